This is an optimization exercise on Yosys and OpenROAD, whose aim is small area, a short achievable clock period and few clock cycles, not a production implementation.
Where RTL was checked, it was by simulation tests only, not by an equivalence proof against the original.
Order is by start time. A run may have started before the one above it ended, and the first run may already hold edits.
Some runs may be left out. An edit can pass the tests and still lose a function that they never use.
No functional check of the RTL was part of run 5.
No activity file was given, so power comes from the tool's default toggle rates.

**flow/design.v**
```verilog
module fx_sin (
    input  wire [7:0]  angle,
    output wire [15:0] value
);
    wire [1:0] quad = angle[7:6];
    wire [5:0] low  = angle[5:0];
    wire [6:0] idx = quad[0] ? (7'd64 - {1'b0, low}) : {1'b0, low};
    reg [8:0] rom;
    always @(*) begin
        case (idx)
            7'd0: rom = 9'd0;
            7'd1: rom = 9'd6;
            7'd2: rom = 9'd13;
            7'd3: rom = 9'd19;
            7'd4: rom = 9'd25;
            7'd5: rom = 9'd31;
            7'd6: rom = 9'd38;
            7'd7: rom = 9'd44;
            7'd8: rom = 9'd50;
            7'd9: rom = 9'd56;
            7'd10: rom = 9'd62;
            7'd11: rom = 9'd68;
            7'd12: rom = 9'd74;
            7'd13: rom = 9'd80;
            7'd14: rom = 9'd86;
            7'd15: rom = 9'd92;
            7'd16: rom = 9'd98;
            7'd17: rom = 9'd104;
            7'd18: rom = 9'd109;
            7'd19: rom = 9'd115;
            7'd20: rom = 9'd121;
            7'd21: rom = 9'd126;
            7'd22: rom = 9'd132;
            7'd23: rom = 9'd137;
            7'd24: rom = 9'd142;
            7'd25: rom = 9'd147;
            7'd26: rom = 9'd152;
            7'd27: rom = 9'd157;
            7'd28: rom = 9'd162;
            7'd29: rom = 9'd167;
            7'd30: rom = 9'd172;
            7'd31: rom = 9'd177;
            7'd32: rom = 9'd181;
            7'd33: rom = 9'd185;
            7'd34: rom = 9'd190;
            7'd35: rom = 9'd194;
            7'd36: rom = 9'd198;
            7'd37: rom = 9'd202;
            7'd38: rom = 9'd206;
            7'd39: rom = 9'd209;
            7'd40: rom = 9'd213;
            7'd41: rom = 9'd216;
            7'd42: rom = 9'd220;
            7'd43: rom = 9'd223;
            7'd44: rom = 9'd226;
            7'd45: rom = 9'd229;
            7'd46: rom = 9'd231;
            7'd47: rom = 9'd234;
            7'd48: rom = 9'd237;
            7'd49: rom = 9'd239;
            7'd50: rom = 9'd241;
            7'd51: rom = 9'd243;
            7'd52: rom = 9'd245;
            7'd53: rom = 9'd247;
            7'd54: rom = 9'd248;
            7'd55: rom = 9'd250;
            7'd56: rom = 9'd251;
            7'd57: rom = 9'd252;
            7'd58: rom = 9'd253;
            7'd59: rom = 9'd254;
            7'd60: rom = 9'd255;
            7'd61: rom = 9'd255;
            7'd62: rom = 9'd256;
            7'd63: rom = 9'd256;
            7'd64: rom = 9'd256;
            default: rom = 9'd0;
        endcase
    end
    wire [15:0] mag = {7'd0, rom};
    assign value = quad[1] ? (16'd0 - mag) : mag;
endmodule
module fx_mul (
    input  wire [15:0] a,
    input  wire [15:0] b,
    output wire [15:0] p
);
    wire signed [31:0] prod = $signed(a) * $signed(b);
    assign p = prod[23:8];
endmodule
module fx_vertex (
    input  wire [15:0] x,
    input  wire [15:0] y,
    input  wire [15:0] z,
    input  wire [15:0] sx, cx,
    input  wire [15:0] sy, cy,
    input  wire [15:0] sz, cz,
    input  wire [15:0] zoom,
    output wire [15:0] x3,
    output wire [15:0] y3,
    output wire [15:0] z2,
    output wire [7:0]  px,
    output wire [7:0]  py
);
    wire [15:0] m_xcy, m_zsy, m_xsy, m_zcy;
    fx_mul u_xcy (.a(x), .b(cy), .p(m_xcy));
    fx_mul u_zsy (.a(z), .b(sy), .p(m_zsy));
    fx_mul u_xsy (.a(x), .b(sy), .p(m_xsy));
    fx_mul u_zcy (.a(z), .b(cy), .p(m_zcy));
    wire [15:0] x1 = m_xcy - m_zsy;
    wire [15:0] z1 = m_xsy + m_zcy;
    wire [15:0] m_ycx, m_z1sx, m_ysx, m_z1cx;
    fx_mul u_ycx  (.a(y),  .b(cx), .p(m_ycx));
    fx_mul u_z1sx (.a(z1), .b(sx), .p(m_z1sx));
    fx_mul u_ysx  (.a(y),  .b(sx), .p(m_ysx));
    fx_mul u_z1cx (.a(z1), .b(cx), .p(m_z1cx));
    wire [15:0] y2 = m_ycx - m_z1sx;
    assign z2 = m_ysx + m_z1cx;
    wire [15:0] m_x1cz, m_y2sz, m_x1sz, m_y2cz;
    fx_mul u_x1cz (.a(x1), .b(cz), .p(m_x1cz));
    fx_mul u_y2sz (.a(y2), .b(sz), .p(m_y2sz));
    fx_mul u_x1sz (.a(x1), .b(sz), .p(m_x1sz));
    fx_mul u_y2cz (.a(y2), .b(cz), .p(m_y2cz));
    assign x3 = m_x1cz - m_y2sz;
    assign y3 = m_x1sz + m_y2cz;
    wire [15:0] m_xz, m_yz;
    fx_mul u_xz (.a(x3), .b(zoom), .p(m_xz));
    fx_mul u_yz (.a(y3), .b(zoom), .p(m_yz));
    assign px = m_xz[15:8] + 8'd32;
    assign py = m_yz[15:8] + 8'd16;
endmodule
module rast_geom (
    input  wire        clk,
    input  wire        rst,           
    input  wire [47:0] cmd_word,
    input  wire        cmd_valid,
    output wire        cmd_ready,
    input  wire [12:0] rd_addr,
    output reg  [7:0]  rd_data
);
    localparam OP_TOFIX = 8'h30;
    localparam OP_TOINT = 8'h31;
    localparam OP_MUL   = 8'h32;
    localparam OP_SIN   = 8'h33;
    localparam OP_COS   = 8'h34;
    localparam OP_WREG  = 8'h40;
    localparam OP_XFORM = 8'h41;
    reg [15:0] res;
    reg [7:0]  angx, angy, angz;
    reg [15:0] zoom;
    reg [127:0] p3x, p3y, p3z;       
    reg [63:0]  p2x, p2y;            
    reg        busy;
    reg        trig_done;            
    reg [2:0]  vidx;
    reg [15:0] sx, cx, sy, cy, sz, cz;
    assign cmd_ready = ~busy & ~rst;
    wire accept = cmd_valid & cmd_ready;
    wire [7:0]  opcode = cmd_word[7:0];
    wire [7:0]  fa     = cmd_word[15:8];
    wire [15:0] fh     = cmd_word[23:8];
    wire [15:0] fg_h2  = cmd_word[39:24];
    wire [15:0] fg_bh  = cmd_word[31:16];
    wire [15:0] mul_res;
    fx_mul u_mul (.a(fh), .b(fg_h2), .p(mul_res));
    wire [7:0]  sc_angle = (opcode == OP_COS) ? fa + 8'd64 : fa;
    wire [15:0] sc_res;
    fx_sin u_sc (.angle(sc_angle), .value(sc_res));
    wire [15:0] t_sx, t_cx, t_sy, t_cy, t_sz, t_cz;
    fx_sin u_sx (.angle(angx),         .value(t_sx));
    fx_sin u_cx (.angle(angx + 8'd64), .value(t_cx));
    fx_sin u_sy (.angle(angy),         .value(t_sy));
    fx_sin u_cy (.angle(angy + 8'd64), .value(t_cy));
    fx_sin u_sz (.angle(angz),         .value(t_sz));
    fx_sin u_cz (.angle(angz + 8'd64), .value(t_cz));
    wire [15:0] vx = vidx[0] ? 16'h0800 : 16'hF800;
    wire [15:0] vy = vidx[1] ? 16'h0800 : 16'hF800;
    wire [15:0] vz = vidx[2] ? 16'h0800 : 16'hF800;
    wire [15:0] x3, y3, z2;
    wire [7:0]  px, py;
    fx_vertex u_vtx (
        .x(vx), .y(vy), .z(vz),
        .sx(sx), .cx(cx), .sy(sy), .cy(cy), .sz(sz), .cz(cz),
        .zoom(zoom),
        .x3(x3), .y3(y3), .z2(z2), .px(px), .py(py)
    );
    always @(posedge clk) begin
        if (rst) begin
            res       <= 16'h0000;
            angx      <= 8'h00;
            angy      <= 8'h00;
            angz      <= 8'h00;
            zoom      <= 16'h0100;
            p3x       <= 128'd0;
            p3y       <= 128'd0;
            p3z       <= 128'd0;
            p2x       <= 64'd0;
            p2y       <= 64'd0;
            busy      <= 1'b0;
            trig_done <= 1'b0;
            vidx      <= 3'd0;
            sx <= 16'd0; cx <= 16'd0;
            sy <= 16'd0; cy <= 16'd0;
            sz <= 16'd0; cz <= 16'd0;
        end else if (busy) begin
            if (!trig_done) begin
                sx <= t_sx; cx <= t_cx;
                sy <= t_sy; cy <= t_cy;
                sz <= t_sz; cz <= t_cz;
                vidx      <= 3'd0;
                trig_done <= 1'b1;
            end else begin
                p3x[16*vidx +: 16] <= x3;
                p3y[16*vidx +: 16] <= y3;
                p3z[16*vidx +: 16] <= z2;
                p2x[8*vidx +: 8]   <= px;
                p2y[8*vidx +: 8]   <= py;
                vidx <= vidx + 3'd1;
                if (vidx == 3'd7) begin
                    busy      <= 1'b0;
                    trig_done <= 1'b0;
                end
            end
        end else if (accept) begin
            case (opcode)
                OP_TOFIX: res <= {fh[7:0], 8'h00};
                OP_TOINT: res <= {{8{fh[15]}}, fh[15:8]};
                OP_MUL:   res <= mul_res;
                OP_SIN:   res <= sc_res;
                OP_COS:   res <= sc_res;
                OP_WREG: begin
                    case (fa)
                        8'd0: angx <= fg_bh[7:0];
                        8'd1: angy <= fg_bh[7:0];
                        8'd2: angz <= fg_bh[7:0];
                        8'd3: zoom <= fg_bh;
                        default: ;
                    endcase
                end
                OP_XFORM: begin
                    busy      <= 1'b1;
                    trig_done <= 1'b0;
                end
                default: ;    
            endcase
        end
    end
    wire [6:0] p3_off = rd_addr[6:0] - 7'h40;    
    wire [6:0] p3_vtx = p3_off / 7'd6;
    wire [6:0] p3_byte = p3_off % 7'd6;
    reg  [15:0] p3_word;
    always @(*) begin
        case (p3_byte[2:1])
            2'd0:    p3_word = p3x[16*p3_vtx +: 16];
            2'd1:    p3_word = p3y[16*p3_vtx +: 16];
            default: p3_word = p3z[16*p3_vtx +: 16];
        endcase
    end
    always @(*) begin
        rd_data = 8'h00;
        if (rd_addr == 13'h0800)
            rd_data = {7'd0, busy | rst};
        else if (rd_addr == 13'h0801)
            rd_data = angx;
        else if (rd_addr == 13'h0802)
            rd_data = angy;
        else if (rd_addr == 13'h0803)
            rd_data = angz;
        else if (rd_addr == 13'h0804)
            rd_data = zoom[7:0];
        else if (rd_addr == 13'h0805)
            rd_data = zoom[15:8];
        else if (rd_addr == 13'h0806)
            rd_data = res[7:0];
        else if (rd_addr == 13'h0807)
            rd_data = res[15:8];
        else if (rd_addr[12:4] == 9'h082)
            rd_data = rd_addr[0] ? p2y[8*rd_addr[3:1] +: 8] : p2x[8*rd_addr[3:1] +: 8];
        else if (rd_addr >= 13'h0840 && rd_addr <= 13'h086F)
            rd_data = p3_byte[0] ? p3_word[15:8] : p3_word[7:0];
    end
endmodule
```
**flow/run.sh**
```bash
#!/bin/bash
# synth_recipe.tcl (not shown) runs the flow's synth.tcl, then flattens the netlist and writes it again
# the make line also repeats each setting of config.mk as NAME=value (left out here)
make -C /OpenROAD-flow-scripts/flow DESIGN_CONFIG=/design/flow/config.mk WORK_HOME=/design/flow/orfs CLKGATE_MAP_FILE= SYNTH_SCRIPT=/design/flow/synth_recipe.tcl finish
```
**flow/config.mk**
```make
export PLATFORM = sky130hd
export DESIGN_NAME = rast_geom
export DESIGN_NICKNAME = rast_geom
export VERILOG_FILES = /design/flow/design.v
export SDC_FILE = /design/flow/constraint.sdc
export NUM_CORES = 4
export LEC_CHECK = 0
export CAP_MARGIN = 20
export CORE_MARGIN = 2
export CORE_UTILIZATION = 40
export SLEW_MARGIN = 20
```
**flow/constraint.sdc**
```tcl
create_clock -name core_clock -period 28.0 [get_ports {clk}]
set_input_delay 5.6000 -clock core_clock [delete_from_list [all_inputs] [get_ports {clk}]]
set_output_delay 5.6000 -clock core_clock [all_outputs]
set_load 0.01 [all_outputs]
```
==> results of run 1 <==
worst min-delay path by stage:
stage	from	end	slack, ps	cells past startpoint
floorplan	p2x[39]$_SDFFE_PP0P_	p2x[39]$_SDFFE_PP0P_	440	2
finish	zoom[13]$_SDFFE_PP0P_	zoom[13]$_SDFFE_PP0P_	460	2
detailed placement	zoom[13]$_SDFFE_PP0P_	zoom[13]$_SDFFE_PP0P_	460	2
global route	zoom[13]$_SDFFE_PP0P_	zoom[13]$_SDFFE_PP0P_	480	2
CTS	zoom[13]$_SDFFE_PP0P_	zoom[13]$_SDFFE_PP0P_	470	2
global placement	cz[0]$_SDFFE_PP0P_	cz[0]$_SDFFE_PP0P_	450	2
per-stage QoR:
stage               std cells  power (mW)  utilization, %  setup WS (ps)  hold slack (ps)
CTS                     15850       3.213           43.19          154.9            465.1
global route            15855       3.383           43.31         -4.846            479.7
floorplan               12501       1.854               -           1108            442.1
finish                  15858       3.197           43.31           1237            462.2
global placement        15723       2.222           42.28          419.7            446.0
detailed placement      15723       2.223           42.28          294.5            456.9
kinds of logic (layout without fill, tap and decap cells):
logic type	after synthesis	in the layout
XOR/XNOR	591	591
multiplexers	231	231
buffers and inverters	2946	2748
AND/OR/NAND/NOR	3616	3616
AO/OA/AOI/OAI	1750	1750
flip-flops	633	633
other	0	3
adder cells (fa/ha/maj)	2734	2734
worst reg2reg max path, delay by kind of cell (launching register included):
family | cells | cell delay, ps
XOR/XNOR | 17 | 3920
adder cells (fa/ha/maj) | 32 | 13640
buffers and inverters | 24 | 2080
AND/OR/NAND/NOR | 13 | 2160
flip-flops | 1 | 310
AO/OA/AOI/OAI | 26 | 4620
what timing repair did:
item,in CTS,in global routing
setup buffers,0,4
resized for setup,0,61
endpoints found under the setup margin,0,32
hold buffers,0,0
layer usage:
layer / global-route usage (%) / up-vias
met5: 0 / -
met4: 8.010 / 0
met3: 2.085 / 391
met2: 37.16 / 2252
met1: 31.24 / 41720
li1: - / 38962
final cells by class:
class                           count  area (um2)
Tap cell                         3552        4444
Timing Repair Buffer              385        3107
Fill cell                       26781      152000
Multi-Input combinational cell   8922       85090
Sequential cell                   633       12680
Inverter                         2236        8393
Clock buffer                      106        2131
Antenna cell                        3       7.507
Clock inverter                     21       304.0
sequential cells by signal, indices dropped and copies added (netlist names):
signal,cells
p3x,128
trig_done,1
cy,10
angy,8
angz,8
zoom,16
p3z,128
p3y,128
res,16
cz,10
sz,10
angx,8
sx,10
cx,10
p2x,64
vidx,3
sy,10
busy,1
p2y,64
layout by cell type (no fill, tap or decap), types with 16 or more instances in the layout:
| master | synthesis | layout |
|---|---|---|
| a22oi_1 | 505 | 505 |
| o221ai_1 | 19 | 19 |
| nor2b_1 | 138 | 132 |
| xnor2_2 | 0 | 37 |
| xnor2_1 | 429 | 389 |
| clkdlybuf4s50_1 | 0 | 61 |
| a21oi_1 | 405 | 390 |
| nor2_1 | 1123 | 1108 |
| mux2i_1 | 169 | 169 |
| mux4_2 | 57 | 57 |
| xor2_1 | 145 | 130 |
| a211oi_1 | 121 | 117 |
| nand2_1 | 1113 | 1107 |
| or2_2 | 16 | 16 |
| and2_1 | 791 | 787 |
| clkbuf_16 | 0 | 73 |
| or3_1 | 18 | 18 |
| o21ai_0 | 242 | 236 |
| o21bai_1 | 41 | 41 |
| dfxtp_1 | 633 | 632 |
| a31oi_1 | 41 | 38 |
| nor3_1 | 144 | 139 |
| fa_1 | 1725 | 1724 |
| o211ai_1 | 74 | 74 |
| clkbuf_8 | 0 | 19 |
| buf_4 | 0 | 318 |
| nand3_1 | 76 | 72 |
| and3_1 | 40 | 40 |
| o22ai_1 | 17 | 17 |
| a21o_1 | 55 | 55 |
| nand2b_1 | 76 | 76 |
| nand4_1 | 20 | 20 |
| o21a_1 | 44 | 43 |
| inv_1 | 2232 | 2231 |
| o311ai_0 | 19 | 19 |
| ha_1 | 1009 | 1004 |
power by group:
group	internal [mW]	switching (mW)	total, mW	leakage [nW]
clock	0.570	0.417	0.987	1.20
combinational	0.536	0.773	1.31	46.3
sequential	0.901	0.000259	0.901	5.10
==> metrics.cfg, run 1 <==
[power_and_ir_drop]
p_leak_nw=52.62
cellPowerDensity_nw_per_um2=27.52
ir_worst_vdd_mv=0.1222

[place]
postPlaceCellArea_um2=113400
portBuffers=64
routabilityCongestion=0.8709
dp_hpwl_um=232700

[timing]
fin_worst_skew_ps=51.48
period_needed_ps=26760
setup_tns_ps=0
fmax_ghz=0.03736
drv_slew=0
hold_viol=0
worstMarginPinSlew_ps=1224
post-route-period-util_pct=95.58
finalSetupViolations=0
max_slew_margin_pct=18.17

[grt]
grt_first_pass_wirelength_um=488800
grt_pass1_vias=84328
grt_max_degree=167
track_usage_pct=22.66
antenna_found_initial=10
overflow=0

[synthesis]
synth_comb_area_leader=adder cells
syn_area_um2=107900
yosysWarnings=2
async_reset_ff_share_pct=0
synth_compound_area_share_pct=10.87
avgSynthCellArea_um2=8.635
netlist_top_cells_area=fa_1 (32%), dfxtp_1 (12%), ha_1 (12%), inv_1 (7.8%), and2_1 (4.6%)
syn_inst=12501
synth-xor-area-share_pct=5.016
yosysSeqAreaShare_pct=11.74
synth.net_count=15299
synth_top_area_share_pct=31.99
yosys.area.top_type=fa_1
synthAdderAreaFrac_pct=43.69
synth-main-ff-cell=dfxtp_1
ys_top_cells_by_count=inv_1 (2232), fa_1 (1725), nor2_1 (1123), nand2_1 (1113), ha_1 (1009)
synthSimpleGateAreaFrac_pct=15.61
synth_edf_count=0
synth_mux_area_share_pct=2.808
synth_most_common_cell=inv_1
ys_ff_latch=633
ys_types=88

[route]
wl_um=305500
drc=0
vias=83325
top_layer=met4
met2WireLength_um=141300
drtPass1Iterations=6
dr_wl_met3_um=16960
antenna_left=0
drt-initial-drc-count=6089
wl_met1_um=135300
wire_per_inst_um=19.27
viasPerCell=5.254

[worst_setup_path]
rrSetupSlack_ps=1240
cp_num_cells=112
critPathMaxFanout=9
start_kind=register
crit_top_cell=fa_1
startpoint=vidx[2]$_SDFFE_PP0P_
slowest_stage=fa_1
cp-end-kind=register
ff2ff_path_depth=112
r2r-end=p2x[63]$_SDFFE_PP0P_
slowest_delay_ps=560
criticalPathCategory=reg -> reg
cpLargestDelayFamily=adder cells
setup.worst_path.end=p2x[63]$_SDFFE_PP0P_
cp.arrival_ps=27340
critPathBufInv=24
cp.required_ps=28580
r2r-start=vidx[2]$_SDFFE_PP0P_

[floorplanning]
rows=190
floorplan.initialDensity_pct=40.26
core_um2=268200
die_h_um=523.5
die_w_um=523.5
top_level_ports=73
dieArea_um2=274000

[clock_network]
cts_max_level=3
clock_latency_ps=680
clockBufferDepth=3
cts.sinks=633
clkTransAtPathRegs_ps=60
cts_tree=built
cts_buffers=73
cts_root_buffer=clkbuf_16

[layout]
nNetsFinal=15049
area_growth_pct=7.598
finalInstanceArea_um2=116200
drive_gt1_share_pct=5.495

[flow_run]
drv_cap=0

[run_status]
status=finished clean

[worst_hold_path]
worstHoldPathType=reg -> reg

Testbench counts, summed over its fixed seeds: cycles 13,913.
==> run 2: changes to the inputs <==
==> flow/design.v (replaced) <==
module fx_sin (
    input  wire [7:0] angle,
    output wire [9:0] value
);
    wire [1:0] quad = angle[7:6];
    wire [5:0] low  = angle[5:0];
    wire [6:0] idx = quad[0] ? (7'd64 - {1'b0, low}) : {1'b0, low};
    reg [8:0] rom;
    always @(*) begin
        case (idx)
            7'd0: rom = 9'd0;
            7'd1: rom = 9'd6;
            7'd2: rom = 9'd13;
            7'd3: rom = 9'd19;
            7'd4: rom = 9'd25;
            7'd5: rom = 9'd31;
            7'd6: rom = 9'd38;
            7'd7: rom = 9'd44;
            7'd8: rom = 9'd50;
            7'd9: rom = 9'd56;
            7'd10: rom = 9'd62;
            7'd11: rom = 9'd68;
            7'd12: rom = 9'd74;
            7'd13: rom = 9'd80;
            7'd14: rom = 9'd86;
            7'd15: rom = 9'd92;
            7'd16: rom = 9'd98;
            7'd17: rom = 9'd104;
            7'd18: rom = 9'd109;
            7'd19: rom = 9'd115;
            7'd20: rom = 9'd121;
            7'd21: rom = 9'd126;
            7'd22: rom = 9'd132;
            7'd23: rom = 9'd137;
            7'd24: rom = 9'd142;
            7'd25: rom = 9'd147;
            7'd26: rom = 9'd152;
            7'd27: rom = 9'd157;
            7'd28: rom = 9'd162;
            7'd29: rom = 9'd167;
            7'd30: rom = 9'd172;
            7'd31: rom = 9'd177;
            7'd32: rom = 9'd181;
            7'd33: rom = 9'd185;
            7'd34: rom = 9'd190;
            7'd35: rom = 9'd194;
            7'd36: rom = 9'd198;
            7'd37: rom = 9'd202;
            7'd38: rom = 9'd206;
            7'd39: rom = 9'd209;
            7'd40: rom = 9'd213;
            7'd41: rom = 9'd216;
            7'd42: rom = 9'd220;
            7'd43: rom = 9'd223;
            7'd44: rom = 9'd226;
            7'd45: rom = 9'd229;
            7'd46: rom = 9'd231;
            7'd47: rom = 9'd234;
            7'd48: rom = 9'd237;
            7'd49: rom = 9'd239;
            7'd50: rom = 9'd241;
            7'd51: rom = 9'd243;
            7'd52: rom = 9'd245;
            7'd53: rom = 9'd247;
            7'd54: rom = 9'd248;
            7'd55: rom = 9'd250;
            7'd56: rom = 9'd251;
            7'd57: rom = 9'd252;
            7'd58: rom = 9'd253;
            7'd59: rom = 9'd254;
            7'd60: rom = 9'd255;
            7'd61: rom = 9'd255;
            7'd62: rom = 9'd256;
            7'd63: rom = 9'd256;
            7'd64: rom = 9'd256;
            default: rom = 9'd0;
        endcase
    end
    assign value = quad[1] ? (10'd0 - {1'b0, rom}) : {1'b0, rom};
endmodule
module fx_mul (
    input  wire [15:0] a,
    input  wire [15:0] b,
    output wire [23:0] p
);
    wire signed [31:0] prod = $signed(a) * $signed(b);
    assign p = prod[23:0];
endmodule
module fx_mul_s (
    input  wire [12:0] a,
    input  wire [9:0]  b,
    output wire [23:0] p
);
    wire signed [22:0] prod = $signed(a) * $signed(b);
    assign p = {{1{prod[22]}}, prod};
endmodule
module fx_vertex (
    input  wire [12:0] g,
    input  wire        gnz,
    input  wire [23:0] w,
    input  wire [9:0]  t,
    input  wire        n,
    input  wire        sub,
    output wire [12:0] out,
    output wire [12:0] outa,
    output wire [2:0]  e
);
    wire [23:0] wa  = (n ? {{14{t[9]}}, t} : 24'd0) - w;
    wire [12:0] h   = w[20:8];
    wire [12:0] ha  = wa[20:8];
    wire [12:0] ng  = ~g + {12'd0, ~gnz};
    assign out  = sub ? g  - h  : g  + h;
    assign outa = sub ? ng - ha : ng + ha;
    assign e    = out[2:0] + outa[2:0];
endmodule
module rast_geom (
    input  wire        clk,
    input  wire        rst,           
    input  wire [47:0] cmd_word,
    input  wire        cmd_valid,
    output wire        cmd_ready,
    input  wire [12:0] rd_addr,
    output reg  [7:0]  rd_data
);
    localparam OP_TOFIX = 8'h30;
    localparam OP_TOINT = 8'h31;
    localparam OP_MUL   = 8'h32;
    localparam OP_SIN   = 8'h33;
    localparam OP_COS   = 8'h34;
    localparam OP_WREG  = 8'h40;
    localparam OP_XFORM = 8'h41;
    reg [15:0] res;
    reg [7:0]  angx, angy, angz;
    reg [15:0] zoom;
    reg [103:0] p3x, p3y, p3z;       
    reg [63:0]  p2x, p2y;            
    reg         pv;                  
    reg [9:0] sx, cx, sz, cz, ra, rb;
    reg        busy;
    reg [3:0]  step;                 
    reg [12:0] fs1, fs0;             
    reg        ns1, ns0;             
    reg [12:0] gc, gs;               
    reg        gcn, gsn;
    reg [12:0] xr, yr;               
    reg [2:0]  exr, eyr;             
    assign cmd_ready = ~busy & ~rst;
    wire accept = cmd_valid & cmd_ready;
    wire [7:0]  opcode = cmd_word[7:0];
    wire [7:0]  fa     = cmd_word[15:8];
    wire [15:0] fh     = cmd_word[23:8];
    wire [15:0] fg_h2  = cmd_word[39:24];
    wire [15:0] fg_bh  = cmd_word[31:16];
    wire [7:0]  fg     = cmd_word[23:16];
    wire [7:0] t1a = cmd_word[6] ? fg : (cmd_word[2] ? {fa[7:6] + 2'd1, fa[5:0]} : fa);
    wire [7:0] t2a = {fg[7:6] + 2'd1, fg[5:0]};
    wire [9:0] t1v, t2v;
    fx_sin u_t1 (.angle(t1a), .value(t1v));
    fx_sin u_t2 (.angle(t2a), .value(t2v));
    wire s0  = (step == 4'd0);
    wire s1  = (step == 4'd1);
    wire s2  = (step == 4'd2);
    wire s5  = (step == 4'd5);
    wire s6  = (step == 4'd6);
    wire s7  = (step == 4'd7);
    wire s11 = (step == 4'd11);
    wire w_step = (step == 4'd1) | (step == 4'd2) | (step == 4'd3) | (step == 4'd4) |
                  (step == 4'd7) | (step == 4'd8) | (step == 4'd9) | (step == 4'd10);
    wire w_x    = step[0];                         
    wire [1:0] w_b = (step == 4'd1 || step == 4'd2) ? 2'd3 :
                     (step == 4'd3 || step == 4'd4) ? 2'd2 :
                     (step == 4'd7 || step == 4'd8) ? 2'd1 : 2'd0;    
    wire w_half = w_b[1];                          
    wire w_ey   = w_b[0];                          
    wire z_step = (step == 4'd3) | (step == 4'd4) | (step == 4'd5) | (step == 4'd6) |
                  (step == 4'd8) | (step == 4'd9) | (step == 4'd10) | (step == 4'd11);
    wire z_x    = (step == 4'd3) | (step == 4'd5) | (step == 4'd8) | (step == 4'd10);
    wire [1:0] z_b = (step == 4'd3 || step == 4'd4) ? 2'd3 :
                     (step == 4'd5 || step == 4'd6) ? 2'd2 :
                     (step == 4'd8 || step == 4'd9) ? 2'd1 : 2'd0;
    wire [12:0] cx8 = {cx, 3'b000};
    wire [12:0] y2  = (w_ey ? cx8 : (13'd0 - cx8)) - (w_half ? fs1 : fs0);
    wire [12:0] nra = 13'd0 - {{3{ra[9]}}, ra};
    reg [15:0] m1a, m1b;
    always @(*) begin
        if (s0) begin
            m1a = cmd_word[6] ? {{6{rb[9]}}, rb} : fh;
            m1b = cmd_word[6] ? {{6{sx[9]}}, sx} : fg_h2;
        end else if (s1 | s2) begin
            m1a = {{6{ra[9]}}, ra};
            m1b = s1 ? {{6{cz[9]}}, cz} : {{6{sz[9]}}, sz};
        end else if (s7) begin
            m1a = {{6{rb[9]}}, rb};
            m1b = {{6{cx[9]}}, cx};
        end else begin
            m1a = z_x ? {{3{xr[12]}}, xr} : {{3{yr[12]}}, yr};
            m1b = zoom;
        end
    end
    wire [23:0] m1p;
    fx_mul u_m1 (.a(m1a), .b(m1b), .p(m1p));
    reg [12:0] m2a;
    reg [9:0]  m2b;
    always @(*) begin
        if (s0 | s11)
            m2a = nra;
        else if (s5 | s6)
            m2a = {{3{rb[9]}}, rb};
        else
            m2a = y2;
        if (s0)
            m2b = sx;
        else if (s11)
            m2b = cx;
        else if (s5 | (w_step & ~w_x))
            m2b = cz;
        else
            m2b = sz;
    end
    wire [23:0] m2p;
    fx_mul_s u_m2 (.a(m2a), .b(m2b), .p(m2p));
    wire [12:0] g_v   = (s1 | s2) ? m1p[17:5] : (w_x ? gc : gs);
    wire        g_nz  = (s1 | s2) ? (m1p[4:0] != 5'd0) : (w_x ? gcn : gsn);
    wire [12:0] w_out, w_outa;
    wire [2:0]  w_e;
    fx_vertex u_fin (
        .g(g_v), .gnz(g_nz), .w(m2p), .t(m2b), .n(w_half ? ns1 : ns0), .sub(w_x),
        .out(w_out), .outa(w_outa), .e(w_e)
    );
    wire [2:0]  z_e   = z_x ? exr : eyr;
    wire [23:0] z_ez  = $signed(z_e) * $signed(zoom);
    wire [23:0] z_pa  = z_ez - m1p;
    wire [7:0]  z_off = z_x ? 8'd32 : 8'd16;
    wire [7:0]  p2_b  = m1p[23:16] + z_off;
    wire [7:0]  p2_a  = z_pa[23:16] + z_off;
    wire [23:0] c_p   = s7 ? m1p : m2p;
    wire [12:0] c_f   = c_p[17:5];
    wire [12:0] c_nf  = ~c_f + {12'd0, (c_p[4:0] == 5'd0)};
    wire [12:0] sx8   = {sx, 3'b000};
    wire [12:0] z2_bp = c_f + sx8;        
    wire [12:0] z2_bm = c_f - sx8;        
    wire [12:0] z2_ap = c_nf - sx8;       
    wire [12:0] z2_am = c_nf + sx8;       
    integer i;
    always @(posedge clk) begin
        if (rst) begin
            res   <= 16'h0000;
            angx  <= 8'h00;
            angy  <= 8'h00;
            angz  <= 8'h00;
            zoom  <= 16'h0100;
            sx    <= 10'd0;
            cx    <= 10'd256;
            sz    <= 10'd0;
            cz    <= 10'd256;
            ra    <= 10'd256;
            rb    <= 10'd256;
            pv    <= 1'b0;
            busy  <= 1'b0;
            step  <= 4'd0;
        end else if (busy) begin
            step <= step + 4'd1;
            if (s11) begin
                busy <= 1'b0;
                step <= 4'd0;
            end
        end else if (accept) begin
            case (opcode)
                OP_TOFIX: res <= {fh[7:0], 8'h00};
                OP_TOINT: res <= {{8{fh[15]}}, fh[15:8]};
                OP_MUL:   res <= m1p[23:8];
                OP_SIN:   res <= {{6{t1v[9]}}, t1v};
                OP_COS:   res <= {{6{t1v[9]}}, t1v};
                OP_WREG: begin
                    case (fa)
                        8'd0: begin angx <= fg; sx <= t1v; cx <= t2v; end
                        8'd1: begin angy <= fg; ra <= t2v - t1v; rb <= t2v + t1v; end
                        8'd2: begin angz <= fg; sz <= t1v; cz <= t2v; end
                        8'd3: zoom <= fg_bh;
                        default: ;
                    endcase
                end
                OP_XFORM: begin
                    busy <= 1'b1;
                    step <= 4'd1;
                    pv   <= 1'b1;
                end
                default: ;    
            endcase
        end
    end
    always @(posedge clk) begin
        if (s0) begin
            fs1 <= m1p[17:5];
            ns1 <= (m1p[4:0] != 5'd0);
            fs0 <= m2p[17:5];
            ns0 <= (m2p[4:0] != 5'd0);
        end
        if (s1) begin gc <= m1p[17:5]; gcn <= (m1p[4:0] != 5'd0); end
        if (s2) begin gs <= m1p[17:5]; gsn <= (m1p[4:0] != 5'd0); end
        if (s5) begin gc <= m2p[17:5]; gcn <= (m2p[4:0] != 5'd0); end
        if (s6) begin gs <= m2p[17:5]; gsn <= (m2p[4:0] != 5'd0); end
        if (w_step & w_x)  begin xr <= w_out; exr <= w_e; end
        if (w_step & ~w_x) begin yr <= w_out; eyr <= w_e; end
        for (i = 0; i < 4; i = i + 1) begin
            if (w_step & w_x & (w_b == i)) begin
                p3x[13*(2*i+1) +: 13] <= w_out;
                p3x[13*(6-2*i) +: 13] <= w_outa;
            end
            if (w_step & ~w_x & (w_b == i)) begin
                p3y[13*(2*i+1) +: 13] <= w_out;
                p3y[13*(6-2*i) +: 13] <= w_outa;
            end
            if (z_step & z_x & (z_b == i)) begin
                p2x[8*(2*i+1) +: 8] <= p2_b;
                p2x[8*(6-2*i) +: 8] <= p2_a;
            end
            if (z_step & ~z_x & (z_b == i)) begin
                p2y[8*(2*i+1) +: 8] <= p2_b;
                p2y[8*(6-2*i) +: 8] <= p2_a;
            end
        end
        if (s7) begin
            p3z[13*7 +: 13] <= z2_bp;
            p3z[13*5 +: 13] <= z2_bm;
            p3z[13*0 +: 13] <= z2_ap;
            p3z[13*2 +: 13] <= z2_am;
        end
        if (s11) begin
            p3z[13*3 +: 13] <= z2_bp;
            p3z[13*1 +: 13] <= z2_bm;
            p3z[13*4 +: 13] <= z2_ap;
            p3z[13*6 +: 13] <= z2_am;
        end
    end
    wire       in_p3  = (rd_addr[12:6] == 7'b0100001) && (rd_addr[5:4] != 2'b11);
    wire [5:0] p3_off = rd_addr[5:0];                  
    wire [2:0] p3_vtx = p3_off / 6'd6;
    wire [2:0] p3_byte = p3_off % 6'd6;
    reg  [12:0] p3_word;
    always @(*) begin
        case (p3_byte[2:1])
            2'd0:    p3_word = p3x[13*p3_vtx +: 13];
            2'd1:    p3_word = p3y[13*p3_vtx +: 13];
            default: p3_word = p3z[13*p3_vtx +: 13];
        endcase
    end
    always @(*) begin
        rd_data = 8'h00;
        if (rd_addr == 13'h0800)
            rd_data = {7'd0, busy | rst};
        else if (rd_addr == 13'h0801)
            rd_data = angx;
        else if (rd_addr == 13'h0802)
            rd_data = angy;
        else if (rd_addr == 13'h0803)
            rd_data = angz;
        else if (rd_addr == 13'h0804)
            rd_data = zoom[7:0];
        else if (rd_addr == 13'h0805)
            rd_data = zoom[15:8];
        else if (rd_addr == 13'h0806)
            rd_data = res[7:0];
        else if (rd_addr == 13'h0807)
            rd_data = res[15:8];
        else if (rd_addr[12:4] == 9'h082)
            rd_data = pv ? (rd_addr[0] ? p2y[8*rd_addr[3:1] +: 8] : p2x[8*rd_addr[3:1] +: 8]) : 8'h00;
        else if (in_p3)
            rd_data = pv ? (p3_byte[0] ? {{3{p3_word[12]}}, p3_word[12:8]} : p3_word[7:0]) : 8'h00;
    end
endmodule
==> metrics.cfg, run 2 <==
[run_status]
status=finished clean

[flow_run]
drv_cap=0  ; unchanged

[clock_network]
clock_latency_ps=630  ; -50 ps
clockBufferDepth=3  ; unchanged
cts_tree=built
cts_root_buffer=clkbuf_16
holdBufCountCts=0  ; unchanged
clkTransAtPathRegs_ps=70  ; about the same
post_cts_buffers=0  ; unchanged
cts.sinks=633  ; unchanged
cts_buffers=66  ; -9.6%
cts_resized=0  ; unchanged
cts_max_level=3  ; unchanged

[floorplanning]
rows=129  ; -32%
die_w_um=358.3  ; -32%
top_level_ports=73  ; unchanged
dieArea_um2=128400  ; -53%
die_h_um=358.3  ; -32%
core_um2=124100  ; -54%
floorplan.initialDensity_pct=40.46  ; +0.20 points

[place]
portBuffers=64  ; unchanged
routabilityCongestion=0.9286  ; +6.6%
place_inst=6774  ; -57%
dp_hpwl_um=117100  ; -50%
postPlaceCellArea_um2=53020  ; -53%

[synthesis]
yosys.area.top_type=edfxtp_1
synth.net_count=5906  ; -61%
async_reset_ff_share_pct=0  ; unchanged
ys_ff_latch=633  ; unchanged
synth_edf_count=512  ; +512
synth_top_area_share_pct=30.62  ; -1.4 points
ys_types=113  ; +28%
yosysSeqAreaShare_pct=35.44  ; +24 points
avgSynthCellArea_um2=9.651  ; +12%
netlist_top_cells_area=edfxtp_1 (31%), fa_1 (13%), ha_1 (7.9%), dfxtp_1 (4.8%), inv_1 (4.3%)
syn_inst=5203  ; -58%
syn_area_um2=50210  ; -53%
yosysWarnings=2  ; unchanged
synth_most_common_cell=inv_1
synth-main-ff-cell=edfxtp_1
ys_top_cells_by_count=inv_1 (577), nand2_1 (569), nor2_1 (523), edfxtp_1 (512), fa_1 (322)

[layout]
n_fill_cell=11828  ; -56%
final_common_cell=inv_1
drive_gt1_share_pct=7.745  ; +2.3 points
reg_top3=p3x (104), p3y (104), p3z (88)
finalInstanceArea_um2=55150  ; -53%
postLayoutCoreUtil_pct=44.43  ; +1.1 points
nNetsFinal=5910  ; -61%
stdcell_count=6893  ; -57%
area_growth_pct=9.827
mostFrequentLayoutCells=inv_1 (575), nand2_1 (569), nor2_1 (512), edfxtp_1 (512), fa_1 (322)

[route]
wire_per_inst_um=23.36  ; +21%
drc=0  ; unchanged
wl_um=161000  ; -47%
vias=40051  ; -52%
drt-initial-drc-count=4590  ; -25%
antenna_left=0  ; unchanged
drtPass1Iterations=6  ; unchanged
viasPerCell=5.810  ; +11%

[worst_setup_path]
critPathMaxFanout=65  ; +56
critPathBufInv=6  ; -75%
cpLargestDelayFamily=buffers and inverters
cp-end-kind=primary output
cp.required_ps=22400  ; -6180 ps
rrSetupSlack_ps=13300  ; +12060 ps
start_kind=input pin
cp.arrival_ps=11390  ; -15950 ps
criticalPathCategory=in -> out
crit_top_cell=buf_4
crit_chain=buf_2 -> buf_4 -> inv_1 -> nand4_1 -> o221ai_1 -> a21oi_4 -> buf_4 -> buf_4 -> o22ai_1 -> o311ai_0 -> nand3_1 -> a31oi_1 -> o21ai_0 -> a31oi_1 -> clkdlybuf4s50_1
slowest_stage=buf_4
slowest_delay_ps=650  ; +90 ps

[timing]
max_slew_margin_pct=25.02  ; +6.8 points
setup_tns_ps=0  ; unchanged
period_needed_ps=16990  ; -9775 ps
rsz0062_at_grt=false
fin_worst_skew_ps=37.03  ; -14.45 ps
hold_slack_ps=452.6  ; -9.579 ps
drv_slew=0  ; unchanged
finalSetupViolations=0  ; unchanged
fmax_ghz=0.05887  ; +58%
hold_viol=0  ; unchanged
worstMarginPinSlew_ps=1122  ; -102.5 ps
post-route-period-util_pct=60.67  ; -35 points

[power_and_ir_drop]
ir_worst_vdd_mv=0.1860  ; +52%
p_leak_nw=22.04  ; -58%
cellPowerDensity_nw_per_um2=78.00  ; +180%

[worst_hold_path]
worstHoldPathType=reg -> reg

[grt]
grt_max_degree=111  ; -34%
grt_pass1_vias=39313  ; -53%
overflow=0  ; unchanged
grt_first_pass_wirelength_um=244800  ; -50%
track_usage_pct=25.11  ; +2.5 points
antenna_found_initial=5  ; -5

run 2: per-layer routing:
metal	vias to the layer above	track usage, %	share of wire, %
met2	1690	40.57	46
met3	241	3.787	8.8
met5	-	0	0
met1	19927	34.72	42
met4	0	7.824	3.0
li1	18193	-	-
run 2: layout make-up:
type | instances | area [um2] | share of cell area, %
multi-input cells | 3727 | 29430 | 53.36
flip-flops and latches | 633 | 17800 | 32.27
inverters | 591 | 2221 | 4.027
well taps | 1637 | 2048 | 3.714
clock buffers | 83 | 1725 | 3.129
repair buffers | 188 | 1573 | 2.852
clock inverters | 33 | 352.8 | 0.6398
diodes | 1 | 2.502 | 0.004538
run 2: worst reg2reg max path: cells and delay by family, from the launching register on:
family                     cells  cell delay [ps]
muxes                          2              650
xor gates and xnor gates       7             2280
adders and majority gates     10             4530
buffers and inverters          6             1560
and+or+nand+nor               14             2440
DFF                            1              310
AOI/OAI and AO/OA             12             2600
run 2: worst paths after layout:
path                          end                 start  depth (start not counted)
max reg2reg     p3x[38]$_DFFE_PP_  step[0]$_SDFFE_PP0P_                         51
min reg2reg  angx[1]$_SDFFE_PP0P_  angx[1]$_SDFFE_PP0P_                          2
min          angx[1]$_SDFFE_PP0P_  angx[1]$_SDFFE_PP0P_                          2
max                    rd_data[7]            rd_addr[1]                         15
run 2: power by group:
group	switching, mW	total, mW	internal [mW]	leakage, nW
clock	0.386	0.867	0.481	1.01
combinational	1.39	1.98	0.591	15.4
sequential	0.00324	1.46	1.45	5.67
total	1.78	4.30	2.53	22.0
run 2: through the flow:
stage	power [mW]	setup slack [ps]
CTS	4.274	10960
detailed placement	3.410	10980
global route	4.535	10860
global placement	3.374	10990
finish	4.302	11010
floorplan	2.627	12170
run 2: cells by family (layout without fill, tap and decap cells):
kind of cell               after synthesis  after routing  share of synthesized area [%]
xor gates and xnor gates               237            237                          4.273
other                                    0              1                              0
and+or+nand+nor                       1567           1567                          14.03
adders and majority gates              640            640                          20.76
muxes                                  138            138                          3.947
buffers and inverters                  843            895                          6.381
AOI/OAI and AO/OA                     1145           1145                          15.17
DFF                                    633            633                          35.44
Testbench counts for the RTL of run 2, summed over its fixed seeds: cycles 14,681.
==> run 3: changes to the inputs <==
==> flow/design.v (replaced) <==
module fx_sin (
    input  wire [7:0] angle,
    output wire [9:0] value
);
    wire [1:0] quad = angle[7:6];
    wire [5:0] low  = angle[5:0];
    wire [6:0] idx = quad[0] ? (7'd64 - {1'b0, low}) : {1'b0, low};
    reg [8:0] rom;
    always @(*) begin
        case (idx)
            7'd0: rom = 9'd0;
            7'd1: rom = 9'd6;
            7'd2: rom = 9'd13;
            7'd3: rom = 9'd19;
            7'd4: rom = 9'd25;
            7'd5: rom = 9'd31;
            7'd6: rom = 9'd38;
            7'd7: rom = 9'd44;
            7'd8: rom = 9'd50;
            7'd9: rom = 9'd56;
            7'd10: rom = 9'd62;
            7'd11: rom = 9'd68;
            7'd12: rom = 9'd74;
            7'd13: rom = 9'd80;
            7'd14: rom = 9'd86;
            7'd15: rom = 9'd92;
            7'd16: rom = 9'd98;
            7'd17: rom = 9'd104;
            7'd18: rom = 9'd109;
            7'd19: rom = 9'd115;
            7'd20: rom = 9'd121;
            7'd21: rom = 9'd126;
            7'd22: rom = 9'd132;
            7'd23: rom = 9'd137;
            7'd24: rom = 9'd142;
            7'd25: rom = 9'd147;
            7'd26: rom = 9'd152;
            7'd27: rom = 9'd157;
            7'd28: rom = 9'd162;
            7'd29: rom = 9'd167;
            7'd30: rom = 9'd172;
            7'd31: rom = 9'd177;
            7'd32: rom = 9'd181;
            7'd33: rom = 9'd185;
            7'd34: rom = 9'd190;
            7'd35: rom = 9'd194;
            7'd36: rom = 9'd198;
            7'd37: rom = 9'd202;
            7'd38: rom = 9'd206;
            7'd39: rom = 9'd209;
            7'd40: rom = 9'd213;
            7'd41: rom = 9'd216;
            7'd42: rom = 9'd220;
            7'd43: rom = 9'd223;
            7'd44: rom = 9'd226;
            7'd45: rom = 9'd229;
            7'd46: rom = 9'd231;
            7'd47: rom = 9'd234;
            7'd48: rom = 9'd237;
            7'd49: rom = 9'd239;
            7'd50: rom = 9'd241;
            7'd51: rom = 9'd243;
            7'd52: rom = 9'd245;
            7'd53: rom = 9'd247;
            7'd54: rom = 9'd248;
            7'd55: rom = 9'd250;
            7'd56: rom = 9'd251;
            7'd57: rom = 9'd252;
            7'd58: rom = 9'd253;
            7'd59: rom = 9'd254;
            7'd60: rom = 9'd255;
            7'd61: rom = 9'd255;
            7'd62: rom = 9'd256;
            7'd63: rom = 9'd256;
            7'd64: rom = 9'd256;
            default: rom = 9'd0;
        endcase
    end
    assign value = quad[1] ? (10'd0 - {1'b0, rom}) : {1'b0, rom};
endmodule
module fx_mul #(parameter AW = 16, BW = 16, PW = 24) (
    input  wire [AW-1:0] a,
    input  wire [BW-1:0] b,
    output wire [PW-1:0] p
);
    localparam ND = BW / 2;
    localparam W  = AW + 1;              
    wire [BW:0]  bx = {b, 1'b0};
    wire [W-1:0] a1 = {a[AW-1], a};
    wire [W-1:0] a2 = {a, 1'b0};
    function [PW-1:0] kconst;
        input integer dummy;
        integer j;
        reg [PW+W+2*ND:0] c;
        begin
            c = 0;
            for (j = 0; j < ND; j = j + 1)
                c = c + ({{(PW+2*ND){1'b0}}, 1'b1} << (W + 2*j));
            kconst = ~c[PW-1:0] + 1'b1;
        end
    endfunction
    localparam [PW-1:0] K = kconst(0);
    reg [PW-1:0]       acc;
    reg [W-1:0]        mag, pp;
    reg [PW+2*ND+W:0]  term;
    reg                neg, one, two;
    integer j;
    always @(*) begin
        acc = K;
        for (j = 0; j < ND; j = j + 1) begin
            neg  = bx[2*j+2] & ~(bx[2*j+1] & bx[2*j]);
            one  = bx[2*j+1] ^ bx[2*j];
            two  = (bx[2*j+2] & ~bx[2*j+1] & ~bx[2*j]) | (~bx[2*j+2] & bx[2*j+1] & bx[2*j]);
            mag  = one ? a1 : (two ? a2 : {W{1'b0}});
            pp   = neg ? ~mag : mag;
            term = {{(PW+2*ND){1'b0}}, ~pp[W-1], pp} << (2*j);
            acc  = acc + term[PW-1:0] + ({{(PW-1){1'b0}}, neg} << (2*j));
        end
    end
    assign p = acc;
endmodule
module fx_vertex (
    input  wire [12:0] g,
    input  wire        gnz,
    input  wire [23:0] w,
    input  wire [9:0]  t,
    input  wire        n,
    input  wire        sub,
    output wire [12:0] out,
    output wire [12:0] outa,
    output wire [2:0]  e
);
    wire [23:0] wa  = (n ? {{14{t[9]}}, t} : 24'd0) - w;
    wire [12:0] h   = w[20:8];
    wire [12:0] ha  = wa[20:8];
    wire [12:0] ng  = ~g + {12'd0, ~gnz};
    assign out  = sub ? g  - h  : g  + h;
    assign outa = sub ? ng - ha : ng + ha;
    assign e    = out[2:0] + outa[2:0];
endmodule
module rast_geom (
    input  wire        clk,
    input  wire        rst,           
    input  wire [47:0] cmd_word,
    input  wire        cmd_valid,
    output wire        cmd_ready,
    input  wire [12:0] rd_addr,
    output wire [7:0]  rd_data
);
    localparam OP_TOFIX = 8'h30;
    localparam OP_TOINT = 8'h31;
    localparam OP_MUL   = 8'h32;
    localparam OP_SIN   = 8'h33;
    localparam OP_COS   = 8'h34;
    localparam OP_WREG  = 8'h40;
    localparam OP_XFORM = 8'h41;
    reg [15:0] res;
    reg [7:0]  angx, angy, angz;
    reg [15:0] zoom;
    reg [12:0] p3x [0:7];            
    reg [12:0] p3y [0:7];
    reg [12:0] p3z [0:7];
    reg [7:0]  p2x [0:7];
    reg [7:0]  p2y [0:7];
    reg        pv;                   
    reg [9:0] sx, cx, sz, cz, ra, rb;
    reg [11:1] st;
    wire       busy = |st;
    reg [12:0] fs1, fs0;             
    reg        ns1, ns0;             
    reg [12:0] gc, gs;               
    reg        gcn, gsn;
    reg [12:0] y2r;                  
    reg [12:0] xr, yr;               
    reg [2:0]  exr, eyr;             
    assign cmd_ready = ~busy & ~rst;
    wire accept = cmd_valid & cmd_ready;
    wire [7:0]  opcode = cmd_word[7:0];
    wire [7:0]  fa     = cmd_word[15:8];
    wire [15:0] fh     = cmd_word[23:8];
    wire [15:0] fg_h2  = cmd_word[39:24];
    wire [15:0] fg_bh  = cmd_word[31:16];
    wire [7:0]  fg     = cmd_word[23:16];
    wire [7:0] t1a = cmd_word[6] ? fg : (cmd_word[2] ? {fa[7:6] + 2'd1, fa[5:0]} : fa);
    wire [7:0] t2a = {fg[7:6] + 2'd1, fg[5:0]};
    wire [9:0] t1v, t2v;
    fx_sin u_t1 (.angle(t1a), .value(t1v));
    fx_sin u_t2 (.angle(t2a), .value(t2v));
    wire s0 = ~busy;
    wire w_xs = st[1] | st[3] | st[7] | st[9];      
    wire w_ys = st[2] | st[4] | st[8] | st[10];     
    wire w_h1 = st[1] | st[2] | st[3] | st[4];      
    wire z_xs = st[3] | st[5] | st[8] | st[10];     
    wire z_ys = st[4] | st[6] | st[9] | st[11];     
    wire [9:0] nra = 10'd0 - ra;
    wire [15:0] m1a =
        ({16{s0 &  cmd_word[6]}} & {{6{nra[9]}}, nra}) |
        ({16{s0 & ~cmd_word[6]}} & fh) |
        ({16{st[1] | st[2]}}     & {{6{ra[9]}}, ra}) |
        ({16{st[7]}}             & {{6{rb[9]}}, rb}) |
        ({16{z_xs}}              & {{3{xr[12]}}, xr}) |
        ({16{z_ys}}              & {{3{yr[12]}}, yr});
    wire [15:0] m1b =
        ({16{s0 &  cmd_word[6]}} & {{6{sx[9]}}, sx}) |
        ({16{s0 & ~cmd_word[6]}} & fg_h2) |
        ({16{st[1]}}             & {{6{cz[9]}}, cz}) |
        ({16{st[2]}}             & {{6{sz[9]}}, sz}) |
        ({16{st[7]}}             & {{6{cx[9]}}, cx}) |
        ({16{z_xs | z_ys}}       & zoom);
    wire [23:0] m1p;
    fx_mul #(.AW(16), .BW(16), .PW(24)) u_m1 (.a(m1a), .b(m1b), .p(m1p));
    wire [12:0] m2a =
        ({13{s0 | st[5] | st[6]}} & {{3{rb[9]}}, rb}) |
        ({13{st[11]}}             & {{3{nra[9]}}, nra}) |
        ({13{w_xs | w_ys}}        & y2r);
    wire [9:0] m2b =
        ({10{s0}}            & sx) |
        ({10{st[11]}}        & cx) |
        ({10{st[5] | w_ys}}  & cz) |
        ({10{st[6] | w_xs}}  & sz);
    wire [23:0] m2p;
    fx_mul #(.AW(13), .BW(10), .PW(24)) u_m2 (.a(m2a), .b(m2b), .p(m2p));
    wire [12:0] g_v  = (st[1] | st[2]) ? m1p[17:5] : (w_xs ? gc : gs);
    wire        g_nz = (st[1] | st[2]) ? (m1p[4:0] != 5'd0) : (w_xs ? gcn : gsn);
    wire [12:0] w_out, w_outa;
    wire [2:0]  w_e;
    fx_vertex u_fin (
        .g(g_v), .gnz(g_nz), .w(m2p), .t(m2b), .n(w_h1 ? ns1 : ns0), .sub(w_xs),
        .out(w_out), .outa(w_outa), .e(w_e)
    );
    wire [12:0] cx8   = {cx, 3'b000};
    wire [12:0] y2_fs = s0 ? m2p[17:5] : (st[2] ? fs1 : fs0);
    wire        y2_ep = s0 | st[4];
    wire [12:0] y2_n  = (y2_ep ? cx8 : (13'd0 - cx8)) - y2_fs;
    wire [2:0]  z_e   = z_xs ? exr : eyr;
    wire [23:0] z_ez  = $signed(z_e) * $signed(zoom);
    wire [23:0] z_pa  = z_ez - m1p;
    wire [7:0]  z_off = z_xs ? 8'd32 : 8'd16;
    wire [7:0]  p2_b  = m1p[23:16] + z_off;
    wire [7:0]  p2_a  = z_pa[23:16] + z_off;
    wire [23:0] c_p   = st[7] ? m1p : m2p;
    wire [12:0] c_f   = c_p[17:5];
    wire [12:0] c_nf  = ~c_f + {12'd0, (c_p[4:0] == 5'd0)};
    wire [12:0] sx8   = {sx, 3'b000};
    wire [12:0] z2_bp = c_f + sx8;        
    wire [12:0] z2_bm = c_f - sx8;        
    wire [12:0] z2_ap = c_nf - sx8;       
    wire [12:0] z2_am = c_nf + sx8;       
    always @(posedge clk) begin
        if (rst) begin
            res   <= 16'h0000;
            angx  <= 8'h00;
            angy  <= 8'h00;
            angz  <= 8'h00;
            zoom  <= 16'h0100;
            sx    <= 10'd0;
            cx    <= 10'd256;
            sz    <= 10'd0;
            cz    <= 10'd256;
            ra    <= 10'd256;
            rb    <= 10'd256;
            pv    <= 1'b0;
            st    <= 11'd0;
        end else if (busy) begin
            st <= {st[10:1], 1'b0};
        end else if (accept) begin
            case (opcode)
                OP_TOFIX: res <= {fh[7:0], 8'h00};
                OP_TOINT: res <= {{8{fh[15]}}, fh[15:8]};
                OP_MUL:   res <= m1p[23:8];
                OP_SIN:   res <= {{6{t1v[9]}}, t1v};
                OP_COS:   res <= {{6{t1v[9]}}, t1v};
                OP_WREG: begin
                    case (fa)
                        8'd0: begin angx <= fg; sx <= t1v; cx <= t2v; end
                        8'd1: begin angy <= fg; ra <= t2v - t1v; rb <= t2v + t1v; end
                        8'd2: begin angz <= fg; sz <= t1v; cz <= t2v; end
                        8'd3: zoom <= fg_bh;
                        default: ;
                    endcase
                end
                OP_XFORM: begin
                    st <= 11'd1;
                    pv <= 1'b1;
                end
                default: ;    
            endcase
        end
    end
    always @(posedge clk) begin
        if (s0) begin
            fs0 <= m1p[17:5];
            ns0 <= (m1p[4:0] != 5'd0);
            fs1 <= m2p[17:5];
            ns1 <= (m2p[4:0] != 5'd0);
        end
        if (s0 | st[2] | st[4] | st[8]) y2r <= y2_n;
        if (st[1]) begin gc <= m1p[17:5]; gcn <= (m1p[4:0] != 5'd0); end
        if (st[2]) begin gs <= m1p[17:5]; gsn <= (m1p[4:0] != 5'd0); end
        if (st[5]) begin gc <= m2p[17:5]; gcn <= (m2p[4:0] != 5'd0); end
        if (st[6]) begin gs <= m2p[17:5]; gsn <= (m2p[4:0] != 5'd0); end
        if (w_xs) begin xr <= w_out; exr <= w_e; end
        if (w_ys) begin yr <= w_out; eyr <= w_e; end
        if (st[1])  begin p3x[7] <= w_out; p3x[0] <= w_outa; end
        if (st[3])  begin p3x[5] <= w_out; p3x[2] <= w_outa; end
        if (st[7])  begin p3x[3] <= w_out; p3x[4] <= w_outa; end
        if (st[9])  begin p3x[1] <= w_out; p3x[6] <= w_outa; end
        if (st[2])  begin p3y[7] <= w_out; p3y[0] <= w_outa; end
        if (st[4])  begin p3y[5] <= w_out; p3y[2] <= w_outa; end
        if (st[8])  begin p3y[3] <= w_out; p3y[4] <= w_outa; end
        if (st[10]) begin p3y[1] <= w_out; p3y[6] <= w_outa; end
        if (st[3])  begin p2x[7] <= p2_b; p2x[0] <= p2_a; end
        if (st[5])  begin p2x[5] <= p2_b; p2x[2] <= p2_a; end
        if (st[8])  begin p2x[3] <= p2_b; p2x[4] <= p2_a; end
        if (st[10]) begin p2x[1] <= p2_b; p2x[6] <= p2_a; end
        if (st[4])  begin p2y[7] <= p2_b; p2y[0] <= p2_a; end
        if (st[6])  begin p2y[5] <= p2_b; p2y[2] <= p2_a; end
        if (st[9])  begin p2y[3] <= p2_b; p2y[4] <= p2_a; end
        if (st[11]) begin p2y[1] <= p2_b; p2y[6] <= p2_a; end
        if (st[7]) begin
            p3z[7] <= z2_bp; p3z[5] <= z2_bm; p3z[0] <= z2_ap; p3z[2] <= z2_am;
        end
        if (st[11]) begin
            p3z[3] <= z2_bp; p3z[1] <= z2_bm; p3z[4] <= z2_ap; p3z[6] <= z2_am;
        end
    end
    reg [7:0] tbl;
    integer k;
    always @(*) begin
        tbl = 8'h00;
        case (rd_addr[6:0])
            7'h00: tbl = {7'd0, busy | rst};
            7'h01: tbl = angx;
            7'h02: tbl = angy;
            7'h03: tbl = angz;
            7'h04: tbl = zoom[7:0];
            7'h05: tbl = zoom[15:8];
            7'h06: tbl = res[7:0];
            7'h07: tbl = res[15:8];
            default: ;
        endcase
        for (k = 0; k < 8; k = k + 1) begin
            if (rd_addr[6:0] == 7'h20 + 2*k) tbl = p2x[k];
            if (rd_addr[6:0] == 7'h21 + 2*k) tbl = p2y[k];
            if (rd_addr[6:0] == 7'h40 + 6*k) tbl = p3x[k][7:0];
            if (rd_addr[6:0] == 7'h41 + 6*k) tbl = {{3{p3x[k][12]}}, p3x[k][12:8]};
            if (rd_addr[6:0] == 7'h42 + 6*k) tbl = p3y[k][7:0];
            if (rd_addr[6:0] == 7'h43 + 6*k) tbl = {{3{p3y[k][12]}}, p3y[k][12:8]};
            if (rd_addr[6:0] == 7'h44 + 6*k) tbl = p3z[k][7:0];
            if (rd_addr[6:0] == 7'h45 + 6*k) tbl = {{3{p3z[k][12]}}, p3z[k][12:8]};
        end
    end
    wire rd_hit  = (rd_addr[12:7] == 6'b010000);
    wire rd_pblk = (rd_addr[6:5] != 2'b00);            
    assign rd_data = tbl & {8{rd_hit & (pv | ~rd_pblk)}};
endmodule
==> metrics.cfg, run 3 <==
[run_status]
status=finished clean

[route]
drc=0  ; unchanged
vias=42418  ; +5.9%
wl_um=193500  ; +20%
drt-initial-drc-count=6816  ; +48%
wire_per_inst_um=28.61  ; +22%
drtPass1Iterations=7  ; +1
viasPerCell=6.271  ; +7.9%
antenna_left=0  ; unchanged

[layout]
n_fill_cell=11328  ; -4.2%
final_common_cell=edfxtp_1
drive_gt1_share_pct=8.640  ; +0.90 points
regArea_um2=18330  ; +3.0%
reg_top3=p3x (104), p3y (104), p3z (88)
mostFrequentLayoutCells=edfxtp_1 (525), nand2_1 (520), a21oi_1 (459)
area_growth_pct=11.22
multiInputGateArea_um2=27450  ; -6.7%
nNetsFinal=5610  ; -5.1%

[timing]
fmax_ghz=0.05709  ; -3.0%
post-route-period-util_pct=62.56  ; +1.9 points
drv_slew=0  ; unchanged
rsz0062_at_grt=false
worstMarginPinSlew_ps=1236  ; +113.7 ps
period_needed_ps=17520  ; +528.2 ps
fin_worst_skew_ps=41.61  ; +4.581 ps
hold_viol=0  ; unchanged
max_slew_margin_pct=17.53  ; -7.5 points
setup_tns_ps=0  ; unchanged
finalSetupViolations=0  ; unchanged

[synthesis]
synth_top_area_share_pct=32.91  ; +2.3 points
synth-main-ff-cell=edfxtp_1
ys_types=115  ; +1.8%
async_reset_ff_share_pct=0  ; unchanged
ys_top_cells_by_count=edfxtp_1 (525), nand2_1 (520), a21oi_1 (459), nor2_1 (435), inv_1 (326)
syn_area_um2=47910  ; -4.6%
yosys.area.top_type=edfxtp_1
yosysSeqAreaShare_pct=38.21  ; +2.8 points
netlist_top_cells_area=edfxtp_1 (33%), ha_1 (7.8%), fa_1 (6.0%), dfxtp_1 (5.3%), a21oi_1 (4.8%)
syn_inst=5082  ; -2.3%
ys_ff_latch=652  ; +3.0%
avgSynthCellArea_um2=9.427  ; -2.3%
yosysWarnings=9  ; +7
synth_most_common_cell=edfxtp_1
synth_edf_count=525  ; +2.5%
synth.net_count=5587  ; -5.4%

[floorplanning]
core_um2=118400  ; -4.6%
dieArea_um2=122600  ; -4.5%
rows=126  ; -2.3%
top_level_ports=73  ; unchanged
die_h_um=350.1  ; -2.3%
die_w_um=350.1  ; -2.3%
floorplan.initialDensity_pct=40.47  ; about the same

[clock_network]
cts_root_buffer=clkbuf_16
cts_buffers=71  ; +7.6%
clockBufferDepth=3  ; unchanged
holdBufCountCts=0  ; unchanged
post_cts_buffers=0  ; unchanged
cts_tree=built
clkTransAtPathRegs_ps=60  ; about the same
clock_latency_ps=670  ; +40 ps
cts.sinks=652  ; +3.0%
cts_resized=0  ; unchanged
cts_max_level=3  ; unchanged

[worst_hold_path]
hold_depth=2  ; unchanged
worstHoldPathType=reg -> reg
hp-start=angz[6]$_SDFFE_PP0P_
min_to=angz[6]$_SDFFE_PP0P_

[worst_setup_path]
cp-end-kind=primary output
crit_chain=buf_2 -> buf_4 -> nor2b_1 -> nand2_1 -> o21ai_0 -> a211oi_1 -> a221oi_1 -> o21bai_1 -> a211o_1 -> a21oi_1 -> o22ai_1 -> a2111oi_0 -> o21ai_1 -> a21oi_1 -> o21a_1 -> clkdlybuf4s50_1
critPathMaxFanout=40  ; -38%
rrSetupSlack_ps=14420  ; +1120 ps
slowest_delay_ps=900  ; +250 ps
criticalPathCategory=in -> out
ff2ff_path_depth=41  ; -20%
r2r-end=p3y[2][12]$_DFFE_PP_
crit_top_cell=a21oi_1
cp.arrival_ps=11920  ; +530 ps
start_kind=input pin
cpLargestDelayFamily=compound AO/OA/AOI/OAI gates
critPathBufInv=3  ; -3
cp.required_ps=22400  ; about the same
slowest_stage=a2111oi_0
cp_num_cells=16  ; +1
r2r-start=st[3]$_SDFFE_PP0P_

[grt]
track_usage_pct=30.86  ; +5.7 points
grt_max_degree=75  ; -32%
antenna_found_initial=10  ; +5
overflow=0  ; unchanged
grt_first_pass_wirelength_um=276100  ; +13%
grt_pass1_vias=39261  ; -0.13%

[place]
routabilityCongestion=1.023  ; +10%
portBuffers=64  ; unchanged
dp_hpwl_um=142900  ; +22%

[flow_run]
drv_cap=0  ; unchanged

==> run 3: cell count changes in the layout (fill, tap and decap cells not counted), moves of 39 or more <==
cell and delta:
nand2_1 -49, nor2_1 -81, xor2_1 +87, inv_1 -249
a21oi_1 +179, fa_1 -179, and2_1 -39, o221ai_1 -69
mux4_2 -42, xnor2_1 +59, a22oi_1 +145, buf_4 +40
==> run 3: cell families after synthesis <==
family / Yosys count / synth area share (%)
flip-flops: 652 / 38.21
adder cells (fa/ha/maj): 442 / 13.78
AND/OR/NAND/NOR: 1464 / 14.19
multiplexers: 73 / 1.674
XOR/XNOR: 397 / 7.482
buffers and inverters: 615 / 4.967
AO/OA/AOI/OAI: 1439 / 19.69
==> run 3: cell type report <==
type	instances	share of cell area (%)
antenna	2	0.009392
clock buffer	84	3.541
clock inverter	46	0.9486
inverter	337	2.374
multi-input combinational	3815	51.51
sequential	652	34.40
tap	1600	3.757
timing repair buffer	228	3.468
==> run 3: through the flow <==
step / setup slack (ps) / util [%] / hold WS [ps] / cell area (um2) / instances
5_1_grt: 10630 / 45.00 / 472.3 / 53280 / 6762
2_1_floorplan: 13240 / - / 419.9 / 47910 / 5082
4_1_cts: 10890 / 44.97 / 449.7 / 53250 / 6760
3_5_place_dp: 10920 / 42.95 / 441.3 / 50860 / 6630
6_report: 10480 / 45.01 / 451.7 / 53290 / 6764
3_3_place_gp: 10940 / 42.95 / 435.9 / 50860 / 6630
==> run 3: worst min-delay path, delay by kind of cell, from the launching register on <==
| family | cells | cell delay, ps |
|---|---|---|
| compound gates | 1 | 50 |
| flops | 1 | 310 |
| simple gates | 1 | 50 |
==> run 3: layer usage <==
metal,GRT usage [%],share of wire (%),routed length (um)
met5,0,0.042,81
met1,42.85,40,77720
met3,8.456,13,25530
met4,13.73,5.0,9620
met2,44.72,42,80590
==> run 3: worst max path at each step <==
stage,start,endpoint,slack [ps]
finish,rd_addr[0],rd_data[4],10480
global route,rd_addr[0],rd_data[4],10630
CTS,rd_addr[0],rd_data[4],10890
detailed placement,rd_addr[0],rd_data[4],10920
global placement,rd_addr[0],rd_data[4],10940
floorplan,cmd_word[6],p2x[0][7]$_DFFE_PP_,13240
Testbench counts for the RTL of run 3, summed over its fixed seeds: cycles 14,681.
Power of run 3 is not shown: the default activity estimate is doubtful for this run.
==> run 4: changes to the inputs <==
==> flow/design.v (replaced) <==
module fx_sin (
    input  wire [7:0] angle,
    output wire [9:0] value
);
    wire [1:0] quad = angle[7:6];
    wire [5:0] low  = angle[5:0];
    wire [6:0] idx = quad[0] ? (7'd64 - {1'b0, low}) : {1'b0, low};
    reg [8:0] rom;
    always @(*) begin
        case (idx)
            7'd0: rom = 9'd0;
            7'd1: rom = 9'd6;
            7'd2: rom = 9'd13;
            7'd3: rom = 9'd19;
            7'd4: rom = 9'd25;
            7'd5: rom = 9'd31;
            7'd6: rom = 9'd38;
            7'd7: rom = 9'd44;
            7'd8: rom = 9'd50;
            7'd9: rom = 9'd56;
            7'd10: rom = 9'd62;
            7'd11: rom = 9'd68;
            7'd12: rom = 9'd74;
            7'd13: rom = 9'd80;
            7'd14: rom = 9'd86;
            7'd15: rom = 9'd92;
            7'd16: rom = 9'd98;
            7'd17: rom = 9'd104;
            7'd18: rom = 9'd109;
            7'd19: rom = 9'd115;
            7'd20: rom = 9'd121;
            7'd21: rom = 9'd126;
            7'd22: rom = 9'd132;
            7'd23: rom = 9'd137;
            7'd24: rom = 9'd142;
            7'd25: rom = 9'd147;
            7'd26: rom = 9'd152;
            7'd27: rom = 9'd157;
            7'd28: rom = 9'd162;
            7'd29: rom = 9'd167;
            7'd30: rom = 9'd172;
            7'd31: rom = 9'd177;
            7'd32: rom = 9'd181;
            7'd33: rom = 9'd185;
            7'd34: rom = 9'd190;
            7'd35: rom = 9'd194;
            7'd36: rom = 9'd198;
            7'd37: rom = 9'd202;
            7'd38: rom = 9'd206;
            7'd39: rom = 9'd209;
            7'd40: rom = 9'd213;
            7'd41: rom = 9'd216;
            7'd42: rom = 9'd220;
            7'd43: rom = 9'd223;
            7'd44: rom = 9'd226;
            7'd45: rom = 9'd229;
            7'd46: rom = 9'd231;
            7'd47: rom = 9'd234;
            7'd48: rom = 9'd237;
            7'd49: rom = 9'd239;
            7'd50: rom = 9'd241;
            7'd51: rom = 9'd243;
            7'd52: rom = 9'd245;
            7'd53: rom = 9'd247;
            7'd54: rom = 9'd248;
            7'd55: rom = 9'd250;
            7'd56: rom = 9'd251;
            7'd57: rom = 9'd252;
            7'd58: rom = 9'd253;
            7'd59: rom = 9'd254;
            7'd60: rom = 9'd255;
            7'd61: rom = 9'd255;
            7'd62: rom = 9'd256;
            7'd63: rom = 9'd256;
            7'd64: rom = 9'd256;
            default: rom = 9'd0;
        endcase
    end
    assign value = quad[1] ? (10'd0 - {1'b0, rom}) : {1'b0, rom};
endmodule
module fx_mul #(parameter AW = 16, BW = 16, PW = 24) (
    input  wire [AW-1:0] a,
    input  wire [BW-1:0] b,
    output wire [PW-1:0] p
);
    localparam ND = BW / 2;
    localparam W  = AW + 1;              
    wire [BW:0]  bx = {b, 1'b0};
    wire [W-1:0] a1 = {a[AW-1], a};
    wire [W-1:0] a2 = {a, 1'b0};
    function [PW-1:0] kconst;
        input integer dummy;
        integer j;
        reg [PW+W+2*ND:0] c;
        begin
            c = 0;
            for (j = 0; j < ND; j = j + 1)
                c = c + ({{(PW+2*ND){1'b0}}, 1'b1} << (W + 2*j));
            kconst = ~c[PW-1:0] + 1'b1;
        end
    endfunction
    localparam [PW-1:0] K = kconst(0);
    reg [PW-1:0]       acc;
    reg [W-1:0]        mag, pp;
    reg [PW+2*ND+W:0]  term;
    reg                neg, one, two;
    integer j;
    always @(*) begin
        acc = K;
        for (j = 0; j < ND; j = j + 1) begin
            neg  = bx[2*j+2] & ~(bx[2*j+1] & bx[2*j]);
            one  = bx[2*j+1] ^ bx[2*j];
            two  = (bx[2*j+2] & ~bx[2*j+1] & ~bx[2*j]) | (~bx[2*j+2] & bx[2*j+1] & bx[2*j]);
            mag  = one ? a1 : (two ? a2 : {W{1'b0}});
            pp   = neg ? ~mag : mag;
            term = {{(PW+2*ND){1'b0}}, ~pp[W-1], pp} << (2*j);
            acc  = acc + term[PW-1:0] + ({{(PW-1){1'b0}}, neg} << (2*j));
        end
    end
    assign p = acc;
endmodule
module fx_vertex (
    input  wire [12:0] g,
    input  wire        gnz,
    input  wire [23:0] w,
    input  wire [9:0]  t,
    input  wire        n,
    input  wire        sub,
    output wire [12:0] out,
    output wire [12:0] outa,
    output wire [2:0]  e
);
    wire [23:0] wa  = (n ? {{14{t[9]}}, t} : 24'd0) - w;
    wire [12:0] h   = w[20:8];
    wire [12:0] ha  = wa[20:8];
    wire [12:0] ng  = ~g + {12'd0, ~gnz};
    assign out  = sub ? g  - h  : g  + h;
    assign outa = sub ? ng - ha : ng + ha;
    assign e    = out[2:0] + outa[2:0];
endmodule
module rast_geom (
    input  wire        clk,
    input  wire        rst,           
    input  wire [47:0] cmd_word,
    input  wire        cmd_valid,
    output wire        cmd_ready,
    input  wire [12:0] rd_addr,
    output wire [7:0]  rd_data
);
    localparam OP_TOFIX = 8'h30;
    localparam OP_TOINT = 8'h31;
    localparam OP_MUL   = 8'h32;
    localparam OP_SIN   = 8'h33;
    localparam OP_COS   = 8'h34;
    localparam OP_WREG  = 8'h40;
    localparam OP_XFORM = 8'h41;
    reg [15:0] res;
    reg [7:0]  angx, angy, angz;
    reg [15:0] zoom;
    reg [12:0] p3x [0:7];            
    reg [12:0] p3y [0:7];
    reg [12:0] p3z [0:7];
    reg [7:0]  p2x [0:7];
    reg [7:0]  p2y [0:7];
    reg        pv;                   
    reg [9:0] sx, cx, sz, cz, ra, rb;
    reg [12:1] st;
    wire       busy = |st;
    reg [23:0] m1r, m2r;             
    reg        mulp;                 
    reg [12:0] fs1, fs0;             
    reg        ns1, ns0;             
    reg [12:0] gc, gs;               
    reg        gcn, gsn;
    reg [12:0] xr, yr;               
    reg [2:0]  exr, eyr;             
    reg [2:0]  ezr;                  
    assign cmd_ready = ~busy & ~rst;
    wire accept = cmd_valid & cmd_ready;
    wire [7:0]  opcode = cmd_word[7:0];
    wire [7:0]  fa     = cmd_word[15:8];
    wire [15:0] fh     = cmd_word[23:8];
    wire [15:0] fg_h2  = cmd_word[39:24];
    wire [15:0] fg_bh  = cmd_word[31:16];
    wire [7:0]  fg     = cmd_word[23:16];
    wire [7:0] t1a = cmd_word[6] ? fg : (cmd_word[2] ? {fa[7:6] + 2'd1, fa[5:0]} : fa);
    wire [7:0] t2a = {fg[7:6] + 2'd1, fg[5:0]};
    wire [9:0] t1v, t2v;
    fx_sin u_t1 (.angle(t1a), .value(t1v));
    fx_sin u_t2 (.angle(t2a), .value(t2v));
    wire s0 = ~busy;
    wire [9:0] nra = 10'd0 - ra;
    wire m1_xz = st[4] | st[6] | st[8] | st[10];
    wire m1_yz = st[5] | st[7] | st[9] | st[11];
    wire [15:0] m1a =
        ({16{s0 &  cmd_word[6]}} & {{6{nra[9]}}, nra}) |
        ({16{s0 & ~cmd_word[6]}} & fh) |
        ({16{st[1] | st[2]}}     & {{6{ra[9]}}, ra}) |
        ({16{st[3]}}             & {{6{rb[9]}}, rb}) |
        ({16{m1_xz}}             & {{3{xr[12]}}, xr}) |
        ({16{m1_yz}}             & {{3{yr[12]}}, yr});
    wire [15:0] m1b =
        ({16{s0 &  cmd_word[6]}} & {{6{sx[9]}}, sx}) |
        ({16{s0 & ~cmd_word[6]}} & fg_h2) |
        ({16{st[1] | st[3]}}     & {{6{cz[9]}}, cz}) |
        ({16{st[2]}}             & {{6{sz[9]}}, sz}) |
        ({16{m1_xz | m1_yz}}     & zoom);
    wire [23:0] m1p;
    fx_mul #(.AW(16), .BW(16), .PW(24)) u_m1 (.a(m1a), .b(m1b), .p(m1p));
    wire m2_xs = st[1] | st[3] | st[5] | st[8];     
    wire m2_ys = st[2] | st[4] | st[7] | st[9];     
    wire [12:0] cx8   = {cx, 3'b000};
    wire        y2_h1 = st[1] | st[2] | st[3] | st[4];
    wire [12:0] y2_fs = st[1] ? m2r[17:5] : (y2_h1 ? fs1 : fs0);
    wire        y2_ep = st[1] | st[2] | st[5] | st[7];
    wire [12:0] y2    = (y2_ep ? cx8 : (13'd0 - cx8)) - y2_fs;
    wire [12:0] m2a =
        ({13{s0 | st[6] | st[10]}} & {{3{rb[9]}}, rb}) |
        ({13{st[11]}}              & {{3{nra[9]}}, nra}) |
        ({13{m2_xs | m2_ys}}       & y2);
    wire [9:0] m2b =
        ({10{s0}}                & sx) |
        ({10{st[10] | st[11]}}   & cx) |
        ({10{m2_ys}}             & cz) |
        ({10{st[6] | m2_xs}}     & sz);
    wire [23:0] m2p;
    fx_mul #(.AW(13), .BW(10), .PW(24)) u_m2 (.a(m2a), .b(m2b), .p(m2p));
    wire f_x  = st[2] | st[4] | st[6] | st[9];      
    wire f_y  = st[3] | st[5] | st[8] | st[10];     
    wire f_h1 = st[2] | st[3] | st[4] | st[5];      
    wire f_zx = st[5] | st[7] | st[9] | st[11];     
    wire f_zy = st[6] | st[8] | st[10] | st[12];    
    wire [12:0] g_v  = (st[2] | st[3]) ? m1r[17:5] : (f_x ? gc : gs);
    wire        g_nz = (st[2] | st[3]) ? (m1r[4:0] != 5'd0) : (f_x ? gcn : gsn);
    wire [12:0] w_out, w_outa;
    wire [2:0]  w_e;
    fx_vertex u_fin (
        .g(g_v), .gnz(g_nz), .w(m2r), .t(f_x ? sz : cz), .n(f_h1 ? ns1 : ns0), .sub(f_x),
        .out(w_out), .outa(w_outa), .e(w_e)
    );
    wire [2:0]  z_e   = ezr;
    wire [23:0] z_ez  = $signed(z_e) * $signed(zoom);
    wire [23:0] z_pa  = z_ez - m1r;
    wire [7:0]  z_off = f_zx ? 8'd32 : 8'd16;
    wire [7:0]  p2_b  = m1r[23:16] + z_off;
    wire [7:0]  p2_a  = z_pa[23:16] + z_off;
    wire [12:0] c_f   = m2r[17:5];
    wire [12:0] c_nf  = ~c_f + {12'd0, (m2r[4:0] == 5'd0)};
    wire [12:0] sx8   = {sx, 3'b000};
    wire [12:0] z2_bp = c_f + sx8;        
    wire [12:0] z2_bm = c_f - sx8;        
    wire [12:0] z2_ap = c_nf - sx8;       
    wire [12:0] z2_am = c_nf + sx8;       
    always @(posedge clk) begin
        if (rst) begin
            res   <= 16'h0000;
            mulp  <= 1'b0;
            angx  <= 8'h00;
            angy  <= 8'h00;
            angz  <= 8'h00;
            zoom  <= 16'h0100;
            sx    <= 10'd0;
            cx    <= 10'd256;
            sz    <= 10'd0;
            cz    <= 10'd256;
            ra    <= 10'd256;
            rb    <= 10'd256;
            pv    <= 1'b0;
            st    <= 12'd0;
        end else begin
            if (mulp) begin
                res  <= m1r[23:8];
                mulp <= 1'b0;
            end
            if (busy) begin
                st <= {st[11:1], 1'b0};
            end else if (accept) begin
                case (opcode)
                    OP_TOFIX: res <= {fh[7:0], 8'h00};
                    OP_TOINT: res <= {{8{fh[15]}}, fh[15:8]};
                    OP_MUL:   mulp <= 1'b1;
                    OP_SIN:   res <= {{6{t1v[9]}}, t1v};
                    OP_COS:   res <= {{6{t1v[9]}}, t1v};
                    OP_WREG: begin
                        case (fa)
                            8'd0: begin angx <= fg; sx <= t1v; cx <= t2v; end
                            8'd1: begin angy <= fg; ra <= t2v - t1v; rb <= t2v + t1v; end
                            8'd2: begin angz <= fg; sz <= t1v; cz <= t2v; end
                            8'd3: zoom <= fg_bh;
                            default: ;
                        endcase
                    end
                    OP_XFORM: begin
                        st <= 12'd1;
                        pv <= 1'b1;
                    end
                    default: ;    
                endcase
            end
        end
    end
    always @(posedge clk) begin
        m1r <= m1p;
        m2r <= m2p;
        ezr <= m1_xz ? exr : eyr;
        if (st[1]) begin
            fs0 <= m1r[17:5];
            ns0 <= (m1r[4:0] != 5'd0);
            fs1 <= m2r[17:5];
            ns1 <= (m2r[4:0] != 5'd0);
        end
        if (st[2]) begin gc <= m1r[17:5]; gcn <= (m1r[4:0] != 5'd0); end
        if (st[3]) begin gs <= m1r[17:5]; gsn <= (m1r[4:0] != 5'd0); end
        if (st[4]) begin gc <= m1r[17:5]; gcn <= (m1r[4:0] != 5'd0); end
        if (st[7]) begin gs <= m2r[17:5]; gsn <= (m2r[4:0] != 5'd0); end
        if (f_x) begin xr <= w_out; exr <= w_e; end
        if (f_y) begin yr <= w_out; eyr <= w_e; end
        if (st[2])  begin p3x[7] <= w_out; p3x[0] <= w_outa; end
        if (st[4])  begin p3x[5] <= w_out; p3x[2] <= w_outa; end
        if (st[6])  begin p3x[3] <= w_out; p3x[4] <= w_outa; end
        if (st[9])  begin p3x[1] <= w_out; p3x[6] <= w_outa; end
        if (st[3])  begin p3y[7] <= w_out; p3y[0] <= w_outa; end
        if (st[5])  begin p3y[5] <= w_out; p3y[2] <= w_outa; end
        if (st[8])  begin p3y[3] <= w_out; p3y[4] <= w_outa; end
        if (st[10]) begin p3y[1] <= w_out; p3y[6] <= w_outa; end
        if (st[5])  begin p2x[7] <= p2_b; p2x[0] <= p2_a; end
        if (st[7])  begin p2x[5] <= p2_b; p2x[2] <= p2_a; end
        if (st[9])  begin p2x[3] <= p2_b; p2x[4] <= p2_a; end
        if (st[11]) begin p2x[1] <= p2_b; p2x[6] <= p2_a; end
        if (st[6])  begin p2y[7] <= p2_b; p2y[0] <= p2_a; end
        if (st[8])  begin p2y[5] <= p2_b; p2y[2] <= p2_a; end
        if (st[10]) begin p2y[3] <= p2_b; p2y[4] <= p2_a; end
        if (st[12]) begin p2y[1] <= p2_b; p2y[6] <= p2_a; end
        if (st[11]) begin
            p3z[7] <= z2_bp; p3z[5] <= z2_bm; p3z[0] <= z2_ap; p3z[2] <= z2_am;
        end
        if (st[12]) begin
            p3z[3] <= z2_bp; p3z[1] <= z2_bm; p3z[4] <= z2_ap; p3z[6] <= z2_am;
        end
    end
    wire [15:0] res_v = mulp ? m1r[23:8] : res;
    wire [1023:0] tbl;
    genvar gi;
    generate
        for (gi = 0; gi < 128; gi = gi + 1) begin : g_tbl
            if (gi == 0)
                assign tbl[8*gi +: 8] = {7'd0, busy | rst};
            else if (gi == 1) assign tbl[8*gi +: 8] = angx;
            else if (gi == 2) assign tbl[8*gi +: 8] = angy;
            else if (gi == 3) assign tbl[8*gi +: 8] = angz;
            else if (gi == 4) assign tbl[8*gi +: 8] = zoom[7:0];
            else if (gi == 5) assign tbl[8*gi +: 8] = zoom[15:8];
            else if (gi == 6) assign tbl[8*gi +: 8] = res_v[7:0];
            else if (gi == 7) assign tbl[8*gi +: 8] = res_v[15:8];
            else if (gi >= 32 && gi < 48 && (gi % 2) == 0)
                assign tbl[8*gi +: 8] = p2x[(gi - 32) / 2];
            else if (gi >= 32 && gi < 48)
                assign tbl[8*gi +: 8] = p2y[(gi - 32) / 2];
            else if (gi >= 64 && gi < 112 && ((gi - 64) % 6) == 0)
                assign tbl[8*gi +: 8] = p3x[(gi - 64) / 6][7:0];
            else if (gi >= 64 && gi < 112 && ((gi - 64) % 6) == 1)
                assign tbl[8*gi +: 8] = {{3{p3x[(gi - 64) / 6][12]}}, p3x[(gi - 64) / 6][12:8]};
            else if (gi >= 64 && gi < 112 && ((gi - 64) % 6) == 2)
                assign tbl[8*gi +: 8] = p3y[(gi - 64) / 6][7:0];
            else if (gi >= 64 && gi < 112 && ((gi - 64) % 6) == 3)
                assign tbl[8*gi +: 8] = {{3{p3y[(gi - 64) / 6][12]}}, p3y[(gi - 64) / 6][12:8]};
            else if (gi >= 64 && gi < 112 && ((gi - 64) % 6) == 4)
                assign tbl[8*gi +: 8] = p3z[(gi - 64) / 6][7:0];
            else if (gi >= 64 && gi < 112)
                assign tbl[8*gi +: 8] = {{3{p3z[(gi - 64) / 6][12]}}, p3z[(gi - 64) / 6][12:8]};
            else
                assign tbl[8*gi +: 8] = 8'h00;
        end
    endgenerate
    wire [7:0] tbl_v   = tbl[{rd_addr[6:0], 3'b000} +: 8];
    wire       rd_hit  = (rd_addr[12:7] == 6'b010000);
    wire       rd_pblk = (rd_addr[6:5] != 2'b00);      
    assign rd_data = tbl_v & {8{rd_hit & (pv | ~rd_pblk)}};
endmodule
--- a/flow/config.mk
+++ b/flow/config.mk
@@ -7,5 +7,5 @@
 export LEC_CHECK = 0
 export CAP_MARGIN = 20
 export CORE_MARGIN = 2
-export CORE_UTILIZATION = 40
+export CORE_UTILIZATION = 60
 export SLEW_MARGIN = 20
==> metrics.cfg, run 4 <==
[power_and_ir_drop]
p_leak_nw=20.29
ir_worst_vdd_mv=0.6314
cellPowerDensity_nw_per_um2=75.78

[worst_setup_path]
critPathMaxFanout=81  ; +100%
cp.arrival_ps=10100  ; -1820 ps
slowest_delay_ps=690  ; -210 ps
start_kind=input pin
crit_chain=clkbuf_8 -> buf_4 -> buf_4 -> mux4_2 -> mux4_2 -> nor2_1 -> o21ai_0 -> a22oi_1 -> a211oi_1 -> clkdlybuf4s50_1
cp-end-kind=primary output
slowest_stage=buf_4
criticalPathCategory=in -> out
cp.required_ps=22400  ; about the same

[clock_network]
cts_max_level=3  ; unchanged
cts_tree=built
cts.sinks=689  ; +5.7%
clkTransAtPathRegs_ps=60  ; about the same
cts_buffers=73  ; +2.8%
clockBufferDepth=3  ; unchanged
cts_resized=0  ; unchanged
cts_root_buffer=clkbuf_16
clock_latency_ps=660  ; about the same
post_cts_buffers=0  ; unchanged
holdBufCountCts=0  ; unchanged

[timing]
hold_slack_ps=451.2  ; -0.5170 ps
fin_worst_skew_ps=41.59  ; -0.01650 ps
fmax_ghz=0.06368  ; +12%
hold_viol=0  ; unchanged
worstMarginPinSlew_ps=1148  ; -88.03 ps
worst_slack_ps=12300  ; +1811 ps
finalSetupViolations=0  ; unchanged
drv_slew=0  ; unchanged
period_needed_ps=15700  ; -1811 ps
max_slew_margin_pct=22.94  ; +5.4 points
setup_tns_ps=0  ; unchanged
rsz0062_at_grt=false
post-route-period-util_pct=56.09  ; -6.5 points

[worst_hold_path]
worstHoldPathType=reg -> reg

[route]
drc=0  ; unchanged
wire_per_inst_um=25.90  ; -9.5%
antenna_left=0  ; unchanged
vias=37268  ; -12%
drtPass1Iterations=6  ; -1
viasPerCell=6.443  ; +2.7%
wl_um=149800  ; -23%
drt-initial-drc-count=4433  ; -35%

[layout]
mostFrequentLayoutCells=edfxtp_1 (512), nand2_1 (445), inv_1 (376)
nNetsFinal=5182  ; -7.6%
area_growth_pct=8.933
finalInstanceArea_um2=52320  ; -1.8%
postLayoutCoreUtil_pct=66.12  ; +21 points
final_common_cell=edfxtp_1
drive_gt1_share_pct=9.279  ; +0.64 points
reg_top3=p3x (104), p3y (104), p3z (88)

[synthesis]
async_reset_ff_share_pct=0  ; unchanged
synth-main-ff-cell=edfxtp_1
ys_ff_latch=689  ; +5.7%
netlist_top_cells_area=edfxtp_1 (32%), ha_1 (7.9%), dfxtp_1 (7.4%), fa_1 (5.9%), xnor2_1 (4.9%)
ys_top_cells_by_count=edfxtp_1 (512), nand2_1 (445), inv_1 (376), a21oi_1 (307), ha_1 (303)
ys_types=100  ; -13%
yosysWarnings=9  ; unchanged
synth_edf_count=512  ; -2.5%
syn_area_um2=48030  ; +0.25%
syn_inst=4701  ; -7.5%
avgSynthCellArea_um2=10.22  ; +8.4%
yosys.area.top_type=edfxtp_1
synth_top_area_share_pct=32.01  ; -0.90 points
synth.net_count=5210  ; -6.7%
synth_most_common_cell=edfxtp_1
yosysSeqAreaShare_pct=39.39  ; +1.2 points

[place]
dp_hpwl_um=108600  ; -24%
portBuffers=64  ; unchanged
routabilityCongestion=0.9819  ; -4.0%
postPlaceCellArea_um2=49720  ; -2.2%
post-place-ws_ps=12200  ; +1277 ps

[floorplanning]
core_um2=79130  ; -33%
die_h_um=286.9  ; -18%
die_w_um=286.9  ; -18%
rows=103  ; -18%
floorplan.initialDensity_pct=60.70  ; +20 points
dieArea_um2=82330  ; -33%
top_level_ports=73  ; unchanged

[grt]
antenna_found_initial=6  ; -4
grt_max_degree=82  ; +9.3%
track_usage_pct=36.42  ; +5.6 points
overflow=0  ; unchanged
grt_first_pass_wirelength_um=223600  ; -19%
grt_pass1_vias=35709  ; -9.0%

[run_status]
status=finished clean

[flow_run]
drv_cap=0  ; unchanged

==> run 4: cell count changes after synthesis, sizes merged, moves of 47 or more <==
cell	delta
a22oi	-49
dfxtp	+50
a21oi	-155
nand2	-77
nor2	-144
mux4	+98
inv	+47
mux2i	+63
==> run 4: area by class of cell <==
type	count	area [um2]
multi-input combinational	3359	26650
tap	1050	1314
sequential	689	18940
clock buffer	94	1987
inverter	383	1438
fill	6362	26810
antenna	3	7.507
clock inverter	39	586.8
timing repair buffer	167	1404
==> run 4: where the power goes <==
part	switching, mW	internal [mW]	total (mW)
clock	0.422	0.603	1.02
sequential	0.0428	1.19	1.24
combinational	1.11	0.598	1.70
total	1.57	2.39	3.97
==> run 4: path summary, 6_finish.rpt <==
| kind | startpoint | endpoint | slack [ps] | cells past startpoint |
|---|---|---|---|---|
| setup reg to reg | st[4]$_SDFFE_PP0P_ | m1r[23]$_DFF_P_ | 17670 | 24 |
| hold reg to reg | angx[4]$_SDFFE_PP0P_ | angx[4]$_SDFFE_PP0P_ | 450 | 2 |
| hold / removal | angx[4]$_SDFFE_PP0P_ | angx[4]$_SDFFE_PP0P_ | 450 | 2 |
| setup / recovery | rd_addr[0] | rd_data[0] | 12300 | 10 |
==> run 4: kinds of logic (layout without fill, tap and decap cells) <==
kind of cell / after synthesis / in the layout / share of synthesized area (%)
and+or+nand+nor: 1147 / 1147 / 11.01
xor gates and xnor gates: 392 / 392 / 7.221
DFF: 689 / 689 / 39.39
adders and majority gates: 446 / 446 / 13.83
AOI/OAI and AO/OA: 1110 / 1110 / 15.04
other: 0 / 3 / 0
muxes: 264 / 264 / 8.274
buffers and inverters: 653 / 683 / 5.233
==> run 4: worst max-delay path, delay by kind of cell <==
| family | cells | cell delay [ps] |
|---|---|---|
| buffers and inverters | 4 | 2340 |
| multiplexers | 2 | 1090 |
| AO/OA/AOI/OAI | 3 | 860 |
| AND/OR/NAND/NOR | 1 | 90 |
==> run 4: through the flow <==
step,power (mW),cells
after floorplan,2.246,4701
after global placement,2.934,5647
after detailed placement,2.953,5647
after CTS,3.976,5780
after global routing,4.164,5783
final,3.965,5784
==> run 4: routing by layer <==
metal / vias up / wire length (um) / global-route usage, %
li1: 16928 / - / -
met1: 18202 / 59540 / 48.54
met2: 1804 / 68990 / 58.75
met3: 332 / 13100 / 5.397
met4: 2 / 8133 / 17.34
met5: - / 16 / 0
Testbench counts for the RTL of run 4, summed over its fixed seeds: cycles 15,065.
==> run 5: changes to the inputs <==
--- a/flow/design.v
+++ b/flow/design.v
@@ -1,82 +1,84 @@
 module fx_sin (
     input  wire [7:0] angle,
-    output wire [9:0] value
+    output wire [9:0] sin_v,
+    output wire [9:0] cos_v
 );
-    wire [1:0] quad = angle[7:6];
-    wire [5:0] low  = angle[5:0];
-    wire [6:0] idx = quad[0] ? (7'd64 - {1'b0, low}) : {1'b0, low};
-    reg [8:0] rom;
+    reg [8:0] r0, r1;                
     always @(*) begin
-        case (idx)
-            7'd0: rom = 9'd0;
-            7'd1: rom = 9'd6;
-            7'd2: rom = 9'd13;
-            7'd3: rom = 9'd19;
-            7'd4: rom = 9'd25;
-            7'd5: rom = 9'd31;
-            7'd6: rom = 9'd38;
-            7'd7: rom = 9'd44;
-            7'd8: rom = 9'd50;
-            7'd9: rom = 9'd56;
-            7'd10: rom = 9'd62;
-            7'd11: rom = 9'd68;
-            7'd12: rom = 9'd74;
-            7'd13: rom = 9'd80;
-            7'd14: rom = 9'd86;
-            7'd15: rom = 9'd92;
-            7'd16: rom = 9'd98;
-            7'd17: rom = 9'd104;
-            7'd18: rom = 9'd109;
-            7'd19: rom = 9'd115;
-            7'd20: rom = 9'd121;
-            7'd21: rom = 9'd126;
-            7'd22: rom = 9'd132;
-            7'd23: rom = 9'd137;
-            7'd24: rom = 9'd142;
-            7'd25: rom = 9'd147;
-            7'd26: rom = 9'd152;
-            7'd27: rom = 9'd157;
-            7'd28: rom = 9'd162;
-            7'd29: rom = 9'd167;
-            7'd30: rom = 9'd172;
-            7'd31: rom = 9'd177;
-            7'd32: rom = 9'd181;
-            7'd33: rom = 9'd185;
-            7'd34: rom = 9'd190;
-            7'd35: rom = 9'd194;
-            7'd36: rom = 9'd198;
-            7'd37: rom = 9'd202;
-            7'd38: rom = 9'd206;
-            7'd39: rom = 9'd209;
-            7'd40: rom = 9'd213;
-            7'd41: rom = 9'd216;
-            7'd42: rom = 9'd220;
-            7'd43: rom = 9'd223;
-            7'd44: rom = 9'd226;
-            7'd45: rom = 9'd229;
-            7'd46: rom = 9'd231;
-            7'd47: rom = 9'd234;
-            7'd48: rom = 9'd237;
-            7'd49: rom = 9'd239;
-            7'd50: rom = 9'd241;
-            7'd51: rom = 9'd243;
-            7'd52: rom = 9'd245;
-            7'd53: rom = 9'd247;
-            7'd54: rom = 9'd248;
-            7'd55: rom = 9'd250;
-            7'd56: rom = 9'd251;
-            7'd57: rom = 9'd252;
-            7'd58: rom = 9'd253;
-            7'd59: rom = 9'd254;
-            7'd60: rom = 9'd255;
-            7'd61: rom = 9'd255;
-            7'd62: rom = 9'd256;
-            7'd63: rom = 9'd256;
-            7'd64: rom = 9'd256;
-            default: rom = 9'd0;
+        case (angle[5:0])
+            6'd0: begin r0 = 9'd0; r1 = 9'd256; end
+            6'd1: begin r0 = 9'd6; r1 = 9'd256; end
+            6'd2: begin r0 = 9'd13; r1 = 9'd256; end
+            6'd3: begin r0 = 9'd19; r1 = 9'd255; end
+            6'd4: begin r0 = 9'd25; r1 = 9'd255; end
+            6'd5: begin r0 = 9'd31; r1 = 9'd254; end
+            6'd6: begin r0 = 9'd38; r1 = 9'd253; end
+            6'd7: begin r0 = 9'd44; r1 = 9'd252; end
+            6'd8: begin r0 = 9'd50; r1 = 9'd251; end
+            6'd9: begin r0 = 9'd56; r1 = 9'd250; end
+            6'd10: begin r0 = 9'd62; r1 = 9'd248; end
+            6'd11: begin r0 = 9'd68; r1 = 9'd247; end
+            6'd12: begin r0 = 9'd74; r1 = 9'd245; end
+            6'd13: begin r0 = 9'd80; r1 = 9'd243; end
+            6'd14: begin r0 = 9'd86; r1 = 9'd241; end
+            6'd15: begin r0 = 9'd92; r1 = 9'd239; end
+            6'd16: begin r0 = 9'd98; r1 = 9'd237; end
+            6'd17: begin r0 = 9'd104; r1 = 9'd234; end
+            6'd18: begin r0 = 9'd109; r1 = 9'd231; end
+            6'd19: begin r0 = 9'd115; r1 = 9'd229; end
+            6'd20: begin r0 = 9'd121; r1 = 9'd226; end
+            6'd21: begin r0 = 9'd126; r1 = 9'd223; end
+            6'd22: begin r0 = 9'd132; r1 = 9'd220; end
+            6'd23: begin r0 = 9'd137; r1 = 9'd216; end
+            6'd24: begin r0 = 9'd142; r1 = 9'd213; end
+            6'd25: begin r0 = 9'd147; r1 = 9'd209; end
+            6'd26: begin r0 = 9'd152; r1 = 9'd206; end
+            6'd27: begin r0 = 9'd157; r1 = 9'd202; end
+            6'd28: begin r0 = 9'd162; r1 = 9'd198; end
+            6'd29: begin r0 = 9'd167; r1 = 9'd194; end
+            6'd30: begin r0 = 9'd172; r1 = 9'd190; end
+            6'd31: begin r0 = 9'd177; r1 = 9'd185; end
+            6'd32: begin r0 = 9'd181; r1 = 9'd181; end
+            6'd33: begin r0 = 9'd185; r1 = 9'd177; end
+            6'd34: begin r0 = 9'd190; r1 = 9'd172; end
+            6'd35: begin r0 = 9'd194; r1 = 9'd167; end
+            6'd36: begin r0 = 9'd198; r1 = 9'd162; end
+            6'd37: begin r0 = 9'd202; r1 = 9'd157; end
+            6'd38: begin r0 = 9'd206; r1 = 9'd152; end
+            6'd39: begin r0 = 9'd209; r1 = 9'd147; end
+            6'd40: begin r0 = 9'd213; r1 = 9'd142; end
+            6'd41: begin r0 = 9'd216; r1 = 9'd137; end
+            6'd42: begin r0 = 9'd220; r1 = 9'd132; end
+            6'd43: begin r0 = 9'd223; r1 = 9'd126; end
+            6'd44: begin r0 = 9'd226; r1 = 9'd121; end
+            6'd45: begin r0 = 9'd229; r1 = 9'd115; end
+            6'd46: begin r0 = 9'd231; r1 = 9'd109; end
+            6'd47: begin r0 = 9'd234; r1 = 9'd104; end
+            6'd48: begin r0 = 9'd237; r1 = 9'd98; end
+            6'd49: begin r0 = 9'd239; r1 = 9'd92; end
+            6'd50: begin r0 = 9'd241; r1 = 9'd86; end
+            6'd51: begin r0 = 9'd243; r1 = 9'd80; end
+            6'd52: begin r0 = 9'd245; r1 = 9'd74; end
+            6'd53: begin r0 = 9'd247; r1 = 9'd68; end
+            6'd54: begin r0 = 9'd248; r1 = 9'd62; end
+            6'd55: begin r0 = 9'd250; r1 = 9'd56; end
+            6'd56: begin r0 = 9'd251; r1 = 9'd50; end
+            6'd57: begin r0 = 9'd252; r1 = 9'd44; end
+            6'd58: begin r0 = 9'd253; r1 = 9'd38; end
+            6'd59: begin r0 = 9'd254; r1 = 9'd31; end
+            6'd60: begin r0 = 9'd255; r1 = 9'd25; end
+            6'd61: begin r0 = 9'd255; r1 = 9'd19; end
+            6'd62: begin r0 = 9'd256; r1 = 9'd13; end
+            6'd63: begin r0 = 9'd256; r1 = 9'd6; end
+            default: begin r0 = 9'd0; r1 = 9'd0; end
         endcase
     end
-    assign value = quad[1] ? (10'd0 - {1'b0, rom}) : {1'b0, rom};
+    wire [8:0] ms = angle[6] ? r1 : r0;
+    wire [8:0] mc = angle[6] ? r0 : r1;
+    wire       ns = angle[7];
+    wire       nc = angle[7] ^ angle[6];
+    assign sin_v = ns ? (10'd0 - {1'b0, ms}) : {1'b0, ms};
+    assign cos_v = nc ? (10'd0 - {1'b0, mc}) : {1'b0, mc};
 endmodule
 module fx_mul #(parameter AW = 16, BW = 16, PW = 24) (
     input  wire [AW-1:0] a,
@@ -183,11 +185,9 @@
     wire [15:0] fg_h2  = cmd_word[39:24];
     wire [15:0] fg_bh  = cmd_word[31:16];
     wire [7:0]  fg     = cmd_word[23:16];
-    wire [7:0] t1a = cmd_word[6] ? fg : (cmd_word[2] ? {fa[7:6] + 2'd1, fa[5:0]} : fa);
-    wire [7:0] t2a = {fg[7:6] + 2'd1, fg[5:0]};
-    wire [9:0] t1v, t2v;
-    fx_sin u_t1 (.angle(t1a), .value(t1v));
-    fx_sin u_t2 (.angle(t2a), .value(t2v));
+    wire [7:0] t_a = cmd_word[6] ? fg : fa;
+    wire [9:0] t_s, t_c;
+    fx_sin u_t (.angle(t_a), .sin_v(t_s), .cos_v(t_c));
     wire s0 = ~busy;
     wire [9:0] nra = 10'd0 - ra;
     wire m1_xz = st[4] | st[6] | st[8] | st[10];
@@ -279,13 +279,13 @@
                     OP_TOFIX: res <= {fh[7:0], 8'h00};
                     OP_TOINT: res <= {{8{fh[15]}}, fh[15:8]};
                     OP_MUL:   mulp <= 1'b1;
-                    OP_SIN:   res <= {{6{t1v[9]}}, t1v};
-                    OP_COS:   res <= {{6{t1v[9]}}, t1v};
+                    OP_SIN:   res <= {{6{t_s[9]}}, t_s};
+                    OP_COS:   res <= {{6{t_c[9]}}, t_c};
                     OP_WREG: begin
                         case (fa)
-                            8'd0: begin angx <= fg; sx <= t1v; cx <= t2v; end
-                            8'd1: begin angy <= fg; ra <= t2v - t1v; rb <= t2v + t1v; end
-                            8'd2: begin angz <= fg; sz <= t1v; cz <= t2v; end
+                            8'd0: begin angx <= fg; sx <= t_s; cx <= t_c; end
+                            8'd1: begin angy <= fg; ra <= t_c - t_s; rb <= t_c + t_s; end
+                            8'd2: begin angz <= fg; sz <= t_s; cz <= t_c; end
                             8'd3: zoom <= fg_bh;
                             default: ;
                         endcase
==> flow/flow/run.sh (new file) <==
#!/bin/bash
# Standard layout, with timing repair asked for 10 ns of extra setup slack.
set -euo pipefail
bash standard.sh SETUP_SLACK_MARGIN=10 finish > standard_flow.log 2>&1
==> flow/standard.sh (new file) <==
#!/bin/bash
# synth_recipe.tcl (not shown) runs the flow's synth.tcl, then flattens the netlist and writes it again
# the make line also repeats each setting of config.mk as NAME=value (left out here)
make -C /OpenROAD-flow-scripts/flow DESIGN_CONFIG=/design/flow/config.mk WORK_HOME=/design/flow/orfs CLKGATE_MAP_FILE= SYNTH_SCRIPT=/design/flow/synth_recipe.tcl "${@:-finish}"
removed: flow/run.sh
==> metrics.cfg, run 5 <==
[worst_setup_path]
cp-end-kind=primary output
slowest_stage=a2111oi_0
criticalPathCategory=in -> out
cp.required_ps=22400  ; about the same
cp.arrival_ps=10060  ; -40 ps
crit_chain=buf_6 -> buf_4 -> buf_4 -> a221oi_1 -> a2111oi_0 -> a21oi_1 -> nor3_1 -> a21oi_1 -> nor2_1 -> clkdlybuf4s50_1
cpLargestDelayFamily=buffers and inverters
start_kind=input pin
critPathMaxFanout=62  ; -23%
critPathBufInv=4  ; unchanged
slowest_delay_ps=930  ; +240 ps

[synthesis]
avgSynthCellArea_um2=10.28  ; +0.65%
yosys.area.top_type=edfxtp_1
syn_area_um2=47030  ; -2.1%
synth_edf_count=512  ; unchanged
synth.net_count=5066  ; -2.8%
synth_most_common_cell=edfxtp_1
synth-main-ff-cell=edfxtp_1
ys_types=96  ; -4.0%
syn_inst=4573  ; -2.7%
ys_top_cells_by_count=edfxtp_1 (512), nand2_1 (481), inv_1 (365), a21oi_1 (337), ha_1 (288)
async_reset_ff_share_pct=0  ; unchanged
yosysSeqAreaShare_pct=40.23  ; +0.84 points
netlist_top_cells_area=edfxtp_1 (33%), ha_1 (7.7%), dfxtp_1 (7.5%), fa_1 (6.0%), xnor2_1 (4.8%)
synth_top_area_share_pct=32.69  ; +0.68 points
ys_ff_latch=689  ; unchanged
yosysWarnings=9  ; unchanged

[clock_network]
post_cts_buffers=0  ; unchanged
cts_buffers=75  ; +2.7%
cts_root_buffer=clkbuf_16
cts_resized=0  ; unchanged
cts_max_level=3  ; unchanged
holdBufCountCts=0  ; unchanged
clkTransAtPathRegs_ps=60  ; about the same
clock_latency_ps=640  ; -20 ps
cts.sinks=689  ; unchanged
cts_tree=built
clockBufferDepth=3  ; unchanged

[timing]
max_slew_margin_pct=17.38  ; -5.6 points
drv_slew=0  ; unchanged
fin_worst_skew_ps=34.48  ; -7.114 ps
period_needed_ps=15660  ; -47.00 ps
hold_viol=0  ; unchanged
fmax_ghz=0.06387  ; +0.30%
worstMarginPinSlew_ps=1230  ; +82.70 ps
setup_tns_ps=0  ; unchanged
post-route-period-util_pct=55.92  ; -0.17 points
finalSetupViolations=0  ; unchanged
rsz0062_at_grt=false

[layout]
regArea_um2=18940  ; about the same
multiInputGateArea_um2=25720  ; -3.5%
mostFrequentLayoutCells=edfxtp_1 (512), nand2_1 (481), inv_1 (365)
area_growth_pct=8.756
final_common_cell=edfxtp_1
reg_top3=p3x (104), p3y (104), p3z (88)
postLayoutCoreUtil_pct=66.02  ; -0.10 points
drive_gt1_share_pct=9.132  ; -0.15 points
nNetsFinal=5042  ; -2.7%
n_fill_cell=6290  ; -1.1%

[floorplanning]
die_w_um=284.0  ; -1.0%
floorplan.initialDensity_pct=60.70  ; about the same
top_level_ports=73  ; unchanged
dieArea_um2=80630  ; -2.1%
die_h_um=284.0  ; -1.0%
rows=102  ; -0.97%
core_um2=77470  ; -2.1%

[grt]
overflow=0  ; unchanged
grt_first_pass_wirelength_um=222600  ; -0.44%
antenna_found_initial=10  ; +4
grt_max_degree=86  ; +4.9%
grt_pass1_vias=34890  ; -2.3%
track_usage_pct=36.88  ; +0.46 points

[power_and_ir_drop]
ir_worst_vdd_mv=0.4819  ; -24%
clkPwrFrac_pct=25.8  ; about the same
combPwrFrac_pct=40.8  ; -2.2 points
switching_share_pct=39.92  ; +0.32 points
p_leak_nw=19.95  ; -1.7%
p_switching_mw=1.488  ; -5.2%
power.internal_mw=2.239  ; -6.5%
cellPowerDensity_nw_per_um2=72.88  ; -3.8%
seq_power_share_pct=33.4  ; +2.2 points

[route]
viasPerCell=6.405  ; -0.59%
drtPass1Iterations=8  ; +2
antenna_left=0  ; unchanged
drt-initial-drc-count=4014  ; -9.5%
drc=0  ; unchanged
wire_per_inst_um=26.29  ; +1.5%
wl_um=148700  ; -0.75%
vias=36221  ; -2.8%

[place]
portBuffers=64  ; unchanged
dp_hpwl_um=106900  ; -1.6%
routabilityCongestion=1.001  ; +1.9%

[worst_hold_path]
worstHoldPathType=reg -> reg

[flow_run]
drv_cap=0  ; unchanged

[run_status]
status=finished clean

## run 5: changes by cell type in the layout (fill, tap and decap cells not counted), moves of 12 or more
cell | before | now
o22ai_1 | 55 | 31
o21ai_0 | 203 | 223
ha_1 | 303 | 288
nor2_1 | 291 | 263
a211oi_1 | 63 | 44
a21oi_1 | 306 | 336
nand2_1 | 445 | 481
nor3_1 | 87 | 71
xnor2_1 | 268 | 256
## run 5: kinds of logic (layout without fill, tap and decap cells)
kind of cell             after synthesis  after routing  share of synthesized area, %
adder cells (fa/ha/maj)              430            430                         13.69
multiplexers                         261            261                         8.299
flip-flops                           689            689                         40.23
buffers and inverters                635            672                         5.226
AND/OR/NAND/NOR                     1084           1084                         10.33
AO/OA/AOI/OAI                       1082           1082                         14.81
XOR/XNOR                             392            392                         7.421
other                                  0              5                             0
## run 5: layout make-up
cell class / instances / area share [%]
multi-input combinational: 3249 / 50.30
sequential: 689 / 37.03
clock buffer: 103 / 3.993
inverter: 373 / 2.747
timing repair buffer: 161 / 2.681
tap: 1040 / 2.544
clock inverter: 35 / 0.6850
antenna: 5 / 0.02446
## run 5: metrics by stage
stage                     area, um2  setup WS (ps)  hold WS (ps)  instances  total power, mW
after floorplan               47030          14160         428.6       4573            2.161
after global placement        48720          12330         435.2       5512            2.760
after detailed placement      48720          12370         442.4       5512            2.777
after CTS                     51110          12340         449.1       5650            3.734
after global routing          51130          12170         464.3       5650            3.922
final                         51140          12340         446.7       5655            3.727
## run 5: path summary, 6_finish.rpt
check	start	end	slack [ps]	depth (start not counted)
setup / recovery	rd_addr[1]	rd_data[1]	12340	10
hold / removal	angy[4]$_SDFFE_PP0P_	angy[4]$_SDFFE_PP0P_	450	2
setup reg to reg	st[7]$_SDFFE_PP0P_	m1r[21]$_DFF_P_	17280	27
hold reg to reg	angy[4]$_SDFFE_PP0P_	angy[4]$_SDFFE_PP0P_	450	2
## run 5: layer usage
metal  GRT usage [%]  vias to the layer above  wire (um)
li1                -                    16379          -
met3           5.844                      334      12920
met5               0                        -         25
met1           49.73                    17752      59550
met4           16.73                        4       7861
met2           58.94                     1752      68310
## run 5: power by group through the flow
stage	combinational (mW)	clock (mW)	sequential [mW]
CTS	1.52	0.969	1.25
global placement	1.49	0	1.27
floorplan	0.932	0	1.23
detailed placement	1.51	0	1.27
global route	1.67	1.01	1.25
finish	1.52	0.961	1.25
## run 5: worst register-to-register path: cells and delay by family (launching register included)
kind | cells | cell delay (ps)
xor+xnor | 2 | 1150
fa+ha+maj | 6 | 2910
flops | 1 | 310
buf+inv | 6 | 1110
simple gates | 7 | 2690
compound gates | 6 | 2330
==> run 6: changes to the inputs <==
--- a/flow/design.v
+++ b/flow/design.v
@@ -167,7 +167,8 @@
     reg        pv;                   
     reg [9:0] sx, cx, sz, cz, ra, rb;
     reg [12:1] st;
-    wire       busy = |st;
+    wire       busy = |st[11:1];      
+    reg        sok;                  
     reg [23:0] m1r, m2r;             
     reg        mulp;                 
     reg [12:0] fs1, fs0;             
@@ -189,37 +190,40 @@
     wire [9:0] t_s, t_c;
     fx_sin u_t (.angle(t_a), .sin_v(t_s), .cos_v(t_c));
     wire s0 = ~busy;
+    wire xf1 = s0 & sok & cmd_word[6] & cmd_word[0];
+    wire p1  = st[1] | xf1;
+    wire ps0 = s0 & ~xf1;
     wire [9:0] nra = 10'd0 - ra;
     wire m1_xz = st[4] | st[6] | st[8] | st[10];
     wire m1_yz = st[5] | st[7] | st[9] | st[11];
     wire [15:0] m1a =
-        ({16{s0 &  cmd_word[6]}} & {{6{nra[9]}}, nra}) |
-        ({16{s0 & ~cmd_word[6]}} & fh) |
-        ({16{st[1] | st[2]}}     & {{6{ra[9]}}, ra}) |
+        ({16{ps0 &  cmd_word[6]}} & {{6{nra[9]}}, nra}) |
+        ({16{s0  & ~cmd_word[6]}} & fh) |
+        ({16{p1 | st[2]}}         & {{6{ra[9]}}, ra}) |
         ({16{st[3]}}             & {{6{rb[9]}}, rb}) |
         ({16{m1_xz}}             & {{3{xr[12]}}, xr}) |
         ({16{m1_yz}}             & {{3{yr[12]}}, yr});
     wire [15:0] m1b =
-        ({16{s0 &  cmd_word[6]}} & {{6{sx[9]}}, sx}) |
-        ({16{s0 & ~cmd_word[6]}} & fg_h2) |
-        ({16{st[1] | st[3]}}     & {{6{cz[9]}}, cz}) |
+        ({16{ps0 &  cmd_word[6]}} & {{6{sx[9]}}, sx}) |
+        ({16{s0  & ~cmd_word[6]}} & fg_h2) |
+        ({16{p1 | st[3]}}         & {{6{cz[9]}}, cz}) |
         ({16{st[2]}}             & {{6{sz[9]}}, sz}) |
         ({16{m1_xz | m1_yz}}     & zoom);
     wire [23:0] m1p;
     fx_mul #(.AW(16), .BW(16), .PW(24)) u_m1 (.a(m1a), .b(m1b), .p(m1p));
-    wire m2_xs = st[1] | st[3] | st[5] | st[8];     
+    wire m2_xs = p1 | st[3] | st[5] | st[8];        
     wire m2_ys = st[2] | st[4] | st[7] | st[9];     
     wire [12:0] cx8   = {cx, 3'b000};
-    wire        y2_h1 = st[1] | st[2] | st[3] | st[4];
-    wire [12:0] y2_fs = st[1] ? m2r[17:5] : (y2_h1 ? fs1 : fs0);
-    wire        y2_ep = st[1] | st[2] | st[5] | st[7];
+    wire        y2_h1 = p1 | st[2] | st[3] | st[4];
+    wire [12:0] y2_fs = p1 ? m2r[17:5] : (y2_h1 ? fs1 : fs0);
+    wire        y2_ep = p1 | st[2] | st[5] | st[7];
     wire [12:0] y2    = (y2_ep ? cx8 : (13'd0 - cx8)) - y2_fs;
     wire [12:0] m2a =
-        ({13{s0 | st[6] | st[10]}} & {{3{rb[9]}}, rb}) |
+        ({13{ps0 | st[6] | st[10]}} & {{3{rb[9]}}, rb}) |
         ({13{st[11]}}              & {{3{nra[9]}}, nra}) |
         ({13{m2_xs | m2_ys}}       & y2);
     wire [9:0] m2b =
-        ({10{s0}}                & sx) |
+        ({10{ps0}}               & sx) |
         ({10{st[10] | st[11]}}   & cx) |
         ({10{m2_ys}}             & cz) |
         ({10{st[6] | m2_xs}}     & sz);
@@ -267,14 +271,16 @@
             rb    <= 10'd256;
             pv    <= 1'b0;
             st    <= 12'd0;
+            sok   <= 1'b0;
         end else begin
+            sok <= s0 & cmd_word[6] & ~xf1 &
+                   ~(accept & (opcode == OP_WREG) & (fa[7:1] == 7'd0));
             if (mulp) begin
                 res  <= m1r[23:8];
                 mulp <= 1'b0;
             end
-            if (busy) begin
-                st <= {st[11:1], 1'b0};
-            end else if (accept) begin
+            st <= {st[11:1], 1'b0};
+            if (~busy & accept) begin
                 case (opcode)
                     OP_TOFIX: res <= {fh[7:0], 8'h00};
                     OP_TOINT: res <= {{8{fh[15]}}, fh[15:8]};
@@ -291,7 +297,7 @@
                         endcase
                     end
                     OP_XFORM: begin
-                        st <= 12'd1;
+                        st <= sok ? 12'd2 : 12'd1;
                         pv <= 1'b1;
                     end
                     default: ;    
@@ -303,7 +309,7 @@
         m1r <= m1p;
         m2r <= m2p;
         ezr <= m1_xz ? exr : eyr;
-        if (st[1]) begin
+        if (s0 | st[1]) begin
             fs0 <= m1r[17:5];
             ns0 <= (m1r[4:0] != 5'd0);
             fs1 <= m2r[17:5];
@@ -339,6 +345,19 @@
         end
     end
     wire [15:0] res_v = mulp ? m1r[23:8] : res;
+    reg [7:0]  p2y_v [0:7];
+    reg [12:0] p3z_v [0:7];
+    integer vi;
+    always @(*) begin
+        for (vi = 0; vi < 8; vi = vi + 1) begin
+            p2y_v[vi] = p2y[vi];
+            p3z_v[vi] = p3z[vi];
+        end
+        if (st[12]) begin
+            p2y_v[1] = p2_b;  p2y_v[6] = p2_a;
+            p3z_v[3] = z2_bp; p3z_v[1] = z2_bm; p3z_v[4] = z2_ap; p3z_v[6] = z2_am;
+        end
+    end
     wire [1023:0] tbl;
     genvar gi;
     generate
@@ -355,7 +374,7 @@
             else if (gi >= 32 && gi < 48 && (gi % 2) == 0)
                 assign tbl[8*gi +: 8] = p2x[(gi - 32) / 2];
             else if (gi >= 32 && gi < 48)
-                assign tbl[8*gi +: 8] = p2y[(gi - 32) / 2];
+                assign tbl[8*gi +: 8] = p2y_v[(gi - 32) / 2];
             else if (gi >= 64 && gi < 112 && ((gi - 64) % 6) == 0)
                 assign tbl[8*gi +: 8] = p3x[(gi - 64) / 6][7:0];
             else if (gi >= 64 && gi < 112 && ((gi - 64) % 6) == 1)
@@ -365,9 +384,9 @@
             else if (gi >= 64 && gi < 112 && ((gi - 64) % 6) == 3)
                 assign tbl[8*gi +: 8] = {{3{p3y[(gi - 64) / 6][12]}}, p3y[(gi - 64) / 6][12:8]};
             else if (gi >= 64 && gi < 112 && ((gi - 64) % 6) == 4)
-                assign tbl[8*gi +: 8] = p3z[(gi - 64) / 6][7:0];
+                assign tbl[8*gi +: 8] = p3z_v[(gi - 64) / 6][7:0];
             else if (gi >= 64 && gi < 112)
-                assign tbl[8*gi +: 8] = {{3{p3z[(gi - 64) / 6][12]}}, p3z[(gi - 64) / 6][12:8]};
+                assign tbl[8*gi +: 8] = {{3{p3z_v[(gi - 64) / 6][12]}}, p3z_v[(gi - 64) / 6][12:8]};
             else
                 assign tbl[8*gi +: 8] = 8'h00;
         end
==> flow/flow/run.sh (replaced) <==
#!/bin/bash
# Standard layout, with timing repair asked for 15 ns of extra setup slack.
set -euo pipefail
bash standard.sh SETUP_SLACK_MARGIN=15 finish > standard_flow.log 2>&1
==> metrics.cfg, run 6 <==
[run_status]
status=finished clean

[worst_setup_path]
cp-end-kind=primary output
r2r-start=st[8]$_SDFF_PP0_
start_kind=input pin
startpoint=rd_addr[1]
criticalPathCategory=in -> out
critPathMaxFanout=26  ; -58%
cp.arrival_ps=8050  ; -2010 ps
cp.required_ps=22400  ; about the same

[power_and_ir_drop]
ir_worst_vdd_mv=0.1418  ; -71%
p_switching_mw=1.511  ; +1.5%
p_leak_nw=21.81  ; +9.3%
switching_share_pct=38.47  ; -1.5 points
clkPwrFrac_pct=25.5  ; -0.3 points
seq_power_share_pct=32.4  ; -1.0 points
fin_total_pwr_mw=3.927  ; +5.4%
combPwrFrac_pct=42.1  ; +1.3 points
cellPowerDensity_nw_per_um2=71.34  ; -2.1%
power.internal_mw=2.416  ; +7.9%

[place]
portBuffers=64  ; unchanged
post-place-ws_ps=13000  ; +632.3 ps
routabilityCongestion=0.9582  ; -4.2%
dp_hpwl_um=111300  ; +4.1%
postPlaceCellArea_um2=50160  ; +2.9%

[layout]
n_fill_cell=6321  ; +0.49%
reg_top3=p3x (104), p3y (104), p3z (96)
nNetsFinal=5473  ; +8.5%
finalInstanceArea_um2=55040  ; +7.6%
diodes=0  ; -5
mostFrequentLayoutCells=nand2_1 (528), edfxtp_1 (452), inv_1 (352)
final_common_cell=nand2_1
area_growth_pct=13.46
drive_gt1_share_pct=14.10  ; +5.0 points

[grt]
grt_pass1_vias=37856  ; +8.5%
grt_util_met1_pct=52.39  ; +2.7 points
grt_first_pass_wirelength_um=244000  ; +9.6%
grt_max_degree=80  ; -7.0%
grt_use_met3_pct=7.006  ; +1.2 points
track_usage_pct=39.59  ; +2.7 points
grt_busiest_layer=met2
use_met2_pct=63.32  ; +4.4 points
antenna_found_initial=1  ; -9
overflow=0  ; unchanged

[synthesis]
ys_top_cells_by_count=nand2_1 (535), edfxtp_1 (452), inv_1 (357), nor2_1 (325), a21oi_1 (323)
synth.net_count=5420  ; +7.0%
avgSynthCellArea_um2=9.847  ; -4.2%
syn_inst=4927  ; +7.7%
async_reset_ff_share_pct=0  ; unchanged
ys_types=107  ; +11%
yosys.area.top_type=edfxtp_1
yosysWarnings=11  ; +2
synth_most_common_cell=nand2_1
synth_edf_count=452  ; -12%
ys_ff_latch=698  ; +1.3%
yosysSeqAreaShare_pct=38.13  ; -2.1 points
netlist_top_cells_area=edfxtp_1 (28%), dfxtp_1 (10%), ha_1 (7.4%), fa_1 (5.9%), xnor2_1 (4.6%)
synth_top_area_share_pct=27.98  ; -4.7 points
syn_area_um2=48520  ; +3.2%
synth-main-ff-cell=edfxtp_1

[floorplanning]
die_h_um=288.4  ; +1.5%
die_w_um=288.4  ; +1.5%
dieArea_um2=83150  ; +3.1%
rows=104  ; +2.0%
core_um2=80290  ; +3.6%
top_level_ports=73  ; unchanged
floorplan.initialDensity_pct=60.43  ; -0.28 points

[clock_network]
cts_buffers=76  ; +1.3%
cts_root_buffer=clkbuf_16
cts.sinks=698  ; +1.3%
cts_max_level=3  ; unchanged
clkTransAtPathRegs_ps=60  ; about the same
clock_latency_ps=640  ; about the same
clockBufferDepth=3  ; unchanged
cts_tree=built

[timing]
setup_tns_ps=0  ; unchanged
worstMarginPinSlew_ps=1292  ; +61.22 ps
fmax_ghz=0.07328  ; +15%
max_slew_margin_pct=13.57  ; -3.8 points
hold_slack_ps=455.4  ; +8.670 ps
hold_viol=0  ; unchanged
drv_slew=0  ; unchanged
post-route-period-util_pct=48.74  ; -7.2 points
rsz0062_at_grt=true
fin_worst_skew_ps=26.70  ; -7.782 ps
finalSetupViolations=0  ; unchanged
period_needed_ps=13650  ; -2011 ps
worst_slack_ps=14350  ; +2011 ps

[route]
viasPerCell=6.582  ; +2.8%
wl_um=166900  ; +12%
antenna_left=0  ; unchanged
wire_per_inst_um=27.35  ; +4.0%
drc=0  ; unchanged
drtPass1Iterations=6  ; -2
vias=40171  ; +11%
drt-initial-drc-count=5031  ; +25%

[flow_run]
drv_cap=0  ; unchanged

[worst_hold_path]
worstHoldPathType=reg -> reg
hp-start=angz[3]$_SDFFE_PP0P_

run 6: cell types whose count changed after synthesis, sizes merged, moves of 22 or more:
cell,delta
nand3,+27
a211oi,+22
nand2,+55
mux4,-22
nor2,+60
edfxtp,-60
a31oi,+31
a22oi,+31
dfxtp,+69
mux2,+30
buf,+27
run 6: area by class of cell:
cell class / instances / area, um2 / share of cell area [%]
tap: 1060 / 1326 / 2.409
sequential: 698 / 18550 / 33.70
clock inverter: 39 / 439.2 / 0.7979
timing repair inverter: 2 / 13.76 / 0.02500
timing repair buffer: 280 / 2995 / 5.442
multi-input combinational: 3557 / 28280 / 51.37
inverter: 365 / 1411 / 2.564
clock buffer: 102 / 2031 / 3.689
run 6: final timing paths:
| path | to | slack (ps) | depth (start not counted) |
|---|---|---|---|
| worst min register to register | angz[3]$_SDFFE_PP0P_ | 460 | 2 |
| worst max-delay path | rd_data[4] | 14350 | 9 |
| worst max register to register | m1r[23]$_DFF_P_ | 19090 | 28 |
| worst min-delay path | angz[3]$_SDFFE_PP0P_ | 460 | 2 |
run 6: kinds of logic (layout without fill, tap and decap cells):
group                    count (synthesis)  after routing  share of synthesized area [%]
AND/OR/NAND/NOR                       1265           1265                          11.72
AO/OA/AOI/OAI                         1197           1198                          16.43
flip-flops                             698            698                          38.13
buffers and inverters                  673            788                          5.470
adder cells (fa/ha/maj)                429            429                          13.26
XOR/XNOR                               378            378                          6.896
multiplexers                           287            287                          8.090
run 6: timing repair:
action / in CTS / in global routing
gates resized for setup: 235 / 71
endpoints found under the setup margin: 22 / 18
hold buffers: 0 / 0
pin swaps: 56 / 28
setup buffers: 74 / 17
cloned: 22 / 1
run 6: per-layer routing:
layer | routed length (um) | vias to the layer above
met3 | 17340 | 524
met2 | 75820 | 2340
met1 | 64320 | 19506
li1 | - | 17801
met4 | 9410 | 0
met5 | 0 | -
run 6: per-stage QoR:
| step | util, % | instances |
|---|---|---|
| floorplan | - | 4927 |
| global placement | 62.46 | 5848 |
| detailed placement | 62.47 | 5848 |
| CTS | 67.99 | 6085 |
| global route | 68.56 | 6103 |
| finish | 68.56 | 6103 |
run 6: power groups by stage:
stage / clock network [mW] / logic (mW) / registers, mW
6_report: 1.00 / 1.65 / 1.27
5_1_grt: 1.04 / 1.79 / 1.27
4_1_cts: 1.00 / 1.58 / 1.27
3_5_place_dp: 0 / 1.50 / 1.29
3_3_place_gp: 0 / 1.48 / 1.29
2_1_floorplan: 0 / 1.03 / 1.26
run 6: worst max-delay path: stages:
cell and delay (ps):
buf_16 140, buf_4 160, bufbuf_16 320, a21oi_2 260, nor2_1 90, a2111oi_2 430
a311oi_2 120, a211oi_2 300, clkdlybuf4s50_1 610
Testbench counts for the RTL of run 6, summed over its fixed seeds: cycles 14,297.
==> run 7: changes to the inputs <==
==> flow/flow/run.sh (replaced) <==
#!/bin/bash
# Standard layout; ports buffered with buf_4 and timing repair asked for
# 15 ns of extra setup slack.
set -euo pipefail
bash standard.sh "BUFFER_PORTS_ARGS=-buffer_cell sky130_fd_sc_hd__buf_4" SETUP_SLACK_MARGIN=15 finish > standard_flow.log 2>&1
==> metrics.cfg, run 7 <==
[route]
antenna_left=0  ; unchanged
drc=0  ; unchanged
vias=39920  ; -0.62%
dr_wl_met3_um=16950  ; -2.2%
top_layer=met5
wl_met1_um=64810  ; +0.77%
met2WireLength_um=75130  ; -0.91%
drtPass1Iterations=7  ; +1
drt-initial-drc-count=4982  ; -0.97%
wl_um=166500  ; -0.22%
wire_per_inst_um=27.35  ; about the same
viasPerCell=6.557  ; -0.38%

[timing]
worst_slack_ps=14470  ; +114.5 ps
finalSetupViolations=0  ; unchanged
rsz0062_at_grt=true
setup_tns_ps=0  ; unchanged
drv_slew=0  ; unchanged
max_slew_margin_pct=7.274  ; -6.3 points
fmax_ghz=0.07390  ; +0.85%
hold_viol=0  ; unchanged
period_needed_ps=13530  ; -114.5 ps
fin_worst_skew_ps=26.38  ; -0.3197 ps
worstMarginPinSlew_ps=1379  ; +87.77 ps
post-route-period-util_pct=48.33  ; -0.41 points

[layout]
final_common_cell=nand2_1
postLayoutCoreUtil_pct=68.26  ; -0.30 points
mostFrequentLayoutCells=nand2_1 (529), edfxtp_1 (452), inv_1 (351)
drive_gt1_share_pct=14.88  ; +0.78 points
area_growth_pct=12.97
diodes=0  ; unchanged
reg_top3=p3x (104), p3y (104), p3z (96)
n_fill_cell=6264  ; -0.90%
nNetsFinal=5459  ; -0.26%

[flow_run]
drv_cap=0  ; unchanged

[power_and_ir_drop]
ir_worst_vdd_mv=0.1325  ; -6.5%
seq_power_share_pct=32.4  ; about the same
switching_share_pct=38.00  ; -0.47 points
cellPowerDensity_nw_per_um2=71.64  ; +0.42%
p_switching_mw=1.492  ; -1.2%
clkPwrFrac_pct=26.5  ; +1.0 points
combPwrFrac_pct=41.2  ; -0.9 points
power.internal_mw=2.435  ; +0.75%
p_leak_nw=21.79  ; about the same

[clock_network]
cts_max_level=3  ; unchanged
cts_buffers=75  ; -1.3%
clockBufferDepth=3  ; unchanged
clkTransAtPathRegs_ps=70  ; about the same
cts_tree=built
holdBufCountCts=0  ; unchanged
cts.sinks=698  ; unchanged
clock_latency_ps=650  ; about the same
cts_root_buffer=clkbuf_16

[synthesis]
synth_edf_count=452  ; unchanged
synth_top_area_share_pct=27.98  ; unchanged
yosys.area.top_type=edfxtp_1
synth-main-ff-cell=edfxtp_1
yosysWarnings=11  ; unchanged
synth.net_count=5420  ; unchanged
async_reset_ff_share_pct=0  ; unchanged
ys_ff_latch=698  ; unchanged
ys_top_cells_by_count=nand2_1 (535), edfxtp_1 (452), inv_1 (357), nor2_1 (325), a21oi_1 (323)
avgSynthCellArea_um2=9.847  ; unchanged
ys_types=107  ; unchanged
yosysSeqAreaShare_pct=38.13  ; unchanged
syn_area_um2=48520  ; unchanged
syn_inst=4927  ; unchanged
netlist_top_cells_area=edfxtp_1 (28%), dfxtp_1 (10%), ha_1 (7.4%), fa_1 (5.9%), xnor2_1 (4.6%)
synth_most_common_cell=nand2_1

[worst_setup_path]
slowest_delay_ps=530  ; -80 ps
cp.required_ps=22400  ; about the same
cp.arrival_ps=7930  ; -120 ps
slowest_stage=fa_1
critPathMaxFanout=3  ; -88%
crit_top_cell=o21ai_2
cp-end-kind=primary output
criticalPathCategory=reg -> out
start_kind=register

[worst_hold_path]
worstHoldPathType=reg -> reg

[grt]
grt_first_pass_wirelength_um=242500  ; -0.64%
overflow=0  ; unchanged
track_usage_pct=39.31  ; -0.27 points
antenna_found_initial=4  ; +3
grt_pass1_vias=37605  ; -0.66%
grt_max_degree=80  ; unchanged

[floorplanning]
rows=104  ; unchanged
top_level_ports=73  ; unchanged
core_um2=80290  ; unchanged
dieArea_um2=83150  ; unchanged
die_w_um=288.4  ; unchanged
die_h_um=288.4  ; unchanged
floorplan.initialDensity_pct=60.43  ; unchanged

[place]
portBuffers=64  ; unchanged
post-place-ws_ps=12870  ; -137.8 ps
routabilityCongestion=0.9844  ; +2.7%
dp_hpwl_um=111400  ; about the same

[run_status]
status=finished clean

==> run 7: cells by family after synthesis <==
family | after synthesis | share of synthesized area (%)
AOI/OAI and AO/OA | 1197 | 16.43
xor gates and xnor gates | 378 | 6.896
adders and majority gates | 429 | 13.26
buffers and inverters | 673 | 5.470
DFF | 698 | 38.13
muxes | 287 | 8.090
and+or+nand+nor | 1265 | 11.72
==> run 7: worst paths after layout <==
path,start,to,slack (ps),cells after the start
worst max-delay path,zoom[2]$_SDFFE_PP0P_,rd_data[5],14470,36
worst min-delay path,angz[4]$_SDFFE_PP0P_,angz[4]$_SDFFE_PP0P_,450,2
worst max register to register,st[4]$_SDFF_PP0_,m1r[23]$_DFF_P_,18480,26
worst min register to register,angz[4]$_SDFFE_PP0P_,angz[4]$_SDFFE_PP0P_,450,2
==> run 7: area by class of cell <==
cell class	instances	area [um2]	area share, %
multi-input combinational	3557	28080	51.23
sequential	698	18550	33.84
timing repair buffer	269	2841	5.185
clock buffer	98	2096	3.824
inverter	365	1400	2.555
tap	1060	1326	2.420
clock inverter	41	518.0	0.9451
==> run 7: critical path: cells and delay by family, from the launching register on <==
kind                     cells  cell delay (ps)
XOR/XNOR                     2              300
multiplexers                 3             1000
flip-flops                   1              370
buffers and inverters        5              580
AO/OA/AOI/OAI               16             2390
adder cells (fa/ha/maj)      5             2010
AND/OR/NAND/NOR              5              620
==> run 7: metal layers <==
layer | track usage (%) | vias to the layer above
li1 | - | 17755
met1 | 52.80 | 19383
met2 | 61.47 | 2305
met3 | 6.975 | 475
met4 | 19.92 | 2
met5 | 0 | -
==> run 7: power by group through the flow <==
stage / logic, mW / clock network [mW] / registers (mW)
after detailed placement: 1.51 / 0 / 1.29
after global placement: 1.48 / 0 / 1.29
final: 1.62 / 1.04 / 1.27
after CTS: 1.57 / 1.04 / 1.27
after global routing: 1.77 / 1.08 / 1.27
after floorplan: 1.03 / 0 / 1.26
==> run 7: metrics by stage <==
step | cell area (um2) | instances | hold slack [ps] | power (mW)
floorplan | 48600 | 4927 | 406.4 | 2.290
global placement | 49900 | 5837 | 440.5 | 2.768
detailed placement | 49910 | 5838 | 445.8 | 2.797
CTS | 54210 | 6060 | 455.0 | 3.877
global route | 54810 | 6088 | 464.2 | 4.126
finish | 54810 | 6088 | 455.0 | 3.927
==> run 7: repair_timing <==
item                       in CTS  in global routing
setup buffers                  67                 21
gates resized for setup       171                 76
pin swaps                      56                 34
setup endpoints to repair      16                 15
cloned                         16                  6
==> run 8: changes to the inputs <==
--- a/flow/design.v
+++ b/flow/design.v
@@ -177,7 +177,7 @@
     reg        gcn, gsn;
     reg [12:0] xr, yr;               
     reg [2:0]  exr, eyr;             
-    reg [2:0]  ezr;                  
+    reg [17:0] ezv;                  
     assign cmd_ready = ~busy & ~rst;
     wire accept = cmd_valid & cmd_ready;
     wire [7:0]  opcode = cmd_word[7:0];
@@ -242,9 +242,9 @@
         .g(g_v), .gnz(g_nz), .w(m2r), .t(f_x ? sz : cz), .n(f_h1 ? ns1 : ns0), .sub(f_x),
         .out(w_out), .outa(w_outa), .e(w_e)
     );
-    wire [2:0]  z_e   = ezr;
-    wire [23:0] z_ez  = $signed(z_e) * $signed(zoom);
-    wire [23:0] z_pa  = z_ez - m1r;
+    wire [2:0]  z_e   = m1_xz ? exr : eyr;
+    wire [17:0] z_ez  = $signed(z_e) * $signed(zoom);
+    wire [23:0] z_pa  = {{6{ezv[17]}}, ezv} - m1r;
     wire [7:0]  z_off = f_zx ? 8'd32 : 8'd16;
     wire [7:0]  p2_b  = m1r[23:16] + z_off;
     wire [7:0]  p2_a  = z_pa[23:16] + z_off;
@@ -308,7 +308,7 @@
     always @(posedge clk) begin
         m1r <= m1p;
         m2r <= m2p;
-        ezr <= m1_xz ? exr : eyr;
+        ezv <= z_ez;
         if (s0 | st[1]) begin
             fs0 <= m1r[17:5];
             ns0 <= (m1r[4:0] != 5'd0);
==> metrics.cfg, run 8 <==
[clock_network]
clock_latency_ps=660  ; about the same
cts_buffers=78  ; +4.0%
holdBufCountCts=0  ; unchanged
cts_root_buffer=clkbuf_16
clkTransAtPathRegs_ps=70  ; about the same
cts_tree=built
clockBufferDepth=3  ; unchanged
cts_max_level=3  ; unchanged
cts.sinks=714  ; +2.3%

[power_and_ir_drop]
p_switching_mw=1.657  ; +11%
switching_share_pct=39.75  ; +1.8 points
power.internal_mw=2.512  ; +3.2%
seq_power_share_pct=30.7  ; -1.7 points
ir_worst_vdd_mv=0.1432  ; +8.1%
p_leak_nw=21.67  ; -0.57%
fin_total_pwr_mw=4.170  ; +6.2%
cellPowerDensity_nw_per_um2=76.80  ; +7.2%
combPwrFrac_pct=43.6  ; +2.4 points
clkPwrFrac_pct=25.7  ; -0.8 points

[timing]
hold_viol=0  ; unchanged
rsz0062_at_grt=true
post-route-period-util_pct=47.91  ; -0.42 points
period_needed_ps=13410  ; -117.4 ps
fin_worst_skew_ps=47.57  ; +21.19 ps
worstMarginPinSlew_ps=1232  ; -147.6 ps
fmax_ghz=0.07455  ; +0.87%
hold_slack_ps=449.0  ; -5.944 ps
worst_slack_ps=14590  ; +117.4 ps
max_slew_margin_pct=17.57  ; +10 points
setup_tns_ps=0  ; unchanged
finalSetupViolations=0  ; unchanged
drv_slew=0  ; unchanged

[place]
post-place-ws_ps=13170  ; +302.4 ps
place_inst=5772  ; -1.1%
postPlaceCellArea_um2=49690  ; -0.44%
dp_hpwl_um=112000  ; +0.50%
portBuffers=64  ; unchanged
routabilityCongestion=0.9538  ; -3.1%

[synthesis]
synth_top_area_share_pct=28.20  ; +0.22 points
avgSynthCellArea_um2=9.946  ; +1.0%
netlist_top_cells_area=edfxtp_1 (28%), dfxtp_1 (11%), ha_1 (7.4%), fa_1 (5.9%), xnor2_1 (4.9%)
yosysSeqAreaShare_pct=39.03  ; +0.90 points
ys_types=104  ; -2.8%
synth_mux_area_share_pct=7.934  ; -0.16 points
synth_comb_area_leader=compound AO/OA/AOI/OAI gates
synthSimpleGateAreaFrac_pct=11.31  ; -0.41 points
ys_ff_latch=714  ; +2.3%
synth_edf_count=453  ; +0.22%
synth_most_common_cell=nand2_1
yosys.area.top_type=edfxtp_1
syn_area_um2=48240  ; -0.57%
synth.net_count=5340  ; -1.5%
synth-main-ff-cell=edfxtp_1
yosysWarnings=11  ; unchanged
synth_compound_area_share_pct=15.86  ; -0.58 points
syn_inst=4850  ; -1.6%
synth-xor-area-share_pct=7.478  ; +0.58 points
async_reset_ff_share_pct=0  ; unchanged
ys_top_cells_by_count=nand2_1 (516), edfxtp_1 (453), inv_1 (349), nor2_1 (336), a21oi_1 (331)
synthAdderAreaFrac_pct=13.24  ; -0.017 points

[layout]
regArea_um2=18850  ; +1.6%
mostFrequentLayoutCells=nand2_1 (511), edfxtp_1 (453), inv_1 (347)
finalInstanceArea_um2=54290  ; -0.93%
final_common_cell=nand2_1
postLayoutCoreUtil_pct=68.50  ; +0.24 points
area_growth_pct=12.55
nNetsFinal=5362  ; -1.8%
reg_top3=p3x (104), p3y (104), p3z (97)
multiInputGateArea_um2=27610  ; -1.7%
stdcell_count=5988  ; -1.6%
n_fill_cell=6126  ; -2.2%
drive_gt1_share_pct=13.79  ; -1.1 points

[worst_setup_path]
crit_chain=buf_16 -> buf_16 -> mux4_2 -> mux4_2 -> a21oi_4 -> nor2_2 -> o21ai_1 -> a31oi_2 -> buf_4
cp.arrival_ps=7810  ; -120 ps
cp.required_ps=22400  ; about the same
critPathMaxFanout=5  ; +2
slowest_stage=mux4_2
start_kind=input pin
cpLargestDelayFamily=multiplexers
slowest_delay_ps=530  ; about the same
criticalPathCategory=in -> out
cp-end-kind=primary output
critPathBufInv=3  ; -2

[grt]
track_usage_pct=38.96  ; -0.35 points
grt_max_degree=78  ; -2.5%
overflow=0  ; unchanged
grt_pass1_vias=36628  ; -2.6%
grt_first_pass_wirelength_um=237700  ; -2.0%
antenna_found_initial=4  ; unchanged

[route]
drtPass1Iterations=9  ; +2
wire_per_inst_um=27.41  ; +0.22%
antenna_left=0  ; unchanged
wl_um=164100  ; -1.4%
vias=39047  ; -2.2%
drc=0  ; unchanged
drt-initial-drc-count=4996  ; +0.28%
viasPerCell=6.521  ; -0.55%

[floorplanning]
die_h_um=287.5  ; -0.28%
rows=103  ; -0.96%
die_w_um=287.5  ; -0.28%
top_level_ports=73  ; unchanged
core_um2=79260  ; -1.3%
floorplan.initialDensity_pct=60.86  ; +0.44 points
dieArea_um2=82680  ; -0.56%

[worst_hold_path]
worstHoldPathType=reg -> reg

[flow_run]
drv_cap=0  ; unchanged

[run_status]
status=finished clean

## run 8: cell types whose count changed after synthesis, sizes merged, moves of 12 or more
| cell | previous run | this run |
|---|---|---|
| buf | 92 | 71 |
| nand4 | 5 | 17 |
| nand2b | 40 | 21 |
| a22oi | 143 | 117 |
| nor2b | 52 | 40 |
| nand2 | 537 | 517 |
| a31oi | 59 | 41 |
| a221oi | 48 | 36 |
| dfxtp | 246 | 261 |
| a21boi | 23 | 8 |
| xor2 | 118 | 136 |
| o22ai | 11 | 25 |
| and2 | 28 | 15 |
## run 8: final timing paths
check,slack [ps],depth (start not counted),start,to
worst max register to register,18970,32,st[7]$_SDFF_PP0_,m2r[20]$_DFF_P_
worst min-delay path,450,1,sok$_SDFF_PP0_,st[1]$_SDFF_PP0_
worst min register to register,450,1,sok$_SDFF_PP0_,st[1]$_SDFF_PP0_
worst max-delay path,14590,9,rd_addr[0],rd_data[4]
## run 8: cells by family after synthesis
logic type | Yosys count
xor gates and xnor gates | 407
DFF | 714
buffers and inverters | 642
muxes | 278
adders and majority gates | 426
AOI/OAI and AO/OA | 1159
and+or+nand+nor | 1224
## run 8: repair_timing
| action | 4_1_cts | 5_1_grt |
|---|---|---|
| pin swaps | 19 | 39 |
| gates cloned | 13 | 9 |
| setup buffers | 23 | 24 |
| resized for setup | 108 | 81 |
| setup endpoints to repair | 16 | 16 |
## run 8: power by group through the flow
stage,Sequential (mW),Clock (mW),Combinational (mW)
floorplan,1.29,0,1.05
global placement,1.30,0,1.65
detailed placement,1.30,0,1.66
CTS,1.28,1.07,1.73
global route,1.28,1.12,1.94
finish,1.28,1.07,1.82
## run 8: cell type report
class,instances,share of cell area (%)
Antenna cell,1,0.004609
Tap cell,1050,2.420
Clock inverter,45,1.025
Timing Repair Buffer,228,4.528
Multi-Input combinational cell,3494,50.85
Sequential cell,714,34.71
Inverter,356,2.523
Clock buffer,100,3.934
## run 8: metal layers
metal	vias to the layer above	share of wire (%)	track usage (%)
met5	-	0	0
met2	2146	45	61.81
met4	0	6.9	21.07
li1	17473	-	-
met1	18962	38	50.67
met3	466	9.8	7.322
Testbench counts for the RTL of run 8, summed over its fixed seeds: cycles 14,297.
==> run 9: changes to the inputs <==
--- a/flow/design.v
+++ b/flow/design.v
@@ -86,7 +86,7 @@
     output wire [PW-1:0] p
 );
     localparam ND = BW / 2;
-    localparam W  = AW + 1;              
+    localparam W  = AW + 1;
     wire [BW:0]  bx = {b, 1'b0};
     wire [W-1:0] a1 = {a[AW-1], a};
     wire [W-1:0] a2 = {a, 1'b0};
@@ -102,22 +102,30 @@
         end
     endfunction
     localparam [PW-1:0] K = kconst(0);
-    reg [PW-1:0]       acc;
-    reg [W-1:0]        mag, pp;
-    reg [PW+2*ND+W:0]  term;
-    reg                neg, one, two;
+    reg [PW-1:0] rows [0:ND];
+    reg [W-1:0]  mag, pp;
+    reg [PW+2*ND+W+2:0] t;
+    reg neg, one, two, nprev;
     integer j;
     always @(*) begin
-        acc = K;
+        nprev = 1'b0;
         for (j = 0; j < ND; j = j + 1) begin
             neg  = bx[2*j+2] & ~(bx[2*j+1] & bx[2*j]);
             one  = bx[2*j+1] ^ bx[2*j];
             two  = (bx[2*j+2] & ~bx[2*j+1] & ~bx[2*j]) | (~bx[2*j+2] & bx[2*j+1] & bx[2*j]);
             mag  = one ? a1 : (two ? a2 : {W{1'b0}});
             pp   = neg ? ~mag : mag;
-            term = {{(PW+2*ND){1'b0}}, ~pp[W-1], pp} << (2*j);
-            acc  = acc + term[PW-1:0] + ({{(PW-1){1'b0}}, neg} << (2*j));
+            t = ({{(PW+2*ND+2){1'b0}}, ~pp[W-1], pp} << 2) | {{(PW+2*ND+W+2){1'b0}}, nprev};
+            if (j == 0) rows[j] = t[PW+1:2];
+            else        rows[j] = t[PW-1:0] << (2*j-2);
+            nprev = neg;
         end
+        rows[ND] = K + ({{(PW-1){1'b0}}, nprev} << (2*ND-2));
+    end
+    reg [PW-1:0] acc;
+    always @(*) begin
+        acc = {PW{1'b0}};
+        for (j = 0; j <= ND; j = j + 1) acc = acc + rows[j];
     end
     assign p = acc;
 endmodule
@@ -132,13 +140,13 @@
     output wire [12:0] outa,
     output wire [2:0]  e
 );
-    wire [23:0] wa  = (n ? {{14{t[9]}}, t} : 24'd0) - w;
-    wire [12:0] h   = w[20:8];
-    wire [12:0] ha  = wa[20:8];
-    wire [12:0] ng  = ~g + {12'd0, ~gnz};
-    assign out  = sub ? g  - h  : g  + h;
-    assign outa = sub ? ng - ha : ng + ha;
-    assign e    = out[2:0] + outa[2:0];
+    wire [12:0] h  = w[20:8];
+    wire [10:0] cl = (n ? {t[9], t} : 11'd0) - {3'b000, w[7:0]};
+    wire [2:0]  c  = {cl[10], cl[9:8]};                   
+    wire [2:0]  d  = (sub ? (3'd0 - c) : c) - {2'b00, gnz};
+    assign out  = sub ? g - h : g + h;
+    assign outa = ~out + {{10{d[2]}}, d} + 13'd1;
+    assign e    = d;
 endmodule
 module rast_geom (
     input  wire        clk,
@@ -249,12 +257,12 @@
     wire [7:0]  p2_b  = m1r[23:16] + z_off;
     wire [7:0]  p2_a  = z_pa[23:16] + z_off;
     wire [12:0] c_f   = m2r[17:5];
-    wire [12:0] c_nf  = ~c_f + {12'd0, (m2r[4:0] == 5'd0)};
+    wire        c_z   = (m2r[4:0] == 5'd0);
     wire [12:0] sx8   = {sx, 3'b000};
-    wire [12:0] z2_bp = c_f + sx8;        
-    wire [12:0] z2_bm = c_f - sx8;        
-    wire [12:0] z2_ap = c_nf - sx8;       
-    wire [12:0] z2_am = c_nf + sx8;       
+    wire [12:0] z2_bp = c_f + sx8;                    
+    wire [12:0] z2_bm = c_f - sx8;                    
+    wire [12:0] z2_ap = ~z2_bp + {12'd0, c_z};        
+    wire [12:0] z2_am = ~z2_bm + {12'd0, c_z};        
     always @(posedge clk) begin
         if (rst) begin
             res   <= 16'h0000;
==> metrics.cfg, run 9 <==
[synthesis]
synth-main-ff-cell=edfxtp_1
synth_compound_area_share_pct=15.59  ; -0.26 points
synthAdderAreaFrac_pct=12.53  ; -0.71 points
synth.net_count=5015  ; -6.1%
synth_edf_count=452  ; -0.22%
yosysSeqAreaShare_pct=40.21  ; +1.2 points
ys_ff_latch=713  ; -0.14%
ys_top_cells_by_count=edfxtp_1 (452), nand2_1 (436), inv_1 (321), nor2_1 (295), a21oi_1 (285)
syn_inst=4563  ; -5.9%
synth_most_common_cell=edfxtp_1
syn_area_um2=46750  ; -3.1%
synth_mux_area_share_pct=8.250  ; +0.32 points
avgSynthCellArea_um2=10.25  ; +3.0%
synth_comb_area_leader=compound AO/OA/AOI/OAI gates
synth-xor-area-share_pct=6.875  ; -0.60 points
synthSimpleGateAreaFrac_pct=11.30  ; -0.013 points
synth_top_area_share_pct=29.03  ; +0.83 points
yosys.area.top_type=edfxtp_1
async_reset_ff_share_pct=0  ; unchanged
yosysWarnings=13  ; +2
ys_types=123  ; +18%
netlist_top_cells_area=edfxtp_1 (29%), dfxtp_1 (11%), ha_1 (6.8%), fa_1 (5.7%), xnor2_1 (4.2%)

[timing]
period_needed_ps=13460  ; +41.20 ps
fin_worst_skew_ps=50.46  ; +2.892 ps
setup_tns_ps=0  ; unchanged
post-route-period-util_pct=48.06  ; +0.15 points
hold_viol=0  ; unchanged
fmax_ghz=0.07432  ; -0.31%
max_slew_margin_pct=23.98  ; +6.4 points
worstMarginPinSlew_ps=1132  ; -100.2 ps
rsz0062_at_grt=true
drv_slew=0  ; unchanged
finalSetupViolations=0  ; unchanged

[grt]
antenna_found_initial=5  ; +1
grt_first_pass_wirelength_um=228400  ; -3.9%
grt_max_degree=92  ; +18%
grt_pass1_vias=35406  ; -3.3%
overflow=0  ; unchanged
track_usage_pct=37.78  ; -1.2 points

[worst_setup_path]
crit_chain=buf_16 -> buf_12 -> buf_16 -> o22ai_4 -> a222oi_1 -> a221oi_2 -> nor2_1 -> a221o_1 -> a2111oi_4 -> buf_4
cpLargestDelayFamily=compound AO/OA/AOI/OAI gates
cp_num_cells=10  ; +1
r2r-start=st[4]$_SDFF_PP0_
ff2ff_path_depth=29  ; -9.4%
r2r-end=m1r[22]$_DFF_P_
cp.arrival_ps=7860  ; +50 ps
critPathBufInv=4  ; +1
slowest_stage=a221o_1
startpoint=rd_addr[0]
setup.worst_path.end=rd_data[7]
cp.required_ps=22400  ; about the same
critPathMaxFanout=26  ; +21
criticalPathCategory=in -> out
rrSetupSlack_ps=18750  ; -220 ps
crit_top_cell=buf_16
cp-end-kind=primary output
start_kind=input pin
slowest_delay_ps=420  ; -110 ps

[layout]
reg_top3=p3x (104), p3y (104), p3z (96)
final_common_cell=edfxtp_1
area_growth_pct=12.28
postLayoutCoreUtil_pct=67.88  ; -0.63 points
drive_gt1_share_pct=14.49  ; +0.70 points
mostFrequentLayoutCells=edfxtp_1 (452), nand2_1 (430), inv_1 (319)
nNetsFinal=5024  ; -6.3%

[flow_run]
drv_cap=0  ; unchanged

[place]
routabilityCongestion=0.9950  ; +4.3%
portBuffers=64  ; unchanged
dp_hpwl_um=104900  ; -6.3%

[power_and_ir_drop]
ir_worst_vdd_mv=0.1099  ; -23%
cellPowerDensity_nw_per_um2=74.12  ; -3.5%
p_leak_nw=20.96  ; -3.3%

[worst_hold_path]
hold_depth=2  ; +1
worstHoldPathType=reg -> reg

[route]
viasPerCell=6.481  ; -0.61%
antenna_left=0  ; unchanged
drtPass1Iterations=9  ; unchanged
met2WireLength_um=68720  ; -6.9%
wl_um=153900  ; -6.2%
vias=36806  ; -5.7%
wl_met1_um=61810  ; -1.9%
drc=0  ; unchanged
wire_per_inst_um=27.11  ; -1.1%
dr_wl_met3_um=15430  ; -4.1%
drt-initial-drc-count=4371  ; -13%
top_layer=met5

[floorplanning]
dieArea_um2=80170  ; -3.0%
floorplan.initialDensity_pct=60.45  ; -0.41 points
top_level_ports=73  ; unchanged
die_h_um=283.2  ; -1.5%
die_w_um=283.2  ; -1.5%
core_um2=77340  ; -2.4%
rows=102  ; -0.97%

[clock_network]
clock_latency_ps=660  ; about the same
holdBufCountCts=0  ; unchanged
cts.sinks=713  ; -0.14%
cts_buffers=78  ; unchanged
clockBufferDepth=3  ; unchanged
cts_max_level=3  ; unchanged
cts_root_buffer=clkbuf_16
cts_tree=built
clkTransAtPathRegs_ps=60  ; about the same

[run_status]
status=finished clean

[run 9: changes by cell type after synthesis, sizes merged, moves of 15 or more]
cell and change:
a21oi -48, a22oi +21, nand2 -80, o21ai -35
ha -31, nor2 -36, clkbuf -32, buf +28
o22ai -15, mux2 -15, xnor2 -42, inv -29
[run 9: worst register-to-register path, delay by kind of cell (launching register included)]
| family | cells | cell delay, ps |
|---|---|---|
| compound gates | 10 | 2280 |
| xor+xnor | 2 | 570 |
| fa+ha+maj | 6 | 2360 |
| buf+inv | 5 | 940 |
| flops | 1 | 480 |
| simple gates | 6 | 2500 |
[run 9: cells by family (layout without fill, tap and decap cells)]
kind of cell | Yosys count | after routing
AO/OA/AOI/OAI | 1069 | 1069
XOR/XNOR | 362 | 362
adder cells (fa/ha/maj) | 388 | 388
buffers and inverters | 613 | 687
flip-flops | 713 | 713
multiplexers | 278 | 278
other | 0 | 2
AND/OR/NAND/NOR | 1140 | 1140
[run 9: what timing repair did]
action | CTS | global route
endpoints found under the setup margin | 13 | 13
resized for setup | 107 | 48
cloned | 13 | 3
pin swaps | 20 | 12
setup buffers | 26 | 9
[run 9: layout make-up]
class | instances | area (um2)
multi-input cells | 3237 | 26080
fillers | 6060 | 24850
flip-flops and latches | 713 | 18820
repair buffers | 211 | 2225
clock buffers | 104 | 2150
well taps | 1040 | 1301
inverters | 331 | 1290
clock inverters | 41 | 624.3
diodes | 2 | 5.005
[run 9: metal layers]
metal / GRT usage, % / vias up
li1: - / 16508
met1: 51.95 / 17902
met2: 58.44 / 1995
met3: 6.699 / 397
met4: 17.67 / 4
met5: 0 / -
[run 9: through the flow]
step                hold slack [ps]  cell area [um2]  cells  setup slack (ps)  power [mW]
global placement              436.5            48240   5481             13000       2.729
detailed placement            442.6            48240   5481             13020       2.742
finish                        456.0            52490   5679             14540       3.891
CTS                           454.6            52120   5665             14610       3.859
floorplan                     421.6            46890   4563             14960       2.274
global route                  464.9            52490   5677             14560       4.081
[run 9: worst min path at each step]
stage	startpoint	to
4_1_cts	angx[2]$_SDFFE_PP0P_	angx[2]$_SDFFE_PP0P_
6_report	angx[3]$_SDFFE_PP0P_	angx[3]$_SDFFE_PP0P_
2_1_floorplan	p3z[6][3]$_DFF_P_	p3z[6][3]$_DFF_P_
5_1_grt	angx[3]$_SDFFE_PP0P_	angx[3]$_SDFFE_PP0P_
3_3_place_gp	p3z[6][11]$_DFF_P_	p3z[6][11]$_DFF_P_
3_5_place_dp	p3z[4][3]$_DFF_P_	p3z[4][3]$_DFF_P_
[run 9: power by group]
part / switching [mW] / total (mW) / internal, mW
registers: 0.0507 / 1.28 / 1.23
logic: 0.930 / 1.51 / 0.584
clock network: 0.457 / 1.10 / 0.644
total: 1.44 / 3.89 / 2.45
Testbench counts for the RTL of run 9, summed over its fixed seeds: cycles 14,297.
==> run 10: changes to the inputs <==
==> flow/flow/run.sh (replaced) <==
#!/bin/bash
set -euo pipefail
bash standard.sh "BUFFER_PORTS_ARGS=-buffer_cell sky130_fd_sc_hd__buf_4" SETUP_SLACK_MARGIN=15 \
  "CTS_ARGS=-sink_clustering_enable -repair_clock_nets -dont_use_dummy_load -sink_clustering_size 30 -sink_clustering_max_diameter 100" \
  finish > standard_flow.log 2>&1
==> metrics.cfg, run 10 <==
[run_status]
status=finished clean

[worst_setup_path]
cp-end-kind=primary output
critPathMaxFanout=10  ; -62%
criticalPathCategory=in -> out
start_kind=input pin
startpoint=rd_addr[1]
cp.required_ps=22400  ; about the same
rrSetupSlack_ps=18640  ; -110 ps
cp.arrival_ps=7820  ; -40 ps
r2r-start=st[4]$_SDFF_PP0_

[synthesis]
synth.net_count=5015  ; unchanged
netlist_top_cells_area=edfxtp_1 (29%), dfxtp_1 (11%), ha_1 (6.8%), fa_1 (5.7%), xnor2_1 (4.2%)
ys_types=123  ; unchanged
synth_mux_area_share_pct=8.250  ; unchanged
synth-xor-area-share_pct=6.875  ; unchanged
yosysWarnings=13  ; unchanged
async_reset_ff_share_pct=0  ; unchanged
yosys.area.top_type=edfxtp_1
synthAdderAreaFrac_pct=12.53  ; unchanged
synth_comb_area_leader=compound AO/OA/AOI/OAI gates
yosysSeqAreaShare_pct=40.21  ; unchanged
synth_most_common_cell=edfxtp_1
synth_top_area_share_pct=29.03  ; unchanged
synth_compound_area_share_pct=15.59  ; unchanged
syn_area_um2=46750  ; unchanged
synth_edf_count=452  ; unchanged
avgSynthCellArea_um2=10.25  ; unchanged
synth-main-ff-cell=edfxtp_1
ys_top_cells_by_count=edfxtp_1 (452), nand2_1 (436), inv_1 (321), nor2_1 (295), a21oi_1 (285)
syn_inst=4563  ; unchanged
synthSimpleGateAreaFrac_pct=11.30  ; unchanged
ys_ff_latch=713  ; unchanged

[timing]
rsz0062_at_grt=true
period_needed_ps=13420  ; -35.10 ps
hold_slack_ps=462.2  ; +6.142 ps
setup_tns_ps=0  ; unchanged
worstMarginPinSlew_ps=1188  ; +56.22 ps
worst_slack_ps=14580  ; +35.10 ps
finalSetupViolations=0  ; unchanged
drv_slew=0  ; unchanged
fmax_ghz=0.07451  ; +0.26%
fin_worst_skew_ps=115.6  ; +65.15 ps
max_slew_margin_pct=20.81  ; -3.2 points
hold_viol=0  ; unchanged
post-route-period-util_pct=47.93  ; -0.13 points

[layout]
area_growth_pct=7.477
mostFrequentLayoutCells=edfxtp_1 (452), nand2_1 (430), inv_1 (319)
n_fill_cell=6360  ; +5.0%
nNetsFinal=4965  ; -1.2%
stdcell_count=5552  ; -2.2%
final_common_cell=edfxtp_1
postLayoutCoreUtil_pct=64.97  ; -2.9 points
regArea_um2=18820  ; unchanged
multiInputGateArea_um2=26010  ; -0.29%
reg_top3=p3x (104), p3y (104), p3z (96)
drive_gt1_share_pct=12.39  ; -2.1 points
finalInstanceArea_um2=50250  ; -4.3%

[power_and_ir_drop]
cellPowerDensity_nw_per_um2=65.96  ; -11%
ir_worst_vdd_mv=0.1101  ; +0.12%
fin_total_pwr_mw=3.314  ; -15%
p_leak_nw=19.86  ; -5.2%

[route]
drc=0  ; unchanged
wire_per_inst_um=27.09  ; about the same
drtPass1Iterations=8  ; -1
wl_um=150400  ; -2.3%
vias=36297  ; -1.4%
antenna_left=0  ; unchanged
drt-initial-drc-count=4173  ; -4.5%
viasPerCell=6.538  ; +0.87%

[grt]
grt_max_degree=92  ; unchanged
overflow=0  ; unchanged
track_usage_pct=36.97  ; -0.81 points
grt_first_pass_wirelength_um=224000  ; -2.0%
antenna_found_initial=3  ; -2
grt_pass1_vias=34621  ; -2.2%

[clock_network]
clock_latency_ps=630  ; -30 ps
cts.sinks=713  ; unchanged
cts_tree=built
cts_max_level=2  ; -1
clockBufferDepth=3  ; unchanged
cts_buffers=34  ; -56%
clkTransAtPathRegs_ps=110  ; +50 ps
cts_root_buffer=clkbuf_16

[floorplanning]
rows=102  ; unchanged
die_w_um=283.2  ; unchanged
dieArea_um2=80170  ; unchanged
floorplan.initialDensity_pct=60.45  ; unchanged
core_um2=77340  ; unchanged
die_h_um=283.2  ; unchanged
top_level_ports=73  ; unchanged

[place]
portBuffers=64  ; unchanged
place_inst=5481  ; unchanged
post-place-ws_ps=13020  ; unchanged
dp_hpwl_um=104900  ; unchanged
routabilityCongestion=0.9950  ; unchanged
postPlaceCellArea_um2=48240  ; unchanged

[flow_run]
drv_cap=0  ; unchanged

[worst_hold_path]
hp-start=angx[5]$_SDFFE_PP0P_
worstHoldPathType=reg -> reg

-- run 10: cell counts after synthesis --
No cell type changed its count.
-- run 10: layout make-up --
| cell class | count | share of cell area, % |
|---|---|---|
| inverters | 331 | 2.567 |
| clock buffers | 34 | 1.693 |
| diodes | 1 | 0.004980 |
| multi-input cells | 3237 | 51.76 |
| repair buffers | 196 | 3.944 |
| well taps | 1040 | 2.590 |
| flip-flops and latches | 713 | 37.45 |
-- run 10: power breakdown --
group | internal (mW) | switching (mW) | total (mW)
combinational | 0.579 | 0.919 | 1.50
clock | 0.219 | 0.323 | 0.542
sequential | 1.22 | 0.0504 | 1.27
-- run 10: cell families (layout without fill, tap and decap cells) --
kind of cell	after synthesis	in the layout
buffers and inverters	613	561
multiplexers	278	278
AO/OA/AOI/OAI	1069	1069
XOR/XNOR	362	362
flip-flops	713	713
adder cells (fa/ha/maj)	388	388
other	0	1
AND/OR/NAND/NOR	1140	1140
-- run 10: per-layer routing --
layer | track usage [%] | part of all wire, % | vias to the layer above
li1 | - | - | 16298
met1 | 51.10 | 41 | 17843
met4 | 14.78 | 4.6 | 4
met5 | 0 | 0.017 | -
met2 | 58.31 | 45 | 1841
met3 | 6.216 | 9.6 | 311
-- run 10: timing repair --
action                     in CTS  in global routing
setup endpoints to repair      13                 13
setup buffers                  19                  5
resized for setup              86                 44
hold buffers                    0                  0
pin swaps                      13                 12
cloned                          9                  3
-- run 10: critical path: stages --
cell        delay (ps)
buf_16             100
clkinvlp_4         100
buf_12             160
nand2_2             90
nor4_2              50
nor4b_2            180
a211o_1            290
a21o_1             210
a21o_1             160
a221o_1            380
a2111oi_4          310
buf_4              170
-- run 10: final timing paths --
path / end / depth (start not counted)
min: angx[5]$_SDFFE_PP0P_ / 2
max: rd_data[7] / 12
min reg2reg: angx[5]$_SDFFE_PP0P_ / 2
max reg2reg: m1r[22]$_DFF_P_ / 30
==> run 11: changes to the inputs <==
==> flow/flow/run.sh (replaced) <==
#!/bin/bash
set -euo pipefail
bash standard.sh "BUFFER_PORTS_ARGS=-buffer_cell sky130_fd_sc_hd__buf_4" SETUP_SLACK_MARGIN=15 \
  "CTS_ARGS=-sink_clustering_enable -repair_clock_nets -dont_use_dummy_load -buf_list sky130_fd_sc_hd__clkbuf_8 -sink_clustering_size 16 -sink_clustering_max_diameter 60" \
  finish > standard_flow.log 2>&1
==> metrics.cfg, run 11 <==
[power_and_ir_drop]
cellPowerDensity_nw_per_um2=65.24  ; -1.1%
p_leak_nw=20.07  ; +1.0%
ir_worst_vdd_mv=0.1113  ; +1.1%

[route]
antenna_left=0  ; unchanged
vias=36513  ; +0.60%
drt-initial-drc-count=4190  ; +0.41%
drc=0  ; unchanged
drtPass1Iterations=10  ; +2
viasPerCell=6.518  ; -0.30%
wl_um=152900  ; +1.7%
wire_per_inst_um=27.30  ; +0.76%

[layout]
mostFrequentLayoutCells=edfxtp_1 (452), nand2_1 (430), inv_1 (319)
area_growth_pct=8.280
nNetsFinal=5014  ; +0.99%
n_fill_cell=6308  ; -0.82%
drive_gt1_share_pct=13.55  ; +1.2 points
final_common_cell=edfxtp_1
finalInstanceArea_um2=50630  ; +0.75%
reg_top3=p3x (104), p3y (104), p3z (96)

[worst_setup_path]
slowest_delay_ps=380  ; about the same
cpLargestDelayFamily=compound AO/OA/AOI/OAI gates
slowest_stage=a221o_1
crit_chain=buf_16 -> clkinvlp_4 -> buf_12 -> buf_12 -> buf_6 -> o21ai_2 -> a211o_1 -> a21o_1 -> a21o_1 -> a221o_1 -> a2111oi_4 -> buf_4
cp.required_ps=22400  ; about the same
critPathBufInv=6  ; +2
cp-end-kind=primary output
critPathMaxFanout=6  ; -4
start_kind=input pin
startpoint=rd_addr[1]
criticalPathCategory=in -> out
r2r-start=st[4]$_SDFF_PP0_
cp.arrival_ps=7840  ; +20 ps

[synthesis]
ys_ff_latch=713  ; unchanged
syn_inst=4563  ; unchanged
async_reset_ff_share_pct=0  ; unchanged
synth_top_area_share_pct=29.03  ; unchanged
yosysWarnings=13  ; unchanged
ys_types=123  ; unchanged
synth_most_common_cell=edfxtp_1
synth-main-ff-cell=edfxtp_1
netlist_top_cells_area=edfxtp_1 (29%), dfxtp_1 (11%), ha_1 (6.8%), fa_1 (5.7%), xnor2_1 (4.2%)
avgSynthCellArea_um2=10.25  ; unchanged
synth.net_count=5015  ; unchanged
yosysSeqAreaShare_pct=40.21  ; unchanged
ys_top_cells_by_count=edfxtp_1 (452), nand2_1 (436), inv_1 (321), nor2_1 (295), a21oi_1 (285)
syn_area_um2=46750  ; unchanged
yosys.area.top_type=edfxtp_1
synth_edf_count=452  ; unchanged

[clock_network]
cts_root_buffer=clkbuf_8
clkTransAtPathRegs_ps=80  ; -30 ps
cts_buffers=59  ; +74%
clock_latency_ps=760  ; +130 ps
clockBufferDepth=3  ; unchanged
cts_max_level=2  ; unchanged
cts.sinks=713  ; unchanged
cts_tree=built

[timing]
setup_tns_ps=0  ; unchanged
drv_slew=0  ; unchanged
period_needed_ps=13440  ; +23.30 ps
fin_worst_skew_ps=122.7  ; +7.121 ps
fmax_ghz=0.07439  ; -0.17%
worstMarginPinSlew_ps=1151  ; -36.78 ps
max_slew_margin_pct=23.26  ; +2.5 points
post-route-period-util_pct=48.01  ; +0.083 points
rsz0062_at_grt=true
finalSetupViolations=0  ; unchanged
hold_viol=0  ; unchanged

[run_status]
status=finished clean

[place]
routabilityCongestion=0.9950  ; unchanged
postPlaceCellArea_um2=48240  ; unchanged
dp_hpwl_um=104900  ; unchanged
portBuffers=64  ; unchanged

[floorplanning]
floorplan.initialDensity_pct=60.45  ; unchanged
rows=102  ; unchanged
dieArea_um2=80170  ; unchanged
die_h_um=283.2  ; unchanged
top_level_ports=73  ; unchanged
core_um2=77340  ; unchanged
die_w_um=283.2  ; unchanged

[grt]
grt_pass1_vias=34959  ; +0.98%
track_usage_pct=37.20  ; +0.23 points
overflow=0  ; unchanged
antenna_found_initial=7  ; +4
grt_max_degree=92  ; unchanged
grt_first_pass_wirelength_um=225300  ; +0.59%

[worst_hold_path]
hp-start=angz[4]$_SDFFE_PP0P_
worstHoldPathType=reg -> reg

[flow_run]
drv_cap=0  ; unchanged

==> run 11: through the flow <==
step	instances	hold slack [ps]	utilization, %	worst slack [ps]	power (mW)
after floorplan	4563	421.6	-	14960	2.274
after global placement	5481	436.5	62.38	13000	2.729
after detailed placement	5481	442.6	62.38	13020	2.742
after CTS	5571	457.4	64.58	14600	3.266
after global routing	5601	471.5	65.46	14510	3.488
final	5602	459.2	65.46	14560	3.303
==> run 11: metal layers <==
layer	track usage (%)	part of all wire (%)	vias to the layer above	wire [um]
met5	0	0.018	-	27
li1	-	-	16407	-
met2	57.56	44	1954	67580
met1	51.27	40	17760	61440
met3	6.554	10	388	15550
met4	17.17	5.4	4	8329
==> run 11: cells by family after synthesis <==
| family | after synthesis | synth area share [%] |
|---|---|---|
| DFF | 713 | 40.21 |
| and+or+nand+nor | 1140 | 11.30 |
| AOI/OAI and AO/OA | 1069 | 15.59 |
| buffers and inverters | 613 | 5.242 |
| muxes | 278 | 8.250 |
| xor gates and xnor gates | 362 | 6.875 |
| adders and majority gates | 388 | 12.53 |
==> run 11: path summary, 6_finish.rpt <==
path / end / slack [ps] / cells after the start
setup reg to reg: m1r[22]$_DFF_P_ / 18660 / 29
setup / recovery: rd_data[7] / 14560 / 12
hold / removal: angz[4]$_SDFFE_PP0P_ / 460 / 2
hold reg to reg: angz[4]$_SDFFE_PP0P_ / 460 / 2
==> run 11: final cells by class <==
| class | count | area (um2) | area share (%) |
|---|---|---|---|
| antenna | 2 | 5.005 | 0.009886 |
| clock buffer | 59 | 812.0 | 1.604 |
| inverter | 331 | 1290 | 2.548 |
| multi-input combinational | 3237 | 26120 | 51.59 |
| sequential | 713 | 18820 | 37.17 |
| tap | 1040 | 1301 | 2.570 |
| timing repair buffer | 220 | 2283 | 4.510 |
==> run 11: tightest hold or removal path: stages, from the launching register on <==
cell     delay (ps)
dfxtp_1         310
nand2_1          50
a21oi_1          50
==> run 11: power by group <==
part | switching [mW] | total, mW | internal [mW] | leakage, nW
sequential | 0.0504 | 1.27 | 1.22 | 6.27
clock | 0.332 | 0.518 | 0.187 | 0.424
combinational | 0.927 | 1.51 | 0.584 | 13.4
total | 1.31 | 3.30 | 1.99 | 20.1
==> run 11: what timing repair did <==
action / in CTS / in global routing
endpoints found under the setup margin: 11 / 13
pin swaps: 12 / 19
endpoints found under the hold margin: 0 / 0
hold buffers: 0 / 0
gates cloned: 11 / 6
setup buffers: 20 / 22
resized for setup: 86 / 67
==> run 12: changes to the inputs <==
==> flow/flow/run.sh (replaced) <==
#!/bin/bash
# The standard layout (standard.sh, standard synthesis unchanged) with:
#  - port buffers of buf_4 instead of the default smallest buffer,
#  - timing repair asked for 15 ns of extra setup slack (the clock stays at
#    the design's period; the repair just works harder on the slow paths),
#  - a clock tree of clkbuf_8 cells over sink clusters of up to 16 flops,
#    without dummy balancing loads.
# make's output goes to standard_flow.log; ORFS keeps each step's log under
# orfs/logs/.
set -euo pipefail
bash standard.sh "BUFFER_PORTS_ARGS=-buffer_cell sky130_fd_sc_hd__buf_4" SETUP_SLACK_MARGIN=15 \
  "CTS_ARGS=-sink_clustering_enable -repair_clock_nets -dont_use_dummy_load -buf_list sky130_fd_sc_hd__clkbuf_8 -sink_clustering_size 16 -sink_clustering_max_diameter 60" \
  finish > standard_flow.log 2>&1
==> metrics.cfg, run 12 <==
[run_status]
status=finished clean

[timing]
rsz0062_at_grt=true
finalSetupViolations=0  ; unchanged
setup_tns_ps=0  ; unchanged
hold_viol=0  ; unchanged
period_needed_ps=13440  ; unchanged
worstMarginPinSlew_ps=1151  ; unchanged
hold_slack_ps=459.2  ; unchanged
drv_slew=0  ; unchanged
fin_worst_skew_ps=122.7  ; unchanged
fmax_ghz=0.07439  ; unchanged
post-route-period-util_pct=48.01  ; unchanged
max_slew_margin_pct=23.26  ; unchanged

[layout]
drive_gt1_share_pct=13.55  ; unchanged
mostFrequentLayoutCells=edfxtp_1 (452), nand2_1 (430), inv_1 (319)
postLayoutCoreUtil_pct=65.46  ; unchanged
final_common_cell=edfxtp_1
nNetsFinal=5014  ; unchanged
n_fill_cell=6308  ; unchanged
area_growth_pct=8.280  ; unchanged
reg_top3=p3x (104), p3y (104), p3z (96)

[clock_network]
clock_latency_ps=760  ; about the same
holdBufCountCts=0  ; unchanged
clkTransAtPathRegs_ps=80  ; about the same
clockBufferDepth=3  ; unchanged
cts_buffers=59  ; unchanged
cts_tree=built
cts_root_buffer=clkbuf_8
cts_max_level=2  ; unchanged
cts.sinks=713  ; unchanged

[synthesis]
syn_inst=4563  ; unchanged
yosys.area.top_type=edfxtp_1
avgSynthCellArea_um2=10.25  ; unchanged
synth_top_area_share_pct=29.03  ; unchanged
synth.net_count=5015  ; unchanged
synth_most_common_cell=edfxtp_1
async_reset_ff_share_pct=0  ; unchanged
yosysWarnings=13  ; unchanged
ys_top_cells_by_count=edfxtp_1 (452), nand2_1 (436), inv_1 (321), nor2_1 (295), a21oi_1 (285)
syn_area_um2=46750  ; unchanged
ys_types=123  ; unchanged
netlist_top_cells_area=edfxtp_1 (29%), dfxtp_1 (11%), ha_1 (6.8%), fa_1 (5.7%), xnor2_1 (4.2%)
ys_ff_latch=713  ; unchanged
synth-main-ff-cell=edfxtp_1
synth_edf_count=452  ; unchanged
yosysSeqAreaShare_pct=40.21  ; unchanged

[route]
drc=0  ; unchanged
drtPass1Iterations=10  ; unchanged
met2WireLength_um=67580  ; unchanged
vias=36513  ; unchanged
drt-initial-drc-count=4190  ; unchanged
viasPerCell=6.518  ; unchanged
dr_wl_met3_um=15550  ; unchanged
antenna_left=0  ; unchanged
wl_um=152900  ; unchanged
wire_per_inst_um=27.30  ; unchanged
top_layer=met5
wl_met1_um=61440  ; unchanged

[worst_setup_path]
r2r-start=st[4]$_SDFF_PP0_
startpoint=rd_addr[1]
slowest_stage=a221o_1
critPathMaxFanout=6  ; unchanged
slowest_delay_ps=380  ; about the same
cp.arrival_ps=7840  ; about the same
cp.required_ps=22400  ; about the same
crit_chain=buf_16 -> clkinvlp_4 -> buf_12 -> buf_12 -> buf_6 -> o21ai_2 -> a211o_1 -> a21o_1 -> a21o_1 -> a221o_1 -> a2111oi_4 -> buf_4
cp-end-kind=primary output
start_kind=input pin
criticalPathCategory=in -> out

[grt]
track_usage_pct=37.20  ; unchanged
grt_first_pass_wirelength_um=225300  ; unchanged
antenna_found_initial=7  ; unchanged
grt_max_degree=92  ; unchanged
grt_pass1_vias=34959  ; unchanged
overflow=0  ; unchanged

[power_and_ir_drop]
cellPowerDensity_nw_per_um2=65.24  ; unchanged
p_leak_nw=20.07  ; unchanged
ir_worst_vdd_mv=0.1113  ; unchanged

[floorplanning]
core_um2=77340  ; unchanged
top_level_ports=73  ; unchanged
rows=102  ; unchanged
die_w_um=283.2  ; unchanged
die_h_um=283.2  ; unchanged
floorplan.initialDensity_pct=60.45  ; unchanged
dieArea_um2=80170  ; unchanged

[flow_run]
drv_cap=0  ; unchanged

[worst_hold_path]
hp-start=angz[4]$_SDFFE_PP0P_
worstHoldPathType=reg -> reg

[place]
routabilityCongestion=0.9950  ; unchanged
portBuffers=64  ; unchanged
dp_hpwl_um=104900  ; unchanged

==> run 12: per-stage QoR <==
stage | power (mW) | area [um2] | setup slack (ps) | std cells
after floorplan | 2.274 | 46890 | 14960 | 4563
after global placement | 2.729 | 48240 | 13000 | 5481
after detailed placement | 2.742 | 48240 | 13020 | 5481
after CTS | 3.266 | 49940 | 14600 | 5571
after global routing | 3.488 | 50620 | 14510 | 5601
final | 3.303 | 50630 | 14560 | 5602
==> run 12: cell families (layout without fill, tap and decap cells) <==
logic type | Yosys count | in the layout | share of synthesized area, %
buf+inv | 613 | 610 | 5.242
flops | 713 | 713 | 40.21
other cells | 0 | 2 | 0
simple gates | 1140 | 1140 | 11.30
compound gates | 1069 | 1069 | 15.59
xor+xnor | 362 | 362 | 6.875
mux | 278 | 278 | 8.250
fa+ha+maj | 388 | 388 | 12.53
==> run 12: per-layer routing <==
metal  track usage [%]  vias up
li1                  -    16407
met1             51.27    17760
met2             57.56     1954
met3             6.554      388
met4             17.17        4
met5                 0        -
==> run 12: critical path: cells and delay by family <==
kind                   cells  cell delay, ps
buffers and inverters      6             760
AO/OA/AOI/OAI              6            1460
==> run 12: final timing paths <==
path         cells after the start                    to  slack, ps
max reg2reg                     29       m1r[22]$_DFF_P_      18660
min                              2  angz[4]$_SDFFE_PP0P_        460
max                             12            rd_data[7]      14560
min reg2reg                      2  angz[4]$_SDFFE_PP0P_        460
==> run 12: what timing repair did <==
item | 4_1_cts | 5_1_grt
setup endpoints to repair | 11 | 13
resized for setup | 86 | 67
pin swaps | 12 | 19
cloned | 11 | 6
setup buffers | 20 | 22
==> run 12: report_power, final <==
| part | total (mW) | switching (mW) | internal, mW | leakage, nW |
|---|---|---|---|---|
| Combinational | 1.51 | 0.927 | 0.584 | 13.4 |
| Sequential | 1.27 | 0.0504 | 1.22 | 6.27 |
| Clock | 0.518 | 0.332 | 0.187 | 0.424 |
==> run 12: area by class of cell <==
class	count	area [um2]	share of cell area, %
Multi-Input combinational cell	3237	26120	51.59
Sequential cell	713	18820	37.17
Timing Repair Buffer	220	2283	4.510
Tap cell	1040	1301	2.570
Inverter	331	1290	2.548
Clock buffer	59	812.0	1.604
Antenna cell	2	5.005	0.009886
==> run 13: changes to the inputs <==
--- a/flow/flow/run.sh
+++ b/flow/flow/run.sh
@@ -8,6 +8,6 @@
 # make's output goes to standard_flow.log; ORFS keeps each step's log under
 # orfs/logs/.
 set -euo pipefail
-bash standard.sh "BUFFER_PORTS_ARGS=-buffer_cell sky130_fd_sc_hd__buf_4" SETUP_SLACK_MARGIN=15 \
+bash standard.sh "BUFFER_PORTS_ARGS=-buffer_cell sky130_fd_sc_hd__buf_4" SETUP_SLACK_MARGIN=14.5 \
   "CTS_ARGS=-sink_clustering_enable -repair_clock_nets -dont_use_dummy_load -buf_list sky130_fd_sc_hd__clkbuf_8 -sink_clustering_size 16 -sink_clustering_max_diameter 60" \
   finish > standard_flow.log 2>&1
==> metrics.cfg, run 13 <==
[run_status]
status=finished clean

[power_and_ir_drop]
power.internal_mw=1.993  ; about the same
seq_power_share_pct=38.8  ; +0.2 points
p_leak_nw=19.93  ; -0.65%
p_switching_mw=1.292  ; -1.2%
cellPowerDensity_nw_per_um2=65.53  ; +0.45%
clkPwrFrac_pct=16.0  ; +0.3 points
switching_share_pct=39.33  ; -0.29 points
combPwrFrac_pct=45.1  ; -0.6 points
ir_worst_vdd_mv=0.09710  ; -13%

[clock_network]
cts_tree=built
holdBufCountCts=0  ; unchanged
cts.sinks=713  ; unchanged
clockBufferDepth=3  ; unchanged
cts_buffers=60  ; +1.7%
cts_root_buffer=clkbuf_8
clock_latency_ps=790  ; +30 ps
clkTransAtPathRegs_ps=90  ; about the same
cts_max_level=2  ; unchanged

[worst_setup_path]
critPathBufInv=3  ; -3
critPathMaxFanout=9  ; +3
cpLargestDelayFamily=multiplexers
slowest_stage=mux4_2
criticalPathCategory=in -> out
slowest_delay_ps=550  ; +170 ps
crit_chain=buf_16 -> buf_16 -> mux4_2 -> mux4_2 -> a21o_1 -> a21oi_2 -> nand4_1 -> buf_4
cp-end-kind=primary output
start_kind=input pin
cp.required_ps=22400  ; about the same
cp.arrival_ps=7920  ; +80 ps

[layout]
final_common_cell=edfxtp_1
n_fill_cell=6477  ; +2.7%
area_growth_pct=7.233
reg_top3=p3x (104), p3y (104), p3z (96)
stdcell_count=5590  ; -0.21%
nNetsFinal=5000  ; -0.28%
postLayoutCoreUtil_pct=64.83  ; -0.63 points
mostFrequentLayoutCells=edfxtp_1 (452), nand2_1 (430), inv_1 (319)
drive_gt1_share_pct=12.67  ; -0.88 points

[synthesis]
synth_most_common_cell=edfxtp_1
async_reset_ff_share_pct=0  ; unchanged
avgSynthCellArea_um2=10.25  ; unchanged
yosys.area.top_type=edfxtp_1
synth_edf_count=452  ; unchanged
ys_ff_latch=713  ; unchanged
netlist_top_cells_area=edfxtp_1 (29%), dfxtp_1 (11%), ha_1 (6.8%), fa_1 (5.7%), xnor2_1 (4.2%)
ys_top_cells_by_count=edfxtp_1 (452), nand2_1 (436), inv_1 (321), nor2_1 (295), a21oi_1 (285)
syn_area_um2=46750  ; unchanged
synth_top_area_share_pct=29.03  ; unchanged
yosysWarnings=13  ; unchanged
synth-main-ff-cell=edfxtp_1
yosysSeqAreaShare_pct=40.21  ; unchanged
syn_inst=4563  ; unchanged
synth.net_count=5015  ; unchanged
ys_types=123  ; unchanged

[route]
drtPass1Iterations=8  ; -2
wl_um=153200  ; +0.18%
drc=0  ; unchanged
wire_per_inst_um=27.41  ; +0.40%
viasPerCell=6.540  ; +0.34%
vias=36557  ; +0.12%
antenna_left=0  ; unchanged
drt-initial-drc-count=4498  ; +7.4%

[grt]
overflow=0  ; unchanged
grt_first_pass_wirelength_um=227200  ; +0.87%
antenna_found_initial=6  ; -1
grt_pass1_vias=34596  ; -1.0%
track_usage_pct=37.62  ; +0.42 points
grt_max_degree=75  ; -18%

[timing]
post-route-period-util_pct=48.30  ; +0.29 points
fmax_ghz=0.07394  ; -0.59%
setup_tns_ps=0  ; unchanged
period_needed_ps=13520  ; +80.20 ps
max_slew_margin_pct=24.38  ; +1.1 points
finalSetupViolations=0  ; unchanged
rsz0062_at_grt=true
fin_worst_skew_ps=172.7  ; +50.01 ps
hold_viol=0  ; unchanged
hold_slack_ps=460.7  ; +1.501 ps
drv_slew=0  ; unchanged
worstMarginPinSlew_ps=1126  ; -24.90 ps

[floorplanning]
rows=102  ; unchanged
core_um2=77340  ; unchanged
die_h_um=283.2  ; unchanged
dieArea_um2=80170  ; unchanged
top_level_ports=73  ; unchanged
floorplan.initialDensity_pct=60.45  ; unchanged
die_w_um=283.2  ; unchanged

[place]
portBuffers=64  ; unchanged
routabilityCongestion=0.9433  ; -5.2%
dp_hpwl_um=106400  ; +1.4%
place_inst=5492  ; +0.20%

[worst_hold_path]
worstHoldPathType=reg -> reg

[flow_run]
drv_cap=0  ; unchanged

-- run 13: cell counts after synthesis --
Identical to the previous run, type by type.
-- run 13: area by class of cell --
class	count	area, um2	area share (%)
multi-input cells	3237	25830	51.52
repair buffers	205	2072	4.133
inverters	331	1280	2.553
flip-flops and latches	713	18820	37.53
diodes	4	10.01	0.01996
well taps	1040	1301	2.595
clock buffers	60	825.8	1.647
-- run 13: metal layers --
layer	up-vias	track usage (%)	wire length, um
met5	-	0	13
met2	1921	57.60	68390
met1	17964	53.01	61600
li1	16360	-	-
met4	2	17.59	8357
met3	310	5.499	14840
-- run 13: power by group through the flow --
stage	combinational (mW)	clock, mW	sequential, mW
finish	1.48	0.526	1.28
global route	1.63	0.563	1.27
CTS	1.46	0.529	1.27
detailed placement	1.43	0	1.30
global placement	1.41	0	1.30
floorplan	1.01	0	1.26
-- run 13: logic make-up after synthesis --
logic type,Yosys count,synth area share (%)
AO/OA/AOI/OAI,1069,15.59
XOR/XNOR,362,6.875
adder cells (fa/ha/maj),388,12.53
buffers and inverters,613,5.242
flip-flops,713,40.21
multiplexers,278,8.250
AND/OR/NAND/NOR,1140,11.30
-- run 13: final timing paths --
path                        start                    to  slack, ps  cells after the start
max reg2reg      st[8]$_SDFF_PP0_       m1r[23]$_DFF_P_      18500                     30
min reg2reg  angy[6]$_SDFFE_PP0P_  angy[6]$_SDFFE_PP0P_        460                      2
min          angy[6]$_SDFFE_PP0P_  angy[6]$_SDFFE_PP0P_        460                      2
max                    rd_addr[0]            rd_data[4]      14480                      8
-- run 13: metrics by stage --
stage          total power, mW  cell area, um2  setup WS [ps]
3_3_place_gp             2.711           48260          12860
5_1_grt                  3.463           50140          14450
2_1_floorplan            2.272           46770          14460
6_report                 3.285           50140          14480
4_1_cts                  3.259           49900          14500
3_5_place_dp             2.727           48260          12890
-- run 13: worst reg2reg max path: cells and delay by family, from the launching register on --
kind,cells,cell delay (ps)
AND/OR/NAND/NOR,4,720
buffers and inverters,6,1490
AO/OA/AOI/OAI,12,2820
flip-flops,1,790
adder cells (fa/ha/maj),6,2930
XOR/XNOR,2,610
-- run 13: what timing repair did --
| item | in CTS | in global routing |
|---|---|---|
| endpoints found under the setup margin | 8 | 9 |
| setup buffers | 12 | 8 |
| gates resized for setup | 74 | 32 |
| gates cloned | 12 | 2 |
| pin swaps | 10 | 11 |
==> run 14: changes to the inputs <==
--- a/flow/flow/run.sh
+++ b/flow/flow/run.sh
@@ -8,6 +8,6 @@
 # make's output goes to standard_flow.log; ORFS keeps each step's log under
 # orfs/logs/.
 set -euo pipefail
-bash standard.sh "BUFFER_PORTS_ARGS=-buffer_cell sky130_fd_sc_hd__buf_4" SETUP_SLACK_MARGIN=14.5 \
+bash standard.sh "BUFFER_PORTS_ARGS=-buffer_cell sky130_fd_sc_hd__buf_4" SETUP_SLACK_MARGIN=15 \
   "CTS_ARGS=-sink_clustering_enable -repair_clock_nets -dont_use_dummy_load -buf_list sky130_fd_sc_hd__clkbuf_8 -sink_clustering_size 16 -sink_clustering_max_diameter 60" \
   finish > standard_flow.log 2>&1
--- a/flow/config.mk
+++ b/flow/config.mk
@@ -5,7 +5,7 @@
 export SDC_FILE = /design/flow/constraint.sdc
 export NUM_CORES = 4
 export LEC_CHECK = 0
-export CAP_MARGIN = 20
+export CAP_MARGIN = 5
 export CORE_MARGIN = 2
 export CORE_UTILIZATION = 60
-export SLEW_MARGIN = 20
+export SLEW_MARGIN = 5
==> metrics.cfg, run 14 <==
[run_status]
status=finished clean

[route]
viasPerCell=6.535  ; about the same
drtPass1Iterations=6  ; -2
antenna_left=0  ; unchanged
drc=0  ; unchanged
wl_um=152600  ; -0.41%
drt-initial-drc-count=4213  ; -6.3%
wire_per_inst_um=27.26  ; -0.52%
vias=36568  ; +0.030%

[synthesis]
avgSynthCellArea_um2=10.25  ; unchanged
synth.net_count=5015  ; unchanged
ys_types=123  ; unchanged
netlist_top_cells_area=edfxtp_1 (29%), dfxtp_1 (11%), ha_1 (6.8%), fa_1 (5.7%), xnor2_1 (4.2%)
yosysWarnings=13  ; unchanged
async_reset_ff_share_pct=0  ; unchanged
synth_top_area_share_pct=29.03  ; unchanged
syn_inst=4563  ; unchanged
yosys.area.top_type=edfxtp_1
synth_most_common_cell=edfxtp_1
synth-main-ff-cell=edfxtp_1
synth_edf_count=452  ; unchanged
ys_top_cells_by_count=edfxtp_1 (452), nand2_1 (436), inv_1 (321), nor2_1 (295), a21oi_1 (285)
ys_ff_latch=713  ; unchanged
yosysSeqAreaShare_pct=40.21  ; unchanged
syn_area_um2=46750  ; unchanged

[layout]
area_growth_pct=8.010
reg_top3=p3x (104), p3y (104), p3z (96)
mostFrequentLayoutCells=edfxtp_1 (452), nand2_1 (431), inv_1 (319)
final_common_cell=edfxtp_1
drive_gt1_share_pct=13.24  ; +0.57 points
n_fill_cell=6330  ; -2.3%
nNetsFinal=5008  ; +0.16%

[timing]
max_slew_margin_pct=16.92  ; -7.5 points
hold_slack_ps=459.9  ; -0.7330 ps
post-route-period-util_pct=48.05  ; -0.25 points
worstMarginPinSlew_ps=1237  ; +110.5 ps
hold_viol=0  ; unchanged
fin_worst_skew_ps=136.9  ; -35.82 ps
finalSetupViolations=0  ; unchanged
fmax_ghz=0.07432  ; +0.51%
drv_slew=0  ; unchanged
setup_tns_ps=0  ; unchanged
rsz0062_at_grt=true
period_needed_ps=13450  ; -68.90 ps

[worst_setup_path]
cp_num_cells=10  ; +2
start_kind=input pin
cpLargestDelayFamily=compound AO/OA/AOI/OAI gates
ff2ff_path_depth=29  ; -3.3%
slowest_delay_ps=430  ; -120 ps
critPathBufInv=4  ; +1
cp.arrival_ps=7850  ; -70 ps
crit_chain=buf_16 -> clkinvlp_4 -> buf_6 -> nor2_4 -> o21ai_0 -> o21ai_0 -> nor2_1 -> a221o_1 -> a2111oi_4 -> buf_4
critPathMaxFanout=39  ; +30
crit_top_cell=o21ai_0
criticalPathCategory=in -> out
slowest_stage=a221o_1
cp-end-kind=primary output
cp.required_ps=22400  ; about the same

[floorplanning]
die_w_um=283.2  ; unchanged
rows=102  ; unchanged
top_level_ports=73  ; unchanged
floorplan.initialDensity_pct=60.45  ; unchanged
die_h_um=283.2  ; unchanged
core_um2=77340  ; unchanged
dieArea_um2=80170  ; unchanged

[flow_run]
drv_cap=0  ; unchanged

[grt]
overflow=0  ; unchanged
track_usage_pct=37.20  ; -0.42 points
grt_max_degree=92  ; +23%
antenna_found_initial=7  ; +1
grt_pass1_vias=34959  ; +1.0%
grt_first_pass_wirelength_um=225300  ; -0.86%

[place]
portBuffers=64  ; unchanged
dp_hpwl_um=104900  ; -1.4%
routabilityCongestion=0.9950  ; +5.5%

[clock_network]
cts_tree=built
cts_buffers=59  ; -1.7%
cts.sinks=713  ; unchanged
clkTransAtPathRegs_ps=80  ; about the same
cts_max_level=2  ; unchanged
clock_latency_ps=770  ; -20 ps
holdBufCountCts=0  ; unchanged
cts_root_buffer=clkbuf_8
clockBufferDepth=3  ; unchanged

[worst_hold_path]
hold_depth=2  ; unchanged
worstHoldPathType=reg -> reg

[power_and_ir_drop]
ir_worst_vdd_mv=0.1120  ; +15%
p_leak_nw=20.02  ; +0.41%
cellPowerDensity_nw_per_um2=65.29  ; -0.36%

-- run 14: through the flow --
step / setup WS [ps] / power [mW] / cell area (um2) / std cells / utilization [%]
3_3_place_gp: 13000 / 2.729 / 48240 / 5481 / 62.38
6_report: 14550 / 3.297 / 50500 / 5596 / 65.30
3_5_place_dp: 13020 / 2.742 / 48240 / 5481 / 62.38
2_1_floorplan: 14960 / 2.274 / 46890 / 4563 / -
5_1_grt: 14500 / 3.486 / 50500 / 5595 / 65.29
4_1_cts: 14600 / 3.266 / 49940 / 5571 / 64.58
-- run 14: repair_timing --
| action | in CTS | in global routing |
|---|---|---|
| gates cloned | 11 | 5 |
| gates resized for setup | 86 | 48 |
| setup buffers | 20 | 18 |
| pin swaps | 12 | 9 |
| setup endpoints to repair | 11 | 13 |
-- run 14: final timing paths --
check,start,to,slack [ps]
worst max-delay path,rd_addr[3],rd_data[7],14550
worst min-delay path,angz[4]$_SDFFE_PP0P_,angz[4]$_SDFFE_PP0P_,460
worst max register to register,st[4]$_SDFF_PP0_,m1r[22]$_DFF_P_,18670
worst min register to register,angz[4]$_SDFFE_PP0P_,angz[4]$_SDFFE_PP0P_,460
-- run 14: logic make-up after synthesis --
| family | Yosys count | share of synthesized area [%] |
|---|---|---|
| xor gates and xnor gates | 362 | 6.875 |
| muxes | 278 | 8.250 |
| buffers and inverters | 613 | 5.242 |
| and+or+nand+nor | 1140 | 11.30 |
| adders and majority gates | 388 | 12.53 |
| DFF | 713 | 40.21 |
| AOI/OAI and AO/OA | 1069 | 15.59 |
-- run 14: area by class of cell --
class                           count  area (um2)  share of cell area [%]
Inverter                          331        1290                   2.554
Tap cell                         1040        1301                   2.577
Antenna cell                        2       5.005                0.009911
Timing Repair Buffer              214        2236                   4.428
Sequential cell                   713       18820                   37.26
Clock buffer                       59       812.0                   1.608
Multi-Input combinational cell   3237       26040                   51.56
-- run 14: worst register-to-register path, delay by kind of cell, from the launching register on --
family | cells | cell delay [ps]
fa+ha+maj | 6 | 2370
flops | 1 | 500
xor+xnor | 2 | 560
buf+inv | 5 | 940
simple gates | 6 | 2470
compound gates | 10 | 2410
-- run 14: where the power goes --
part	switching (mW)	internal, mW
Sequential	0.0503	1.22
Combinational	0.924	0.582
Clock	0.331	0.187
-- run 14: per-layer routing --
layer | vias up | part of all wire [%] | GRT usage, %
met5 | - | 0.018 | 0
li1 | 16383 | - | -
met3 | 387 | 10 | 6.554
met1 | 17820 | 40 | 51.27
met2 | 1974 | 44 | 57.56
met4 | 4 | 5.6 | 17.17
==> run 15: changes to the inputs <==
--- a/flow/design.v
+++ b/flow/design.v
@@ -317,7 +317,7 @@
         m1r <= m1p;
         m2r <= m2p;
         ezv <= z_ez;
-        if (s0 | st[1]) begin
+        if ((xf1 & accept & (opcode == OP_XFORM)) | st[1]) begin
             fs0 <= m1r[17:5];
             ns0 <= (m1r[4:0] != 5'd0);
             fs1 <= m2r[17:5];
@@ -332,11 +332,11 @@
         if (st[2])  begin p3x[7] <= w_out; p3x[0] <= w_outa; end
         if (st[4])  begin p3x[5] <= w_out; p3x[2] <= w_outa; end
         if (st[6])  begin p3x[3] <= w_out; p3x[4] <= w_outa; end
-        if (st[9])  begin p3x[1] <= w_out; p3x[6] <= w_outa; end
+        if (st[9])  p3x[6] <= w_outa;                 
         if (st[3])  begin p3y[7] <= w_out; p3y[0] <= w_outa; end
         if (st[5])  begin p3y[5] <= w_out; p3y[2] <= w_outa; end
         if (st[8])  begin p3y[3] <= w_out; p3y[4] <= w_outa; end
-        if (st[10]) begin p3y[1] <= w_out; p3y[6] <= w_outa; end
+        if (st[10]) p3y[6] <= w_outa;                 
         if (st[5])  begin p2x[7] <= p2_b; p2x[0] <= p2_a; end
         if (st[7])  begin p2x[5] <= p2_b; p2x[2] <= p2_a; end
         if (st[9])  begin p2x[3] <= p2_b; p2x[4] <= p2_a; end
@@ -346,21 +346,31 @@
         if (st[10]) begin p2y[3] <= p2_b; p2y[4] <= p2_a; end
         if (st[12]) begin p2y[1] <= p2_b; p2y[6] <= p2_a; end
         if (st[11]) begin
-            p3z[7] <= z2_bp; p3z[5] <= z2_bm; p3z[0] <= z2_ap; p3z[2] <= z2_am;
+            gc <= z2_bp; fs1 <= z2_bm; p3z[0] <= z2_ap; p3z[2] <= z2_am;
         end
         if (st[12]) begin
-            p3z[3] <= z2_bp; p3z[1] <= z2_bm; p3z[4] <= z2_ap; p3z[6] <= z2_am;
+            gs <= z2_bp; fs0 <= z2_bm; p3z[4] <= z2_ap; p3z[6] <= z2_am;
         end
     end
     wire [15:0] res_v = mulp ? m1r[23:8] : res;
     reg [7:0]  p2y_v [0:7];
     reg [12:0] p3z_v [0:7];
+    reg [12:0] p3x_v [0:7];
+    reg [12:0] p3y_v [0:7];
     integer vi;
     always @(*) begin
         for (vi = 0; vi < 8; vi = vi + 1) begin
             p2y_v[vi] = p2y[vi];
             p3z_v[vi] = p3z[vi];
+            p3x_v[vi] = p3x[vi];
+            p3y_v[vi] = p3y[vi];
         end
+        p3x_v[1] = xr;
+        p3y_v[1] = yr;
+        p3z_v[7] = gc;
+        p3z_v[5] = fs1;
+        p3z_v[3] = gs;
+        p3z_v[1] = fs0;
         if (st[12]) begin
             p2y_v[1] = p2_b;  p2y_v[6] = p2_a;
             p3z_v[3] = z2_bp; p3z_v[1] = z2_bm; p3z_v[4] = z2_ap; p3z_v[6] = z2_am;
@@ -384,13 +394,13 @@
             else if (gi >= 32 && gi < 48)
                 assign tbl[8*gi +: 8] = p2y_v[(gi - 32) / 2];
             else if (gi >= 64 && gi < 112 && ((gi - 64) % 6) == 0)
-                assign tbl[8*gi +: 8] = p3x[(gi - 64) / 6][7:0];
+                assign tbl[8*gi +: 8] = p3x_v[(gi - 64) / 6][7:0];
             else if (gi >= 64 && gi < 112 && ((gi - 64) % 6) == 1)
-                assign tbl[8*gi +: 8] = {{3{p3x[(gi - 64) / 6][12]}}, p3x[(gi - 64) / 6][12:8]};
+                assign tbl[8*gi +: 8] = {{3{p3x_v[(gi - 64) / 6][12]}}, p3x_v[(gi - 64) / 6][12:8]};
             else if (gi >= 64 && gi < 112 && ((gi - 64) % 6) == 2)
-                assign tbl[8*gi +: 8] = p3y[(gi - 64) / 6][7:0];
+                assign tbl[8*gi +: 8] = p3y_v[(gi - 64) / 6][7:0];
             else if (gi >= 64 && gi < 112 && ((gi - 64) % 6) == 3)
-                assign tbl[8*gi +: 8] = {{3{p3y[(gi - 64) / 6][12]}}, p3y[(gi - 64) / 6][12:8]};
+                assign tbl[8*gi +: 8] = {{3{p3y_v[(gi - 64) / 6][12]}}, p3y_v[(gi - 64) / 6][12:8]};
             else if (gi >= 64 && gi < 112 && ((gi - 64) % 6) == 4)
                 assign tbl[8*gi +: 8] = p3z_v[(gi - 64) / 6][7:0];
             else if (gi >= 64 && gi < 112)
--- a/flow/config.mk
+++ b/flow/config.mk
@@ -5,7 +5,7 @@
 export SDC_FILE = /design/flow/constraint.sdc
 export NUM_CORES = 4
 export LEC_CHECK = 0
-export CAP_MARGIN = 5
+export CAP_MARGIN = 20
 export CORE_MARGIN = 2
 export CORE_UTILIZATION = 60
-export SLEW_MARGIN = 5
+export SLEW_MARGIN = 20
==> metrics.cfg, run 15 <==
[grt]
grt_use_met3_pct=7.228  ; +0.67 points
grt_max_degree=69  ; -25%
antenna_found_initial=4  ; -3
grt_first_pass_wirelength_um=231700  ; +2.9%
track_usage_pct=40.19  ; +3.0 points
grt_busiest_layer=met2
grt_util_met1_pct=56.50  ; +5.2 points
use_met2_pct=60.80  ; +3.2 points
grt_pass1_vias=35144  ; +0.53%
overflow=0  ; unchanged

[worst_setup_path]
crit_chain=buf_16 -> clkinvlp_4 -> nor2_4 -> buf_4 -> a221oi_1 -> a21oi_1 -> nor2_1 -> a211oi_1 -> nand2_1 -> o22ai_2 -> buf_4
crit_top_cell=buf_4
ff2ff_path_depth=28  ; -3.4%
cp-end-kind=primary output
cp.required_ps=22400  ; about the same
criticalPathCategory=in -> out
slowest_delay_ps=320  ; -110 ps
critPathMaxFanout=7  ; -82%
start_kind=input pin
cp.arrival_ps=7730  ; -120 ps
slowest_stage=a21oi_1

[timing]
post-route-period-util_pct=47.62  ; -0.43 points
hold_viol=0  ; unchanged
fin_worst_skew_ps=152.8  ; +15.91 ps
period_needed_ps=13330  ; -120.1 ps
setup_tns_ps=0  ; unchanged
finalSetupViolations=0  ; unchanged
worst_slack_ps=14670  ; +120.1 ps
worstMarginPinSlew_ps=1140  ; -97.05 ps
max_slew_margin_pct=23.48  ; +6.6 points
rsz0062_at_grt=true
drv_slew=0  ; unchanged
fmax_ghz=0.07499  ; +0.90%

[place]
post-place-ws_ps=12700  ; -319.7 ps
portBuffers=64  ; unchanged
dp_hpwl_um=109100  ; +4.0%
postPlaceCellArea_um2=46490  ; -3.6%
routabilityCongestion=0.9771  ; -1.8%
place_inst=5474  ; -0.13%

[layout]
area_growth_pct=9.567
nNetsFinal=5100  ; +1.8%
mostFrequentLayoutCells=nand2_1 (509), edfxtp_1 (404), inv_1 (309)
final_common_cell=nand2_1
reg_top3=p3x (91), p3y (91)
stdcell_count=5616  ; +0.36%
finalInstanceArea_um2=49410  ; -2.2%
drive_gt1_share_pct=13.71  ; +0.47 points

[floorplanning]
top_level_ports=73  ; unchanged
dieArea_um2=77370  ; -3.5%
core_um2=74450  ; -3.7%
floorplan.initialDensity_pct=60.57  ; +0.12 points
die_w_um=278.2  ; -1.8%
rows=100  ; -2.0%
die_h_um=278.2  ; -1.8%

[clock_network]
clock_latency_ps=760  ; about the same
cts_root_buffer=clkbuf_8
holdBufCountCts=0  ; unchanged
cts_buffers=56  ; -5.1%
cts.sinks=639  ; -10%
cts_tree=built
clockBufferDepth=3  ; unchanged
clkTransAtPathRegs_ps=70  ; about the same
cts_max_level=2  ; unchanged

[synthesis]
synth-main-ff-cell=edfxtp_1
synth.net_count=5094  ; +1.6%
netlist_top_cells_area=edfxtp_1 (27%), dfxtp_1 (10%), ha_1 (7.0%), fa_1 (5.9%), nand2_1 (4.3%)
yosys.area.top_type=edfxtp_1
synth_most_common_cell=nand2_1
ys_types=97  ; -21%
yosysSeqAreaShare_pct=37.33  ; -2.9 points
avgSynthCellArea_um2=9.715  ; -5.2%
ys_top_cells_by_count=nand2_1 (515), edfxtp_1 (404), a21oi_1 (319), inv_1 (312), nor2_1 (296)
yosysWarnings=15  ; +2
synth_edf_count=404  ; -11%
syn_area_um2=45100  ; -3.5%
ys_ff_latch=639  ; -10%
async_reset_ff_share_pct=0  ; unchanged
syn_inst=4642  ; +1.7%
synth_top_area_share_pct=26.90  ; -2.1 points

[route]
drc=0  ; unchanged
wire_per_inst_um=28.31  ; +3.8%
drt-initial-drc-count=5173  ; +23%
wl_um=159000  ; +4.2%
antenna_left=0  ; unchanged
drtPass1Iterations=8  ; +2
viasPerCell=6.758  ; +3.4%
vias=37952  ; +3.8%

[flow_run]
drv_cap=0  ; unchanged

[power_and_ir_drop]
cellPowerDensity_nw_per_um2=61.46  ; -5.9%
fin_total_pwr_mw=3.037  ; -7.9%
ir_worst_vdd_mv=0.1070  ; -4.5%
p_leak_nw=19.48  ; -2.7%

[run_status]
status=finished clean

[worst_hold_path]
worstHoldPathType=reg -> reg
hold_depth=2  ; unchanged

[run 15: cell count changes in the layout (fill, tap and decap cells not counted), sizes merged, moves of 12 or more]
cell | previous run | this run
a22oi | 138 | 115
nand2 | 437 | 515
a21oi | 288 | 319
buf | 202 | 234
a21o | 43 | 55
nand4 | 23 | 11
edfxtp | 452 | 404
o21ai | 198 | 233
dfxtp | 261 | 235
inv | 327 | 314
[run 15: cells by family after synthesis]
family | count (synthesis) | synth area share, %
AOI/OAI and AO/OA | 1160 | 17.01
xor gates and xnor gates | 360 | 7.009
adders and majority gates | 388 | 13.00
buffers and inverters | 619 | 5.283
DFF | 639 | 37.33
muxes | 281 | 8.437
and+or+nand+nor | 1195 | 11.93
[run 15: cell type report]
type | count | area [um2]
diodes | 1 | 2.502
clock buffers | 56 | 770.7
fillers | 6028 | 25040
inverters | 320 | 1215
multi-input cells | 3384 | 26700
flip-flops and latches | 639 | 16850
well taps | 969 | 1212
repair buffers | 247 | 2655
[run 15: path summary, 6_finish.rpt]
check                         endpoint  slack, ps                 start
hold reg to reg   angy[0]$_SDFFE_PP0P_        450  angy[0]$_SDFFE_PP0P_
hold / removal    angy[0]$_SDFFE_PP0P_        450  angy[0]$_SDFFE_PP0P_
setup reg to reg       m1r[23]$_DFF_P_      18960      st[8]$_SDFF_PP0_
setup / recovery            rd_data[6]      14670            rd_addr[2]
[run 15: power breakdown]
part           leakage [nW]  internal (mW)  switching [mW]  total (mW)
clock                 0.403          0.177           0.304       0.481
combinational          13.5          0.542           0.883        1.42
sequential             5.61           1.10          0.0352        1.13
total                  19.5           1.81            1.22        3.04
[run 15: what timing repair did]
item / CTS / global route
setup endpoints to repair: 12 / 15
setup buffers: 33 / 31
resized for setup: 147 / 85
cloned: 17 / 4
pin swaps: 40 / 48
[run 15: layer usage]
metal,up-vias,share of wire (%),routed length [um]
li1,16664,-,-
met2,2454,43,68970
met5,-,0.0069,11
met3,404,12,18470
met1,18428,40,63200
met4,2,5.2,8324
[run 15: critical path, delay by kind of cell]
kind	cells	cell delay (ps)
AOI/OAI and AO/OA	4	880
buffers and inverters	4	750
and+or+nand+nor	3	460
[run 15: per-stage QoR]
| step | utilization (%) | hold WS, ps |
|---|---|---|
| floorplan | - | 406.4 |
| global placement | 62.45 | 435.4 |
| detailed placement | 62.45 | 435.0 |
| CTS | 65.38 | 456.5 |
| global route | 66.37 | 473.7 |
| finish | 66.37 | 455.0 |
Testbench counts for the RTL of run 15, summed over its fixed seeds: cycles 14,297.
==> run 16: changes to the inputs <==
--- a/flow/config.mk
+++ b/flow/config.mk
@@ -7,5 +7,5 @@
 export LEC_CHECK = 0
 export CAP_MARGIN = 20
 export CORE_MARGIN = 2
-export CORE_UTILIZATION = 60
+export CORE_UTILIZATION = 65
 export SLEW_MARGIN = 20
==> metrics.cfg, run 16 <==
[worst_hold_path]
worstHoldPathType=reg -> reg
hold_depth=2  ; unchanged
hp-start=angx[2]$_SDFFE_PP0P_
min_to=angx[2]$_SDFFE_PP0P_

[synthesis]
syn_inst=4642  ; unchanged
netlist_top_cells_area=edfxtp_1 (27%), dfxtp_1 (10%), ha_1 (7.0%), fa_1 (5.9%), nand2_1 (4.3%)
synth_edf_count=404  ; unchanged
async_reset_ff_share_pct=0  ; unchanged
yosysSeqAreaShare_pct=37.33  ; unchanged
synth.net_count=5094  ; unchanged
avgSynthCellArea_um2=9.715  ; unchanged
synth_most_common_cell=nand2_1
synth-main-ff-cell=edfxtp_1
yosys.area.top_type=edfxtp_1
syn_area_um2=45100  ; unchanged
ys_ff_latch=639  ; unchanged
ys_top_cells_by_count=nand2_1 (515), edfxtp_1 (404), a21oi_1 (319), inv_1 (312), nor2_1 (296)
synth_top_area_share_pct=26.90  ; unchanged
ys_types=97  ; unchanged
yosysWarnings=15  ; unchanged

[power_and_ir_drop]
cellPowerDensity_nw_per_um2=62.10  ; +1.0%
ir_worst_vdd_mv=0.1142  ; +6.8%
fin_total_pwr_mw=3.026  ; -0.35%
p_leak_nw=19.22  ; -1.3%

[timing]
setup_tns_ps=0  ; unchanged
drv_slew=0  ; unchanged
post-route-period-util_pct=47.96  ; +0.33 points
rsz0062_at_grt=true
period_needed_ps=13430  ; +92.80 ps
worst_slack_ps=14570  ; -92.80 ps
finalSetupViolations=0  ; unchanged
fin_worst_skew_ps=107.4  ; -45.47 ps
max_slew_margin_pct=20.69  ; -2.8 points
worstMarginPinSlew_ps=1174  ; +34.60 ps
hold_slack_ps=459.0  ; +4.001 ps
hold_viol=0  ; unchanged
fmax_ghz=0.07447  ; -0.69%

[worst_setup_path]
r2r-start=st[9]$_SDFF_PP0_
slowest_stage=mux2_2
ff2ff_path_depth=32  ; +14%
r2r-end=m1r[23]$_DFF_P_
crit_top_cell=buf_16
cp.required_ps=22400  ; about the same
criticalPathCategory=in -> out
cp.arrival_ps=7830  ; +100 ps
rrSetupSlack_ps=18790  ; -170 ps
cp-end-kind=primary output
crit_chain=buf_16 -> buf_16 -> mux2_2 -> o21ai_0 -> nor2_1 -> a211oi_1 -> a31oi_1 -> a31o_2 -> a211oi_4 -> a211oi_2 -> buf_4
critPathMaxFanout=14  ; +7
start_kind=input pin
slowest_delay_ps=360  ; +40 ps
critPathBufInv=3  ; -1
cpLargestDelayFamily=compound AO/OA/AOI/OAI gates

[layout]
nNetsFinal=5064  ; -0.71%
drive_gt1_share_pct=12.56  ; -1.2 points
reg_top3=p3x (91), p3y (91)
area_growth_pct=8.074
final_common_cell=nand2_1
stdcell_count=5543  ; -1.3%
mostFrequentLayoutCells=nand2_1 (509), edfxtp_1 (404), inv_1 (309)

[run_status]
status=finished clean

[route]
viasPerCell=6.852  ; +1.4%
drc=0  ; unchanged
drtPass1Iterations=8  ; unchanged
vias=37983  ; +0.082%
drt-initial-drc-count=5500  ; +6.3%
wire_per_inst_um=27.94  ; -1.3%
antenna_left=0  ; unchanged
wl_um=154800  ; -2.6%

[clock_network]
cts_max_level=2  ; unchanged
cts_tree=built
clock_latency_ps=710  ; -50 ps
cts.sinks=639  ; unchanged
clkTransAtPathRegs_ps=70  ; about the same
cts_root_buffer=clkbuf_8
cts_buffers=52  ; -7.1%
clockBufferDepth=3  ; unchanged
holdBufCountCts=0  ; unchanged

[floorplanning]
floorplan.initialDensity_pct=65.75  ; +5.2 points
rows=96  ; -4.0%
core_um2=68590  ; -7.9%
die_w_um=267.4  ; -3.9%
top_level_ports=73  ; unchanged
dieArea_um2=71500  ; -7.6%
die_h_um=267.4  ; -3.9%

[grt]
grt_util_met1_pct=58.67  ; +2.2 points
use_met2_pct=63.22  ; +2.4 points
antenna_found_initial=8  ; +4
overflow=0  ; unchanged
grt_busiest_layer=met2
grt_first_pass_wirelength_um=228100  ; -1.5%
grt_use_met3_pct=9.516  ; +2.3 points
grt_max_degree=79  ; +14%
track_usage_pct=42.91  ; +2.7 points
grt_pass1_vias=35565  ; +1.2%

[place]
portBuffers=64  ; unchanged
post-place-ws_ps=12920  ; +212.0 ps
dp_hpwl_um=106600  ; -2.3%
routabilityCongestion=1.015  ; +3.9%
place_inst=5432  ; -0.77%

[flow_run]
drv_cap=0  ; unchanged

[run 16: cell types whose count changed in the layout (fill, tap and decap cells not counted), moves of 4 or more]
cell     before  now
buf_4       192  167
o21ai_0     201  205
buf_12       12    7
buf_16       17   10
[run 16: kinds of logic (layout without fill, tap and decap cells)]
group | after synthesis | in the layout | synth area share, %
xor+xnor | 360 | 360 | 7.009
mux | 281 | 281 | 8.437
simple gates | 1195 | 1195 | 11.93
other cells | 0 | 2 | 0
compound gates | 1160 | 1160 | 17.01
buf+inv | 619 | 587 | 5.283
fa+ha+maj | 388 | 388 | 13.00
flops | 639 | 639 | 37.33
[run 16: worst reg2reg max path: cells and delay by family (launching register included)]
family	cells	cell delay (ps)
compound gates	12	2500
fa+ha+maj	6	2850
flops	1	320
simple gates	4	1410
buf+inv	8	1590
xor+xnor	2	390
[run 16: power by group]
part / switching, mW / leakage, nW / internal [mW]
registers: 0.0422 / 5.61 / 1.10
logic: 0.876 / 13.2 / 0.545
clock network: 0.302 / 0.374 / 0.165
total: 1.22 / 19.2 / 1.81
[run 16: metal layers]
metal	up-vias	share of wire [%]
met2	2675	42
li1	16589	-
met1	18189	38
met3	524	13
met5	-	0.030
met4	6	6.5
[run 16: layout make-up]
cell class	instances	area, um2
multi-input cells	3384	26510
fillers	5222	19850
flip-flops and latches	639	16850
repair buffers	214	2270
inverters	320	1216
well taps	931	1165
clock buffers	52	715.7
repair inverters	1	5.005
diodes	2	5.005
[run 16: per-stage QoR]
stage | util, % | area, um2
global placement | 67.66 | 46410
CTS | 70.65 | 48460
global route | 71.06 | 48730
floorplan | - | 45210
finish | 71.06 | 48740
detailed placement | 67.68 | 46420
[run 16: worst max path at each step]
stage | depth (start not counted) | startpoint | endpoint | slack [ps]
floorplan | 8 | rd_addr[2] | rd_data[6] | 15000
global placement | 10 | rd_addr[0] | rd_data[2] | 12960
detailed placement | 10 | rd_addr[0] | rd_data[2] | 12920
CTS | 13 | rd_addr[1] | rd_data[6] | 14720
global route | 9 | rd_addr[0] | rd_data[2] | 14620
finish | 11 | rd_addr[1] | rd_data[7] | 14570
[run 16: timing repair]
action | CTS | global route
setup endpoints to repair | 12 | 13
gates cloned | 16 | 2
setup buffers | 34 | 4
gates resized for setup | 137 | 42
endpoints found under the hold margin | 0 | 0
pin swaps | 27 | 19
==> run 17: changes to the inputs <==
--- a/flow/config.mk
+++ b/flow/config.mk
@@ -7,5 +7,5 @@
 export LEC_CHECK = 0
 export CAP_MARGIN = 20
 export CORE_MARGIN = 2
-export CORE_UTILIZATION = 65
+export CORE_UTILIZATION = 55
 export SLEW_MARGIN = 20
==> metrics.cfg, run 17 <==
[worst_setup_path]
slowest_stage=mux4_2
critPathMaxFanout=56  ; +42
start_kind=input pin
slowest_delay_ps=570  ; +210 ps
cp.required_ps=22400  ; about the same
rrSetupSlack_ps=18780  ; about the same
criticalPathCategory=in -> out
cp-end-kind=primary output
cp.arrival_ps=7770  ; -60 ps
crit_chain=clkbuf_16 -> bufbuf_16 -> mux4_2 -> nor3_1 -> o21ai_0 -> nand2_1 -> o221ai_4 -> buf_4

[floorplanning]
dieArea_um2=84300  ; +18%
floorplan.initialDensity_pct=55.27  ; -10 points
die_h_um=290.3  ; +8.6%
core_um2=81580  ; +19%
die_w_um=290.3  ; +8.6%
top_level_ports=73  ; unchanged
rows=105  ; +9.4%

[run_status]
status=finished clean

[grt]
track_usage_pct=37.34  ; -5.6 points
grt_pass1_vias=34914  ; -1.8%
overflow=0  ; unchanged
antenna_found_initial=5  ; -3
grt_max_degree=88  ; +11%
grt_first_pass_wirelength_um=235100  ; +3.1%

[synthesis]
yosysSeqAreaShare_pct=37.33  ; unchanged
ys_top_cells_by_count=nand2_1 (515), edfxtp_1 (404), a21oi_1 (319), inv_1 (312), nor2_1 (296)
synth_edf_count=404  ; unchanged
netlist_top_cells_area=edfxtp_1 (27%), dfxtp_1 (10%), ha_1 (7.0%), fa_1 (5.9%), nand2_1 (4.3%)
async_reset_ff_share_pct=0  ; unchanged
ys_ff_latch=639  ; unchanged
yosysWarnings=15  ; unchanged
synth-main-ff-cell=edfxtp_1
synth.net_count=5094  ; unchanged
syn_inst=4642  ; unchanged
avgSynthCellArea_um2=9.715  ; unchanged
synth_most_common_cell=nand2_1
yosys.area.top_type=edfxtp_1
synth_top_area_share_pct=26.90  ; unchanged
ys_types=97  ; unchanged
syn_area_um2=45100  ; unchanged

[power_and_ir_drop]
cellPowerDensity_nw_per_um2=62.76  ; +1.1%
p_leak_nw=19.34  ; +0.66%
combPwrFrac_pct=46.7  ; -0.3 points
power.internal_mw=1.831  ; +1.4%
ir_worst_vdd_mv=0.09188  ; -20%
clkPwrFrac_pct=16.5  ; +1.1 points
seq_power_share_pct=36.8  ; -0.8 points
switching_share_pct=40.60  ; +0.28 points
p_switching_mw=1.252  ; +2.6%

[layout]
stdcell_count=5711  ; +3.0%
final_common_cell=nand2_1
drive_gt1_share_pct=12.92  ; +0.36 points
area_growth_pct=8.909
reg_top3=p3x (91), p3y (91)
nNetsFinal=5090  ; +0.51%
mostFrequentLayoutCells=nand2_1 (512), edfxtp_1 (404), a21oi_1 (311)

[timing]
finalSetupViolations=0  ; unchanged
worstMarginPinSlew_ps=1174  ; -0.6328 ps
worst_slack_ps=14630  ; +56.70 ps
rsz0062_at_grt=true
fmax_ghz=0.07479  ; +0.42%
hold_viol=0  ; unchanged
fin_worst_skew_ps=156.4  ; +49.00 ps
max_slew_margin_pct=21.55  ; +0.87 points
drv_slew=0  ; unchanged
period_needed_ps=13370  ; -56.70 ps
setup_tns_ps=0  ; unchanged
post-route-period-util_pct=47.75  ; -0.20 points

[place]
routabilityCongestion=0.9882  ; -2.7%
dp_hpwl_um=112300  ; +5.3%
post-place-ws_ps=13190  ; +273.6 ps
place_inst=5583  ; +2.8%
portBuffers=64  ; unchanged

[clock_network]
cts.sinks=639  ; unchanged
cts_buffers=61  ; +17%
cts_max_level=2  ; unchanged
holdBufCountCts=0  ; unchanged
cts_tree=built
clkTransAtPathRegs_ps=90  ; +20 ps
cts_root_buffer=clkbuf_8
clock_latency_ps=770  ; +60 ps
clockBufferDepth=3  ; unchanged

[route]
wl_um=160800  ; +3.8%
viasPerCell=6.499  ; -5.2%
wire_per_inst_um=28.15  ; +0.76%
drtPass1Iterations=9  ; +1
vias=37113  ; -2.3%
drc=0  ; unchanged
antenna_left=0  ; unchanged
drt-initial-drc-count=4371  ; -21%

[worst_hold_path]
worstHoldPathType=reg -> reg

[flow_run]
drv_cap=0  ; unchanged

[run 17: cell counts after synthesis]
No cell type changed its count.
[run 17: logic make-up (layout without fill, tap and decap cells)]
kind of cell | after synthesis | after routing | share of synthesized area (%)
AND/OR/NAND/NOR | 1195 | 1195 | 11.93
AO/OA/AOI/OAI | 1160 | 1160 | 17.01
flip-flops | 639 | 639 | 37.33
buffers and inverters | 619 | 613 | 5.283
adder cells (fa/ha/maj) | 388 | 388 | 13.00
XOR/XNOR | 360 | 360 | 7.009
multiplexers | 281 | 281 | 8.437
other | 0 | 5 | 0
[run 17: per-stage QoR]
step | hold slack (ps) | cell area (um2) | util (%) | total power, mW
5_1_grt | 444.7 | 49110 | 60.20 | 3.247
3_3_place_gp | 441.9 | 46700 | 57.24 | 2.498
6_report | 442.8 | 49110 | 60.20 | 3.082
4_1_cts | 403.4 | 48850 | 59.87 | 3.046
2_1_floorplan | 406.4 | 45210 | - | 2.067
3_5_place_dp | 444.8 | 46700 | 57.24 | 2.520
[run 17: critical path, delay by kind of cell]
family	cells	cell delay, ps
AND/OR/NAND/NOR	2	350
buffers and inverters	3	860
multiplexers	1	570
AO/OA/AOI/OAI	2	380
[run 17: final cells by class]
| cell class | count | area, um2 |
|---|---|---|
| fillers | 7124 | 32470 |
| well taps | 1070 | 1339 |
| multi-input cells | 3384 | 26500 |
| repair buffers | 232 | 2361 |
| clock buffers | 61 | 839.6 |
| flip-flops and latches | 639 | 16850 |
| inverters | 320 | 1211 |
| diodes | 5 | 12.51 |
[run 17: repair_timing]
action | CTS | global route
endpoints found under the setup margin | 12 | 13
setup buffers | 35 | 12
cloned | 14 | 1
pin swaps | 30 | 14
resized for setup | 139 | 24
[run 17: final timing paths]
check,start,to,cells past startpoint
worst max-delay path,rd_addr[0],rd_data[2],8
worst min-delay path,sok$_SDFF_PP0_,st[1]$_SDFF_PP0_,1
worst max register to register,st[9]$_SDFF_PP0_,m1r[23]$_DFF_P_,32
worst min register to register,sok$_SDFF_PP0_,st[1]$_SDFF_PP0_,1
[run 17: power groups by stage]
stage	Sequential [mW]	Combinational, mW	Clock, mW
3_3_place_gp	1.15	1.35	0
3_5_place_dp	1.15	1.37	0
2_1_floorplan	1.13	0.935	0
4_1_cts	1.13	1.40	0.512
5_1_grt	1.14	1.57	0.544
6_report	1.14	1.44	0.507
[run 17: per-layer routing]
layer  part of all wire (%)  global-route usage, %  wire length [um]  up-vias
li1                       -                      -                 -    16654
met1                     42                  53.55             67840    18261
met2                     44                  57.39             70890     1879
met3                    9.4                  5.522             15140      315
met4                    4.3                  14.01              6867        4
met5                  0.014                      0                23        -

-- port drivers added, routing unchanged --
In the flow no input, the clock included, has a driving cell. The finished layouts below were timed again as built, in two steps.
Step 1, drivers: a clkbuf_16 drives clk and a buf_2 each remaining input, both assumed.
Step 2 moves the port delays by t, midway between the first and last clock arrival at a register: inputs arrive t later, outputs are due t later. That takes back most of the time a late clock gives input paths.
a / b / c = no drivers / after step 1 / after step 2; a / b = the first two.
run | t, ns | slack for setup (ns) | worst setup path at the end | pins driven straight from the clock port
run 1 | 0.739 | 1.237 / 1.237 / 1.237 | register to register | 1
run 2 | 0.681 | 11.012 / 10.990 / 10.990 | input to output | 1
run 3 | 0.720 | 10.484 / 10.461 / 10.461 | input to output | 1
run 4 | 0.702 | 12.295 / 12.259 / 12.259 | input to output | 1
run 5 | 0.699 | 12.343 / 12.304 / 12.304 | input to output | 1
run 6 | 0.699 | 14.354 / 14.146 / 14.146 | input to output | 1
run 7 | 0.708 | 14.468 / 14.299 / 14.299 | input to output | 1
run 8 | 0.712 | 14.586 / 14.253 / 14.253 | input to output | 1
run 9 | 0.701 | 14.545 / 14.280 / 14.280 | input to output | 1
run 10 | 0.633 | 14.580 / 14.336 / 14.336 | input to output | 1
run 11 | 0.760 | 14.556 / 14.365 / 14.365 | input to output | 1
run 12 | 0.760 | 14.556 / 14.365 / 14.365 | input to output | 1
run 13 | 0.766 | 14.476 / 14.267 / 14.065 | input to register | 1
run 14 | 0.761 | 14.545 / 14.320 / 14.320 | input to output | 1
run 15 | 0.752 | 14.665 / 14.465 / 14.465 | input to output | 1
run 16 | 0.735 | 14.572 / 14.401 / 14.401 | input to output | 1
run 17 | 0.764 | 14.629 / 14.444 / 14.444 | input to output | 1
After both steps every run listed still meets setup and hold. For run 13, which loses most, drivers alone change the setup slack by -0.209 ns; drivers and shift together by -0.411 ns.
